Background: an optimization exercise with open tools, aiming at a short achievable clock period and few clock cycles. Do not read the settings as production practice.
The RTL was checked by simulation tests, not by an equivalence proof against the original design.
Order is by start time. A run may have started before the one above it ended, and the first run may already hold edits.
The series may have gaps, and a smaller design here may also do less where the tests do not look.
Power is estimated from default activity; no workload was simulated.

==> flow/design.v <==
module cpusim_alu (
    input  wire [15:0] x,
    input  wire [15:0] y,
    input  wire        zx,    
    input  wire        nx,    
    input  wire        zy,    
    input  wire        ny,    
    input  wire        f,     
    input  wire        no,    
    output wire [15:0] out,
    output wire        is_neg,
    output wire        is_zero
);
    wire [15:0] x_z = zx ? 16'h0000 : x;
    wire [15:0] x_c = nx ? ~x_z : x_z;
    wire [15:0] y_z = zy ? 16'h0000 : y;
    wire [15:0] y_c = ny ? ~y_z : y_z;
    wire [15:0] sum = x_c + y_c;    
    wire [15:0] con = x_c & y_c;
    wire [15:0] res = f ? sum : con;
    assign out     = no ? ~res : res;
    assign is_neg  = out[15];
    assign is_zero = (out[14:0] == 15'd0);
endmodule
module cpusim_core (
    input  wire        clk,
    input  wire        rst,         
    output wire [15:0] mem_addr,
    output wire        mem_re,
    output wire        mem_we,
    output wire [15:0] mem_wdata,
    input  wire [15:0] mem_rdata
);
    localparam [1:0] PH_FETCH   = 2'd0;    
    localparam [1:0] PH_ADVANCE = 2'd1;    
    localparam [1:0] PH_EXECUTE = 2'd2;    
    localparam [2:0] OP_STORE  = 3'b000;
    localparam [2:0] OP_LOAD   = 3'b001;
    localparam [2:0] OP_SETLOW = 3'b010;   
    localparam [2:0] OP_SETTOP = 3'b011;   
    localparam [2:0] OP_COPY   = 3'b100;
    localparam [2:0] OP_ALU    = 3'b101;
    reg [1:0] phase;
    reg [15:0] r0;    
    reg [15:0] r1;    
    reg [15:0] r2;    
    reg [15:0] r3;    
    reg [15:0] r4;    
    reg [15:0] r5;    
    reg [15:0] r6;    
    reg [15:0] r7;    
    function [15:0] read_reg;
        input [2:0] code;
        begin
            case (code)
                3'd0: read_reg = r0;
                3'd1: read_reg = r1;
                3'd2: read_reg = r2;
                3'd3: read_reg = r3;
                3'd4: read_reg = r4;
                3'd5: read_reg = r5;
                3'd6: read_reg = r6;
                default: read_reg = r7;
            endcase
        end
    endfunction
    wire [2:0] op       = r1[2:0];
    wire [7:0] imm8     = r1[10:3];
    wire [2:0] copy_dst = r1[8:6];
    wire [2:0] copy_src = r1[5:3];
    wire [1:0] cond     = r1[13:12];    
    wire [2:0] jump_reg = r1[5:3];
    wire [15:0] alu_out;
    wire        alu_neg;
    wire        alu_zero;
    cpusim_alu u_alu (
        .x       (r2),
        .y       (r3),
        .zx      (r1[11]),
        .nx      (r1[10]),
        .zy      (r1[9]),
        .ny      (r1[8]),
        .f       (r1[7]),
        .no      (r1[6]),
        .out     (alu_out),
        .is_neg  (alu_neg),
        .is_zero (alu_zero)
    );
    wire        jump_taken  = (jump_reg != 3'd0) && (cond[1] == alu_zero) && (cond[0] == alu_neg);
    wire [15:0] jump_target = (jump_reg == 3'd4) ? alu_out : read_reg(jump_reg);
    wire [15:0] copy_value  = read_reg(copy_src);
    wire executing = (phase == PH_EXECUTE);
    assign mem_re    = (phase == PH_FETCH) || (executing && op == OP_LOAD);
    assign mem_we    = executing && op == OP_STORE;
    assign mem_addr  = executing ? r5 : r0;
    assign mem_wdata = r7;
    always @(posedge clk) begin
        if (rst) begin
            phase <= PH_FETCH;
            r0 <= 16'h0000;
            r1 <= 16'h0000;
            r2 <= 16'h0000;
            r3 <= 16'h0000;
            r4 <= 16'h0000;
            r5 <= 16'h0000;
            r6 <= 16'h0000;
            r7 <= 16'h0000;
        end else begin
            case (phase)
                PH_FETCH: begin
                    r1    <= mem_rdata;
                    phase <= PH_ADVANCE;
                end
                PH_ADVANCE: begin
                    r0    <= r0 + 16'd1;
                    phase <= PH_EXECUTE;
                end
                PH_EXECUTE: begin
                    phase <= PH_FETCH;
                    case (op)
                        OP_LOAD:   r6 <= mem_rdata;
                        OP_SETLOW: r7[15:8] <= imm8;
                        OP_SETTOP: r7[7:0]  <= imm8;
                        OP_COPY: begin
                            case (copy_dst)
                                3'd0: r0 <= copy_value;
                                3'd2: r2 <= copy_value;
                                3'd3: r3 <= copy_value;
                                3'd4: r4 <= copy_value;
                                3'd5: r5 <= copy_value;
                                3'd6: r6 <= copy_value;
                                3'd7: r7 <= copy_value;
                                default: ;
                            endcase
                        end
                        OP_ALU: begin
                            r4 <= alu_out;
                            if (jump_taken)
                                r0 <= jump_target;
                        end
                        default: ;    
                    endcase
                end
                default: phase <= PH_FETCH;
            endcase
        end
    end
endmodule
==> flow/run.sh <==
#!/bin/bash
# synth_recipe.tcl (not shown) runs the flow's synth.tcl, then flattens the netlist and writes it again
# the make line also repeats each setting of config.mk as NAME=value (left out here)
make -C /OpenROAD-flow-scripts/flow DESIGN_CONFIG=/design/flow/config.mk WORK_HOME=/design/flow/orfs CLKGATE_MAP_FILE= SYNTH_SCRIPT=/design/flow/synth_recipe.tcl finish
==> flow/config.mk <==
export PLATFORM = sky130hd
export DESIGN_NAME = cpusim_core
export DESIGN_NICKNAME = cpusim_core
export VERILOG_FILES = /design/flow/design.v
export SDC_FILE = /design/flow/constraint.sdc
export NUM_CORES = 4
export LEC_CHECK = 0
export CAP_MARGIN = 20
export CORE_MARGIN = 2
export CORE_UTILIZATION = 40
export SLEW_MARGIN = 20
==> flow/constraint.sdc <==
create_clock -name core_clock -period 7.0 [get_ports {clk}]
set_input_delay 1.4000 -clock core_clock [delete_from_list [all_inputs] [get_ports {clk}]]
set_output_delay 1.4000 -clock core_clock [all_outputs]
set_load 0.01 [all_outputs]
==> flow_summary_export.csv, run 1 <==
group,metric,value,unit
outcome,outcome,"complete, no violations",
clocking,numCtsBuffers,17,
final_layout,final_layout_size_suffix_gt1_share,9.24,%
final_layout,instances_no_fill,1529,
detailed_routing,num_vias,9558,
synth,synth_nets,1278,
synth,ys_types,73,
die,rows,55,
sta,tns,0,ns
clocking,cts-root-buf,"clkbuf_16",
worst_setup_path,criticalPathCategory,"reg2reg",
sta,finalCriticalPeriod,4.77,ns
synth,synth_edf_count,0,
placement,io_buffers,51,
clocking,cts_hold_buf,0,
sta,whs,0.472,ns
synth,synth_ff_type,"dfxtp_1",
synth,synth_area,9290,sq um
placement,gp_congestion,0.971,
sta,relSlewSlack,18.7,%
synth,synth.area.top_cells,"dfxtp_1 (28%), nand2_1 (7.3%), nor2_1 (6.2%)",
detailed_routing,wl_per_cell,23.2,um
die,die_area,24400,sq um
detailed_routing,drc,0,
final_layout,layout.nets,1271,
synth,avgSynthCellArea,7.49,sq um
synth,synth_cells,1239,
hold_path,hold_class,"reg2reg",
detailed_routing,wirelength,35.5,mm
synth,yosys_warnings,1,
power,peakVddDrop,0.000186,V
global_route,grt_pass1_wl,53.9,mm
final_layout,area.growth.synth_to_final,13.8,%
clocking,clock_path_buffers,2,
global_route,antenna_found_initial,0,
final_layout,antenna_cells,0,
final_layout,final_area,10600,sq um
worst_setup_path,reg2reg_from,"r1[10]",
worst_setup_path,worstPathRequired,7.34,ns
final_layout,fillers,2314,
power,p_leak,3.72,nW
clocking,cts_tree,"done",
sta,fmax,0.210,GHz
synth,synth_top_area_cell,"dfxtp_1",
sta,tightest_slew,1.21,ns
sta,finalCritPeriodShare,68.2,%
clocking,ctsHtreeMaxLevel,4,
synth,synthTopCellsByCount,"nand2_1 (180), nor2_1 (153), dfxtp_1 (130), a21oi_1 (106), clkbuf_1 (79)",
placement,dpl.cell_count,1498,
worst_setup_path,critPathCapture,"r0[8]",
synth,ys_ff_latch,130,
global_route,overflow,0,
worst_setup_path,arrival,5.11,ns
power,power_density,208,nW/um^2
sta,skew,0.0106,ns
clocking,clock_latency,0.43,ns
detailed_routing,ant_nets,0,
die,die-width,156,um
final_layout,final_util,46.5,%
die,ios,52,
worst_setup_path,worst_setup_path_end_kind,"flop",
detailed_routing,firstDrtPassIters,6,
worst_setup_path,rr_worst_depth,13,
placement,dp_hpwl,25.8,mm
run,maxCapViolations,0,
global_route,grt_pass1_vias,8867,
detailed_routing,vias_per_cell,6.25,
global_route,grt_max_degree,69,
sta,grt_setup_unrepaired,"false",
sta,slew_violations,0,
worst_setup_path,r2r_slack,2.23,ns
die,start_util,40.9,%
clocking,cts_setup_buffers,0,
detailed_routing,first_iter_violations,1105,
sta,finalSetupViolations,0,
synth,yosysTopAreaCellShare,28.0,%
worst_setup_path,start_kind,"flop",
synth,synth-seq-area-share,28.0,%
clocking,cts.clk_slew.worst_paths,0.06,ns
clocking,clock-sinks,130,
worst_setup_path,worstSetupStartpoint,"r1[10]",
placement,dpl-instance-area,9940,sq um
worst_setup_path,reg2reg_to,"r0[8]",
worst_setup_path,cp_max_fo,19,
clocking,ctsResizeCount,0,
global_route,grtUsageTotal,29.2,%
synth,synthArstFlopShare,0,%
die,fp.coreArea,22700,sq um
sta,hold_viol,0,
synth,synth.most_common_cell,"nand2_1",
die,die_h,156,um
-- stage by stage --
stage | power (mW) | worst slack [ns]
after global placement | 1.24 | 2.35
after global routing | 2.27 | 1.92
after detailed placement | 1.24 | 2.27
after CTS | 2.19 | 2.26
final | 2.20 | 2.23
after floorplan | 1.10 | 2.59
-- state kept, by name (all words and copies together) (netlist names) --
name,flops
phase,2
r0,16
r1,16
r2,16
r3,16
r4,16
r5,16
r6,16
r7,16
-- kinds of logic (layout without fill, tap and decap cells) --
| kind of cell | count (synthesis) | in the layout | synth area share, % |
|---|---|---|---|
| AO/OA/AOI/OAI | 342 | 342 | 25.6 |
| XOR/XNOR | 41 | 41 | 4.02 |
| adder cells (fa/ha/maj) | 21 | 21 | 2.91 |
| buffers and inverters | 107 | 112 | 4.41 |
| flip-flops | 130 | 130 | 28.0 |
| multiplexers | 79 | 79 | 8.93 |
| AND/OR/NAND/NOR | 519 | 519 | 26.1 |
-- where the power goes --
part / switching [mW] / total, mW / internal, mW
Combinational: 0.291 / 0.451 / 0.160
Clock: 0.369 / 0.959 / 0.590
Sequential: 0.0349 / 0.790 / 0.755
Total: 0.695 / 2.20 / 1.51
-- layout by cell type (no fill, tap or decap), drive strengths merged, types with 40 or more instances in the layout --
| cell type | n |
|---|---|
| clkdlybuf4s50 | 50 |
| nand2b | 50 |
| o21ai | 52 |
| a21oi | 106 |
| dfxtp | 130 |
| a311oi | 40 |
| nand2 | 182 |
| mux2i | 48 |
| xnor2 | 40 |
| nor2 | 153 |
-- worst max-delay path, stage by stage, from the launching register on --
cell	delay (ns)
dfxtp_1	1.00
xnor2_1	0.16
ha_1	0.29
fa_1	0.42
a21o_1	0.24
a221oi_2	0.42
o211ai_1	0.16
and4_4	0.23
or3_4	0.37
and4b_1	0.31
and4_1	0.32
o311a_1	0.30
nand2_4	0.16
a221oi_2	0.29
-- worst min-delay path by stage --
stage / endpoint / from / slack [ns] / cells past startpoint
2_1_floorplan: r2[11] / r2[11] / 0.44 / 2
3_3_place_gp: r4[2] / r4[2] / 0.46 / 2
3_5_place_dp: r4[2] / r4[2] / 0.46 / 2
4_1_cts: r5[6] / r5[6] / 0.47 / 2
5_1_grt: r5[6] / r5[6] / 0.49 / 2
6_report: r4[2] / r4[2] / 0.47 / 2
-- routing by layer --
layer | GRT usage, % | up-vias | wire (um)
met3 | 6.95 | 84 | 3600
met5 | 0 | - | 0
met2 | 41.6 | 517 | 14500
met1 | 40.5 | 4495 | 15400
li1 | - | 4462 | -
met4 | 15.6 | 0 | 2030
-- area by class of cell --
type / count / area, sq um / area share, %
inverter: 10 / 37.5 / 0.355
clock buffer: 20 / 467 / 4.42
sequential: 130 / 2600 / 24.6
timing repair buffer: 71 / 658 / 6.23
tap: 285 / 357 / 3.38
clock inverter: 11 / 153 / 1.44
multi-input combinational: 1002 / 6290 / 59.5
Testbench counts, summed over its fixed seeds: cycles 99,075.
==> inputs of run 2 (changes only) <==
==> flow/design.v (replaced) <==
module cpusim_alu (
    input  wire [15:0] ix,      
    input  wire [15:0] iy,      
    input  wire        f,       
    input  wire        no,      
    output wire [15:0] out,
    output wire        is_neg,
    output wire        is_zero
);
    wire [15:0] sum = ix + iy;    
    wire [15:0] con = ix & iy;
    wire [15:0] res = f ? sum : con;
    assign out     = no ? ~res : res;
    assign is_neg  = out[15];
    assign is_zero = (out[14:0] == 15'd0);
endmodule
module cpusim_core (
    input  wire        clk,
    input  wire        rst,         
    output wire [15:0] mem_addr,
    output wire        mem_re,
    output wire        mem_we,
    output wire [15:0] mem_wdata,
    input  wire [15:0] mem_rdata
);
    localparam [2:0] OP_STORE  = 3'b000;
    localparam [2:0] OP_LOAD   = 3'b001;
    localparam [2:0] OP_SETLOW = 3'b010;   
    localparam [2:0] OP_SETTOP = 3'b011;   
    localparam [2:0] OP_COPY   = 3'b100;
    localparam [2:0] OP_ALU    = 3'b101;
    reg [15:0] pc;       
    reg [15:0] ir;       
    reg        v;        
    reg [15:0] r2, r3, r4, r5, r6, r7;
    reg [15:0] naddr;    
    reg        rd;       
    reg [15:0] raddr;
    reg        pt;       
    reg [15:0] ix, iy;   
    reg        a_f, a_no;
    wire       exec = v & ~rd;
    wire [2:0] op   = ir[2:0];
    wire [2:0] dst  = ir[8:6];
    wire [2:0] src  = ir[5:3];           
    wire e_st   = exec & (op == OP_STORE);
    wire e_ld   = exec & (op == OP_LOAD);
    wire e_mem  = e_st | e_ld;
    wire e_slow = exec & (op == OP_SETLOW);
    wire e_stop = exec & (op == OP_SETTOP);
    wire e_copy = exec & (op == OP_COPY);
    wire e_alu  = exec & (op == OP_ALU);
    function [15:0] read_reg;
        input [2:0] code;
        begin
            case (code)
                3'd0: read_reg = pc;
                3'd1: read_reg = ir;
                3'd2: read_reg = r2;
                3'd3: read_reg = r3;
                3'd4: read_reg = r4;
                3'd5: read_reg = r5;
                3'd6: read_reg = r6;
                default: read_reg = r7;
            endcase
        end
    endfunction
    wire [15:0] copy_value = read_reg(src);
    wire [15:0] alu_out;
    wire        alu_neg, alu_zero;
    cpusim_alu u_alu (
        .ix (ix), .iy (iy), .f (a_f), .no (a_no),
        .out (alu_out), .is_neg (alu_neg), .is_zero (alu_zero)
    );
    wire is_jump = ((op == OP_COPY) & (dst == 3'd0)) | ((op == OP_ALU) & (src != 3'd0));
    wire taken   = (op == OP_COPY) | ((ir[13] == alu_zero) & (ir[12] == alu_neg));
    wire [15:0] target = ((op == OP_ALU) & (src == 3'd4)) ? alu_out : copy_value;
    wire rd_n = exec & is_jump & (taken ^ pt);
    wire [15:0] raddr_n = pt ? pc : target;
    assign mem_addr  = rd ? raddr : naddr;
    assign mem_we    = e_st;
    assign mem_re    = ~e_st;
    assign mem_wdata = r7;
    wire        fetch = ~e_mem;
    wire [15:0] f     = mem_rdata;        
    wire [15:0] pc_n  = mem_addr + 16'd1;
    wire [15:0] r2n = (e_copy & dst == 3'd2) ? copy_value : r2;
    wire [15:0] r3n = (e_copy & dst == 3'd3) ? copy_value : r3;
    wire [15:0] r4n = (e_copy & dst == 3'd4) ? copy_value : r4;
    wire [15:0] r5n = (e_copy & dst == 3'd5) ? copy_value : r5;
    wire [15:0] r6n = (e_copy & dst == 3'd6) ? copy_value : r6;
    wire [15:0] r7n = (e_copy & dst == 3'd7) ? copy_value :
                      e_slow ? {ir[10:3], r7[7:0]} :
                      e_stop ? {r7[15:8], ir[10:3]} : r7;
    wire [2:0] f_op  = f[2:0];
    wire [2:0] f_src = f[5:3];
    wire f_mem   = (f_op[2:1] == 2'b00);
    wire f_copyj = (f_op == OP_COPY) & (f[8:6] == 3'd0);
    wire f_aluj  = (f_op == OP_ALU) & (f_src != 3'd0) & (f_src != 3'd4) & (f[13:12] != 2'b11);
    wire f_ok    = ~((f_src == 3'd4) & e_alu);
    wire f_pt    = (f_copyj | f_aluj) & f_ok;
    reg [15:0] f_tgt;
    always @(*) begin
        case (f_src)
            3'd0: f_tgt = pc_n;
            3'd1: f_tgt = f;
            3'd2: f_tgt = r2n;
            3'd3: f_tgt = r3n;
            3'd4: f_tgt = r4n;
            3'd5: f_tgt = r5n;
            3'd6: f_tgt = r6n;
            default: f_tgt = r7n;
        endcase
    end
    wire [15:0] ix_z = f[11] ? 16'h0000 : r2n;
    wire [15:0] iy_z = f[9]  ? 16'h0000 : r3n;
    always @(posedge clk) begin
        if (rst) begin
            pc    <= 16'h0000;
            ir    <= 16'h0000;
            v     <= 1'b0;
            r2    <= 16'h0000;
            r3    <= 16'h0000;
            r4    <= 16'h0000;
            r5    <= 16'h0000;
            r6    <= 16'h0000;
            r7    <= 16'h0000;
            naddr <= 16'h0000;
            rd    <= 1'b0;
            raddr <= 16'h0000;
            pt    <= 1'b0;
            ix    <= 16'h0000;
            iy    <= 16'h0000;
            a_f   <= 1'b0;
            a_no  <= 1'b0;
        end else begin
            if (e_ld) r6 <= mem_rdata;
            r7 <= r7n;
            if (e_copy) begin
                case (dst)
                    3'd2: r2 <= copy_value;
                    3'd3: r3 <= copy_value;
                    3'd4: r4 <= copy_value;
                    3'd5: r5 <= copy_value;
                    3'd6: r6 <= copy_value;
                    default: ;
                endcase
            end
            if (e_alu) r4 <= alu_out;
            rd    <= rd_n;
            raddr <= raddr_n;
            if (fetch) begin
                ir    <= f;
                v     <= 1'b1;
                pc    <= pc_n;
                pt    <= f_pt;
                naddr <= f_mem ? r5n : (f_pt ? f_tgt : pc_n);
                ix    <= f[10] ? ~ix_z : ix_z;
                iy    <= f[8]  ? ~iy_z : iy_z;
                a_f   <= f[7];
                a_no  <= f[6];
            end else begin
                v     <= 1'b0;
                naddr <= pc;
            end
        end
    end
endmodule
--- a/flow/config.mk
+++ b/flow/config.mk
@@ -5,7 +5,9 @@
 export SDC_FILE = /design/flow/constraint.sdc
 export NUM_CORES = 4
 export LEC_CHECK = 0
+export ABC_CLOCK_PERIOD_IN_PS = 2000
 export CAP_MARGIN = 20
 export CORE_MARGIN = 2
 export CORE_UTILIZATION = 40
+export SETUP_SLACK_MARGIN = 4.5
 export SLEW_MARGIN = 20
==> run 2 against run 1 <==
  * First-iteration DRC count is 150% higher
  * Synthesized area is 30% higher
  * Power is 47% higher
  * Clock power is 5% higher
  * Utilization is 19 points higher
  * Hold slack worse by 0.0029 ns
  * Critical path type unchanged
  * Count of clock-buffer cells in the layout is 1 lower
  * Critical path depth stayed put
  * Largest cell class unchanged
  * Global-route usage is 8.2 points higher
  * Highest routed layer unchanged
  * Worst setup slack better by 1.2 ns
==> flow_summary_export.csv, run 2 <==
group,metric,value,unit
synth,synth.area.top_cells,"dfxtp_1 (32%), nor2_1 (8.6%), mux2i_1 (7.9%)",
synth,synth_ff_type,"dfxtp_1",
power,power_frac_seq,37.6,%
sta,finalSetupViolations,0,
clocking,numCtsBuffers,17,
synth,synth_top_area_cell,"dfxtp_1",
sta,fmax,0.280,GHz
synth,synth_simple_gate_area_share,21.8,%
power,pwr-share-comb,31.3,%
synth,synth-compound-area-share,24.1,%
clocking,cts_hold_buf,0,
sta,tns,0,ns
clocking,ctsHtreeMaxLevel,4,
global_route,grt_pass1_wl,86.1,mm
die,fp.coreArea,29600,sq um
worst_setup_path,max_stage_delay,0.54,ns
hold_path,worstHoldPathCells,2,
final_layout,fillers,2290,
clocking,clock_latency,0.46,ns
die,die_area,31500,sq um
synth,synthArstFlopShare,0,%
synth,synthXorXnorAreaFrac,4.37,%
sta,tightest_slew,0.924,ns
sta,hold_viol,0,
worst_setup_path,cp_cell_sequence,"ha_4 > fa_2 > a21o_4 > nor4b_2 > nor4_2 > xnor2_1 > nor4b_2 > nand4b_1 > or4_4 > o21a_1 > o31ai_2 > xnor2_1 > nor3_2",
power,peakVddDrop,0.000180,V
power,internal_power,2.09,mW
worst_setup_path,cp_max_fo,5,
final_layout,layout.nets,1903,
detailed_routing,firstDrtPassIters,7,
final_layout,mostFrequentLayoutCells,"nor2_1 (233), buf_4 (182), dfxtp_1 (165)",
sta,setup_ws,3.43,ns
global_route,overflow,0,
detailed_routing,first_iter_violations,2719,
final_layout,final_area,19400,sq um
worst_setup_path,slowest_stage,"or4_4",
outcome,outcome,"complete, no violations",
global_route,grt_max_degree,124,
worst_setup_path,cp_num_cells,13,
worst_setup_path,start_kind,"flop",
power,switching_share,35.3,%
die,rows,63,
run,maxCapViolations,0,
die,die_h,177,um
sta,grt_setup_unrepaired,"true",
placement,dpl.cell_count,1929,
clocking,cts-root-buf,"clkbuf_16",
worst_setup_path,critPathBufInv,0,
sta,finalCriticalPeriod,3.57,ns
synth,synth_comb_area_leader,"compound AO/OA/AOI/OAI gates",
clocking,clock-sinks,195,
worst_setup_path,criticalPathCategory,"reg2reg",
final_layout,instances_no_fill,2271,
die,start_util,40.6,%
detailed_routing,num_vias,15200,
worst_setup_path,arrival,3.89,ns
placement,dpl-instance-area,13100,sq um
sta,slew_violations,0,
synth,synthTopCellsByCount,"nor2_1 (277), dfxtp_1 (195), nand2_1 (162), a21oi_1 (145), clkbuf_1 (113)",
sta,skew,0.0185,ns
placement,io_buffers,51,
sta,relSlewSlack,38.4,%
synth,avgSynthCellArea,7.54,sq um
synth,yosys_warnings,1,
synth,synth-adder-area-share,1.93,%
synth,ys_types,72,
synth,synth.most_common_cell,"nor2_1",
worst_setup_path,worstPathRequired,7.33,ns
placement,dp_hpwl,35.2,mm
synth,synth_edf_count,0,
detailed_routing,wirelength,64.9,mm
clocking,cts_tree,"done",
die,ios,52,
die,die-width,177,um
synth,ys_ff_latch,195,
synth,yosysTopAreaCellShare,32.4,%
worst_setup_path,critPathTopFamily,"simple AND/OR/NAND/NOR gates",
detailed_routing,ant_nets,0,
power,finalPower,3.24,mW
power,power.net_switching,1.14,mW
global_route,grt_pass1_vias,13400,
sta,finalCritPeriodShare,50.9,%
final_layout,area.growth.synth_to_final,61.2,%
power,pwr-share-clk,31.1,%
placement,dpl_worst_slack,2.48,ns
worst_setup_path,worst_setup_path_end_kind,"flop",
power,power_density,167,nW/um^2
worst_setup_path,rr_worst_depth,13,
clocking,clock_path_buffers,2,
synth,synth_area,12000,sq um
synth,synth_mux_area_share,9.96,%
detailed_routing,drc,0,
synth,synth_nets,1631,
power,p_leak,7.34,nW
synth,synth-seq-area-share,32.4,%
hold_path,hold_class,"reg2reg",
global_route,antenna_found_initial,1,
placement,gp_congestion,0.971,
final_layout,final_common_cell,"nor2_1",
final_layout,final_layout_size_suffix_gt1_share,42.7,%
detailed_routing,vias_per_cell,6.69,
global_route,grtUsageTotal,37.4,%
synth,synth_cells,1595,
clocking,cts.clk_slew.worst_paths,0.08,ns
detailed_routing,wl_per_cell,28.6,um
## run 2: tightest hold or removal path, delay by kind of cell, from the launching register on
family	cells	cell delay, ns
DFF	1	0.32
and+or+nand+nor	1	0.06
AOI/OAI and AO/OA	1	0.05
## run 2: stage by stage
step / hold WS (ns) / util [%]
floorplan: 0.432 / -
global placement: 0.450 / 44.0
detailed placement: 0.449 / 44.0
CTS: 0.461 / 58.0
global route: 0.478 / 65.4
finish: 0.469 / 65.4
## run 2: metal layers
layer | part of all wire, % | track usage [%] | routed length (um) | up-vias
met3 | 12 | 9.96 | 7770 | 415
met4 | 8.6 | 25.7 | 5600 | 0
met5 | 0 | 0 | 0 | -
met2 | 43 | 55.7 | 27800 | 1315
li1 | - | - | - | 6270
met1 | 37 | 46.9 | 23700 | 7187
## run 2: cell type report
cell class / instances / area, sq um / share of cell area (%)
repair buffers: 386 / 4200 / 21.6
well taps: 390 / 488 / 2.52
flip-flops and latches: 195 / 3960 / 20.4
multi-input cells: 1237 / 10000 / 51.7
inverters: 28 / 136 / 0.703
diodes: 1 / 2.50 / 0.0129
repair inverters: 2 / 23.8 / 0.123
clock inverters: 13 / 121 / 0.626
clock buffers: 19 / 443 / 2.28
## run 2: power by group through the flow
stage	Sequential, mW	Clock, mW	Combinational (mW)
final	1.22	1.01	1.01
after detailed placement	1.23	0	0.613
after floorplan	1.21	0	0.425
after CTS	1.21	0.995	0.848
after global routing	1.22	1.04	1.04
after global placement	1.23	0	0.611
## run 2: timing repair
item	in CTS	in global routing
endpoints found under the setup margin	221	138
pin swaps	87	131
gates resized for setup	562	279
setup buffers	160	131
cloned	16	2
## run 2: logic make-up after synthesis
kind of cell / after synthesis
adders and majority gates: 18
and+or+nand+nor: 600
buffers and inverters: 166
AOI/OAI and AO/OA: 441
muxes: 115
DFF: 195
xor gates and xnor gates: 60
## run 2: path summary, 6_finish.rpt
check,from,endpoint,slack (ns)
hold reg to reg,ir[11],ir[11],0.47
setup / recovery,iy[0],rd,3.43
setup reg to reg,iy[0],rd,3.43
hold / removal,ir[11],ir[11],0.47
Testbench counts for the RTL of run 2, summed over its fixed seeds: cycles 38,303.
==> inputs of run 3 (changes only) <==
==> flow/design.v (replaced) <==
module cpusim_alu (
    input  wire [15:0] g,       
    input  wire [15:0] p,       
    input  wire        f,       
    input  wire        no,      
    input  wire        c1,      
    input  wire        e15,     
    input  wire        nm_and,  
    input  wire        copy,    
    input  wire        jx,      
    input  wire        pt,      
    input  wire        fetch,   
    input  wire        f_st,    
    input  wire        rd_q,    
    output wire [15:0] out,
    output wire        rd,      
    output wire        v_n,     
    output wire        we_n     
);
    wire [15:0] o = g | p;      
    wire [15:0] g1, p1, g2, p2, g3, p3, g4;
    genvar i;
    generate
        for (i = 0; i < 16; i = i + 1) begin : pre
            if (i >= 1) begin
                assign g1[i] = g[i] | (o[i] & g[i-1]);
                assign p1[i] = p[i] & p[i-1];
            end else begin
                assign g1[i] = g[i];
                assign p1[i] = p[i];
            end
            if (i >= 2) begin
                assign g2[i] = g1[i] | (p1[i] & g1[i-2]);
                assign p2[i] = p1[i] & p1[i-2];
            end else begin
                assign g2[i] = g1[i];
                assign p2[i] = p1[i];
            end
            if (i >= 4) begin
                assign g3[i] = g2[i] | (p2[i] & g2[i-4]);
                assign p3[i] = p2[i] & p2[i-4];
            end else begin
                assign g3[i] = g2[i];
                assign p3[i] = p2[i];
            end
            if (i >= 8) begin
                assign g4[i] = g3[i] | (p3[i] & g3[i-8]);
            end else begin
                assign g4[i] = g3[i];
            end
        end
    endgenerate
    wire [15:0] sum = p ^ {g4[14:0], 1'b0};    
    wire [15:0] res = f ? sum : g;
    assign out = no ? ~res : res;
    wire z_add0 = ~p[0] & (&(p[14:1] ~^ o[13:0]));
    wire z_add1 =  p[0] & (&(p[14:1] ^ g[13:0]));
    wire z_and0 = ~|g[14:0];
    wire z_and1 = &g[14:0];
    wire is_zero = f ? (no ? z_add1 : z_add0) : (no ? z_and1 : z_and0);
    wire n_match = f ? (g4[14] ~^ e15) : nm_and;
    wire cond = (is_zero ~^ c1) & n_match;
    wire taken = copy | cond;
    assign rd   = jx & (taken ^ pt);
    assign v_n  = fetch & ~rd & ~rd_q;
    assign we_n = f_st & ~rd & ~rd_q;
endmodule
module cpusim_core (
    input  wire        clk,
    input  wire        rst,         
    output wire [15:0] mem_addr,
    output wire        mem_re,
    output wire        mem_we,
    output wire [15:0] mem_wdata,
    input  wire [15:0] mem_rdata
);
    localparam [2:0] OP_STORE  = 3'b000;
    localparam [2:0] OP_LOAD   = 3'b001;
    localparam [2:0] OP_SETLOW = 3'b010;   
    localparam [2:0] OP_SETTOP = 3'b011;   
    localparam [2:0] OP_COPY   = 3'b100;
    localparam [2:0] OP_ALU    = 3'b101;
    reg [15:0] pc;       
    reg [15:0] ir;       
    reg        v;        
    reg [15:0] r2, r3, r4, r5, r6, r7;
    reg [15:0] madr;     
    reg        we;       
    reg        pt;       
    reg        rd;       
    reg [15:0] raddr;
    reg [15:0] ag, ap;   
    reg        a_f, a_no;
    reg        a_e15;    
    reg        a_nm;
    reg [15:0] wdata;    
    wire [2:0] op   = ir[2:0];
    wire [2:0] dst  = ir[8:6];
    wire [2:0] src  = ir[5:3];           
    wire e_ld   = v & (op == OP_LOAD);
    wire e_mem  = v & (op[2:1] == 2'b00);
    wire e_slow = v & (op == OP_SETLOW);
    wire e_stop = v & (op == OP_SETTOP);
    wire e_copy = v & (op == OP_COPY);
    wire e_alu  = v & (op == OP_ALU);
    function [15:0] read_reg;
        input [2:0] code;
        begin
            case (code)
                3'd0: read_reg = pc;
                3'd1: read_reg = ir;
                3'd2: read_reg = r2;
                3'd3: read_reg = r3;
                3'd4: read_reg = r4;
                3'd5: read_reg = r5;
                3'd6: read_reg = r6;
                default: read_reg = r7;
            endcase
        end
    endfunction
    wire [15:0] copy_value = read_reg(src);
    assign mem_addr  = madr;
    assign mem_we    = we;
    assign mem_re    = ~we;
    assign mem_wdata = wdata;
    wire        fetch = ~e_mem;
    wire [15:0] f     = mem_rdata;        
    wire [15:0] pc_n;
    wire [15:0] ca1, ca2, ca3, ca4;
    genvar i;
    generate
        for (i = 0; i < 16; i = i + 1) begin : inc
            assign ca1[i] = (i >= 1) ? (madr[i] & madr[i-1]) : madr[i];
            assign ca2[i] = (i >= 2) ? (ca1[i] & ca1[i-2]) : ca1[i];
            assign ca3[i] = (i >= 4) ? (ca2[i] & ca2[i-4]) : ca2[i];
            assign ca4[i] = (i >= 8) ? (ca3[i] & ca3[i-8]) : ca3[i];
            if (i == 0) begin
                assign pc_n[i] = ~madr[i];
            end else begin
                assign pc_n[i] = madr[i] ^ ca4[i-1];
            end
        end
    endgenerate
    wire [15:0] r2n = (e_copy & dst == 3'd2) ? copy_value : r2;
    wire [15:0] r3n = (e_copy & dst == 3'd3) ? copy_value : r3;
    wire [15:0] r4n = (e_copy & dst == 3'd4) ? copy_value : r4;
    wire [15:0] r5n = (e_copy & dst == 3'd5) ? copy_value : r5;
    wire [15:0] r6n = (e_copy & dst == 3'd6) ? copy_value : r6;
    wire [15:0] r7n = (e_copy & dst == 3'd7) ? copy_value :
                      e_slow ? {ir[10:3], r7[7:0]} :
                      e_stop ? {r7[15:8], ir[10:3]} : r7;
    wire [15:0] naddr_n, ag_n, ap_n;
    wire        f_pt, f_st, e15_n, nm_n;
    cpusim_fetch u_fetch (
        .f (f), .fetch (fetch),
        .q0 (fetch ? pc_n : pc),
        .r2n (r2n), .r3n (r3n), .r5n (r5n), .r6n (r6n), .r7n (r7n),
        .naddr_n (naddr_n), .f_pt (f_pt), .f_st (f_st), .ag_n (ag_n), .ap_n (ap_n),
        .e15_n (e15_n), .nm_n (nm_n)
    );
    wire [15:0] alu_out;
    wire        v_n, we_n, rd_n;
    cpusim_alu u_alu (
        .g (ag), .p (ap), .f (a_f), .no (a_no),
        .c1 (ir[13]), .e15 (a_e15), .nm_and (a_nm),
        .copy (op == OP_COPY),
        .jx (v & (((op == OP_COPY) & (dst == 3'd0)) | ((op == OP_ALU) & (src != 3'd0)))),
        .pt (pt), .fetch (fetch), .f_st (f_st), .rd_q (rd),
        .out (alu_out), .rd (rd_n), .v_n (v_n), .we_n (we_n)
    );
    wire [15:0] raddr_n = pt ? pc : (((op == OP_ALU) & (src == 3'd4)) ? alu_out : copy_value);
    always @(posedge clk) begin
        if (rst) begin
            pc    <= 16'h0000;
            ir    <= 16'h0000;
            v     <= 1'b0;
            r2    <= 16'h0000;
            r3    <= 16'h0000;
            r4    <= 16'h0000;
            r5    <= 16'h0000;
            r6    <= 16'h0000;
            r7    <= 16'h0000;
            madr  <= 16'h0000;
            rd    <= 1'b0;
            raddr <= 16'h0000;
            we    <= 1'b0;
            pt    <= 1'b0;
            ag    <= 16'h0000;
            ap    <= 16'h0000;
            wdata <= 16'h0000;
            a_f   <= 1'b0;
            a_no  <= 1'b0;
            a_e15 <= 1'b0;
            a_nm  <= 1'b0;
        end else begin
            if (e_ld) r6 <= mem_rdata;
            r7 <= r7n;
            if (e_copy) begin
                case (dst)
                    3'd2: r2 <= copy_value;
                    3'd3: r3 <= copy_value;
                    3'd4: r4 <= copy_value;
                    3'd5: r5 <= copy_value;
                    3'd6: r6 <= copy_value;
                    default: ;
                endcase
            end
            if (e_alu) r4 <= alu_out;
            madr  <= rd ? raddr : naddr_n;
            v     <= v_n;
            we    <= we_n;
            rd    <= rd_n;
            raddr <= raddr_n;
            if (f_st) wdata <= r7n;
            if (fetch) begin
                ir    <= f;
                pc    <= pc_n;
                pt    <= f_pt;
                ag    <= ag_n;
                ap    <= ap_n;
                a_e15 <= e15_n;
                a_nm  <= nm_n;
                a_f   <= f[7];
                a_no  <= f[6];
            end
        end
    end
endmodule
module cpusim_fetch (
    input  wire [15:0] f,         
    input  wire        fetch,     
    input  wire [15:0] q0,        
    input  wire [15:0] r2n, r3n, r5n, r6n, r7n,
    output reg  [15:0] naddr_n,
    output wire        f_pt,      
    output wire        f_st,      
    output wire [15:0] ag_n,
    output wire [15:0] ap_n,
    output wire        e15_n,     
    output wire        nm_n
);
    localparam [2:0] OP_STORE  = 3'b000;
    localparam [2:0] OP_COPY   = 3'b100;
    localparam [2:0] OP_ALU    = 3'b101;
    wire [2:0] f_op  = f[2:0];
    wire [2:0] f_src = f[5:3];
    wire f_mem   = (f_op[2:1] == 2'b00);
    wire f_copyj = (f_op == OP_COPY) & (f[8:6] == 3'd0);
    wire f_aluj  = (f_op == OP_ALU) & (f[13:12] != 2'b11);
    wire f_hi    = (f_src[2:1] == 2'b11) | (f_src == 3'd5);    
    assign f_pt  = (f_copyj & (f_hi | (f_src == 3'd0))) | (f_aluj & f_hi);
    assign f_st  = fetch & (f_op == OP_STORE);
    wire sel5 = fetch & (f_mem | ((f_copyj | f_aluj) & (f_src == 3'd5)));
    wire sel6 = fetch & (f_copyj | f_aluj) & (f_src == 3'd6);
    wire sel7 = fetch & (f_copyj | f_aluj) & (f_src == 3'd7);
    wire sel0 = ~(sel5 | sel6 | sel7);
    always @(*) begin
        naddr_n = ({16{sel0}} & q0) | ({16{sel5}} & r5n) |
                  ({16{sel6}} & r6n) | ({16{sel7}} & r7n);
    end
    wire [15:0] ix_z = f[11] ? 16'h0000 : r2n;
    wire [15:0] iy_z = f[9]  ? 16'h0000 : r3n;
    wire [15:0] ix_n = f[10] ? ~ix_z : ix_z;
    wire [15:0] iy_n = f[8]  ? ~iy_z : iy_z;
    assign ag_n = ix_n & iy_n;
    assign ap_n = ix_n ^ iy_n;
    assign e15_n = ap_n[15] ^ f[12] ^ f[6];
    assign nm_n  = ag_n[15] ~^ (f[12] ^ f[6]);
endmodule
--- a/flow/config.mk
+++ b/flow/config.mk
@@ -5,9 +5,9 @@
 export SDC_FILE = /design/flow/constraint.sdc
 export NUM_CORES = 4
 export LEC_CHECK = 0
-export ABC_CLOCK_PERIOD_IN_PS = 2000
 export CAP_MARGIN = 20
 export CORE_MARGIN = 2
 export CORE_UTILIZATION = 40
 export SETUP_SLACK_MARGIN = 4.5
 export SLEW_MARGIN = 20
+export SYNTH_HIERARCHICAL = 1
==> run 3 against run 2 <==
  * Combinational power decreased by 23%
  * Synthesized cell count is 5.5% higher
  * Hold slack worse by 0.014 ns
  * Count of clock-buffer cells in the layout grew 20
  * Clock skew is 0.0046 ns lower
  * Sequential cell count rose by 19
  * Power is 7.7% higher
  * Via count fell by 6.9%
  * Maximum frequency grew 30%
  * Clock power increased by 35%
  * Critical endpoint is now a_e15
  * Largest cell class unchanged
==> flow_summary_export.csv, run 3 <==
group,metric,value,unit
worst_setup_path,criticalPathCategory,"reg2reg",
sta,skew,0.0140,ns
hold_path,hold_class,"reg2reg",
synth,ys_ff_latch,214,
worst_setup_path,worst_setup_path_end_kind,"flop",
detailed_routing,ant_nets,0,
detailed_routing,num_vias,14100,
worst_setup_path,r2r_slack,4.26,ns
synth,yosysTopAreaCellShare,32.3,%
global_route,grt_max_degree,89,
detailed_routing,wirelength,54.9,mm
global_route,grtUsageTotal,30.4,%
detailed_routing,first_iter_violations,1786,
clocking,clock-sinks,214,
clocking,cts.clk_slew.worst_paths,0.06,ns
synth,synth_edf_count,0,
sta,hold_viol,0,
power,power.net_switching,1.07,mW
worst_setup_path,arrival,3.13,ns
clocking,cts-root-buf,"clkbuf_16",
die,die_area,34700,sq um
synth,synth_cells,1683,
hold_path,worstHoldPathCells,2,
sta,tns,0,ns
placement,gp_congestion,0.979,
worst_setup_path,reg2reg_to,"a_e15",
placement,dpl.cell_count,2046,
global_route,grt_pass1_wl,79.6,mm
worst_setup_path,reg2reg_from,"ir[5]",
global_route,antenna_found_initial,3,
sta,tightest_slew,1.08,ns
synth,synth.most_common_cell,"nand2_1",
clocking,clock_path_buffers,3,
final_layout,seqCellArea,4430,sq um
synth,synthTopCellsByCount,"nand2_1 (263), dfxtp_1 (214), a21oi_1 (112), nor2_1 (96), o21ai_0 (87)",
power,pwr-share-comb,22.4,%
clocking,cts_tree,"done",
die,die_h,186,um
synth,yosys_warnings,8,
synth,synth_nets,1718,
worst_setup_path,start_kind,"flop",
sta,fmax,0.364,GHz
clocking,numCtsBuffers,25,
sta,finalSetupViolations,0,
power,internal_power,2.42,mW
power,p_leak,6.62,nW
sta,finalCritPeriodShare,39.2,%
detailed_routing,vias_per_cell,6.25,
global_route,grt_pass1_vias,12800,
final_layout,multi_input_area,9360,sq um
global_route,overflow,0,
worst_setup_path,cp_max_fo,7,
worst_setup_path,worstPathRequired,7.38,ns
power,peakVddDrop,0.000153,V
final_layout,layout.nets,1838,
clocking,cts_hold_buf,0,
synth,synth-seq-area-share,32.3,%
run,maxCapViolations,0,
power,power_density,198,nW/um^2
sta,relSlewSlack,27.8,%
hold_path,worstHoldStart,"ir[11]",
detailed_routing,drc,0,
detailed_routing,firstDrtPassIters,9,
synth,synth_top_area_cell,"dfxtp_1",
sta,grt_setup_unrepaired,"true",
sta,slew_violations,0,
placement,io_buffers,51,
placement,dp_hpwl,34.4,mm
final_layout,fillers,2921,
power,pwr-share-clk,38.9,%
final_layout,final_common_cell,"nand2_1",
outcome,outcome,"complete, no violations",
synth,synth.area.top_cells,"dfxtp_1 (32%), nand2_1 (7.4%), mux2i_1 (5.4%)",
die,start_util,40.7,%
detailed_routing,wl_per_cell,24.2,um
clocking,ctsHtreeMaxLevel,1,
power,switching_share,30.6,%
synth,synth_area,13300,sq um
die,ios,52,
final_layout,instances_no_fill,2263,
synth,avgSynthCellArea,7.89,sq um
final_layout,final_layout_size_suffix_gt1_share,30.7,%
synth,synthArstFlopShare,0,%
power,power_frac_seq,38.7,%
clocking,clock_latency,0.54,ns
hold_path,holdPathEnd,"ir[11]",
die,die-width,186,um
final_layout,area.growth.synth_to_final,32.5,%
final_layout,mostFrequentLayoutCells,"nand2_1 (252), dfxtp_1 (161), buf_4 (140)",
synth,ys_types,93,
die,rows,66,
worst_setup_path,rr_worst_depth,13,
synth,synth_ff_type,"dfxtp_1",
die,fp.coreArea,32600,sq um
final_layout,final_util,53.9,%
sta,whs,0.456,ns
sta,finalCriticalPeriod,2.74,ns
## run 3: changes by cell type after synthesis, sizes merged, moves of 17 or more
| cell | delta |
|---|---|
| nor2 | -177 |
| nand2 | +103 |
| buf | +53 |
| o21ai | +51 |
| nand2b | +38 |
| clkbuf | -35 |
| a211oi | -34 |
| a21oi | -27 |
| mux2i | -24 |
| dfxtp | +19 |
| and3 | +17 |
## run 3: layout make-up
| class | instances | area share, % |
|---|---|---|
| Multi-Input combinational cell | 1289 | 53.2 |
| Sequential cell | 214 | 25.2 |
| Timing Repair Buffer | 244 | 13.0 |
| Clock buffer | 39 | 4.31 |
| Tap cell | 442 | 3.14 |
| Inverter | 29 | 0.676 |
| Clock inverter | 5 | 0.427 |
| Antenna cell | 1 | 0.0142 |
## run 3: kinds of logic after synthesis
group,count (synthesis),share of synthesized area (%)
buffers and inverters,185,6.70
and+or+nand+nor,650,24.9
AOI/OAI and AO/OA,442,22.0
DFF,214,32.3
adders and majority gates,17,1.60
xor gates and xnor gates,86,5.67
muxes,89,6.88
## run 3: power by group through the flow
stage	Sequential [mW]	Clock [mW]	Combinational [mW]
floorplan	1.32	0	0.395
global placement	1.38	0	0.507
detailed placement	1.38	0	0.512
CTS	1.35	1.37	0.673
global route	1.35	1.41	0.815
finish	1.35	1.36	0.780
## run 3: worst max-delay path by stage
stage           endpoint  cells past startpoint  slack [ns]          from
2_1_floorplan    madr[5]                      7        4.26  mem_rdata[6]
3_3_place_gp   wdata[10]                      6        2.60  mem_rdata[1]
3_5_place_dp   wdata[10]                      6        2.43  mem_rdata[1]
4_1_cts               we                      9        4.28        ap[10]
5_1_grt        raddr[13]                     13        4.17         ap[5]
6_report           a_e15                     13        4.26         ir[5]
## run 3: metrics by stage
stage	total power [mW]	instance area, sq um	worst slack, ns
after CTS	3.38	16700	4.28
after global routing	3.58	17600	4.17
after floorplan	1.72	13400	4.26
after global placement	1.88	13900	2.60
final	3.49	17600	4.26
after detailed placement	1.89	13900	2.43
## run 3: repair_timing
item | 4_1_cts | 5_1_grt
endpoints found under the setup margin | 213 | 100
setup buffers | 106 | 51
resized for setup | 394 | 174
cloned | 11 | 4
pin swaps | 55 | 89
endpoints found under the hold margin | 0 | 0
## run 3: metal layers
metal	part of all wire, %	global-route usage, %	routed length, um
met1	41	41.6	22300
met2	43	46.7	23600
met3	11	6.41	5920
met4	5.5	12.4	3000
met5	0.033	0	18
## run 3: modules after synthesis (local to each module, per instance)
module | times used | cells inside | flip-flops and latches
cpusim_core | 1 | 1282 | 214
cpusim_alu | 1 | 224 | 0
cpusim_fetch | 1 | 177 | 0
## run 3: worst max-delay path: stages, from the launching register on
cell and delay [ns]:
dfxtp_4 0.45, buf_12 0.17, mux2i_4 0.27, o22ai_2 0.09, a311o_1 0.42, o211ai_4 0.14
buf_6 0.15, o21ai_4 0.06, nand2b_1 0.10, xnor2_1 0.08, ha_1 0.35, xor2_1 0.17
nand2_1 0.09, a21oi_2 0.06
Testbench counts for the RTL of run 3, summed over its fixed seeds: cycles 39,350.
==> inputs of run 4 (changes only) <==
--- a/flow/design.v
+++ b/flow/design.v
@@ -89,6 +89,7 @@
     reg        pt;       
     reg        rd;       
     reg [15:0] raddr;
+    reg        rj4;      
     reg [15:0] ag, ap;   
     reg        a_f, a_no;
     reg        a_e15;    
@@ -168,7 +169,8 @@
         .pt (pt), .fetch (fetch), .f_st (f_st), .rd_q (rd),
         .out (alu_out), .rd (rd_n), .v_n (v_n), .we_n (we_n)
     );
-    wire [15:0] raddr_n = pt ? pc : (((op == OP_ALU) & (src == 3'd4)) ? alu_out : copy_value);
+    wire [15:0] raddr_n = pt ? pc : copy_value;
+    wire        rj4_n   = ~pt & (op == OP_ALU) & (src == 3'd4);
     always @(posedge clk) begin
         if (rst) begin
             pc    <= 16'h0000;
@@ -183,6 +185,7 @@
             madr  <= 16'h0000;
             rd    <= 1'b0;
             raddr <= 16'h0000;
+            rj4   <= 1'b0;
             we    <= 1'b0;
             pt    <= 1'b0;
             ag    <= 16'h0000;
@@ -206,11 +209,12 @@
                 endcase
             end
             if (e_alu) r4 <= alu_out;
-            madr  <= rd ? raddr : naddr_n;
+            madr  <= rd ? (rj4 ? r4 : raddr) : naddr_n;
             v     <= v_n;
             we    <= we_n;
             rd    <= rd_n;
             raddr <= raddr_n;
+            rj4   <= rj4_n;
             if (f_st) wdata <= r7n;
             if (fetch) begin
                 ir    <= f;
@@ -263,7 +267,7 @@
     wire [15:0] ix_n = f[10] ? ~ix_z : ix_z;
     wire [15:0] iy_n = f[8]  ? ~iy_z : iy_z;
     assign ag_n = ix_n & iy_n;
-    assign ap_n = ix_n ^ iy_n;
+    assign ap_n = (ix_z ^ iy_z) ^ {16{f[10] ^ f[8]}};
     assign e15_n = ap_n[15] ^ f[12] ^ f[6];
     assign nm_n  = ag_n[15] ~^ (f[12] ^ f[6]);
 endmodule
--- a/flow/config.mk
+++ b/flow/config.mk
@@ -5,6 +5,7 @@
 export SDC_FILE = /design/flow/constraint.sdc
 export NUM_CORES = 4
 export LEC_CHECK = 0
+export ABC_AREA = 1
 export CAP_MARGIN = 20
 export CORE_MARGIN = 2
 export CORE_UTILIZATION = 40
==> run 4 against run 3 <==
  * Maximum frequency up 10%
  * Via count up 13%
  * Highest routed layer unchanged
  * Critical path type unchanged
  * Combinational power up 7.8%
==> flow_summary_export.csv, run 4 <==
group,metric,value,unit
worst_setup_path,cp_num_cells,12,
detailed_routing,vias_per_cell,5.71,
power,pwr-share-comb,23.1,%
worst_setup_path,slowest_stage,"or2_0",
synth,synth_area,13800,sq um
clocking,clock_latency,0.55,ns
synth,synth_nets,2264,
die,start_util,40.3,%
sta,hold_viol,0,
worst_setup_path,reg2reg_to,"ap[2]",
detailed_routing,wl_met2,26.8,mm
synth,yosys_warnings,8,
sta,grt_setup_unrepaired,"true",
synth,yosysTopAreaCellShare,31.1,%
worst_setup_path,worstPathRequired,7.44,ns
power,finalPower,3.64,mW
power,switching_share,32.1,%
clocking,cts.clk_slew.worst_paths,0.06,ns
sta,tightest_slew,1.02,ns
sta,skew,0.00968,ns
die,fp.coreArea,34300,sq um
synth,synth_ff_type,"dfxtp_1",
synth,synth-seq-area-share,31.1,%
placement,io_buffers,51,
worst_setup_path,start_kind,"flop",
sta,finalCriticalPeriod,2.49,ns
synth,synth_edf_count,0,
worst_setup_path,worst_setup_path_end_kind,"flop",
synth,synth_top_area_cell,"dfxtp_1",
sta,slew_violations,0,
worst_setup_path,max_stage_delay,0.58,ns
detailed_routing,wl_met3,5.45,mm
worst_setup_path,critPathBufInv,4,
placement,gp_congestion,1.01,
synth,ys_types,45,
global_route,grtUsageTotal,32.6,%
sta,finalSetupViolations,0,
clocking,ctsHtreeMaxLevel,1,
detailed_routing,wl_met1,26.9,mm
synth,synth.area.top_cells,"dfxtp_1 (31%), nand2_1 (17%), nor2_1 (7.8%)",
synth,synthTopCellsByCount,"nand2_1 (617), nor2_1 (288), dfxtp_1 (215), inv_1 (205), nand3_1 (186)",
global_route,grt_max_degree,81,
final_layout,fillers,3469,
worst_setup_path,criticalPathCategory,"reg2reg",
power,p_leak,8.31,nW
clocking,cts_tree,"done",
clocking,cts-root-buf,"clkbuf_16",
detailed_routing,num_vias,16000,
clocking,numCtsBuffers,26,
run,maxCapViolations,0,
worst_setup_path,rr_worst_depth,12,
die,die_area,36100,sq um
power,power.net_switching,1.17,mW
synth,synth_cells,2245,
power,peakVddDrop,0.000158,V
hold_path,holdPathEnd,"a_nm",
detailed_routing,wl_per_cell,22.3,um
outcome,outcome,"complete, no violations",
global_route,grt_pass1_wl,89.6,mm
final_layout,final_common_cell,"nand2_1",
final_layout,layout.nets,2355,
sta,tns,0,ns
synth,ys_ff_latch,215,
final_layout,final_layout_size_suffix_gt1_share,19.2,%
worst_setup_path,cp_max_fo,37,
detailed_routing,first_iter_violations,2063,
power,power_frac_seq,37.8,%
sta,fmax,0.402,GHz
worst_setup_path,r2r_slack,4.51,ns
detailed_routing,wirelength,62.6,mm
power,power_density,207,nW/um^2
die,ios,52,
die,die-width,190,um
placement,dp_hpwl,41.1,mm
sta,finalCritPeriodShare,35.5,%
final_layout,area.growth.synth_to_final,27.3,%
die,rows,68,
detailed_routing,drc,0,
die,die_h,190,um
final_layout,mostFrequentLayoutCells,"nand2_1 (568), nor2_1 (267), inv_1 (195)",
power,pwr-share-clk,39.1,%
hold_path,worstHoldPathCells,2,
clocking,clock-sinks,215,
detailed_routing,firstDrtPassIters,6,
worst_setup_path,arrival,2.93,ns
worst_setup_path,cp_cell_sequence,"buf_12 > clkinv_16 > nor2_4 > inv_4 > or2_0 > a31oi_2 > inv_1 > nand2_1 > xnor2_2 > xor2_1 > o21ai_0 > nor2_1",
detailed_routing,ant_nets,0,
worst_setup_path,critPathTopFamily,"simple AND/OR/NAND/NOR gates",
global_route,overflow,0,
global_route,grt_pass1_vias,14500,
global_route,antenna_found_initial,3,
hold_path,worstHoldStart,"a_nm",
clocking,clock_path_buffers,3,
synth,synthArstFlopShare,0,%
synth,synth.most_common_cell,"nand2_1",
detailed_routing,highest_layer,"met5",
synth,avgSynthCellArea,6.16,sq um
worst_setup_path,reg2reg_from,"ir[5]",
sta,relSlewSlack,31.9,%
hold_path,hold_class,"reg2reg",
power,internal_power,2.47,mW
-- run 4: changes by cell type in the layout (fill, tap and decap cells not counted), moves of 48 or more --
cell	change
inv_1	+169
mux2i_1	-52
nand2_1	+316
nand3_1	+128
nand4_1	+107
nor2_1	+178
o21ai_0	+52
xor2_1	+48
-- run 4: cell families after synthesis --
group	Yosys count	synth area share, %
and+or+nand+nor	1292	40.9
buffers and inverters	357	10.6
AOI/OAI and AO/OA	291	11.6
DFF	215	31.1
xor gates and xnor gates	89	5.77
adders and majority gates	1	0.0904
-- run 4: what timing repair did --
| item | 4_1_cts | 5_1_grt |
|---|---|---|
| setup buffers | 46 | 59 |
| resized for setup | 286 | 186 |
| hold buffers | 0 | 0 |
| pin swaps | 21 | 65 |
| cloned | 8 | 13 |
| setup endpoints to repair | 221 | 79 |
| hold endpoints to repair | 0 | 0 |
-- run 4: worst max-delay path by stage --
stage	from	endpoint	slack [ns]
2_1_floorplan	mem_rdata[8]	madr[5]	4.46
3_3_place_gp	mem_rdata[8]	madr[8]	3.32
3_5_place_dp	ir[4]	a_e15	3.23
4_1_cts	ir[3]	a_e15	4.36
5_1_grt	ir[4]	a_e15	4.41
6_report	ir[5]	ap[2]	4.51
-- run 4: area by class of cell --
| cell class | instances | area [sq um] | share of cell area [%] |
|---|---|---|---|
| multi-input combinational | 1676 | 8800 | 49.9 |
| sequential | 215 | 4370 | 24.8 |
| timing repair buffer | 193 | 2040 | 11.6 |
| inverter | 223 | 941 | 5.34 |
| clock buffer | 38 | 777 | 4.41 |
| tap | 455 | 569 | 3.23 |
| clock inverter | 6 | 105 | 0.597 |
| timing repair inverter | 1 | 11.3 | 0.0639 |
| antenna | 1 | 2.50 | 0.0142 |
-- run 4: worst min-delay path, stage by stage (launching register included) --
cell and delay, ns:
dfxtp_1 0.32, nor2_1 0.05, nor2_1 0.08
-- run 4: metal layers --
metal	vias up	GRT usage (%)
li1	7477	-
met1	7486	45.1
met2	865	49.9
met3	207	4.80
met4	2	14.9
met5	-	0
-- run 4: power groups by stage --
stage                     Clock [mW]  Sequential, mW  Combinational [mW]
after CTS                       1.44            1.37               0.703
after detailed placement           0            1.40               0.626
final                           1.43            1.38               0.841
after floorplan                    0            1.36               0.440
after global routing            1.48            1.38               0.903
after global placement             0            1.40               0.623
-- run 4: through the flow --
step                hold WS (ns)  cells  cell area [sq um]  worst slack (ns)  utilization (%)
finish                     0.486   2808              17600              4.51             51.4
global route               0.529   2807              17600              4.41             51.4
CTS                        0.488   2735              16200              4.36             47.3
detailed placement         0.475   2637              14500              3.23             42.2
global placement           0.463   2637              14500              3.32             42.2
floorplan                  0.449   2245              13900              4.46                -
-- run 4: modules after synthesis (local to each module, per instance) --
module	cells	cell area [sq um]	times used	flops+latches
cpusim_core	1618	10600	1	215
cpusim_fetch	282	1660	1	0
cpusim_alu	345	1570	1	0
Testbench counts for the RTL of run 4, summed over its fixed seeds: cycles 39,350.
==> inputs of run 5 (changes only) <==
--- a/flow/design.v
+++ b/flow/design.v
@@ -95,31 +95,21 @@
     reg        a_e15;    
     reg        a_nm;
     reg [15:0] wdata;    
+    reg [15:0] cv;       
+    reg        cv4;      
     wire [2:0] op   = ir[2:0];
     wire [2:0] dst  = ir[8:6];
     wire [2:0] src  = ir[5:3];           
-    wire e_ld   = v & (op == OP_LOAD);
-    wire e_mem  = v & (op[2:1] == 2'b00);
-    wire e_slow = v & (op == OP_SETLOW);
-    wire e_stop = v & (op == OP_SETTOP);
-    wire e_copy = v & (op == OP_COPY);
-    wire e_alu  = v & (op == OP_ALU);
-    function [15:0] read_reg;
-        input [2:0] code;
-        begin
-            case (code)
-                3'd0: read_reg = pc;
-                3'd1: read_reg = ir;
-                3'd2: read_reg = r2;
-                3'd3: read_reg = r3;
-                3'd4: read_reg = r4;
-                3'd5: read_reg = r5;
-                3'd6: read_reg = r6;
-                default: read_reg = r7;
-            endcase
-        end
-    endfunction
-    wire [15:0] copy_value = read_reg(src);
+    reg d_ld, d_mem, d_slow, d_stop, d_copy, d_alu, d_jx, d_j4;
+    reg [7:2] d_cp;                      
+    wire e_ld   = v & d_ld;
+    wire e_mem  = v & d_mem;
+    wire e_slow = v & d_slow;
+    wire e_stop = v & d_stop;
+    wire e_copy = v & d_copy;
+    wire e_alu  = v & d_alu;
+    wire [7:2] e_cp = {6{v}} & d_cp;
+    wire [15:0] copy_value = cv4 ? r4 : cv;
     assign mem_addr  = madr;
     assign mem_we    = we;
     assign mem_re    = ~we;
@@ -142,20 +132,21 @@
             end
         end
     endgenerate
-    wire [15:0] r2n = (e_copy & dst == 3'd2) ? copy_value : r2;
-    wire [15:0] r3n = (e_copy & dst == 3'd3) ? copy_value : r3;
-    wire [15:0] r4n = (e_copy & dst == 3'd4) ? copy_value : r4;
-    wire [15:0] r5n = (e_copy & dst == 3'd5) ? copy_value : r5;
-    wire [15:0] r6n = (e_copy & dst == 3'd6) ? copy_value : r6;
-    wire [15:0] r7n = (e_copy & dst == 3'd7) ? copy_value :
+    wire [15:0] r2n = e_cp[2] ? copy_value : r2;
+    wire [15:0] r3n = e_cp[3] ? copy_value : r3;
+    wire [15:0] r4n = e_cp[4] ? copy_value : r4;
+    wire [15:0] r5n = e_cp[5] ? copy_value : r5;
+    wire [15:0] r6n = e_cp[6] ? copy_value : r6;
+    wire [15:0] r7n = e_cp[7] ? copy_value :
                       e_slow ? {ir[10:3], r7[7:0]} :
                       e_stop ? {r7[15:8], ir[10:3]} : r7;
-    wire [15:0] naddr_n, ag_n, ap_n;
+    wire [15:0] naddr_n, ag_n, ap_n, cv_n;
     wire        f_pt, f_st, e15_n, nm_n;
     cpusim_fetch u_fetch (
         .f (f), .fetch (fetch),
         .q0 (fetch ? pc_n : pc),
         .r2n (r2n), .r3n (r3n), .r5n (r5n), .r6n (r6n), .r7n (r7n),
+        .r4n (r4n), .cv_n (cv_n),
         .naddr_n (naddr_n), .f_pt (f_pt), .f_st (f_st), .ag_n (ag_n), .ap_n (ap_n),
         .e15_n (e15_n), .nm_n (nm_n)
     );
@@ -164,13 +155,12 @@
     cpusim_alu u_alu (
         .g (ag), .p (ap), .f (a_f), .no (a_no),
         .c1 (ir[13]), .e15 (a_e15), .nm_and (a_nm),
-        .copy (op == OP_COPY),
-        .jx (v & (((op == OP_COPY) & (dst == 3'd0)) | ((op == OP_ALU) & (src != 3'd0)))),
+        .copy (d_copy), .jx (v & d_jx),
         .pt (pt), .fetch (fetch), .f_st (f_st), .rd_q (rd),
         .out (alu_out), .rd (rd_n), .v_n (v_n), .we_n (we_n)
     );
     wire [15:0] raddr_n = pt ? pc : copy_value;
-    wire        rj4_n   = ~pt & (op == OP_ALU) & (src == 3'd4);
+    wire        rj4_n   = ~pt & d_j4;
     always @(posedge clk) begin
         if (rst) begin
             pc    <= 16'h0000;
@@ -195,20 +185,25 @@
             a_no  <= 1'b0;
             a_e15 <= 1'b0;
             a_nm  <= 1'b0;
+            cv    <= 16'h0000;
+            cv4   <= 1'b0;
+            d_ld   <= 1'b0;
+            d_mem  <= 1'b0;
+            d_slow <= 1'b0;
+            d_stop <= 1'b0;
+            d_copy <= 1'b0;
+            d_alu  <= 1'b0;
+            d_jx   <= 1'b0;
+            d_j4   <= 1'b0;
+            d_cp   <= 6'd0;
         end else begin
+            r7 <= r7n;
+            r2 <= r2n;
+            r3 <= r3n;
+            r4 <= e_alu ? alu_out : r4n;
+            r5 <= r5n;
             if (e_ld) r6 <= mem_rdata;
-            r7 <= r7n;
-            if (e_copy) begin
-                case (dst)
-                    3'd2: r2 <= copy_value;
-                    3'd3: r3 <= copy_value;
-                    3'd4: r4 <= copy_value;
-                    3'd5: r5 <= copy_value;
-                    3'd6: r6 <= copy_value;
-                    default: ;
-                endcase
-            end
-            if (e_alu) r4 <= alu_out;
+            else      r6 <= r6n;
             madr  <= rd ? (rj4 ? r4 : raddr) : naddr_n;
             v     <= v_n;
             we    <= we_n;
@@ -224,6 +219,20 @@
                 ap    <= ap_n;
                 a_e15 <= e15_n;
                 a_nm  <= nm_n;
+                cv    <= cv_n;
+                cv4   <= (f[5:3] == 3'd4) & e_alu;
+                d_ld   <= (f[2:0] == OP_LOAD);
+                d_mem  <= (f[2:1] == 2'b00);
+                d_slow <= (f[2:0] == OP_SETLOW);
+                d_stop <= (f[2:0] == OP_SETTOP);
+                d_copy <= (f[2:0] == OP_COPY);
+                d_alu  <= (f[2:0] == OP_ALU);
+                d_jx   <= ((f[2:0] == OP_COPY) & (f[8:6] == 3'd0)) |
+                          ((f[2:0] == OP_ALU) & (f[5:3] != 3'd0));
+                d_j4   <= (f[2:0] == OP_ALU) & (f[5:3] == 3'd4);
+                d_cp   <= {(f[8:6] == 3'd7), (f[8:6] == 3'd6), (f[8:6] == 3'd5),
+                           (f[8:6] == 3'd4), (f[8:6] == 3'd3), (f[8:6] == 3'd2)} &
+                          {6{f[2:0] == OP_COPY}};
                 a_f   <= f[7];
                 a_no  <= f[6];
             end
@@ -240,6 +249,8 @@
     output wire        f_st,      
     output wire [15:0] ag_n,
     output wire [15:0] ap_n,
+    input  wire [15:0] r4n,       
+    output reg  [15:0] cv_n,      
     output wire        e15_n,     
     output wire        nm_n
 );
@@ -262,6 +273,18 @@
         naddr_n = ({16{sel0}} & q0) | ({16{sel5}} & r5n) |
                   ({16{sel6}} & r6n) | ({16{sel7}} & r7n);
     end
+    always @(*) begin
+        case (f_src)
+            3'd0: cv_n = q0;
+            3'd1: cv_n = f;
+            3'd2: cv_n = r2n;
+            3'd3: cv_n = r3n;
+            3'd4: cv_n = r4n;
+            3'd5: cv_n = r5n;
+            3'd6: cv_n = r6n;
+            default: cv_n = r7n;
+        endcase
+    end
     wire [15:0] ix_z = f[11] ? 16'h0000 : r2n;
     wire [15:0] iy_z = f[9]  ? 16'h0000 : r3n;
     wire [15:0] ix_n = f[10] ? ~ix_z : ix_z;
==> run 5 against run 4 <==
  * Clock power rose by 9%
  * Cell area fell by 4.6%
  * Utilization fell by 4.1 points
  * Highest routed layer is now met4
==> flow_summary_export.csv, run 5 <==
group,metric,value,unit
die,die_area,37700,sq um
final_layout,mostFrequentLayoutCells,"nand2_1 (548), nor2_1 (325), inv_1 (234)",
power,power_density,210,nW/um^2
sta,finalSetupViolations,0,
synth,synth_ff_type,"dfxtp_1",
hold_path,worstHoldPathCells,2,
detailed_routing,wl_per_cell,20.9,um
clocking,numCtsBuffers,28,
clocking,cts_tree,"done",
synth,avgSynthCellArea,6.46,sq um
sta,relSlewSlack,47.2,%
die,die_h,194,um
worst_setup_path,critPathBufInv,1,
synth,synth_nets,2257,
clocking,clock_path_buffers,3,
clocking,clock-sinks,239,
placement,dpl_worst_slack,3.24,ns
synth,synth.most_common_cell,"nand2_1",
worst_setup_path,max_stage_delay,0.38,ns
sta,whs,0.473,ns
final_layout,final_layout_size_suffix_gt1_share,13.5,%
final_layout,instances_no_fill,2744,
power,pwr-share-comb,14.4,%
placement,dpl-instance-area,15100,sq um
detailed_routing,first_iter_violations,1444,
power,power_frac_seq,41.4,%
sta,finalCriticalPeriod,2.48,ns
hold_path,worstHoldStart,"r3[0]",
clocking,cts.clk_slew.worst_paths,0.07,ns
detailed_routing,ant_nets,0,
final_layout,layout.nets,2282,
synth,synth_area,14500,sq um
worst_setup_path,worstPathRequired,5.60,ns
synth,synth_top_area_cell,"dfxtp_1",
sta,tightest_slew,0.791,ns
power,pwr-share-clk,44.2,%
worst_setup_path,reg2reg_from,"v",
global_route,overflow,0,
placement,gp_congestion,0.992,
global_route,grt_max_degree,97,
synth,synth-seq-area-share,33.1,%
worst_setup_path,rr_worst_depth,10,
hold_path,holdPathEnd,"r3[0]",
synth,yosysTopAreaCellShare,33.1,%
power,p_leak,7.62,nW
worst_setup_path,slowest_stage,"dfxtp_4",
final_layout,area.growth.synth_to_final,16.2,%
placement,dpl.cell_count,2645,
die,fp.coreArea,35600,sq um
final_layout,antenna_cells,0,
global_route,grt_pass1_wl,86.0,mm
worst_setup_path,arrival,1.08,ns
synth,synthTopCellsByCount,"nand2_1 (552), nor2_1 (330), dfxtp_1 (239), inv_1 (239), a21oi_1 (162)",
synth,ys_types,53,
synth,synthArstFlopShare,0,%
power,power.net_switching,1.01,mW
run,maxCapViolations,0,
die,start_util,40.7,%
sta,tns,0,ns
power,internal_power,2.52,mW
global_route,grtUsageTotal,29.5,%
sta,fmax,0.403,GHz
hold_path,hold_class,"reg2reg",
synth,ys_ff_latch,239,
global_route,grt_pass1_vias,13700,
die,ios,52,
clocking,cts-root-buf,"clkbuf_16",
synth,synth.area.top_cells,"dfxtp_1 (33%), nand2_1 (14%), nor2_1 (8.6%)",
clocking,clock_latency,0.56,ns
detailed_routing,drc,0,
placement,dp_hpwl,40.7,mm
worst_setup_path,criticalPathCategory,"reg2out",
outcome,outcome,"complete, no violations",
final_layout,final_common_cell,"nand2_1",
sta,hold_viol,0,
worst_setup_path,cp_cell_sequence,"buf_4",
synth,synth_cells,2238,
detailed_routing,firstDrtPassIters,5,
worst_setup_path,worst_setup_path_end_kind,"output pin",
detailed_routing,wirelength,57.3,mm
sta,finalCritPeriodShare,35.4,%
worst_setup_path,worstSetupStartpoint,"madr[11]",
synth,yosys_warnings,8,
worst_setup_path,critPathTopFamily,"flip-flops",
clocking,ctsHtreeMaxLevel,1,
worst_setup_path,reg2reg_to,"madr[2]",
final_layout,final_area,16800,sq um
power,peakVddDrop,0.000180,V
worst_setup_path,r2r_slack,4.56,ns
detailed_routing,num_vias,14800,
sta,grt_setup_unrepaired,"true",
sta,skew,0.0156,ns
die,rows,69,
global_route,antenna_found_initial,0,
worst_setup_path,start_kind,"flop",
worst_setup_path,cp_max_fo,5,
sta,setup_ws,4.52,ns
placement,io_buffers,51,
die,die-width,194,um
sta,slew_violations,0,
power,switching_share,28.5,%
synth,synth_edf_count,0,
detailed_routing,vias_per_cell,5.40,
-- run 5: cell types whose count changed after synthesis, sizes merged, moves of 36 or more --
cell	change
nor2	+38
a21oi	+59
nand4	-88
inv	+36
o21ai	+67
nand2	-45
nand3	-79
-- run 5: through the flow --
| stage | power, mW | util (%) |
|---|---|---|
| finish | 3.53 | 47.2 |
| CTS | 3.51 | 46.2 |
| global route | 3.65 | 47.2 |
| global placement | 1.94 | 42.3 |
| detailed placement | 1.94 | 42.3 |
| floorplan | 1.79 | - |
-- run 5: cells by family after synthesis --
family / share of synthesized area (%)
adders and majority gates: 0.0865
xor gates and xnor gates: 5.76
and+or+nand+nor: 31.7
DFF: 33.1
buffers and inverters: 11.2
AOI/OAI and AO/OA: 18.2
-- run 5: worst max path at each step --
stage                   endpoint  depth (start not counted)
global placement           cv[9]                         11
finish              mem_addr[11]                          1
detailed placement         cv[9]                         11
floorplan                madr[0]                         12
CTS                      madr[2]                         12
global route             madr[2]                         10
-- run 5: routing by layer --
layer | vias to the layer above | routed length, um | GRT usage [%]
met5 | - | 0 | 0
met4 | 0 | 2240 | 10.7
met3 | 99 | 4830 | 4.05
met2 | 641 | 24900 | 45.4
met1 | 6860 | 25300 | 41.9
li1 | 7222 | - | -
-- run 5: modules after synthesis (local to each module, per instance) --
| module | cell area [sq um] | flip-flops and latches |
|---|---|---|
| cpusim_core | 10500 | 239 |
| cpusim_fetch | 2440 | 0 |
| cpusim_alu | 1570 | 0 |
-- run 5: layout make-up --
class	instances	area (sq um)
clock buffer	39	803
clock inverter	11	168
fill	3754	18800
inverter	259	1050
multi-input combinational	1626	8370
sequential	239	4850
tap	461	577
timing repair buffer	109	982
-- run 5: what timing repair did --
item	in CTS	in global routing
pin swaps	4	10
cloned	3	4
setup buffers	23	19
hold buffers	0	0
gates resized for setup	256	66
endpoints found under the setup margin	202	101
-- run 5: power groups by stage --
stage,logic (mW),registers [mW],clock network [mW]
2_1_floorplan,0.319,1.47,0
3_3_place_gp,0.451,1.49,0
3_5_place_dp,0.453,1.49,0
4_1_cts,0.479,1.46,1.58
5_1_grt,0.555,1.46,1.63
6_report,0.508,1.46,1.56
Testbench counts for the RTL of run 5, summed over its fixed seeds: cycles 39,350.
==> inputs of run 6 (changes only) <==
--- a/flow/design.v
+++ b/flow/design.v
@@ -12,6 +12,8 @@
     input  wire        fetch,   
     input  wire        f_st,    
     input  wire        rd_q,    
+    input  wire        xv,      
+    input  wire        erd,     
     output wire [15:0] out,
     output wire        rd,      
     output wire        v_n,     
@@ -61,9 +63,9 @@
     wire n_match = f ? (g4[14] ~^ e15) : nm_and;
     wire cond = (is_zero ~^ c1) & n_match;
     wire taken = copy | cond;
-    assign rd   = jx & (taken ^ pt);
-    assign v_n  = fetch & ~rd & ~rd_q;
-    assign we_n = f_st & ~rd & ~rd_q;
+    assign rd   = jx & ~xv & (taken ^ pt);
+    assign v_n  = fetch & ~rd & ~rd_q & ~erd;
+    assign we_n = f_st & ~rd & ~rd_q & ~erd;
 endmodule
 module cpusim_core (
     input  wire        clk,
@@ -101,6 +103,7 @@
     wire [2:0] dst  = ir[8:6];
     wire [2:0] src  = ir[5:3];           
     reg d_ld, d_mem, d_slow, d_stop, d_copy, d_alu, d_jx, d_j4;
+    reg d_xv, d_xt;                      
     reg [7:2] d_cp;                      
     wire e_ld   = v & d_ld;
     wire e_mem  = v & d_mem;
@@ -141,14 +144,17 @@
                       e_slow ? {ir[10:3], r7[7:0]} :
                       e_stop ? {r7[15:8], ir[10:3]} : r7;
     wire [15:0] naddr_n, ag_n, ap_n, cv_n;
-    wire        f_pt, f_st, e15_n, nm_n;
+    wire        f_pt, f_st, e15_n, nm_n, xv_n, xt_n;
     cpusim_fetch u_fetch (
         .f (f), .fetch (fetch),
         .q0 (fetch ? pc_n : pc),
         .r2n (r2n), .r3n (r3n), .r5n (r5n), .r6n (r6n), .r7n (r7n),
         .r4n (r4n), .cv_n (cv_n),
         .naddr_n (naddr_n), .f_pt (f_pt), .f_st (f_st), .ag_n (ag_n), .ap_n (ap_n),
-        .e15_n (e15_n), .nm_n (nm_n)
+        .e15_n (e15_n), .nm_n (nm_n),
+        .zx (r2n[14:0] == 15'd0), .ox (&r2n[14:0]), .sx (r2n[15]),
+        .zy (r3n[14:0] == 15'd0), .oy (&r3n[14:0]), .sy (r3n[15]),
+        .xv_n (xv_n), .xt_n (xt_n)
     );
     wire [15:0] alu_out;
     wire        v_n, we_n, rd_n;
@@ -157,9 +163,11 @@
         .c1 (ir[13]), .e15 (a_e15), .nm_and (a_nm),
         .copy (d_copy), .jx (v & d_jx),
         .pt (pt), .fetch (fetch), .f_st (f_st), .rd_q (rd),
+        .xv (d_xv), .erd (erd),
         .out (alu_out), .rd (rd_n), .v_n (v_n), .we_n (we_n)
     );
     wire [15:0] raddr_n = pt ? pc : copy_value;
+    wire        erd     = v & d_jx & d_xv & (d_xt ^ pt);
     wire        rj4_n   = ~pt & d_j4;
     always @(posedge clk) begin
         if (rst) begin
@@ -195,6 +203,8 @@
             d_alu  <= 1'b0;
             d_jx   <= 1'b0;
             d_j4   <= 1'b0;
+            d_xv   <= 1'b0;
+            d_xt   <= 1'b0;
             d_cp   <= 6'd0;
         end else begin
             r7 <= r7n;
@@ -204,7 +214,7 @@
             r5 <= r5n;
             if (e_ld) r6 <= mem_rdata;
             else      r6 <= r6n;
-            madr  <= rd ? (rj4 ? r4 : raddr) : naddr_n;
+            madr  <= rd ? (rj4 ? r4 : raddr) : erd ? raddr_n : naddr_n;
             v     <= v_n;
             we    <= we_n;
             rd    <= rd_n;
@@ -230,6 +240,8 @@
                 d_jx   <= ((f[2:0] == OP_COPY) & (f[8:6] == 3'd0)) |
                           ((f[2:0] == OP_ALU) & (f[5:3] != 3'd0));
                 d_j4   <= (f[2:0] == OP_ALU) & (f[5:3] == 3'd4);
+                d_xv   <= xv_n;
+                d_xt   <= xt_n;
                 d_cp   <= {(f[8:6] == 3'd7), (f[8:6] == 3'd6), (f[8:6] == 3'd5),
                            (f[8:6] == 3'd4), (f[8:6] == 3'd3), (f[8:6] == 3'd2)} &
                           {6{f[2:0] == OP_COPY}};
@@ -252,7 +264,11 @@
     input  wire [15:0] r4n,       
     output reg  [15:0] cv_n,      
     output wire        e15_n,     
-    output wire        nm_n
+    output wire        nm_n,
+    input  wire        zx, ox, sx,   
+    input  wire        zy, oy, sy,   
+    output wire        xv_n,      
+    output wire        xt_n       
 );
     localparam [2:0] OP_STORE  = 3'b000;
     localparam [2:0] OP_COPY   = 3'b100;
@@ -285,6 +301,22 @@
             default: cv_n = r7n;
         endcase
     end
+    wire a_zx = f[11], a_nx = f[10], a_zy = f[9], a_ny = f[8], a_f = f[7], a_no = f[6];
+    wire x_pass = a_zy & (a_f ? ~a_ny : a_ny);    
+    wire y_pass = a_zx & (a_f ? ~a_nx : a_nx);
+    wire k_zero = ~a_f & ((a_zx & ~a_nx) | (a_zy & ~a_ny));    
+    wire use_x  = x_pass & ~a_zx;
+    wire use_y  = ~use_x & y_pass & ~a_zy;
+    wire is_k   = (x_pass | y_pass | k_zero) & ~use_x & ~use_y;
+    wire k_val  = k_zero ? a_no : x_pass ? (a_nx ^ a_no) : (a_ny ^ a_no);
+    wire pol    = use_x ? (a_nx ^ a_no) : (a_ny ^ a_no);
+    wire v_z    = use_x ? (pol ? ox : zx) : (pol ? oy : zy);
+    wire v_s    = (use_x ? sx : sy) ^ pol;
+    wire r_z    = is_k ? ~k_val : v_z;
+    wire r_s    = is_k ? k_val : v_s;
+    wire x_alu  = (f_op == OP_ALU) & (x_pass | y_pass | k_zero) & (f_src != 3'd4);
+    assign xv_n = f_copyj | x_alu;
+    assign xt_n = f_copyj | ((r_z == f[13]) & (r_s == f[12]));
     wire [15:0] ix_z = f[11] ? 16'h0000 : r2n;
     wire [15:0] iy_z = f[9]  ? 16'h0000 : r3n;
     wire [15:0] ix_n = f[10] ? ~ix_z : ix_z;
==> run 6 against run 5 <==
  * Still clean on timing, DRC and antenna
  * First-iteration DRC count is 11% higher
  * Critical path depth is 13 higher
  * Combinational power is 9.6% higher
  * Sequential power hardly changed
  * Routed wire length is 6.5% higher
  * Cell count is 5.8% higher
  * Cell area is 6.0% higher
  * Synthesized area is 1.7% higher
  * Non-clock buffer count is 50 higher
  * Via count is 9.5% higher
  * Critical endpoint is now madr[10]
==> flow_summary_export.csv, run 6 <==
group,metric,value,unit
worst_setup_path,slowest_stage,"nor3_4",
hold_path,hold_class,"reg2reg",
placement,dpl_worst_slack,2.72,ns
synth,synthArstFlopShare,0,%
placement,io_buffers,51,
worst_setup_path,worst_setup_path_end_kind,"flop",
detailed_routing,wl_per_cell,21.0,um
synth,synth_cells,2333,
sta,finalSetupViolations,0,
outcome,outcome,"complete, no violations",
worst_setup_path,start_kind,"primary input",
final_layout,multi_input_area,8780,sq um
global_route,grtUsageTotal,31.0,%
power,p_leak,8.15,nW
clocking,clock-sinks,241,
synth,synth_area,14700,sq um
placement,dpl-instance-area,15400,sq um
die,die_area,38300,sq um
sta,tns,0,ns
final_layout,final_area,17800,sq um
detailed_routing,drc,0,
worst_setup_path,worstPathRequired,7.41,ns
worst_setup_path,cp_cell_sequence,"buf_8 > inv_8 > nor3_4 > o21ai_2 > nand2_4 > nand2_8 > o21ai_4 > o21bai_4 > buf_12 > o21ai_2 > inv_1 > nand2_1 > nand3_2 > a21oi_2",
global_route,grt_max_degree,114,
die,die-width,196,um
final_layout,final_layout_size_suffix_gt1_share,17.5,%
final_layout,layout.nets,2434,
synth,synth_nets,2352,
global_route,antenna_found_initial,0,
clocking,numCtsBuffers,29,
sta,slew_violations,0,
synth,synth.area.top_cells,"dfxtp_1 (33%), nand2_1 (14%), nor2_1 (9.4%)",
worst_setup_path,criticalPathCategory,"in2reg",
clocking,cts-root-buf,"clkbuf_16",
worst_setup_path,arrival,3.02,ns
sta,whs,0.461,ns
synth,synthTopCellsByCount,"nand2_1 (564), nor2_1 (367), inv_1 (245), dfxtp_1 (241), o21ai_0 (209)",
die,rows,70,
synth,yosys_warnings,8,
sta,setup_ws,4.39,ns
sta,grt_setup_unrepaired,"true",
die,fp.coreArea,36400,sq um
synth,synth.most_common_cell,"nand2_1",
clocking,cts_tree,"done",
clocking,clock_path_buffers,3,
worst_setup_path,critPathBufInv,4,
synth,synth_ff_type,"dfxtp_1",
detailed_routing,firstDrtPassIters,7,
synth,avgSynthCellArea,6.30,sq um
detailed_routing,ant_nets,0,
detailed_routing,vias_per_cell,5.59,
worst_setup_path,cp_max_fo,7,
final_layout,fillers,3802,
die,ios,52,
synth,ys_types,56,
synth,ys_ff_latch,241,
sta,skew,0.0197,ns
placement,gp_congestion,0.972,
synth,synth_top_area_cell,"dfxtp_1",
power,power_density,204,nW/um^2
clocking,clock_latency,0.57,ns
synth,synth_edf_count,0,
worst_setup_path,critPathTopFamily,"simple AND/OR/NAND/NOR gates",
detailed_routing,num_vias,16200,
power,peakVddDrop,0.000178,V
synth,synth-seq-area-share,32.8,%
run,maxCapViolations,0,
sta,tightest_slew,1.08,ns
die,die_h,196,um
final_layout,final_common_cell,"nand2_1",
sta,finalCriticalPeriod,2.61,ns
global_route,grt_pass1_vias,14900,
final_layout,seqCellArea,4880,sq um
detailed_routing,wirelength,61.0,mm
clocking,cts.clk_slew.worst_paths,0.06,ns
die,start_util,40.4,%
synth,yosysTopAreaCellShare,32.8,%
worst_setup_path,crit_path_frequent_cell,"o21ai_2",
sta,relSlewSlack,27.9,%
sta,finalCritPeriodShare,37.3,%
final_layout,area.growth.synth_to_final,21.1,%
global_route,overflow,0,
global_route,grt_pass1_wl,91.1,mm
detailed_routing,first_iter_violations,1599,
sta,fmax,0.383,GHz
placement,dp_hpwl,42.4,mm
sta,hold_viol,0,
final_layout,mostFrequentLayoutCells,"nand2_1 (524), nor2_1 (359), inv_1 (231)",
clocking,ctsHtreeMaxLevel,1,
worst_setup_path,max_stage_delay,0.27,ns
-- run 6: changes by cell type in the layout (fill, tap and decap cells not counted), sizes merged, moves of 6 or more --
cell    change
nand4      -11
nand2      +19
a221oi     +24
buf        +55
a211oi     -11
nor2       +37
o211ai     -22
nor3        +7
inv        +17
o21ai      +41
a21oi      -20
o22ai       +6
nand3      +23
-- run 6: timing repair --
| action | 4_1_cts | 5_1_grt |
|---|---|---|
| cloned | 8 | 4 |
| pin swaps | 30 | 28 |
| setup buffers | 57 | 32 |
| hold buffers | 0 | 0 |
| resized for setup | 355 | 60 |
| endpoints found under the setup margin | 150 | 47 |
-- run 6: cells by family (layout without fill, tap and decap cells) --
kind of cell    count (synthesis)  in the layout  share of synthesized area [%]
buf+inv                       380            478                           11.0
compound gates                454            454                           17.4
simple gates                 1168           1171                           33.3
other cells                     0              1                              0
xor+xnor                       89             89                           5.43
flops                         241            241                           32.8
fa+ha+maj                       1              1                         0.0851
-- run 6: final cells by class --
type,instances,area share [%]
clock inverter,9,0.836
tap,468,3.29
antenna,1,0.0141
timing repair inverter,3,0.218
sequential,241,27.4
inverter,266,6.04
timing repair buffer,159,8.16
multi-input combinational,1715,49.3
clock buffer,41,4.72
-- run 6: final timing paths --
| path | slack (ns) | startpoint | depth (start not counted) | endpoint |
|---|---|---|---|---|
| worst max-delay path | 4.39 | mem_rdata[2] | 14 | madr[10] |
| worst min-delay path | 0.46 | d_j4 | 2 | rj4 |
| worst max register to register | 4.43 | cv4 | 20 | d_xt |
| worst min register to register | 0.46 | d_j4 | 2 | rj4 |
-- run 6: power breakdown --
group	internal (mW)	switching (mW)	leakage (nW)
combinational	0.193	0.363	5.68
clock	0.973	0.619	0.490
sequential	1.42	0.0570	1.98
-- run 6: metal layers --
layer  routed length [um]  global-route usage (%)
met1                26400                    42.3
met2                26900                    49.7
met3                 4550                    3.97
met4                 3090                    12.8
met5                    0                       0
-- run 6: through the flow --
| step | total power, mW | instances | utilization [%] |
|---|---|---|---|
| global route | 3.75 | 2902 | 48.9 |
| CTS | 3.61 | 2866 | 47.5 |
| floorplan | 1.81 | 2333 | - |
| finish | 3.63 | 2903 | 48.9 |
| global placement | 1.98 | 2751 | 42.1 |
| detailed placement | 1.98 | 2751 | 42.1 |
-- run 6: Yosys stat by module, one instance, submodules excluded --
module	flip-flops and latches	area, sq um	copies in the design
cpusim_alu	0	1580	1
cpusim_core	241	10700	1
cpusim_fetch	0	2430	1
-- run 6: tightest hold or removal path, stage by stage, from the launching register on --
cell and delay (ns):
dfxtp_1 0.32, nand2_1 0.06, nor2_1 0.04
Testbench counts for the RTL of run 6, summed over its fixed seeds: cycles 38,464.
==> inputs of run 7 (changes only) <==
--- a/flow/design.v
+++ b/flow/design.v
@@ -143,11 +143,15 @@
     wire [15:0] r7n = e_cp[7] ? copy_value :
                       e_slow ? {ir[10:3], r7[7:0]} :
                       e_stop ? {r7[15:8], ir[10:3]} : r7;
+    wire [15:0] raddr_n = pt ? pc : copy_value;
+    wire        erd     = v & d_jx & d_xv & (d_xt ^ pt);
     wire [15:0] naddr_n, ag_n, ap_n, cv_n;
     wire        f_pt, f_st, e15_n, nm_n, xv_n, xt_n;
     cpusim_fetch u_fetch (
         .f (f), .fetch (fetch),
         .q0 (fetch ? pc_n : pc),
+        .hold (rst | rd | erd),
+        .alt (rst ? 16'h0000 : rd ? (rj4 ? r4 : raddr) : erd ? raddr_n : 16'h0000),
         .r2n (r2n), .r3n (r3n), .r5n (r5n), .r6n (r6n), .r7n (r7n),
         .r4n (r4n), .cv_n (cv_n),
         .naddr_n (naddr_n), .f_pt (f_pt), .f_st (f_st), .ag_n (ag_n), .ap_n (ap_n),
@@ -166,9 +170,8 @@
         .xv (d_xv), .erd (erd),
         .out (alu_out), .rd (rd_n), .v_n (v_n), .we_n (we_n)
     );
-    wire [15:0] raddr_n = pt ? pc : copy_value;
-    wire        erd     = v & d_jx & d_xv & (d_xt ^ pt);
     wire        rj4_n   = ~pt & d_j4;
+    always @(posedge clk) madr <= naddr_n;
     always @(posedge clk) begin
         if (rst) begin
             pc    <= 16'h0000;
@@ -180,7 +183,6 @@
             r5    <= 16'h0000;
             r6    <= 16'h0000;
             r7    <= 16'h0000;
-            madr  <= 16'h0000;
             rd    <= 1'b0;
             raddr <= 16'h0000;
             rj4   <= 1'b0;
@@ -214,7 +216,6 @@
             r5 <= r5n;
             if (e_ld) r6 <= mem_rdata;
             else      r6 <= r6n;
-            madr  <= rd ? (rj4 ? r4 : raddr) : erd ? raddr_n : naddr_n;
             v     <= v_n;
             we    <= we_n;
             rd    <= rd_n;
@@ -255,6 +256,8 @@
     input  wire [15:0] f,         
     input  wire        fetch,     
     input  wire [15:0] q0,        
+    input  wire        hold,      
+    input  wire [15:0] alt,
     input  wire [15:0] r2n, r3n, r5n, r6n, r7n,
     output reg  [15:0] naddr_n,
     output wire        f_pt,      
@@ -286,8 +289,8 @@
     wire sel7 = fetch & (f_copyj | f_aluj) & (f_src == 3'd7);
     wire sel0 = ~(sel5 | sel6 | sel7);
     always @(*) begin
-        naddr_n = ({16{sel0}} & q0) | ({16{sel5}} & r5n) |
-                  ({16{sel6}} & r6n) | ({16{sel7}} & r7n);
+        naddr_n = ({16{~hold & sel0}} & q0) | ({16{~hold & sel5}} & r5n) |
+                  ({16{~hold & sel6}} & r6n) | ({16{~hold & sel7}} & r7n) | alt;
     end
     always @(*) begin
         case (f_src)
==> run 7 against run 6 <==
  * Critical path type unchanged
  * Sequential share of layout area rose by 0.52 points
  * Critical path depth unchanged
  * Combinational power is 6.1% lower
  * Critical endpoint is now d_xt
  * Cell count fell by 0.86%
  * Count of clock-buffer cells in the layout did not move
  * Largest power group unchanged
  * Still clean
  * Synthesized area barely moved
  * Sequential cell count stayed put
  * Non-clock buffer count down 34
  * Hold slack worse by 0.015 ns
==> flow_summary_export.csv, run 7 <==
group,metric,value,unit
hold_path,hold_class,"reg2reg",
final_layout,area.growth.synth_to_final,19.1,%
final_layout,mostFrequentLayoutCells,"nand2_1 (499), nor2_1 (366), inv_1 (263)",
worst_setup_path,cp_num_cells,14,
global_route,overflow,0,
power,peakVddDrop,0.000185,V
power,p_leak,7.78,nW
die,start_util,40.4,%
clocking,cts-root-buf,"clkbuf_16",
synth,avgSynthCellArea,6.27,sq um
clocking,clock_path_buffers,3,
worst_setup_path,cp_max_fo,6,
sta,finalCritPeriodShare,35.5,%
synth,yosys_warnings,8,
sta,grt_setup_unrepaired,"true",
detailed_routing,ant_nets,0,
detailed_routing,firstDrtPassIters,6,
synth,synth_area,14700,sq um
worst_setup_path,reg2reg_from,"cv4",
worst_setup_path,arrival,2.94,ns
synth,ys_types,53,
worst_setup_path,start_kind,"primary input",
worst_setup_path,worst_setup_path_end_kind,"flop",
worst_setup_path,critPathBufInv,4,
sta,tns,0,ns
global_route,grtUsageTotal,28.9,%
worst_setup_path,crit_path_frequent_cell,"nand2_1",
die,die_h,196,um
final_layout,final_util,48.1,%
sta,slew_violations,0,
die,die_area,38300,sq um
detailed_routing,wl_per_cell,20.5,um
worst_setup_path,slowest_stage,"buf_2",
placement,io_buffers,51,
worst_setup_path,cp_cell_sequence,"buf_2 > clkinvlp_4 > buf_4 > buf_4 > nand3_1 > nand3_1 > a21oi_1 > nand2_1 > nand3_1 > nand2_1 > nand2_1 > nand2_1 > nor2_1 > nor2_1",
synth,synthArstFlopShare,0,%
synth,ys_ff_latch,241,
clocking,numCtsBuffers,28,
sta,fmax,0.402,GHz
power,power_density,202,nW/um^2
synth,synth.area.top_cells,"dfxtp_1 (33%), nand2_1 (13%), nor2_1 (9.6%)",
run,maxCapViolations,0,
global_route,grt_pass1_vias,14700,
clocking,cts.clk_slew.worst_paths,0.06,ns
outcome,outcome,"complete, no violations",
clocking,clock_latency,0.56,ns
detailed_routing,vias_per_cell,5.62,
worst_setup_path,max_stage_delay,0.20,ns
die,die-width,196,um
global_route,antenna_found_initial,1,
synth,yosysTopAreaCellShare,32.8,%
worst_setup_path,criticalPathCategory,"in2reg",
clocking,clock-sinks,241,
clocking,cts_hold_buf,0,
synth,synth.most_common_cell,"nand2_1",
detailed_routing,wirelength,59.1,mm
synth,synth_nets,2366,
worst_setup_path,worstPathRequired,7.45,ns
clocking,ctsHtreeMaxLevel,1,
final_layout,final_layout_size_suffix_gt1_share,15.4,%
placement,dpl.cell_count,2759,
sta,relSlewSlack,41.7,%
synth,synth_edf_count,0,
detailed_routing,first_iter_violations,1946,
final_layout,final_common_cell,"nand2_1",
placement,dp_hpwl,40.0,mm
final_layout,layout.nets,2408,
sta,whs,0.446,ns
global_route,grt_pass1_wl,86.0,mm
sta,setup_ws,4.51,ns
placement,dpl_worst_slack,2.91,ns
synth,synth_cells,2347,
worst_setup_path,critPathCapture,"d_xt",
final_layout,instances_no_fill,2878,
sta,skew,0.0118,ns
synth,synthTopCellsByCount,"nand2_1 (520), nor2_1 (377), inv_1 (278), dfxtp_1 (241), o21ai_0 (192)",
sta,finalCriticalPeriod,2.49,ns
detailed_routing,num_vias,16200,
worst_setup_path,reg2reg_to,"d_xt",
sta,tightest_slew,0.874,ns
synth,synth_ff_type,"dfxtp_1",
global_route,grt_max_degree,93,
worst_setup_path,rr_worst_depth,21,
sta,hold_viol,0,
clocking,cts_tree,"done",
sta,finalSetupViolations,0,
die,ios,52,
die,rows,70,
worst_setup_path,r2r_slack,4.58,ns
synth,synth_top_area_cell,"dfxtp_1",
placement,gp_congestion,0.972,
synth,synth-seq-area-share,32.8,%
die,fp.coreArea,36400,sq um
worst_setup_path,critPathTopFamily,"simple AND/OR/NAND/NOR gates",
detailed_routing,drc,0,
worst_setup_path,worstSetupStartpoint,"mem_rdata[11]",
## run 7: cell types whose count changed after synthesis, moves of 10 or more
cell	before	now
o21ai_0	209	192
o21ai_2	13	2
a21oi_1	142	112
o22ai_1	6	28
inv_1	245	278
o211ai_1	3	28
nand2_1	564	520
nor2_1	367	377
## run 7: kinds of logic after synthesis
kind of cell	Yosys count	share of synthesized area, %
and+or+nand+nor	1137	32.3
AOI/OAI and AO/OA	451	17.4
buffers and inverters	427	11.9
DFF	241	32.8
xor gates and xnor gates	90	5.49
adders and majority gates	1	0.0850
## run 7: cell type report
type	count	area, sq um
well taps	468	586
repair buffers	125	1170
clock inverters	9	131
flip-flops and latches	241	4900
diodes	1	2.50
fillers	3790	18900
inverters	308	1260
clock buffers	41	830
multi-input cells	1682	8620
repair inverters	3	21.3
## run 7: power breakdown
part | internal (mW) | switching, mW
logic | 0.175 | 0.348
registers | 1.42 | 0.0577
clock network | 0.926 | 0.611
total | 2.52 | 1.02
## run 7: per-module statistics from Yosys, one instance, submodules excluded
| module | cell area (sq um) | cells inside | copies in the design | flip-flops and latches |
|---|---|---|---|---|
| cpusim_alu | 1580 | 335 | 1 | 0 |
| cpusim_fetch | 2660 | 500 | 1 | 0 |
| cpusim_core | 10500 | 1512 | 1 | 241 |
## run 7: layer usage
layer | track usage [%] | vias to the layer above | part of all wire, %
li1 | - | 7613 | -
met1 | 40.1 | 7613 | 43
met2 | 46.2 | 772 | 44
met3 | 2.87 | 171 | 8.6
met4 | 11.7 | 0 | 4.8
met5 | 0 | - | 0
## run 7: how the worst min path moves through the flow
stage	start	to	slack (ns)	cells past startpoint
after global routing	r5[1]	r5[1]	0.49	2
after detailed placement	d_j4	rj4	0.43	2
after CTS	d_j4	rj4	0.44	2
final	d_j4	rj4	0.45	2
after global placement	d_j4	rj4	0.43	2
after floorplan	d_j4	rj4	0.42	2
## run 7: repair_timing
action / CTS / global route
setup buffers: 33 / 22
endpoints found under the setup margin: 205 / 50
pin swaps: 11 / 23
gates cloned: 4 / 9
resized for setup: 292 / 97
## run 7: worst register-to-register path: cells and delay by family, from the launching register on
| kind | cells | cell delay, ns |
|---|---|---|
| DFF | 1 | 0.32 |
| buffers and inverters | 4 | 0.41 |
| and+or+nand+nor | 15 | 1.37 |
| AOI/OAI and AO/OA | 2 | 0.23 |
## run 7: per-stage QoR
stage / total power, mW / area (sq um)
4_1_cts: 3.51 / 16900
5_1_grt: 3.65 / 17500
3_5_place_dp: 1.96 / 15500
6_report: 3.54 / 17500
2_1_floorplan: 1.80 / 15000
3_3_place_gp: 1.95 / 15500
Testbench counts for the RTL of run 7, summed over its fixed seeds: cycles 38,464.
==> inputs of run 8 (changes only) <==
--- a/flow/design.v
+++ b/flow/design.v
@@ -103,7 +103,18 @@
     wire [2:0] dst  = ir[8:6];
     wire [2:0] src  = ir[5:3];           
     reg d_ld, d_mem, d_slow, d_stop, d_copy, d_alu, d_jx, d_j4;
-    reg d_xv, d_xt;                      
+    reg fzx, fox, fsx, fzy, foy, fsy;    
+    reg d_xv, x_cj, x_ux, x_uy, x_k, x_kv, x_pol;    
+    wire x_z  = x_ux ? (x_pol ? fox : fzx) : (x_pol ? foy : fzy);
+    wire x_s  = (x_ux ? fsx : fsy) ^ x_pol;
+    wire r_z  = x_k ? ~x_kv : x_z;
+    wire r_s  = x_k ? x_kv : x_s;
+    wire d_xt = x_cj | ((r_z == ir[13]) & (r_s == ir[12]));
+    wire xv_n, cj_n, ux_n, uy_n, k_n, kv_n, pol_n;
+    cpusim_exact u_exact (
+        .f (mem_rdata), .copyj (cj_n), .xv (xv_n), .use_x (ux_n), .use_y (uy_n),
+        .is_k (k_n), .k_val (kv_n), .pol (pol_n)
+    );
     reg [7:2] d_cp;                      
     wire e_ld   = v & d_ld;
     wire e_mem  = v & d_mem;
@@ -146,7 +157,7 @@
     wire [15:0] raddr_n = pt ? pc : copy_value;
     wire        erd     = v & d_jx & d_xv & (d_xt ^ pt);
     wire [15:0] naddr_n, ag_n, ap_n, cv_n;
-    wire        f_pt, f_st, e15_n, nm_n, xv_n, xt_n;
+    wire        f_pt, f_st, e15_n, nm_n;
     cpusim_fetch u_fetch (
         .f (f), .fetch (fetch),
         .q0 (fetch ? pc_n : pc),
@@ -155,10 +166,7 @@
         .r2n (r2n), .r3n (r3n), .r5n (r5n), .r6n (r6n), .r7n (r7n),
         .r4n (r4n), .cv_n (cv_n),
         .naddr_n (naddr_n), .f_pt (f_pt), .f_st (f_st), .ag_n (ag_n), .ap_n (ap_n),
-        .e15_n (e15_n), .nm_n (nm_n),
-        .zx (r2n[14:0] == 15'd0), .ox (&r2n[14:0]), .sx (r2n[15]),
-        .zy (r3n[14:0] == 15'd0), .oy (&r3n[14:0]), .sy (r3n[15]),
-        .xv_n (xv_n), .xt_n (xt_n)
+        .e15_n (e15_n), .nm_n (nm_n)
     );
     wire [15:0] alu_out;
     wire        v_n, we_n, rd_n;
@@ -206,7 +214,18 @@
             d_jx   <= 1'b0;
             d_j4   <= 1'b0;
             d_xv   <= 1'b0;
-            d_xt   <= 1'b0;
+            x_cj   <= 1'b0;
+            x_ux   <= 1'b0;
+            x_uy   <= 1'b0;
+            x_k    <= 1'b0;
+            x_kv   <= 1'b0;
+            x_pol  <= 1'b0;
+            fzx    <= 1'b0;
+            fox    <= 1'b0;
+            fsx    <= 1'b0;
+            fzy    <= 1'b0;
+            foy    <= 1'b0;
+            fsy    <= 1'b0;
             d_cp   <= 6'd0;
         end else begin
             r7 <= r7n;
@@ -242,7 +261,18 @@
                           ((f[2:0] == OP_ALU) & (f[5:3] != 3'd0));
                 d_j4   <= (f[2:0] == OP_ALU) & (f[5:3] == 3'd4);
                 d_xv   <= xv_n;
-                d_xt   <= xt_n;
+                x_cj   <= cj_n;
+                x_ux   <= ux_n;
+                x_uy   <= uy_n;
+                x_k    <= k_n;
+                x_kv   <= kv_n;
+                x_pol  <= pol_n;
+                fzx    <= (r2n[14:0] == 15'd0);
+                fox    <= &r2n[14:0];
+                fsx    <= r2n[15];
+                fzy    <= (r3n[14:0] == 15'd0);
+                foy    <= &r3n[14:0];
+                fsy    <= r3n[15];
                 d_cp   <= {(f[8:6] == 3'd7), (f[8:6] == 3'd6), (f[8:6] == 3'd5),
                            (f[8:6] == 3'd4), (f[8:6] == 3'd3), (f[8:6] == 3'd2)} &
                           {6{f[2:0] == OP_COPY}};
@@ -267,11 +297,7 @@
     input  wire [15:0] r4n,       
     output reg  [15:0] cv_n,      
     output wire        e15_n,     
-    output wire        nm_n,
-    input  wire        zx, ox, sx,   
-    input  wire        zy, oy, sy,   
-    output wire        xv_n,      
-    output wire        xt_n       
+    output wire        nm_n
 );
     localparam [2:0] OP_STORE  = 3'b000;
     localparam [2:0] OP_COPY   = 3'b100;
@@ -304,22 +330,6 @@
             default: cv_n = r7n;
         endcase
     end
-    wire a_zx = f[11], a_nx = f[10], a_zy = f[9], a_ny = f[8], a_f = f[7], a_no = f[6];
-    wire x_pass = a_zy & (a_f ? ~a_ny : a_ny);    
-    wire y_pass = a_zx & (a_f ? ~a_nx : a_nx);
-    wire k_zero = ~a_f & ((a_zx & ~a_nx) | (a_zy & ~a_ny));    
-    wire use_x  = x_pass & ~a_zx;
-    wire use_y  = ~use_x & y_pass & ~a_zy;
-    wire is_k   = (x_pass | y_pass | k_zero) & ~use_x & ~use_y;
-    wire k_val  = k_zero ? a_no : x_pass ? (a_nx ^ a_no) : (a_ny ^ a_no);
-    wire pol    = use_x ? (a_nx ^ a_no) : (a_ny ^ a_no);
-    wire v_z    = use_x ? (pol ? ox : zx) : (pol ? oy : zy);
-    wire v_s    = (use_x ? sx : sy) ^ pol;
-    wire r_z    = is_k ? ~k_val : v_z;
-    wire r_s    = is_k ? k_val : v_s;
-    wire x_alu  = (f_op == OP_ALU) & (x_pass | y_pass | k_zero) & (f_src != 3'd4);
-    assign xv_n = f_copyj | x_alu;
-    assign xt_n = f_copyj | ((r_z == f[13]) & (r_s == f[12]));
     wire [15:0] ix_z = f[11] ? 16'h0000 : r2n;
     wire [15:0] iy_z = f[9]  ? 16'h0000 : r3n;
     wire [15:0] ix_n = f[10] ? ~ix_z : ix_z;
@@ -329,3 +339,27 @@
     assign e15_n = ap_n[15] ^ f[12] ^ f[6];
     assign nm_n  = ag_n[15] ~^ (f[12] ^ f[6]);
 endmodule
+module cpusim_exact (
+    input  wire [15:0] f,
+    output wire        copyj,    
+    output wire        xv,       
+    output wire        use_x,    
+    output wire        use_y,    
+    output wire        is_k,     
+    output wire        k_val,
+    output wire        pol
+);
+    localparam [2:0] OP_COPY   = 3'b100;
+    localparam [2:0] OP_ALU    = 3'b101;
+    wire a_zx = f[11], a_nx = f[10], a_zy = f[9], a_ny = f[8], a_f = f[7], a_no = f[6];
+    wire x_pass = a_zy & (a_f ? ~a_ny : a_ny);    
+    wire y_pass = a_zx & (a_f ? ~a_nx : a_nx);
+    wire k_zero = ~a_f & ((a_zx & ~a_nx) | (a_zy & ~a_ny));    
+    assign copyj = (f[2:0] == OP_COPY) & (f[8:6] == 3'd0);
+    assign use_x = x_pass & ~a_zx;
+    assign use_y = ~use_x & y_pass & ~a_zy;
+    assign is_k  = (x_pass | y_pass | k_zero) & ~use_x & ~use_y;
+    assign k_val = k_zero ? a_no : x_pass ? (a_nx ^ a_no) : (a_ny ^ a_no);
+    assign pol   = use_x ? (a_nx ^ a_no) : (a_ny ^ a_no);
+    assign xv    = copyj | ((f[2:0] == OP_ALU) & (x_pass | y_pass | k_zero) & (f[5:3] != 3'd4));
+endmodule
==> run 8 against run 7 <==
  * Non-clock buffer count down 4
  * Critical path depth decreased by 4
  * Sequential power rose by 4%
  * First-iteration DRC count is 38% lower
  * Clock power barely moved
==> flow_summary_export.csv, run 8 <==
group,metric,value,unit
outcome,outcome,"complete, no violations",
sta,hold_viol,0,
synth,synth_area,15300,sq um
sta,slew_violations,0,
worst_setup_path,cp_max_fo,32,
power,peakVddDrop,0.000164,V
hold_path,hold_class,"reg2reg",
final_layout,final_layout_size_suffix_gt1_share,14.5,%
sta,tightest_slew,0.916,ns
die,die-width,199,um
die,ios,52,
sta,grt_setup_unrepaired,"true",
global_route,antenna_found_initial,1,
die,rows,71,
clocking,clock-sinks,252,
run,maxCapViolations,0,
sta,whs,0.454,ns
clocking,cts_hold_buf,0,
detailed_routing,vias_per_cell,5.45,
detailed_routing,drc,0,
worst_setup_path,worst_setup_path_end_kind,"flop",
final_layout,fillers,3942,
sta,fmax,0.404,GHz
die,start_util,40.6,%
global_route,grtUsageTotal,30.9,%
global_route,overflow,0,
die,die_area,39800,sq um
die,die_h,199,um
clocking,cts_tree,"done",
placement,dp_hpwl,43.6,mm
global_route,grt_pass1_wl,91.7,mm
detailed_routing,wirelength,61.2,mm
worst_setup_path,start_kind,"flop",
clocking,numCtsBuffers,30,
synth,yosys_warnings,8,
sta,relSlewSlack,38.9,%
final_layout,final_common_cell,"nand2_1",
final_layout,area.growth.synth_to_final,16.5,%
power,finalPower,3.65,mW
detailed_routing,ant_nets,0,
clocking,ctsHtreeMaxLevel,1,
worst_setup_path,worstPathRequired,7.51,ns
sta,finalSetupViolations,0,
final_layout,layout.nets,2396,
detailed_routing,firstDrtPassIters,8,
detailed_routing,num_vias,15900,
sta,finalCritPeriodShare,35.4,%
power,p_leak,7.99,nW
sta,finalCriticalPeriod,2.47,ns
sta,skew,0.00939,ns
global_route,grt_max_degree,163,
sta,tns,0,ns
worst_setup_path,arrival,2.98,ns
synth,synth_nets,2362,
synth,synth_cells,2343,
clocking,cts-root-buf,"clkbuf_16",
die,fp.coreArea,37700,sq um
clocking,clock_path_buffers,3,
detailed_routing,wl_per_cell,21.0,um
power,power_density,205,nW/um^2
global_route,grt_pass1_vias,14900,
placement,io_buffers,51,
clocking,clock_latency,0.58,ns
clocking,cts.clk_slew.worst_paths,0.06,ns
detailed_routing,first_iter_violations,1210,
placement,gp_congestion,0.973,
worst_setup_path,criticalPathCategory,"reg2reg",
synth,avgSynthCellArea,6.52,sq um
final_layout,mostFrequentLayoutCells,"nand2_1 (388), nor2_1 (362), inv_1 (268)",
run 8: cell types whose count changed in the layout (fill, tap and decap cells not counted), moves of 12 or more:
cell,previous run,this run
nand3_2,7,20
nand2_2,36,19
or2_1,0,18
mux2i_1,0,15
a21oi_1,111,128
o21ai_0,184,226
a211oi_1,1,17
o22ai_1,28,7
or2_2,2,14
nand3_1,121,136
inv_2,30,12
nand2_1,499,388
run 8: critical path, cell delays in order, from the launching register on:
cell and delay [ns]:
dfxtp_1 0.32, buf_8 0.17, nand2_1 0.14, clkinvlp_4 0.41, o21ai_0 0.72, nand3_1 0.13
o21ai_0 0.14, a211oi_1 0.09, o2111ai_1 0.08, nor2_1 0.07, nor2_1 0.12
run 8: layer usage:
| layer | up-vias | wire (um) | GRT usage, % |
|---|---|---|---|
| met3 | 153 | 4540 | 4.41 |
| met2 | 632 | 27200 | 49.2 |
| met4 | 0 | 3390 | 16.1 |
| met1 | 7426 | 26100 | 40.6 |
| met5 | - | 0 | 0 |
| li1 | 7654 | - | - |
run 8: timing repair:
item / 4_1_cts / 5_1_grt
cloned: 6 / 0
resized for setup: 244 / 68
setup buffers: 34 / 11
pin swaps: 11 / 11
setup endpoints to repair: 140 / 74
run 8: power by group:
part | total [mW] | leakage (nW) | switching [mW] | internal [mW]
sequential | 1.54 | 2.07 | 0.0544 | 1.48
combinational | 0.541 | 5.44 | 0.363 | 0.177
clock | 1.57 | 0.482 | 0.669 | 0.899
run 8: stage by stage:
stage	cell area [sq um]	utilization, %	cells	setup slack (ns)
3_5_place_dp	16100	42.6	2805	3.18
5_1_grt	17800	47.3	2911	4.38
4_1_cts	17600	46.6	2900	4.48
2_1_floorplan	15400	-	2343	4.46
6_report	17800	47.3	2912	4.53
3_3_place_gp	16100	42.6	2805	3.20
run 8: worst paths after layout:
path / start / endpoint / slack (ns) / cells past startpoint
max reg2reg: v / cv[4] / 4.53 / 10
max: v / cv[4] / 4.53 / 10
min reg2reg: d_j4 / rj4 / 0.45 / 2
min: d_j4 / rj4 / 0.45 / 2
run 8: cell type report:
class / count / area [sq um] / area share, %
diodes: 1 / 2.50 / 0.0141
clock buffers: 41 / 863 / 4.85
clock inverters: 14 / 111 / 0.625
inverters: 299 / 1200 / 6.73
multi-input cells: 1672 / 8760 / 49.2
flip-flops and latches: 252 / 5100 / 28.7
well taps: 511 / 639 / 3.59
repair buffers: 121 / 1110 / 6.24
repair inverters: 1 / 7.51 / 0.0422
Testbench counts for the RTL of run 8, summed over its fixed seeds: cycles 38,464.
==> inputs of run 9 (changes only) <==
--- a/flow/config.mk
+++ b/flow/config.mk
@@ -8,7 +8,7 @@
 export ABC_AREA = 1
 export CAP_MARGIN = 20
 export CORE_MARGIN = 2
-export CORE_UTILIZATION = 40
+export CORE_UTILIZATION = 60
 export SETUP_SLACK_MARGIN = 4.5
 export SLEW_MARGIN = 20
 export SYNTH_HIERARCHICAL = 1
==> run 9 against run 8 <==
  * Still clean on timing, DRC and antenna
  * Hold slack worse by 0.0084 ns
  * Register-to-register slack hardly changed
  * Cell area is 2.2% lower
  * Utilization is 22 points higher
  * Count of clock-buffer cells in the layout is 5 lower
  * Worst setup slack worse by 0.0085 ns
  * Global-route usage is 12 points higher
  * Die area is 33% lower
  * Maximum frequency is 0.34% lower
  * Sequential share of layout area is 0.56 points higher
  * Critical endpoint is now madr[8]
==> flow_summary_export.csv, run 9 <==
group,metric,value,unit
clocking,cts_tree,"done",
sta,finalCritPeriodShare,35.5,%
sta,finalSetupViolations,0,
power,p_leak,7.88,nW
global_route,grt_pass1_wl,87.9,mm
detailed_routing,wl_per_cell,22.0,um
placement,dpl-instance-area,15700,sq um
die,die-width,164,um
global_route,overflow,0,
sta,tightest_slew,0.769,ns
detailed_routing,wirelength,59.8,mm
sta,tns,0,ns
synth,yosys_warnings,8,
die,die_h,164,um
clocking,cts-root-buf,"clkbuf_16",
power,power_density,211,nW/um^2
sta,fmax,0.403,GHz
final_layout,multi_input_area,8790,sq um
final_layout,mostFrequentLayoutCells,"nand2_1 (387), nor2_1 (361), inv_1 (268)",
global_route,grtUsageTotal,43.0,%
worst_setup_path,cp_cell_sequence,"clkdlybuf4s15_2 > buf_12 > nor2_1 > nand3_2 > nand2_4 > nand2_4 > nor2_4 > nand2_4 > nor2_1 > nor2_2 > nand3_1",
die,ios,52,
placement,dp_hpwl,39.7,mm
worst_setup_path,r2r_slack,4.54,ns
worst_setup_path,cp_max_fo,8,
global_route,grt_max_degree,90,
outcome,outcome,"complete, no violations",
clocking,cts.clk_slew.worst_paths,0.06,ns
hold_path,hold_class,"reg2reg",
detailed_routing,first_iter_violations,2402,
synth,synth_nets,2362,
global_route,grt_pass1_vias,15200,
sta,grt_setup_unrepaired,"true",
final_layout,area.growth.synth_to_final,14.0,%
final_layout,seqCellArea,5090,sq um
synth,synth_cells,2343,
detailed_routing,num_vias,16800,
sta,skew,0.0313,ns
placement,gp_congestion,0.986,
power,peakVddDrop,0.000207,V
global_route,antenna_found_initial,5,
die,start_util,60.9,%
final_layout,final_util,69.4,%
detailed_routing,firstDrtPassIters,6,
synth,synth_area,15300,sq um
clocking,ctsHtreeMaxLevel,1,
worst_setup_path,max_stage_delay,0.26,ns
die,die_area,26800,sq um
final_layout,fillers,2231,
synth,avgSynthCellArea,6.52,sq um
sta,relSlewSlack,48.2,%
final_layout,final_common_cell,"nand2_1",
detailed_routing,ant_nets,0,
worst_setup_path,criticalPathCategory,"in2reg",
worst_setup_path,arrival,2.97,ns
clocking,clock_path_buffers,3,
clocking,numCtsBuffers,28,
detailed_routing,drc,0,
clocking,clock-sinks,252,
clocking,clock_latency,0.58,ns
final_layout,final_layout_size_suffix_gt1_share,13.9,%
worst_setup_path,worstPathRequired,7.49,ns
final_layout,final_area,17400,sq um
sta,finalCriticalPeriod,2.48,ns
worst_setup_path,slowest_stage,"clkdlybuf4s15_2",
run,maxCapViolations,0,
worst_setup_path,start_kind,"primary input",
detailed_routing,vias_per_cell,6.18,
sta,slew_violations,0,
placement,io_buffers,51,
placement,dpl.cell_count,2612,
die,fp.coreArea,25100,sq um
die,rows,58,
worst_setup_path,worst_setup_path_end_kind,"flop",
final_layout,layout.nets,2380,
worst_setup_path,crit_path_frequent_cell,"nand2_4",
sta,hold_viol,0,
final_layout,instances_no_fill,2715,
[run 9: final timing paths]
path	from	to	depth (start not counted)
worst max-delay path	mem_rdata[8]	madr[8]	11
worst min-delay path	d_j4	rj4	2
worst max register to register	cv4	cv[3]	10
worst min register to register	d_j4	rj4	2
[run 9: what timing repair did]
action	CTS	global route
resized for setup	260	45
setup buffers	27	15
hold endpoints to repair	0	0
endpoints found under the setup margin	266	49
pin swaps	9	8
hold buffers	0	0
cloned	4	3
[run 9: stage by stage]
step / hold WS [ns] / worst slack (ns) / power (mW)
2_1_floorplan: 0.420 / 4.46 / 1.88
3_3_place_gp: 0.438 / 2.93 / 2.03
3_5_place_dp: 0.441 / 2.84 / 2.04
4_1_cts: 0.446 / 4.51 / 3.62
5_1_grt: 0.460 / 4.49 / 3.75
6_report: 0.445 / 4.52 / 3.67
[run 9: area by class of cell]
class	count	area share, %
antenna	2	0.0287
clock inverter	16	1.25
tap	330	2.37
timing repair inverter	3	0.115
sequential	252	29.2
timing repair buffer	104	5.22
inverter	299	6.85
multi-input combinational	1673	50.4
clock buffer	36	4.48
[run 9: worst max-delay path, delay by kind of cell]
| family | cells | cell delay [ns] |
|---|---|---|
| simple gates | 9 | 1.14 |
| buf+inv | 2 | 0.42 |
[run 9: report_power, final]
part | internal [mW] | total, mW | switching, mW
clock network | 0.941 | 1.60 | 0.657
registers | 1.48 | 1.54 | 0.0568
logic | 0.167 | 0.530 | 0.363
[run 9: layer usage]
metal	vias to the layer above	global-route usage [%]	routed length, um	share of wire, %
li1	7618	-	-	-
met5	-	0	27	0.045
met2	1117	65.7	25600	43
met1	7823	57.8	23500	39
met3	212	10.3	7800	13
met4	4	18.5	2890	4.8
==> inputs of run 10 (changes only) <==
--- a/flow/config.mk
+++ b/flow/config.mk
@@ -8,7 +8,7 @@
 export ABC_AREA = 1
 export CAP_MARGIN = 20
 export CORE_MARGIN = 2
-export CORE_UTILIZATION = 60
+export CORE_UTILIZATION = 25
 export SETUP_SLACK_MARGIN = 4.5
 export SLEW_MARGIN = 20
 export SYNTH_HIERARCHICAL = 1
==> run 10 against run 9 <==
  * Sequential power is essentially flat
  * Maximum frequency shrank 0.18%
  * Cell count grew 17%
  * Critical endpoint is now mem_addr[12]
  * Largest power group unchanged
==> flow_summary_export.csv, run 10 <==
group,metric,value,unit
die,die_h,251,um
final_layout,fillers,6693,
power,power_frac_seq,42.6,%
detailed_routing,ant_nets,0,
clocking,ctsHtreeMaxLevel,1,
worst_setup_path,start_kind,"flop",
sta,relSlewSlack,36.6,%
global_route,grt_pass1_wl,87.6,mm
worst_setup_path,critPathBufInv,1,
final_layout,area.growth.synth_to_final,18.9,%
detailed_routing,wl_per_cell,18.2,um
synth,avgSynthCellArea,6.52,sq um
final_layout,layout.nets,2396,
clocking,clock_latency,0.59,ns
worst_setup_path,criticalPathCategory,"reg2out",
placement,dp_hpwl,41.3,mm
global_route,overflow,0,
global_route,grt_max_degree,62,
outcome,outcome,"complete, no violations",
worst_setup_path,critPathTopFamily,"flip-flops",
die,die_area,63100,sq um
die,fp.coreArea,60400,sq um
hold_path,hold_class,"reg2reg",
detailed_routing,num_vias,15700,
worst_setup_path,cp_cell_sequence,"buf_6",
synth,yosys_warnings,8,
detailed_routing,firstDrtPassIters,5,
clocking,cts_hold_buf,0,
sta,finalSetupViolations,0,
synth,synth_cells,2343,
final_layout,antenna_cells,0,
run,maxCapViolations,0,
power,internal_power,2.55,mW
power,pwr-share-comb,14.5,%
sta,hold_viol,0,
worst_setup_path,max_stage_delay,0.38,ns
detailed_routing,first_iter_violations,1460,
placement,io_buffers,51,
synth,synth_nets,2362,
clocking,clock_path_buffers,3,
final_layout,mostFrequentLayoutCells,"nand2_1 (391), nor2_1 (367), inv_1 (269)",
sta,finalCriticalPeriod,2.49,ns
power,pwr-share-clk,43.0,%
worst_setup_path,arrival,1.09,ns
worst_setup_path,worst_setup_path_end_kind,"output pin",
global_route,grt_pass1_vias,14500,
clocking,clock-sinks,252,
sta,setup_ws,4.51,ns
detailed_routing,vias_per_cell,4.94,
die,die-width,251,um
power,power_density,199,nW/um^2
clocking,cts.clk_slew.worst_paths,0.06,ns
power,power.net_switching,1.06,mW
clocking,numCtsBuffers,31,
synth,synth_area,15300,sq um
sta,skew,0.0303,ns
die,ios,52,
sta,grt_setup_unrepaired,"true",
die,start_util,25.3,%
sta,tns,0,ns
global_route,antenna_found_initial,0,
placement,dpl_worst_slack,3.05,ns
detailed_routing,drc,0,
clocking,cts-root-buf,"clkbuf_16",
sta,fmax,0.402,GHz
power,peakVddDrop,0.000208,V
final_layout,final_layout_size_suffix_gt1_share,14.2,%
sta,tightest_slew,0.949,ns
global_route,grtUsageTotal,17.7,%
placement,gp_congestion,0.938,
final_layout,final_common_cell,"nand2_1",
power,switching_share,29.4,%
worst_setup_path,cp_max_fo,4,
sta,slew_violations,0,
die,rows,90,
sta,finalCritPeriodShare,35.5,%
worst_setup_path,slowest_stage,"dfxtp_4",
power,p_leak,7.96,nW
detailed_routing,wirelength,57.9,mm
worst_setup_path,worstPathRequired,5.60,ns
clocking,cts_tree,"done",
## run 10: what timing repair did
action,in CTS,in global routing
gates resized for setup,286,57
cloned,3,3
endpoints found under the setup margin,167,59
pin swaps,6,7
hold endpoints to repair,0,0
setup buffers,30,17
## run 10: worst paths after layout
path,startpoint,end,slack [ns],depth (start not counted)
worst min register to register,d_j4,rj4,0.46,2
worst max register to register,madr[11],cv[15],4.58,13
worst max-delay path,madr[12],mem_addr[12],4.51,1
worst min-delay path,d_j4,rj4,0.46,2
## run 10: per-stage QoR
| stage | total power [mW] | std cells | cell area [sq um] | hold slack, ns | utilization, % |
|---|---|---|---|---|---|
| floorplan | 1.88 | 2343 | 15400 | 0.420 | - |
| global placement | 2.04 | 3073 | 16400 | 0.444 | 27.1 |
| detailed placement | 2.04 | 3073 | 16400 | 0.443 | 27.1 |
| CTS | 3.60 | 3162 | 17900 | 0.451 | 29.6 |
| global route | 3.74 | 3182 | 18200 | 0.466 | 30.1 |
| finish | 3.61 | 3182 | 18200 | 0.459 | 30.1 |
## run 10: per-layer routing
metal	track usage (%)	up-vias	wire length, um
met4	6.80	0	2470
li1	-	7650	-
met1	24.2	7343	25700
met5	0	-	0
met2	28.0	609	25600
met3	2.81	127	4170
## run 10: layout make-up
class	count	area [sq um]	share of cell area (%)
Timing Repair inverter	4	28.8	0.158
Clock inverter	10	60.1	0.330
Clock buffer	46	912	5.02
Multi-Input combinational cell	1671	8750	48.1
Tap cell	782	978	5.38
Sequential cell	252	5130	28.2
Timing Repair Buffer	118	1120	6.17
Inverter	299	1200	6.60
## run 10: power groups by stage
stage	combinational, mW	sequential (mW)	clock [mW]
floorplan	0.335	1.55	0
global placement	0.473	1.57	0
detailed placement	0.472	1.57	0
CTS	0.500	1.53	1.57
global route	0.574	1.54	1.62
finish	0.524	1.54	1.55
==> inputs of run 11 (changes only) <==
--- a/flow/config.mk
+++ b/flow/config.mk
@@ -9,6 +9,6 @@
 export CAP_MARGIN = 20
 export CORE_MARGIN = 2
 export CORE_UTILIZATION = 25
-export SETUP_SLACK_MARGIN = 4.5
+export SETUP_SLACK_MARGIN = 5
 export SLEW_MARGIN = 20
 export SYNTH_HIERARCHICAL = 1
==> run 11 against run 10 <==
  * Still clean
  * Die area stayed put
  * Register-to-register slack gained 0.18 ns
  * Cell area is 18% higher
  * Maximum frequency increased by 1.1%
  * Cell count rose by 4.3%
  * Sequential power is essentially flat
  * Sequential share of layout area is 3.9 points lower
  * Critical path depth stayed put
  * Hold slack worse by 0.015 ns
  * Combinational power grew 39%
  * Utilization up 5.5 points
  * Largest power group unchanged
==> flow_summary_export.csv, run 11 <==
group,metric,value,unit
outcome,outcome,"complete, no violations",
worst_setup_path,slowest_stage,"dfxtp_4",
power,internal_power,2.75,mW
clocking,clock_latency,0.57,ns
sta,finalCriticalPeriod,2.46,ns
sta,skew,0.0108,ns
clocking,numCtsBuffers,29,
detailed_routing,wl_per_cell,19.6,um
final_layout,fillers,6357,
power,power_density,180,nW/um^2
sta,finalCritPeriodShare,35.2,%
worst_setup_path,worst_setup_path_end_kind,"output pin",
global_route,met1_usage,26.0,%
clocking,cts.clk_slew.worst_paths,0.06,ns
worst_setup_path,start_kind,"flop",
clocking,cts-root-buf,"clkbuf_16",
clocking,clock_path_buffers,3,
die,die-width,251,um
die,die_area,63100,sq um
sta,fmax,0.406,GHz
global_route,grt_pass1_wl,95.2,mm
synth,synth_nets,2362,
final_layout,area.growth.synth_to_final,40.6,%
global_route,antenna_found_initial,0,
detailed_routing,num_vias,16700,
run,maxCapViolations,0,
power,switching_share,29.2,%
clocking,ctsHtreeMaxLevel,1,
detailed_routing,drc,0,
global_route,grt_max_degree,83,
clocking,cts_tree,"done",
die,die_h,251,um
clocking,clock-sinks,252,
final_layout,final_layout_size_suffix_gt1_share,30.4,%
worst_setup_path,cp_max_fo,3,
power,p_leak,9.35,nW
worst_setup_path,critPathBufInv,1,
sta,slew_violations,0,
sta,whs,0.443,ns
hold_path,hold_class,"reg2reg",
worst_setup_path,worstPathRequired,5.60,ns
detailed_routing,firstDrtPassIters,6,
power,finalPower,3.88,mW
sta,relSlewSlack,60.2,%
final_layout,layout.nets,2537,
die,rows,90,
sta,grt_setup_unrepaired,"true",
placement,dpl.cell_count,3070,
global_route,grtUsageTotal,19.4,%
power,power.net_switching,1.13,mW
global_route,grt_busiest_layer,"met2",
synth,synth_area,15300,sq um
global_route,overflow,0,
die,ios,52,
final_layout,final_common_cell,"nor2_1",
global_route,use_met2,30.6,%
detailed_routing,ant_nets,0,
worst_setup_path,arrival,1.06,ns
detailed_routing,wirelength,64.9,mm
power,peakVddDrop,0.000174,V
placement,dp_hpwl,42.3,mm
sta,tns,0,ns
clocking,cts_hold_buf,0,
sta,hold_viol,0,
final_layout,mostFrequentLayoutCells,"nor2_1 (346), nand2_1 (314), inv_1 (236)",
worst_setup_path,max_stage_delay,0.38,ns
detailed_routing,first_iter_violations,1663,
worst_setup_path,criticalPathCategory,"reg2out",
synth,synth_cells,2343,
placement,io_buffers,51,
worst_setup_path,cp_cell_sequence,"buf_6",
die,start_util,25.3,%
worst_setup_path,critPathTopFamily,"flip-flops",
synth,yosys_warnings,8,
synth,avgSynthCellArea,6.52,sq um
sta,finalSetupViolations,0,
global_route,grtUsageMet3,2.44,%
power,pwr-share-comb,18.7,%
power,power_frac_seq,39.8,%
die,fp.coreArea,60400,sq um
detailed_routing,vias_per_cell,5.04,
placement,gp_congestion,0.971,
final_layout,instances_no_fill,3318,
sta,tightest_slew,0.597,ns
power,pwr-share-clk,41.5,%
final_layout,antenna_cells,0,
global_route,grt_pass1_vias,15300,
run 11: what timing repair did:
| item | in CTS | in global routing |
|---|---|---|
| pin swaps | 95 | 133 |
| setup buffers | 113 | 66 |
| gates resized for setup | 623 | 261 |
| gates cloned | 14 | 6 |
| setup endpoints to repair | 251 | 130 |
run 11: path summary, 6_finish.rpt:
kind	start	end	cells past startpoint	slack, ns
hold / removal	d_j4	rj4	2	0.44
setup / recovery	madr[3]	mem_addr[3]	1	4.54
setup reg to reg	madr[0]	cv[13]	16	4.76
hold reg to reg	d_j4	rj4	2	0.44
run 11: area by class of cell:
type                    count  area, sq um  area share (%)
inverters                 299         1300            6.05
repair buffers            256         2840            13.2
clock buffers              40          807            3.75
repair inverters            6         53.8           0.250
multi-input cells        1674        10100            47.0
clock inverters             9          170           0.792
well taps                 782          978            4.55
flip-flops and latches    252         5240            24.4
run 11: routing by layer:
layer,share of wire (%),vias up
met5,0,-
met4,5.5,0
met3,8.0,146
met2,45,753
met1,42,7873
li1,-,7950
run 11: power groups by stage:
stage | clock (mW) | sequential [mW] | combinational (mW)
2_1_floorplan | 0 | 1.55 | 0.356
3_3_place_gp | 0 | 1.57 | 0.484
3_5_place_dp | 0 | 1.57 | 0.484
4_1_cts | 1.62 | 1.54 | 0.624
5_1_grt | 1.68 | 1.55 | 0.772
6_report | 1.61 | 1.54 | 0.726
run 11: stage by stage:
step	cell area [sq um]	setup slack, ns	util (%)
after global routing	21500	4.52	35.6
after global placement	16600	3.15	27.5
after detailed placement	16600	3.13	27.5
after CTS	19900	4.53	33.0
final	21500	4.54	35.6
after floorplan	15800	4.46	-
==> inputs of run 12 (changes only) <==
--- a/flow/design.v
+++ b/flow/design.v
@@ -88,6 +88,7 @@
     reg [15:0] r2, r3, r4, r5, r6, r7;
     reg [15:0] madr;     
     reg        we;       
+    reg        re;       
     reg        pt;       
     reg        rd;       
     reg [15:0] raddr;
@@ -124,9 +125,8 @@
     wire e_alu  = v & d_alu;
     wire [7:2] e_cp = {6{v}} & d_cp;
     wire [15:0] copy_value = cv4 ? r4 : cv;
-    assign mem_addr  = madr;
     assign mem_we    = we;
-    assign mem_re    = ~we;
+    assign mem_re    = re;
     assign mem_wdata = wdata;
     wire        fetch = ~e_mem;
     wire [15:0] f     = mem_rdata;        
@@ -179,6 +179,7 @@
         .out (alu_out), .rd (rd_n), .v_n (v_n), .we_n (we_n)
     );
     wire        rj4_n   = ~pt & d_j4;
+    cpusim_oreg u_oreg (.clk (clk), .d (naddr_n), .q (mem_addr));
     always @(posedge clk) madr <= naddr_n;
     always @(posedge clk) begin
         if (rst) begin
@@ -195,6 +196,7 @@
             raddr <= 16'h0000;
             rj4   <= 1'b0;
             we    <= 1'b0;
+            re    <= 1'b1;
             pt    <= 1'b0;
             ag    <= 16'h0000;
             ap    <= 16'h0000;
@@ -237,6 +239,7 @@
             else      r6 <= r6n;
             v     <= v_n;
             we    <= we_n;
+            re    <= ~we_n;
             rd    <= rd_n;
             raddr <= raddr_n;
             rj4   <= rj4_n;
@@ -363,3 +366,10 @@
     assign pol   = use_x ? (a_nx ^ a_no) : (a_ny ^ a_no);
     assign xv    = copyj | ((f[2:0] == OP_ALU) & (x_pass | y_pass | k_zero) & (f[5:3] != 3'd4));
 endmodule
+module cpusim_oreg (
+    input  wire        clk,
+    input  wire [15:0] d,
+    output reg  [15:0] q
+);
+    always @(posedge clk) q <= d;
+endmodule
==> run 12 against run 11 <==
  * Sequential power increased by 7%
  * Count of clock-buffer cells in the layout down 4
  * Still clean
  * First-iteration DRC count shrank 1.3%
  * Global-route usage is 0.51 points higher
  * Synthesized area increased by 1.7%
  * Combinational power down 2%
  * Via count rose by 1.5%
==> flow_summary_export.csv, run 12 <==
group,metric,value,unit
die,start_util,25.2,%
final_layout,antenna_cells,0,
sta,finalCriticalPeriod,2.44,ns
sta,skew,0.0167,ns
synth,synth_cells,2373,
worst_setup_path,max_stage_delay,0.35,ns
hold_path,worstHoldStart,"fox",
worst_setup_path,worst_setup_path_end_kind,"output pin",
clocking,cts-root-buf,"clkbuf_16",
power,power_density,182,nW/um^2
clocking,cts_tree,"done",
synth,avgSynthCellArea,6.55,sq um
worst_setup_path,rr_worst_depth,17,
final_layout,seqCellArea,5540,sq um
worst_setup_path,cp_max_fo,2,
clocking,cts_hold_buf,0,
final_layout,final_layout_size_suffix_gt1_share,31.2,%
power,pwr-share-comb,17.9,%
power,power.net_switching,1.17,mW
hold_path,worstHoldPathCells,2,
final_layout,area.growth.synth_to_final,40.6,%
sta,tightest_slew,0.558,ns
clocking,clock-sinks,269,
power,peakVddDrop,0.000172,V
worst_setup_path,cp_cell_sequence,"buf_6",
worst_setup_path,worstPathRequired,5.60,ns
run,maxCapViolations,0,
power,pwr-share-clk,40.8,%
global_route,grt_pass1_vias,15700,
worst_setup_path,arrival,1.04,ns
global_route,grtUsageTotal,19.9,%
detailed_routing,drc,0,
final_layout,layout.nets,2549,
worst_setup_path,r2r_slack,4.89,ns
sta,finalCritPeriodShare,34.8,%
worst_setup_path,criticalPathCategory,"reg2out",
global_route,antenna_found_initial,2,
sta,hold_viol,0,
detailed_routing,ant_nets,0,
power,internal_power,2.81,mW
power,switching_share,29.5,%
clocking,clock_latency,0.58,ns
final_layout,mostFrequentLayoutCells,"nand2_1 (336), nor2_1 (319), inv_1 (238)",
die,ios,52,
die,fp.coreArea,61600,sq um
sta,finalSetupViolations,0,
worst_setup_path,reg2reg_to,"u_oreg.q[11]",
global_route,grt_pass1_wl,97.1,mm
hold_path,holdPathEnd,"fox",
power,power_frac_seq,41.3,%
synth,yosys_warnings,9,
global_route,grt_max_degree,91,
worst_setup_path,critPathBufInv,1,
detailed_routing,firstDrtPassIters,5,
worst_setup_path,slowest_stage,"dfxtp_2",
die,die-width,253,um
clocking,cts.clk_slew.worst_paths,0.06,ns
synth,synth_nets,2392,
sta,slew_violations,0,
clocking,clock_path_buffers,3,
detailed_routing,first_iter_violations,1641,
die,die_area,64200,sq um
placement,gp_congestion,0.938,
die,rows,91,
outcome,outcome,"complete, no violations",
worst_setup_path,critPathTopFamily,"flip-flops",
sta,relSlewSlack,62.8,%
detailed_routing,wl_per_cell,19.8,um
sta,whs,0.470,ns
die,die_h,253,um
placement,io_buffers,51,
global_route,overflow,0,
worst_setup_path,reg2reg_from,"x_ux",
sta,fmax,0.410,GHz
detailed_routing,wirelength,67.0,mm
sta,grt_setup_unrepaired,"true",
final_layout,final_common_cell,"nand2_1",
clocking,ctsHtreeMaxLevel,1,
synth,synth_area,15500,sq um
worst_setup_path,start_kind,"flop",
final_layout,fillers,6395,
detailed_routing,num_vias,17000,
detailed_routing,vias_per_cell,5.01,
placement,dp_hpwl,43.0,mm
sta,tns,0,ns
hold_path,hold_class,"reg2reg",
clocking,numCtsBuffers,29,
power,p_leak,9.42,nW
final_layout,multi_input_area,10300,sq um
==> run 12: power by group through the flow <==
stage / clock (mW) / combinational, mW / sequential (mW)
floorplan: 0 / 0.353 / 1.65
global placement: 0 / 0.484 / 1.67
detailed placement: 0 / 0.484 / 1.67
CTS: 1.64 / 0.612 / 1.64
global route: 1.70 / 0.761 / 1.65
finish: 1.62 / 0.713 / 1.65
==> run 12: how the worst max path moves through the flow <==
stage | from | end | depth (start not counted)
floorplan | rst | madr[10] | 10
global placement | mem_rdata[3] | madr[15] | 8
detailed placement | mem_rdata[4] | u_oreg.q[2] | 7
CTS | wdata[9] | mem_wdata[9] | 1
global route | wdata[9] | mem_wdata[9] | 1
finish | wdata[11] | mem_wdata[11] | 1
==> run 12: area by class of cell <==
| type | instances | area share, % |
|---|---|---|
| repair buffers | 236 | 12.0 |
| well taps | 837 | 4.79 |
| clock buffers | 36 | 3.63 |
| multi-input cells | 1684 | 47.0 |
| inverters | 305 | 6.10 |
| repair inverters | 5 | 0.195 |
| flip-flops and latches | 269 | 25.4 |
| clock inverters | 16 | 0.882 |
==> run 12: routing by layer <==
layer  wire length [um]  part of all wire [%]  vias to the layer above  global-route usage [%]
met1              26300                    39                     7877                    24.9
met3               5760                   8.6                      237                    3.21
li1                   -                     -                     8018                       -
met5                  0                     0                        -                       0
met2              30400                    45                      847                    32.4
met4               4530                   6.8                        0                    11.7
==> run 12: timing repair <==
item,4_1_cts,5_1_grt
resized for setup,656,316
setup buffers,92,62
setup endpoints to repair,298,132
gates cloned,17,5
pin swaps,69,113
==> run 12: worst register-to-register path, delay by kind of cell (launching register included) <==
kind / cells / cell delay [ns]
buffers and inverters: 2 / 0.17
flip-flops: 1 / 0.37
AND/OR/NAND/NOR: 14 / 1.35
AO/OA/AOI/OAI: 1 / 0.10
==> run 12: metrics by stage <==
step | total power [mW] | instances | util [%] | setup slack [ns] | instance area [sq um]
after global placement | 2.16 | 3160 | 27.5 | 3.02 | 16900
after detailed placement | 2.16 | 3160 | 27.5 | 3.00 | 16900
after CTS | 3.89 | 3321 | 32.8 | 4.53 | 20200
after floorplan | 2.00 | 2373 | - | 4.44 | 16100
final | 3.98 | 3388 | 35.5 | 4.56 | 21800
after global routing | 4.12 | 3388 | 35.5 | 4.53 | 21800
Testbench counts for the RTL of run 12, summed over its fixed seeds: cycles 38,464.
==> inputs of run 13 (changes only) <==
--- a/flow/config.mk
+++ b/flow/config.mk
@@ -9,6 +9,8 @@
 export CAP_MARGIN = 20
 export CORE_MARGIN = 2
 export CORE_UTILIZATION = 25
+export CTS_CLUSTER_DIAMETER = 100
+export CTS_CLUSTER_SIZE = 16
 export SETUP_SLACK_MARGIN = 5
 export SLEW_MARGIN = 20
 export SYNTH_HIERARCHICAL = 1
==> run 13 against run 12 <==
  * Register-to-register slack worse by 0.14 ns
  * Global-route usage is 0.089 points higher
  * Maximum frequency rose by 1.9%
  * Routed wire length up 1.1%
  * Critical path depth unchanged
  * Critical path type unchanged
  * Largest cell class unchanged
  * Highest routed layer unchanged
==> flow_summary_export.csv, run 13 <==
group,metric,value,unit
outcome,outcome,"complete, no violations",
sta,relSlewSlack,66.5,%
die,fp.coreArea,61600,sq um
detailed_routing,drc,0,
power,power_density,161,nW/um^2
placement,io_buffers,51,
clocking,cts_hold_buf,0,
die,ios,52,
run,maxCapViolations,0,
final_layout,fillers,6382,
clocking,numCtsBuffers,20,
die,die-width,253,um
detailed_routing,highest_layer,"met4",
final_layout,layout.nets,2550,
global_route,grt_pass1_wl,97.4,mm
worst_setup_path,worstPathRequired,5.60,ns
sta,tightest_slew,0.503,ns
synth,avgSynthCellArea,6.55,sq um
clocking,cts-root-buf,"clkbuf_16",
clocking,clock_latency,0.54,ns
detailed_routing,vias_per_cell,5.08,
sta,tns,0,ns
worst_setup_path,arrival,0.99,ns
final_layout,final_layout_size_suffix_gt1_share,29.9,%
synth,synth_nets,2392,
clocking,clock_path_buffers,3,
worst_setup_path,cp_max_fo,1,
clocking,ctsHtreeMaxLevel,1,
global_route,grt_max_degree,91,
final_layout,final_area,21600,sq um
worst_setup_path,cp_cell_sequence,"buf_6",
global_route,overflow,0,
sta,slew_violations,0,
placement,dpl-instance-area,16900,sq um
worst_setup_path,critPathTopFamily,"flip-flops",
detailed_routing,wl_met1,26.6,mm
power,p_leak,9.34,nW
clocking,cts.clk_slew.worst_paths,0.08,ns
final_layout,final_common_cell,"nand2_1",
detailed_routing,wl_per_cell,20.1,um
worst_setup_path,start_kind,"flop",
sta,fmax,0.418,GHz
final_layout,antenna_cells,0,
detailed_routing,wirelength,67.7,mm
power,peakVddDrop,0.000131,V
worst_setup_path,critPathBufInv,1,
detailed_routing,num_vias,17100,
sta,hold_viol,0,
detailed_routing,firstDrtPassIters,8,
sta,grt_setup_unrepaired,"true",
global_route,grt_pass1_vias,15700,
hold_path,hold_class,"reg2reg",
final_layout,mostFrequentLayoutCells,"nand2_1 (346), nor2_1 (327), inv_1 (247)",
sta,finalCritPeriodShare,34.2,%
sta,finalCriticalPeriod,2.39,ns
die,die_area,64200,sq um
global_route,antenna_found_initial,2,
detailed_routing,wl_met3,5.83,mm
synth,synth_area,15500,sq um
die,start_util,25.2,%
detailed_routing,wl_met2,30.6,mm
placement,gp_congestion,0.938,
placement,dp_hpwl,43.0,mm
worst_setup_path,max_stage_delay,0.36,ns
detailed_routing,ant_nets,0,
worst_setup_path,slowest_stage,"dfxtp_2",
clocking,cts_tree,"done",
sta,skew,0.0214,ns
global_route,grtUsageTotal,20.0,%
clocking,clock-sinks,269,
worst_setup_path,worst_setup_path_end_kind,"output pin",
synth,yosys_warnings,9,
synth,synth_cells,2373,
sta,finalSetupViolations,0,
final_layout,area.growth.synth_to_final,39.2,%
detailed_routing,first_iter_violations,1732,
die,die_h,253,um
worst_setup_path,criticalPathCategory,"reg2out",
die,rows,91,
## run 13: layout make-up
type / count / area [sq um] / share of cell area (%)
inverters: 305 / 1350 / 6.23
clock buffers: 21 / 526 / 2.43
repair inverters: 5 / 56.3 / 0.260
repair buffers: 246 / 2820 / 13.0
multi-input cells: 1684 / 10300 / 47.6
clock inverters: 1 / 5.00 / 0.0231
well taps: 837 / 1050 / 4.84
flip-flops and latches: 269 / 5540 / 25.6
## run 13: worst paths after layout
check               startpoint           end  slack, ns  cells after the start
hold reg to reg         d_copy        d_copy       0.47                      2
setup reg to reg            rd   u_oreg.q[7]       4.75                      9
setup / recovery  u_oreg.q[13]  mem_addr[13]       4.61                      1
hold / removal          d_copy        d_copy       0.47                      2
## run 13: power breakdown
| group | internal (mW) | switching (mW) |
|---|---|---|
| registers | 1.58 | 0.0590 |
| clock network | 0.531 | 0.566 |
| logic | 0.289 | 0.453 |
## run 13: worst min-delay path: cells and delay by family (launching register included)
family          cells  cell delay, ns
simple gates        1            0.06
compound gates      1            0.05
flops               1            0.31
## run 13: timing repair
| action | in CTS | in global routing |
|---|---|---|
| setup buffers | 106 | 57 |
| cloned | 19 | 4 |
| endpoints found under the setup margin | 299 | 157 |
| resized for setup | 699 | 279 |
| pin swaps | 109 | 157 |
## run 13: per-layer routing
layer	vias to the layer above	track usage, %
met1	7912	25.1
met2	919	32.6
met4	0	11.6
met5	-	0
li1	8012	-
met3	266	3.11
## run 13: metrics by stage
| stage | setup slack, ns | std cells | power, mW | hold WS [ns] | util (%) |
|---|---|---|---|---|---|
| 2_1_floorplan | 4.44 | 2373 | 2.00 | 0.420 | - |
| 3_3_place_gp | 3.02 | 3160 | 2.16 | 0.453 | 27.5 |
| 3_5_place_dp | 3.00 | 3160 | 2.16 | 0.462 | 27.5 |
| 4_1_cts | 4.58 | 3307 | 3.38 | 0.475 | 32.5 |
| 5_1_grt | 4.58 | 3368 | 3.61 | 0.490 | 35.1 |
| 6_report | 4.61 | 3368 | 3.48 | 0.467 | 35.1 |
==> inputs of run 14 (changes only) <==
--- a/flow/config.mk
+++ b/flow/config.mk
@@ -8,7 +8,7 @@
 export ABC_AREA = 1
 export CAP_MARGIN = 20
 export CORE_MARGIN = 2
-export CORE_UTILIZATION = 25
+export CORE_UTILIZATION = 30
 export CTS_CLUSTER_DIAMETER = 100
 export CTS_CLUSTER_SIZE = 16
 export SETUP_SLACK_MARGIN = 5
==> run 14 against run 13 <==
  * Critical path type unchanged
  * Utilization up 7.3 points
  * Clock power about the same
  * Cell count down 4.2%
  * Clock skew down 0.0077 ns
  * Worst setup slack worse by 0.026 ns
  * Routed wire length up 3.0%
  * First-iteration DRC count up 20%
  * Critical endpoint is now mem_addr[15]
  * Sequential share of layout area down 0.092 points
  * Register-to-register slack better by 0.11 ns
  * Still clean
==> flow_summary_export.csv, run 14 <==
group,metric,value,unit
outcome,outcome,"complete, no violations",
power,switching_share,31.1,%
die,die_area,53600,sq um
synth,avgSynthCellArea,6.55,sq um
clocking,cts-root-buf,"clkbuf_16",
final_layout,antenna_cells,0,
clocking,clock_latency,0.53,ns
final_layout,fillers,5113,
final_layout,final_util,42.4,%
sta,hold_viol,0,
detailed_routing,first_iter_violations,2071,
clocking,cts_tree,"done",
clocking,ctsHtreeMaxLevel,1,
die,ios,52,
sta,tightest_slew,0.592,ns
sta,grt_setup_unrepaired,"true",
detailed_routing,wirelength,69.7,mm
sta,fmax,0.414,GHz
die,die_h,232,um
detailed_routing,firstDrtPassIters,8,
power,pwr-share-clk,31.7,%
worst_setup_path,worst_setup_path_end_kind,"output pin",
clocking,cts_hold_buf,0,
die,fp.coreArea,51300,sq um
worst_setup_path,critPathTopFamily,"flip-flops",
placement,dp_hpwl,45.2,mm
worst_setup_path,worstPathRequired,5.60,ns
power,internal_power,2.43,mW
final_layout,area.growth.synth_to_final,40.0,%
sta,whs,0.470,ns
worst_setup_path,max_stage_delay,0.37,ns
global_route,grt_pass1_vias,16100,
clocking,clock_path_buffers,3,
worst_setup_path,critPathBufInv,1,
final_layout,final_layout_size_suffix_gt1_share,31.1,%
global_route,antenna_found_initial,1,
clocking,clock-sinks,269,
power,power_density,162,nW/um^2
power,power.net_switching,1.10,mW
placement,gp_congestion,0.984,
sta,finalSetupViolations,0,
final_layout,mostFrequentLayoutCells,"nor2_1 (344), nand2_1 (326), inv_1 (247)",
die,die-width,232,um
sta,tns,0,ns
die,start_util,30.3,%
sta,finalCritPeriodShare,34.5,%
global_route,grt_max_degree,89,
clocking,numCtsBuffers,20,
detailed_routing,num_vias,17400,
worst_setup_path,cp_cell_sequence,"buf_6",
sta,relSlewSlack,60.5,%
sta,slew_violations,0,
final_layout,layout.nets,2564,
worst_setup_path,start_kind,"flop",
power,power_frac_seq,46.6,%
worst_setup_path,slowest_stage,"dfxtp_4",
sta,skew,0.0137,ns
synth,yosys_warnings,9,
global_route,grt_pass1_wl,100,mm
detailed_routing,ant_nets,0,
synth,synth_cells,2373,
global_route,overflow,0,
worst_setup_path,criticalPathCategory,"reg2out",
synth,synth_nets,2392,
power,p_leak,9.53,nW
worst_setup_path,arrival,1.02,ns
detailed_routing,wl_per_cell,21.6,um
hold_path,hold_class,"reg2reg",
power,pwr-share-comb,21.7,%
die,rows,83,
global_route,grtUsageTotal,24.5,%
placement,io_buffers,51,
detailed_routing,drc,0,
worst_setup_path,cp_max_fo,1,
detailed_routing,vias_per_cell,5.40,
final_layout,final_common_cell,"nor2_1",
run,maxCapViolations,0,
clocking,cts.clk_slew.worst_paths,0.08,ns
synth,synth_area,15500,sq um
power,peakVddDrop,0.000161,V
sta,finalCriticalPeriod,2.42,ns
[run 14: stage by stage]
step	instance area, sq um	total power [mW]	cells	setup WS, ns
after floorplan	16100	2.00	2373	4.44
after global placement	16800	2.16	3006	3.09
after detailed placement	16800	2.16	3006	2.98
after CTS	20300	3.43	3172	4.57
after global routing	21800	3.63	3226	4.57
final	21800	3.52	3226	4.58
[run 14: layout make-up]
cell class | count | area [sq um] | area share (%)
clock buffers | 23 | 543 | 2.50
inverters | 305 | 1340 | 6.15
multi-input cells | 1681 | 10500 | 48.1
flip-flops and latches | 269 | 5550 | 25.5
well taps | 680 | 851 | 3.91
repair buffers | 262 | 2960 | 13.6
repair inverters | 6 | 48.8 | 0.224
[run 14: worst paths after layout]
kind	startpoint	to	slack, ns	depth (start not counted)
worst max-delay path	u_oreg.q[15]	mem_addr[15]	4.58	1
worst min-delay path	d_copy	d_copy	0.47	2
worst max register to register	v	cv[1]	4.86	10
worst min register to register	d_copy	d_copy	0.47	2
[run 14: repair_timing]
item | 4_1_cts | 5_1_grt
pin swaps | 122 | 158
endpoints found under the setup margin | 300 | 163
resized for setup | 724 | 260
setup buffers | 128 | 49
endpoints found under the hold margin | 0 | 0
gates cloned | 15 | 5
[run 14: metal layers]
layer  part of all wire, %  global-route usage, %  vias to the layer above
li1                      -                      -                     8000
met1                    39                   30.8                     8287
met2                    46                   40.4                      889
met3                   7.7                   3.11                      233
met4                   6.7                   13.7                        0
met5                     0                      0                        -
[run 14: power by group through the flow]
stage               Combinational, mW  Sequential (mW)  Clock, mW
floorplan                       0.353             1.65          0
global placement                0.484             1.68          0
detailed placement              0.488             1.68          0
CTS                             0.665             1.64       1.13
global route                    0.806             1.65       1.17
finish                          0.763             1.64       1.12
==> inputs of run 15 (changes only) <==
--- a/flow/config.mk
+++ b/flow/config.mk
@@ -8,7 +8,7 @@
 export ABC_AREA = 1
 export CAP_MARGIN = 20
 export CORE_MARGIN = 2
-export CORE_UTILIZATION = 30
+export CORE_UTILIZATION = 20
 export CTS_CLUSTER_DIAMETER = 100
 export CTS_CLUSTER_SIZE = 16
 export SETUP_SLACK_MARGIN = 5
==> run 15 against run 14 <==
  * Critical endpoint is now mem_addr[0]
  * Worst setup slack got worse by 0.0038 ns
  * Combinational power is 0.8% lower
  * Die area rose by 49%
  * Global-route usage is 8.2 points lower
  * Clock skew is 0.011 ns higher
  * Largest power group unchanged
  * Sequential share of layout area fell by 0.42 points
  * Via count is 1.4% lower
  * Hold slack got worse by 0.018 ns
  * Maximum frequency shrank 0.16%
  * Highest routed layer is now met5
  * Cell area up 1.8%
  * Synthesized cell count unchanged
==> flow_summary_export.csv, run 15 <==
group,metric,value,unit
outcome,outcome,"complete, no violations",
worst_setup_path,cp_cell_sequence,"buf_6",
global_route,grt_pass1_wl,98.6,mm
detailed_routing,wirelength,69.9,mm
power,power_density,158,nW/um^2
global_route,use_met2,26.4,%
detailed_routing,first_iter_violations,1958,
final_layout,antenna_cells,0,
run,maxCapViolations,0,
sta,finalSetupViolations,0,
power,p_leak,9.43,nW
final_layout,fillers,8278,
clocking,clock_latency,0.54,ns
worst_setup_path,worst_setup_path_end_kind,"output pin",
placement,io_buffers,51,
global_route,grt_max_degree,88,
worst_setup_path,slowest_stage,"dfxtp_4",
die,start_util,20.1,%
sta,finalCriticalPeriod,2.42,ns
die,fp.coreArea,77200,sq um
global_route,overflow,0,
global_route,grtUsageTotal,16.3,%
sta,slew_violations,0,
clocking,clock_path_buffers,3,
clocking,numCtsBuffers,20,
sta,hold_viol,0,
worst_setup_path,worstPathRequired,5.60,ns
die,die_h,283,um
worst_setup_path,critPathBufInv,1,
sta,relSlewSlack,24.4,%
final_layout,final_common_cell,"nand2_1",
placement,gp_congestion,0.961,
worst_setup_path,start_kind,"flop",
worst_setup_path,critPathTopFamily,"flip-flops",
global_route,met1_usage,20.3,%
detailed_routing,num_vias,17200,
final_layout,final_util,28.7,%
die,rows,102,
sta,grt_setup_unrepaired,"true",
final_layout,final_layout_size_suffix_gt1_share,31.2,%
global_route,antenna_found_initial,1,
sta,skew,0.0249,ns
worst_setup_path,cp_max_fo,1,
clocking,cts.clk_slew.worst_paths,0.09,ns
synth,yosys_warnings,9,
sta,tns,0,ns
global_route,grt_pass1_vias,15700,
clocking,cts_hold_buf,0,
detailed_routing,firstDrtPassIters,8,
final_layout,area.growth.synth_to_final,42.6,%
synth,avgSynthCellArea,6.55,sq um
detailed_routing,vias_per_cell,4.78,
clocking,cts_tree,"done",
clocking,cts-root-buf,"clkbuf_16",
sta,fmax,0.413,GHz
worst_setup_path,max_stage_delay,0.37,ns
synth,synth_cells,2373,
sta,tightest_slew,1.13,ns
synth,synth_nets,2392,
global_route,grtUsageMet3,3.42,%
final_layout,mostFrequentLayoutCells,"nand2_1 (325), nor2_1 (312), inv_1 (245)",
die,die_area,79900,sq um
die,ios,52,
die,die-width,283,um
clocking,clock-sinks,269,
detailed_routing,ant_nets,0,
placement,dp_hpwl,44.8,mm
synth,synth_area,15500,sq um
detailed_routing,wl_per_cell,19.5,um
clocking,ctsHtreeMaxLevel,1,
final_layout,layout.nets,2567,
global_route,grt_busiest_layer,"met2",
worst_setup_path,criticalPathCategory,"reg2out",
worst_setup_path,arrival,1.02,ns
power,peakVddDrop,0.000144,V
sta,finalCritPeriodShare,34.6,%
hold_path,hold_class,"reg2reg",
detailed_routing,drc,0,
-- run 15: through the flow --
| stage | std cells | cell area, sq um | hold slack (ns) | worst slack, ns | total power, mW |
|---|---|---|---|---|---|
| after floorplan | 2373 | 16100 | 0.420 | 4.44 | 2.00 |
| after global placement | 3367 | 17200 | 0.433 | 3.08 | 2.16 |
| after detailed placement | 3367 | 17200 | 0.441 | 3.03 | 2.16 |
| after CTS | 3504 | 20200 | 0.452 | 4.57 | 3.38 |
| after global routing | 3588 | 22200 | 0.488 | 4.57 | 3.62 |
| final | 3588 | 22200 | 0.451 | 4.58 | 3.51 |
-- run 15: layer usage --
| layer | wire length [um] | vias up |
|---|---|---|
| met4 | 4570 | 2 |
| met5 | 13 | - |
| met1 | 28000 | 8048 |
| met3 | 5980 | 256 |
| met2 | 31400 | 818 |
| li1 | - | 8036 |
-- run 15: final cells by class --
class | instances | area (sq um) | area share [%]
timing repair inverter | 5 | 45.0 | 0.203
tap | 1040 | 1300 | 5.87
clock inverter | 1 | 5.00 | 0.0226
clock buffer | 21 | 526 | 2.37
inverter | 305 | 1340 | 6.02
sequential | 269 | 5560 | 25.1
multi-input combinational | 1683 | 10300 | 46.4
timing repair buffer | 264 | 3100 | 14.0
-- run 15: timing repair --
| item | 4_1_cts | 5_1_grt |
|---|---|---|
| endpoints found under the setup margin | 293 | 162 |
| setup buffers | 95 | 77 |
| pin swaps | 93 | 164 |
| gates resized for setup | 672 | 329 |
| gates cloned | 20 | 7 |
-- run 15: worst paths after layout --
path,start,end,slack [ns],cells after the start
setup reg to reg,x_pol,u_oreg.q[1],4.80,18
hold reg to reg,d_j4,rj4,0.45,2
hold / removal,d_j4,rj4,0.45,2
setup / recovery,u_oreg.q[0],mem_addr[0],4.58,1
-- run 15: power breakdown --
part           switching [mW]  internal [mW]  leakage [nW]  total (mW)
logic                   0.457          0.300          6.94       0.757
clock network           0.574          0.531         0.263        1.11
registers              0.0637           1.58          2.23        1.65
total                    1.09           2.41          9.43        3.51
-- run 15: worst min-delay path, stage by stage (launching register included) --
cell,delay [ns]
dfxtp_1,0.30
nand2_1,0.07
nor2_1,0.04

[what the ideal ports hide]
In the flow no input, the clock included, has a driving cell. The finished layouts below were timed again as built, in two steps. Step 1: set_driving_cell puts a clkbuf_16 on clk and a buf_2 on each other input, an assumption about the parent block. Step 2 times the ports against the registers' clock, not the clock port: input delays grow and output delays shrink by t, the midpoint of the rising clock arrivals with the driver on. Slacks: ideal / step 1 / step 2; pairs: ideal / step 1.
run	t, ns	setup slack, ns	hold slack, ns
run 1	0.470	2.228 / 2.228 / 2.228	0.472 / 0.472 / 0.472
run 2	0.510	3.434 / 3.434 / 3.434	0.469 / 0.469 / 0.469
run 3	0.585	4.256 / 4.256 / 3.811	0.456 / 0.456 / 0.456
run 4	0.603	4.514 / 4.488 / 3.950	0.486 / 0.486 / 0.486
run 5	0.597	4.519 / 4.471 / 3.982	0.473 / 0.473 / 0.473
run 6	0.621	4.391 / 4.395 / 3.774	0.461 / 0.461 / 0.461
run 7	0.613	4.512 / 4.476 / 3.883	0.446 / 0.446 / 0.446
run 8	0.627	4.525 / 4.478 / 3.945	0.454 / 0.454 / 0.454
run 9	0.619	4.517 / 4.483 / 3.930	0.445 / 0.445 / 0.445
run 10	0.631	4.512 / 4.454 / 3.967	0.459 / 0.459 / 0.459
run 11	0.619	4.539 / 4.482 / 4.204	0.443 / 0.443 / 0.443
run 12	0.629	4.563 / 4.509 / 4.011	0.470 / 0.470 / 0.470
run 13	0.585	4.608 / 4.555 / 4.051	0.467 / 0.467 / 0.467
run 14	0.578	4.582 / 4.529 / 4.182	0.470 / 0.470 / 0.470
run 15	0.581	4.578 / 4.524 / 3.987	0.451 / 0.451 / 0.451
After both steps every run listed still meets setup and hold. The setup slack of run 7, which loses most, moves by -0.036 ns with the drivers and by -0.629 ns with both steps.
